Source: an optimization exercise on an open RTL-to-GDS flow (aim: small area, a short achievable clock period and few clock cycles). Production flows keep margins and buffers that such runs may drop. RTL that was checked went through simulation tests only; none was proved equivalent to the original. The runs stand in the order in which they began. Some may have run side by side, so a run need not build on the results above it, and the first need not be the original design. Not every run is shown, and edits may drop behaviour that the tests do not exercise. Function not checked in runs 4 to 7, 13 to 15, 17, 19 and 20: the RTL went through the layout flow alone. Power figures rest on the tool's default switching activity, not on a simulated workload.

**flow/config.mk**
```make
export PLATFORM = sky130hd
export DESIGN_NAME = soul_va
export DESIGN_NICKNAME = soul_va
export VERILOG_FILES = /design/flow/design.v
export SDC_FILE = /design/flow/constraint.sdc
export NUM_CORES = 4
export LEC_CHECK = 0
export CAP_MARGIN = 20
export CORE_MARGIN = 2
export CORE_UTILIZATION = 40
export SLEW_MARGIN = 20
```
**flow/constraint.sdc**
```tcl
create_clock -name core_clock -period 6.0 [get_ports {clk}]
set_input_delay 1.2000 -clock core_clock [delete_from_list [all_inputs] [get_ports {clk}]]
set_output_delay 1.2000 -clock core_clock [all_outputs]
set_load 0.01 [all_outputs]
```
**flow/design.v**
```verilog
module soul_va (
    input  wire         clk,
    input  wire         rst,         
    input  wire         cmd_valid,
    output wire         cmd_ready,
    input  wire [127:0] cmd,
    output reg          rsp_valid,
    output wire [127:0] rsp
);
    localparam NV = 8;
    reg [15:0]   slot_ch   [0:NV-1];
    reg [31:0]   slot_note [0:NV-1];
    reg [NV-1:0] slot_zero_q;    
    reg [NV-1:0] slot_nan_q;     
    reg [NV-1:0] fresh_q;
    reg [NV-1:0] active_q;
    reg [NV*NV-1:0] older_q;     
    reg          in_v_q;
    reg  [2:0]   in_op_q;        
    reg  [15:0]  in_ch_q;
    reg  [31:0]  in_a_q;
    reg  [31:0]  in_b_q;
    reg          in_ch0_q;       
    reg          in_a0_q;        
    reg          stolen_q;       
    reg          ready_q;
    reg  [2:0]   rsp_kind_q;
    reg  [2:0]   rsp_port_q;
    reg  [15:0]  rsp_ch_q;
    reg  [31:0]  rsp_a_q;
    reg  [31:0]  rsp_b_q;
    reg  [NV-1:0] pend_q;
    assign cmd_ready = ready_q;
    assign rsp = {5'b10010, rsp_kind_q, 5'd0, rsp_port_q, rsp_ch_q, rsp_a_q, rsp_b_q, 32'd0};
    wire [7:0]  cmd_op  = cmd[127:120];
    wire [15:0] cmd_ch  = cmd[111:96];
    wire [31:0] cmd_a   = cmd[95:64];
    wire [31:0] cmd_b   = cmd[63:32];
    wire cmd_va     = (cmd_op[7:3] == 5'b00010) && (cmd_op[2:0] <= 3'd4);
    wire cmd_noteon = (cmd_op == 8'h10);
    wire is_on  = (in_op_q == 3'd0);
    wire is_off = (in_op_q == 3'd1);
    reg [NV-1:0] ch_eq, match, oldest;
    integer i, j;
    always @* begin
        for (i = 0; i < NV; i = i + 1) begin
            ch_eq[i] = fresh_q[i] ? in_ch0_q : (slot_ch[i] == in_ch_q);
            match[i] = ch_eq[i] &&
                       (fresh_q[i] ? in_a0_q
                                   : (!slot_nan_q[i] && (slot_note[i][30:0] == in_a_q[30:0]) &&
                                      (slot_zero_q[i] || (slot_note[i][31] == in_a_q[31]))));
            oldest[i] = 1'b1;
            for (j = 0; j < NV; j = j + 1) begin
                if (j > i) oldest[i] = oldest[i] & older_q[i*NV+j];
                if (j < i) oldest[i] = oldest[i] & !older_q[j*NV+i];
            end
        end
    end
    wire [NV-1:0] hits = is_off ? match : ch_eq;    
    wire          any_hit = |hits;
    wire [NV-1:0] hit_first = hits & (~hits + 1'b1);
    wire [NV-1:0] pend_first = pend_q & (~pend_q + 1'b1);
    function [2:0] enc8(input [NV-1:0] oh);
        enc8 = {|oh[7:4], oh[7] | oh[6] | oh[3] | oh[2], oh[7] | oh[5] | oh[3] | oh[1]};
    endfunction
    wire all_active = &active_q;
    wire rsp_free   = (pend_q == {NV{1'b0}});
    wire steal      = is_on && all_active && !stolen_q;    
    wire go_on   = in_v_q && is_on && rsp_free && !steal;
    wire go_hit  = in_v_q && !is_on && rsp_free && any_hit;
    wire consume = in_v_q && (is_on ? (rsp_free && !steal) : (rsp_free || !any_hit));
    wire load_steal = in_v_q && rsp_free && steal;
    wire load_rsp   = load_steal || go_on || go_hit;
    reg [15:0] vic_ch;
    reg [31:0] vic_note;
    always @* begin
        vic_ch   = 16'd0;
        vic_note = 32'd0;
        for (i = 0; i < NV; i = i + 1) begin
            vic_ch   = vic_ch   | ({16{oldest[i]}} & slot_ch[i]);
            vic_note = vic_note | ({32{oldest[i]}} & slot_note[i]);
        end
    end
    wire [NV-1:0] active_d = go_on  ? (active_q | oldest) :
                             (go_hit && is_off) ? (active_q & ~match) : active_q;
    wire [NV-1:0] pend_d   = load_rsp ? (go_hit ? (hits & ~hit_first) : {NV{1'b0}})
                                      : (pend_q & ~pend_first);
    wire take      = ready_q && cmd_valid;
    wire in_v_d    = take ? cmd_va : (in_v_q && !consume);
    wire in_on_d   = take ? cmd_noteon : is_on;
    wire stolen_d  = take ? 1'b0 : (load_steal ? 1'b1 : (go_on ? 1'b0 : stolen_q));
    wire ready_d   = !in_v_d || ((pend_d == {NV{1'b0}}) &&
                                 !(in_on_d && (&active_d) && !stolen_d));
    always @(posedge clk) begin
        if (ready_q) begin
            in_op_q  <= cmd_op[2:0];
            in_ch_q  <= cmd_ch;
            in_a_q   <= cmd_a;
            in_b_q   <= cmd_b;
            in_ch0_q <= (cmd_ch == 16'd0);
            in_a0_q  <= (cmd_a[30:0] == 31'd0);
        end
        if (rsp_free) begin
            rsp_ch_q <= steal ? vic_ch   : in_ch_q;
            rsp_a_q  <= steal ? vic_note : in_a_q;
            rsp_b_q  <= is_on && !steal ? in_b_q : 32'd0;
            rsp_kind_q <= steal ? 3'd1 : in_op_q;
        end
        rsp_port_q <= load_rsp ? (is_on ? enc8(oldest) : enc8(hit_first)) : enc8(pend_first);
        for (i = 0; i < NV; i = i + 1) begin
            if (go_on && oldest[i]) begin
                slot_ch[i]     <= in_ch_q;
                slot_note[i]   <= in_a_q;
                slot_zero_q[i] <= in_a0_q;
                slot_nan_q[i]  <= (&in_a_q[30:23]) && (|in_a_q[22:0]);
            end
        end
        if (rst) begin
            in_v_q    <= 1'b0;
            stolen_q  <= 1'b0;
            ready_q   <= 1'b1;
            rsp_valid <= 1'b0;
            pend_q    <= {NV{1'b0}};
            active_q  <= {NV{1'b0}};
            fresh_q   <= {NV{1'b1}};
            for (i = 0; i < NV; i = i + 1)
                for (j = 0; j < NV; j = j + 1)
                    older_q[i*NV+j] <= (i < j);
        end else begin
            in_v_q    <= in_v_d;
            stolen_q  <= stolen_d;
            ready_q   <= ready_d;
            rsp_valid <= load_rsp || !rsp_free;
            pend_q    <= pend_d;
            active_q  <= active_d;
            if (go_on)
                fresh_q <= fresh_q & ~oldest;
            for (i = 0; i < NV; i = i + 1)
                for (j = i + 1; j < NV; j = j + 1) begin
                    if (go_on) begin
                        if (oldest[i])      older_q[i*NV+j] <= 1'b0;
                        else if (oldest[j]) older_q[i*NV+j] <= 1'b1;
                    end else if (go_hit && is_off) begin
                        if (match[i] && match[j]) older_q[i*NV+j] <= 1'b1;
                        else if (match[i])        older_q[i*NV+j] <= active_q[j];
                        else if (match[j])        older_q[i*NV+j] <= !active_q[i];
                    end
                end
        end
    end
endmodule
```
**flow/run.sh**
```bash
#!/bin/bash
# synth_recipe.tcl (not shown) runs the flow's synth.tcl, then flattens the netlist and writes it again
# the make line also repeats each setting of config.mk as NAME=value (left out here)
make -C /OpenROAD-flow-scripts/flow DESIGN_CONFIG=/design/flow/config.mk WORK_HOME=/design/flow/orfs CLKGATE_MAP_FILE= SYNTH_SCRIPT=/design/flow/synth_recipe.tcl finish
```
==> results of run 1 <==
synth_stat cells, types with 6 or more instances:
cell type / count
or2_2: 7
nor4_1: 51
nand2b_1: 17
a32oi_1: 8
a211o_1: 7
o211ai_1: 7
a221oi_1: 97
buf_2: 50
inv_1: 22
and3_1: 35
a21o_1: 7
a211oi_1: 6
a21oi_1: 65
nand3_1: 11
and4_1: 6
clkbuf_1: 90
xor2_1: 58
buf_4: 42
nor3_1: 25
o31ai_1: 6
a22o_1: 96
xnor2_1: 323
mux2i_1: 17
nand4_1: 91
o21bai_1: 7
o21ai_0: 54
dfxtp_1: 58
and2_1: 7
edfxtp_1: 568
a31oi_1: 49
nand2_1: 54
nor2_1: 110
metal layers:
metal	global-route usage (%)	share of wire, %	vias to the layer above
met5	0	0	-
li1	-	-	8351
met4	9.03	3.6	0
met2	37.1	46	1098
met3	4.80	9.5	171
met1	33.1	41	9704
through the flow:
stage | power [mW] | hold slack, ns | cells | cell area (um2) | utilization, %
6_report | 9.49 | 0.498 | 3248 | 33200 | 47.3
5_1_grt | 9.74 | 0.527 | 3248 | 33200 | 47.3
4_1_cts | 9.55 | 0.504 | 3248 | 33200 | 47.3
3_5_place_dp | 5.38 | 0.491 | 3130 | 31000 | 44.1
3_3_place_gp | 5.38 | 0.491 | 3130 | 31000 | 44.1
2_1_floorplan | 5.18 | 0.450 | 2159 | 28500 | -
final timing paths:
check                           cells past startpoint  slack, ns  startpoint          end
worst max-delay path                               10       1.63   in_a_q[0]  older_q[13]
worst min-delay path                                1       0.50  older_q[4]   older_q[4]
worst max register to register                     10       1.63   in_a_q[0]  older_q[13]
worst min register to register                      1       0.50  older_q[4]   older_q[4]
area by class of cell:
type	count	area share, %
clock inverters	34	1.12
flip-flops and latches	626	54.9
inverters	22	0.253
repair buffers	215	6.23
clock buffers	84	5.50
multi-input cells	1327	28.4
well taps	940	3.55
flip-flops by register name (all words and copies together) (netlist names), 8 cells and up:
register / count
older_q: 28
in_a_q: 32
slot_ch: 128
slot_zero_q: 8
in_b_q: 32
fresh_q: 8
slot_nan_q: 8
rsp_a_q: 32
rsp_b_q: 32
slot_note: 256
active_q: 8
in_ch_q: 16
rsp_ch_q: 16
where the power goes:
group / internal (mW) / total [mW] / switching [mW]
sequential: 4.80 / 4.90 / 0.105
combinational: 0.196 / 0.389 / 0.193
clock: 2.47 / 4.20 / 1.73
kinds of logic (layout without fill, tap and decap cells):
| family | count (synthesis) | after routing | share of synthesized area, % |
|---|---|---|---|
| AO/OA/AOI/OAI | 446 | 446 | 11.6 |
| XOR/XNOR | 381 | 381 | 11.8 |
| adder cells (fa/ha/maj) | 2 | 2 | 0.0705 |
| buffers and inverters | 206 | 355 | 3.53 |
| flip-flops | 626 | 626 | 64.2 |
| multiplexers | 17 | 17 | 0.599 |
| other | 2 | 42 | 0.0265 |
| AND/OR/NAND/NOR | 439 | 439 | 8.29 |
worst max-delay path: stages (launching register included):
cell	delay (ns)
edfxtp_1	0.72
xnor2_1	0.65
nand4_1	0.25
nor4_1	0.82
a32oi_1	0.30
or2_2	0.46
a21oi_1	0.44
a21boi_0	0.24
a21oi_1	0.07
a21oi_1	0.20
a311o_1	0.14
==> results.py, run 1 <==
metrics = {
    "timing": {
        "grt_setup_unrepaired": "no",
        "tightest_slew_ns": 1.19,
        "fin_ws_ns": 1.63,
        "maxSlewHeadroom_pct": 20.7,
        "hold_viol": 0,
        "finalCritPeriodShare_pct": 72.9,
        "finalMaxSlewViolations": 0,
        "setup_viol": 0,
        "final.min_clock_period_ns": 4.37,
        "fin_skew_ns": 0.0354,
        "fmax_ghz": 0.229,
        "setup_tns_ns": 0,
    },
    "synthesis": {
        "synthFlopType": "edfxtp_1",
        "ys_ff_latch": 626,
        "yosysWarningCount": 3,
        "seq_area_frac_synth_pct": 64.2,
        "synth_edf_count": 568,
        "syn_avg_cell_area_um2": 13.4,
        "synth_area_leaders": "edfxtp_1 60%, xnor2_1 10%, dfxtp_1 4.1%",
        "ys_types": 65,
        "synth_area_um2": 28400,
        "synthArstFlopShare_pct": 0,
        "syn_inst": 2119,
        "synth_top_area_share_pct": 60.1,
        "yosysTopAreaCell": "edfxtp_1",
    },
    "cells_and_area": {
        "nets": 2391,
        "nFillCells": 6218,
        "area_growth_pct": 16.8,
        "layout_commonest_cell": "edfxtp_1",
        "seqCellArea_um2": 18200,
        "drive_above_1_share_pct": 7.41,
        "multi_input_area_um2": 9420,
        "layout_common_cells": "568 x edfxtp_1, 323 x xnor2_1, 177 x clkdlybuf4s50_1",
        "diodes": 0,
    },
    "clock_network": {
        "cts.clk_slew.worst_paths_ns": 0.06,
        "cts_buffers": 68,
        "clock_sinks": 626,
        "cts_buffer_depth": 3,
        "insertion_delay_ns": 0.61,
        "ctsResizeCount": 0,
        "clk_root_buffer_cell": "clkbuf_16",
        "post-cts-setup-buffers": 0,
        "cts_tree": "done",
        "cts_hold_buffers": 0,
        "cts_max_level": 3,
    },
    "floorplanning": {
        "std_cell_rows": 97,
        "die_w_um": 270,
        "initial_core_util_pct": 40.5,
        "coreArea_um2": 70100,
        "die_area_um2": 73100,
        "io_pins": 261,
        "die_y_um": 270,
    },
    "power_and_ir_drop": {
        "ir_drop_v": 0.000156,
        "power_density_nw_per_um2": 286,
        "p_leak_nw": 10.8,
    },
    "critical_path": {
        "crit_path_start_kind": "flip-flop",
        "cp_max_fo": 18,
        "worst_ep_arrival_time_ns": 4.91,
        "crit_path_end_kind": "flip-flop",
        "critPathRequiredTime_ns": 6.54,
        "critical_path_class": "flip-flop to flip-flop",
    },
    "route": {
        "antenna_left": 0,
        "viasPerCell": 5.95,
        "drt_iter0_drc": 2464,
        "wl_mm": 89.5,
        "vias": 19324,
        "wl_per_cell_um": 27.5,
        "firstDrtPassIters": 6,
        "drc": 0,
    },
    "grt": {
        "grt_pass1_vias": 18824,
        "antenna_found_initial": 0,
        "grt.overflow.total": 0,
        "grt_use_total_pct": 23.9,
        "grt_pass1_wl_mm": 130,
        "grt_max_degree": 59,
    },
    "run_status": {
        "status": "timing/DRC/antenna clean",
    },
    "placement": {
        "portBuffers": 178,
        "dp_slack_ns": 1.85,
        "gp_congestion": 0.909,
        "dp_hpwl_mm": 57.9,
    },
    "hold_path": {
        "hp-class": "flip-flop to flip-flop",
    },
    "job": {
        "timing.max_cap.violations": 0,
    },
}
Testbench counts, summed over its fixed seeds: cycles 31,612.
==> inputs of run 2 (changes only) <==
--- a/flow/config.mk
+++ b/flow/config.mk
@@ -7,2 +7,3 @@
 export LEC_CHECK = 0
+export ABC_CLOCK_PERIOD_IN_PS = 2500
 export CAP_MARGIN = 20
@@ -10,2 +11,3 @@
 export CORE_UTILIZATION = 40
+export SETUP_SLACK_MARGIN = 3.5
 export SLEW_MARGIN = 20
==> results.py, run 2 <==
metrics = {
    "critical_path": {
        "path_cells": "nor4_4 -> nand3_1 -> nor2_4 -> nor2_1 -> or4_4 -> nor3_4 -> a21oi_2 -> a41o_1",
        "r2r_start": "older_q[14]",
        "cp_max_fo": 5,
        "crit_path_end_kind": "flip-flop",
        "crit_path_start_kind": "flip-flop",
        "critical_path_class": "flip-flop to flip-flop",
        "reg2regPathDepth": 8,
        "worst_ep_arrival_time_ns": 3.56,
        "critPathRequiredTime_ns": 6.51,
        "cp_slowest_stage_delay_ns": 0.63,
        "crit_path_top_delay_cell": "nor4_4",
        "reg2reg_slack_ns": 2.94,
        "rr_endpoint": "ready_q",
    },
    "placement": {
        "dp_hpwl_mm": 57.6,
        "gp_congestion": 0.905,
        "dp_slack_ns": 1.76,
        "portBuffers": 178,
    },
    "power_and_ir_drop": {
        "power_density_nw_per_um2": 258,
        "ir_drop_v": 0.000189,
        "p_leak_nw": 13.5,
        "totalPowerFinal_mw": 9.81,
    },
    "floorplanning": {
        "die_w_um": 270,
        "io_pins": 261,
        "die_area_um2": 73100,
        "std_cell_rows": 97,
        "initial_core_util_pct": 40.5,
        "die_y_um": 270,
        "coreArea_um2": 70100,
    },
    "cells_and_area": {
        "nFillCells": 5790,
        "nets": 2689,
        "top_regs": "slot_note (256), slot_ch (128)",
        "area_growth_pct": 33.7,
        "layout_commonest_cell": "edfxtp_1",
        "layout_common_cells": "568 x edfxtp_1, 262 x xnor2_1, 228 x buf_4",
        "largest_register_ffs": 256,
        "drive_above_1_share_pct": 26.7,
        "regMostFlops": "slot_note",
    },
    "synthesis": {
        "synth_top_area_share_pct": 60.1,
        "synthFlopType": "edfxtp_1",
        "synth_area_um2": 28400,
        "synthArstFlopShare_pct": 0,
        "ys_types": 65,
        "syn_avg_cell_area_um2": 13.4,
        "yosysTopAreaCell": "edfxtp_1",
        "seq_area_frac_synth_pct": 64.2,
        "synth_edf_count": 568,
        "ys_ff_latch": 626,
        "synth_area_leaders": "edfxtp_1 60%, xnor2_1 10%, dfxtp_1 4.1%",
        "yosysWarningCount": 3,
        "yosysMostFrequentCell": "edfxtp_1",
        "yosys-top-cells-count": "568 x edfxtp_1, 323 x xnor2_1, 110 x nor2_1",
        "syn_inst": 2119,
    },
    "grt": {
        "use_met3_pct": 6.47,
        "gr-usage-met2_pct": 42.2,
        "grt_use_total_pct": 27.1,
        "grt_max_degree": 59,
        "grt_pass1_wl_mm": 145,
        "antenna_found_initial": 1,
        "grt.overflow.total": 0,
        "grt_pass1_vias": 20676,
        "top_usage_layer": "met2",
        "grt.met1_usage_pct": 36.3,
    },
    "hold_path": {
        "worstHoldPathCells": 2,
        "hp-start": "pend_q[1]",
        "hp-class": "flip-flop to flip-flop",
        "min_to": "pend_q[2]",
    },
    "timing": {
        "fmax_ghz": 0.327,
        "setup_tns_ns": 0,
        "setup_viol": 0,
        "hold_viol": 0,
        "finalMaxSlewViolations": 0,
        "tightest_slew_ns": 1.19,
        "fin_ws_ns": 2.94,
        "grt_setup_unrepaired": "yes",
        "finalCritPeriodShare_pct": 50.9,
        "maxSlewHeadroom_pct": 20.2,
        "fin_skew_ns": 0.0293,
        "final.min_clock_period_ns": 3.06,
    },
    "clock_network": {
        "clock_sinks": 626,
        "insertion_delay_ns": 0.64,
        "cts_max_level": 3,
        "clk_root_buffer_cell": "clkbuf_16",
        "cts_tree": "done",
        "cts_buffer_depth": 3,
        "cts_buffers": 69,
        "cts.clk_slew.worst_paths_ns": 0.06,
    },
    "job": {
        "timing.max_cap.violations": 0,
    },
    "route": {
        "viasPerCell": 6.06,
        "drc": 0,
        "firstDrtPassIters": 5,
        "wl_per_cell_um": 29.3,
        "antenna_left": 0,
        "wl_mm": 104,
        "drt_iter0_drc": 3015,
        "vias": 21532,
    },
    "run_status": {
        "status": "timing/DRC/antenna clean",
    },
}
run 2: cell types whose count changed in the layout (fill, tap and decap cells not counted), sizes merged, moves of 3 or more:
cell,before,now
and3,35,39
clkdlybuf4s50,177,81
and4,6,11
inv,23,26
buf,38,318
dlygate4sd2,0,31
clkbuf,84,93
clkinv,24,29
clkdlybuf4s15,0,55
run 2: what timing repair did:
item                       in CTS  in global routing
cloned                         16                  8
gates resized for setup       424                132
setup endpoints to repair     640                398
pin swaps                     101                 90
setup buffers                 237                 41
hold buffers                    0                  0
run 2: cells by family (layout without fill, tap and decap cells):
kind of cell    count (synthesis)  in the layout  synth area share [%]
other cells                     2             43                0.0265
compound gates                446            446                  11.6
simple gates                  439            455                  8.29
mux                            17             17                 0.599
flops                         626            626                  64.2
fa+ha+maj                       2              2                0.0705
xor+xnor                      381            381                  11.8
buf+inv                       206            646                  3.53
run 2: layout make-up:
| class | count | area, um2 | area share (%) |
|---|---|---|---|
| Sequential cell | 626 | 18200 | 48.1 |
| Clock inverter | 44 | 468 | 1.23 |
| Multi-Input combinational cell | 1343 | 11300 | 29.8 |
| Antenna cell | 1 | 2.50 | 0.00659 |
| Clock buffer | 84 | 1800 | 4.75 |
| Tap cell | 940 | 1180 | 3.10 |
| Timing Repair Buffer | 496 | 4870 | 12.8 |
| Inverter | 22 | 92.6 | 0.244 |
run 2: power breakdown:
part           internal, mW  switching (mW)  total [mW]
Clock                  2.48            1.85        4.33
Sequential             4.80          0.0250        4.82
Combinational         0.317           0.341       0.658
Total                  7.59            2.22        9.81
run 2: through the flow:
| stage | instances | hold slack, ns | instance area (um2) | utilization [%] |
|---|---|---|---|---|
| detailed placement | 3125 | 0.477 | 31000 | 44.2 |
| global placement | 3125 | 0.480 | 31000 | 44.2 |
| floorplan | 2159 | 0.450 | 28800 | - |
| finish | 3556 | 0.531 | 37900 | 54.1 |
| CTS | 3506 | 0.532 | 36900 | 52.6 |
| global route | 3555 | 0.555 | 37900 | 54.1 |
run 2: layer usage:
| layer | wire length [um] | up-vias |
|---|---|---|
| met1 | 39800 | 10693 |
| met5 | 0 | - |
| met3 | 12600 | 272 |
| li1 | - | 9004 |
| met4 | 4440 | 0 |
| met2 | 47200 | 1563 |
run 2: worst max-delay path: cells and delay by family (launching register included):
kind | cells | cell delay (ns)
and+or+nand+nor | 6 | 2.14
AOI/OAI and AO/OA | 2 | 0.34
DFF | 1 | 0.45
run 2: worst max-delay path by stage:
| stage | start | to | slack (ns) |
|---|---|---|---|
| 3_3_place_gp | active_q[3] | slot_note[7][7] | 1.84 |
| 6_report | older_q[14] | ready_q | 2.94 |
| 2_1_floorplan | pend_q[1] | older_q[22] | 1.88 |
| 5_1_grt | in_a_q[26] | ready_q | 2.89 |
| 3_5_place_dp | active_q[4] | slot_note[7][20] | 1.76 |
| 4_1_cts | pend_q[2] | ready_q | 2.95 |
==> inputs of run 3 (changes only) <==
--- a/flow/config.mk
+++ b/flow/config.mk
@@ -7,3 +7,3 @@
 export LEC_CHECK = 0
-export ABC_CLOCK_PERIOD_IN_PS = 2500
+export ABC_CLOCK_PERIOD_IN_PS = 1800
 export CAP_MARGIN = 20
@@ -11,3 +11,3 @@
 export CORE_UTILIZATION = 40
-export SETUP_SLACK_MARGIN = 3.5
+export SETUP_SLACK_MARGIN = 4.2
 export SLEW_MARGIN = 20
==> results.py, run 3 <==
metrics = {
    "synthesis": {
        "yosys.area_share.simple_pct": 8.29,
        "seq_area_frac_synth_pct": 64.2,
        "yosys.area_share.xor_xnor_pct": 11.8,
        "synthAdderAreaFrac_pct": 0.0705,
        "yosysMostFrequentCell": "edfxtp_1",
        "syn_inst": 2119,
        "yosysTopAreaCell": "edfxtp_1",
        "syn_avg_cell_area_um2": 13.4,
        "synthMuxAreaShare_pct": 0.599,
        "yosysWarningCount": 3,
        "synth_area_leaders": "edfxtp_1 60%, xnor2_1 10%, dfxtp_1 4.1%",
        "ys_types": 65,
        "synthFlopType": "edfxtp_1",
        "ys_ff_latch": 626,
        "synth_edf_count": 568,
        "synth_top_area_share_pct": 60.1,
        "synth_compound_area_share_pct": 11.6,
        "synth_comb_area_leader": "XOR/XNOR gates",
        "synth_area_um2": 28400,
        "yosys-top-cells-count": "568 x edfxtp_1, 323 x xnor2_1, 110 x nor2_1",
        "synthArstFlopShare_pct": 0,
    },
    "clock_network": {
        "clk_root_buffer_cell": "clkbuf_16",
        "clock_sinks": 626,
        "cts_buffers": 69,
        "cts.clk_slew.worst_paths_ns": 0.06,
        "insertion_delay_ns": 0.64,
        "cts_max_level": 3,
        "cts_buffer_depth": 3,
        "cts_tree": "done",
        "cts_hold_buffers": 0,
    },
    "cells_and_area": {
        "nFillCells": 4977,
        "nets": 2863,
        "layout_common_cells": "568 x edfxtp_1, 240 x xnor2_1, 217 x buf_4",
        "largest_register_ffs": 256,
        "multi_input_area_um2": 13100,
        "layout_commonest_cell": "edfxtp_1",
        "area_growth_pct": 50.4,
        "top_regs": "slot_note (256), slot_ch (128)",
        "drive_above_1_share_pct": 41.3,
        "regMostFlops": "slot_note",
        "seqCellArea_um2": 18300,
    },
    "placement": {
        "dp_slack_ns": 1.86,
        "portBuffers": 178,
        "gp_congestion": 0.926,
        "dp_hpwl_mm": 57.5,
    },
    "route": {
        "wl_mm": 129,
        "drc": 0,
        "drt_iter0_drc": 4322,
        "viasPerCell": 6.57,
        "vias": 24514,
        "wl_per_cell_um": 34.5,
        "antenna_left": 0,
        "firstDrtPassIters": 6,
    },
    "floorplanning": {
        "coreArea_um2": 70100,
        "die_w_um": 270,
        "initial_core_util_pct": 40.5,
        "die_area_um2": 73100,
        "io_pins": 261,
        "die_y_um": 270,
        "std_cell_rows": 97,
    },
    "critical_path": {
        "cp_max_fo": 10,
        "crit_path_start_kind": "flip-flop",
        "crit_path_end_kind": "flip-flop",
        "critical_path_class": "flip-flop to flip-flop",
        "reg2reg_slack_ns": 2.70,
        "worst_ep_arrival_time_ns": 3.82,
        "critPathRequiredTime_ns": 6.52,
    },
    "timing": {
        "grt_setup_unrepaired": "yes",
        "hold_ws_ns": 0.497,
        "setup_tns_ns": 0,
        "setup_viol": 0,
        "fin_skew_ns": 0.0354,
        "maxSlewHeadroom_pct": 21.6,
        "fmax_ghz": 0.303,
        "fin_ws_ns": 2.70,
        "final.min_clock_period_ns": 3.30,
        "finalCritPeriodShare_pct": 55.0,
        "hold_viol": 0,
        "finalMaxSlewViolations": 0,
        "tightest_slew_ns": 1.18,
    },
    "job": {
        "timing.max_cap.violations": 0,
    },
    "grt": {
        "antenna_found_initial": 6,
        "grt_pass1_wl_mm": 153,
        "grt_pass1_vias": 21282,
        "grt_max_degree": 67,
        "grt.overflow.total": 0,
        "grt_use_total_pct": 28.9,
    },
    "power_and_ir_drop": {
        "ir_drop_v": 0.000215,
        "p_leak_nw": 15.3,
        "power_density_nw_per_um2": 231,
    },
    "run_status": {
        "status": "timing/DRC/antenna clean",
    },
    "hold_path": {
        "hp-class": "flip-flop to flip-flop",
    },
}
## run 3: cell count changes in the layout (fill, tap and decap cells not counted), sizes merged, moves of 3 or more
cell / change
and4: +3
buf: +223
clkbuf: +31
clkdlybuf4s15: -44
clkdlybuf4s50: -35
diode: +6
dlygate4sd2: -7
inv: -5
## run 3: stage by stage
stage / utilization, % / instances / instance area [um2] / power [mW]
5_1_grt: 60.9 / 3725 / 42700 / 10.0
2_1_floorplan: - / 2159 / 29300 / 5.21
6_report: 60.9 / 3731 / 42700 / 9.86
3_3_place_gp: 44.5 / 3122 / 31200 / 5.38
3_5_place_dp: 44.5 / 3123 / 31200 / 5.39
4_1_cts: 54.9 / 3575 / 38500 / 9.74
## run 3: timing repair
action | 4_1_cts | 5_1_grt
setup buffers | 289 | 91
resized for setup | 837 | 467
setup endpoints to repair | 747 | 747
pin swaps | 171 | 160
gates cloned | 40 | 58
## run 3: logic make-up after synthesis
kind of cell             count (synthesis)
other                                    2
XOR/XNOR                               381
AND/OR/NAND/NOR                        439
adder cells (fa/ha/maj)                  2
multiplexers                            17
flip-flops                             626
AO/OA/AOI/OAI                          446
buffers and inverters                  206
## run 3: cell type report
class                   count  area share, %
flip-flops and latches    626           42.8
repair inverters            1         0.0176
well taps                 940           2.75
diodes                      7         0.0410
clock inverters            36          0.861
inverters                  22          0.223
multi-input cells        1348           30.6
repair buffers            664           18.3
clock buffers              87           4.37
## run 3: metal layers
layer	share of wire (%)	GRT usage, %	vias to the layer above
li1	-	-	9420
met1	34	38.8	11867
met2	42	44.0	2469
met3	16	6.80	756
met4	8.4	14.3	2
met5	0.012	0	-
## run 3: worst paths after layout
check,from,to,cells after the start
max,in_a_q[0],ready_q,13
min,in_ch_q[10],slot_ch[0][10],0
max reg2reg,in_a_q[0],ready_q,13
min reg2reg,in_ch_q[10],slot_ch[0][10],0
## run 3: report_power, final
group | internal [mW] | switching, mW
Sequential | 4.79 | 0.0257
Combinational | 0.339 | 0.384
Clock | 2.47 | 1.84
Total | 7.61 | 2.25
## run 3: critical path, stage by stage, from the launching register on
cell,delay [ns]
edfxtp_1,0.39
buf_6,0.17
buf_12,0.15
xnor2_1,0.18
nand4_1,0.29
nor4_4,0.56
a32oi_2,0.31
a21oi_2,0.29
nor2_4,0.09
nand4_1,0.12
buf_4,0.16
a21oi_2,0.05
o32a_1,0.20
a41o_1,0.21
==> inputs of run 4 (changes only) <==
--- a/flow/design.v
+++ b/flow/design.v
@@ -59,5 +59,20 @@
     wire [NV-1:0] hits = is_off ? match : ch_eq;    
-    wire          any_hit = |hits;
-    wire [NV-1:0] hit_first = hits & (~hits + 1'b1);
-    wire [NV-1:0] pend_first = pend_q & (~pend_q + 1'b1);
+    wire          any_hit  = |hits;
+    wire          any_match = |match;
+    function many8(input [NV-1:0] x);    
+        reg seen;
+        integer n;
+        begin
+            seen  = 1'b0;
+            many8 = 1'b0;
+            for (n = 0; n < NV; n = n + 1) begin
+                many8 = many8 | (seen & x[n]);
+                seen  = seen | x[n];
+            end
+        end
+    endfunction
+    function [2:0] pe8(input [NV-1:0] x);
+        pe8 = x[0] ? 3'd0 : x[1] ? 3'd1 : x[2] ? 3'd2 : x[3] ? 3'd3 :
+              x[4] ? 3'd4 : x[5] ? 3'd5 : x[6] ? 3'd6 : 3'd7;
+    endfunction
     function [2:0] enc8(input [NV-1:0] oh);
@@ -65,10 +80,16 @@
     endfunction
+    wire [NV-1:0] hits_rest = hits & ~(hits & (~hits + 1'b1));
+    wire [NV-1:0] pend_rest = pend_q & ~(pend_q & (~pend_q + 1'b1));
+    wire hits_many = many8(hits);
+    wire pend_many = many8(pend_q);
     wire all_active = &active_q;
+    wire one_free   = (active_q == 8'b01111111) || (active_q == 8'b10111111) ||
+                      (active_q == 8'b11011111) || (active_q == 8'b11101111) ||
+                      (active_q == 8'b11110111) || (active_q == 8'b11111011) ||
+                      (active_q == 8'b11111101) || (active_q == 8'b11111110);
     wire rsp_free   = (pend_q == {NV{1'b0}});
     wire steal      = is_on && all_active && !stolen_q;    
-    wire go_on   = in_v_q && is_on && rsp_free && !steal;
-    wire go_hit  = in_v_q && !is_on && rsp_free && any_hit;
-    wire consume = in_v_q && (is_on ? (rsp_free && !steal) : (rsp_free || !any_hit));
+    wire go_on      = in_v_q && is_on && rsp_free && !steal;    
+    wire go_off     = in_v_q && is_off && rsp_free;              
     wire load_steal = in_v_q && rsp_free && steal;
-    wire load_rsp   = load_steal || go_on || go_hit;
     reg [15:0] vic_ch;
@@ -83,12 +104,13 @@
     end
-    wire [NV-1:0] active_d = go_on  ? (active_q | oldest) :
-                             (go_hit && is_off) ? (active_q & ~match) : active_q;
-    wire [NV-1:0] pend_d   = load_rsp ? (go_hit ? (hits & ~hit_first) : {NV{1'b0}})
-                                      : (pend_q & ~pend_first);
-    wire take      = ready_q && cmd_valid;
-    wire in_v_d    = take ? cmd_va : (in_v_q && !consume);
-    wire in_on_d   = take ? cmd_noteon : is_on;
-    wire stolen_d  = take ? 1'b0 : (load_steal ? 1'b1 : (go_on ? 1'b0 : stolen_q));
-    wire ready_d   = !in_v_d || ((pend_d == {NV{1'b0}}) &&
-                                 !(in_on_d && (&active_d) && !stolen_d));
+    wire take     = ready_q && cmd_valid;
+    wire consume  = is_on ? (rsp_free && !steal) : (rsp_free || !any_hit);
+    wire in_v_d   = take ? cmd_va : (in_v_q && !consume);
+    wire stolen_d = !take && (load_steal || (stolen_q && !go_on));
+    wire pend_d0  = rsp_free ? (!in_v_q || is_on || !hits_many) : !pend_many;    
+    wire all_act_d = go_on ? (all_active || one_free) :
+                     go_off ? (all_active && !any_match) : all_active;
+    wire ready_d  = take ? (!cmd_va || (pend_d0 && !(cmd_noteon && all_act_d)))
+                         : (!in_v_q || consume ||
+                            (is_on ? (load_steal || (pend_d0 && !(all_active && !stolen_q)))
+                                   : pend_d0));
     always @(posedge clk) begin
@@ -108,3 +130,3 @@
         end
-        rsp_port_q <= load_rsp ? (is_on ? enc8(oldest) : enc8(hit_first)) : enc8(pend_first);
+        rsp_port_q <= rsp_free ? (is_on ? enc8(oldest) : pe8(hits)) : pe8(pend_q);
         for (i = 0; i < NV; i = i + 1) begin
@@ -132,5 +154,8 @@
             ready_q   <= ready_d;
-            rsp_valid <= load_rsp || !rsp_free;
-            pend_q    <= pend_d;
-            active_q  <= active_d;
+            rsp_valid <= !rsp_free || (in_v_q && (is_on || any_hit));
+            pend_q    <= rsp_free ? ({NV{in_v_q && !is_on}} & hits_rest) : pend_rest;
+            if (go_on)
+                active_q <= active_q | oldest;
+            else if (go_off)
+                active_q <= active_q & ~match;
             if (go_on)
@@ -142,3 +167,3 @@
                         else if (oldest[j]) older_q[i*NV+j] <= 1'b1;
-                    end else if (go_hit && is_off) begin
+                    end else if (go_off) begin
                         if (match[i] && match[j]) older_q[i*NV+j] <= 1'b1;
--- a/flow/config.mk
+++ b/flow/config.mk
@@ -7,3 +7,3 @@
 export LEC_CHECK = 0
-export ABC_CLOCK_PERIOD_IN_PS = 1800
+export ABC_CLOCK_PERIOD_IN_PS = 2500
 export CAP_MARGIN = 20
@@ -11,3 +11,3 @@
 export CORE_UTILIZATION = 40
-export SETUP_SLACK_MARGIN = 4.2
+export SETUP_SLACK_MARGIN = 3.5
 export SLEW_MARGIN = 20
==> results.py, run 4 <==
metrics = {
    "run_status": {
        "status": "timing/DRC/antenna clean",
    },
    "synthesis": {
        "synth_top_area_share_pct": 60.4,
        "synth_compound_area_share_pct": 11.8,
        "synth_comb_area_leader": "XOR/XNOR gates",
        "synth_edf_count": 568,
        "yosysWarningCount": 3,
        "syn_inst": 2076,
        "synthAdderAreaFrac_pct": 0.106,
        "yosys.area_share.simple_pct": 7.50,
        "yosys-top-cells-count": "568 x edfxtp_1, 376 x xnor2_1, 97 x a221oi_1, 97 x a22o_1",
        "synthMuxAreaShare_pct": 0.602,
        "yosysMostFrequentCell": "edfxtp_1",
        "synth_area_um2": 28300,
        "syn_avg_cell_area_um2": 13.6,
        "yosys.area_share.xor_xnor_pct": 11.9,
        "synth_area_leaders": "edfxtp_1 60%, xnor2_1 12%, dfxtp_1 4.1%",
        "yosysTopAreaCell": "edfxtp_1",
        "seq_area_frac_synth_pct": 64.5,
        "synthFlopType": "edfxtp_1",
        "ys_types": 70,
        "ys_ff_latch": 626,
        "synthArstFlopShare_pct": 0,
    },
    "critical_path": {
        "crit_path_end_kind": "flip-flop",
        "cp_slowest_stage_delay_ns": 0.43,
        "crit_path_top_delay_cell": "nor4_4",
        "reg2reg_slack_ns": 2.82,
        "crit_path_start_kind": "flip-flop",
        "path_cells": "buf_6 -> buf_4 -> xnor2_2 -> nand4_1 -> nor4_4 -> a32oi_2 -> nor2_4 -> inv_1 -> a31oi_1 -> o22ai_1 -> o21ai_1",
        "critPathRequiredTime_ns": 6.53,
        "path_buf_inv": 3,
        "cp_max_fo": 6,
        "crit_end": "older_q[47]",
        "critical_path_class": "flip-flop to flip-flop",
        "cp-startpoint": "in_a_q[26]",
        "worst_ep_arrival_time_ns": 3.71,
        "cp_num_cells": 11,
        "reg2regPathDepth": 11,
        "rr_endpoint": "older_q[47]",
        "r2r_start": "in_a_q[26]",
        "crit_family": "simple AND/OR/NAND/NOR gates",
    },
    "cells_and_area": {
        "diodes": 0,
        "area_growth_pct": 44.6,
        "fin_cells": 3623,
        "final_core_util_pct": 58.3,
        "drive_above_1_share_pct": 30.3,
        "regMostFlops": "slot_note",
        "top_regs": "slot_note (256), slot_ch (128)",
        "largest_register_ffs": 256,
        "nets": 2764,
        "layout_common_cells": "568 x edfxtp_1, 290 x xnor2_1, 206 x buf_4",
        "layout_commonest_cell": "edfxtp_1",
    },
    "timing": {
        "setup_viol": 0,
        "fin_skew_ns": 0.0330,
        "setup_tns_ns": 0,
        "maxSlewHeadroom_pct": 37.9,
        "finalCritPeriodShare_pct": 53.1,
        "finalMaxSlewViolations": 0,
        "grt_setup_unrepaired": "yes",
        "hold_ws_ns": 0.505,
        "tightest_slew_ns": 0.931,
        "fmax_ghz": 0.314,
        "final.min_clock_period_ns": 3.18,
        "hold_viol": 0,
    },
    "clock_network": {
        "cts_buffers": 68,
        "cts_max_level": 3,
        "cts_buffer_depth": 3,
        "clk_root_buffer_cell": "clkbuf_16",
        "cts.clk_slew.worst_paths_ns": 0.06,
        "cts_tree": "done",
        "clock_sinks": 626,
        "insertion_delay_ns": 0.63,
    },
    "grt": {
        "grt_pass1_wl_mm": 152,
        "antenna_found_initial": 2,
        "grt.overflow.total": 0,
        "grt_pass1_vias": 21193,
        "grt_max_degree": 54,
        "grt_use_total_pct": 28.7,
    },
    "route": {
        "drc": 0,
        "drt_iter0_drc": 3745,
        "antenna_left": 0,
        "firstDrtPassIters": 8,
        "wl_per_cell_um": 30.8,
        "viasPerCell": 6.23,
        "vias": 22580,
        "wl_mm": 112,
    },
    "placement": {
        "gp_congestion": 0.920,
        "placed_cells": 3096,
        "portBuffers": 178,
        "dp_hpwl_mm": 58.4,
    },
    "floorplanning": {
        "initial_core_util_pct": 40.3,
        "std_cell_rows": 97,
        "die_y_um": 270,
        "io_pins": 261,
        "die_w_um": 270,
        "die_area_um2": 72800,
        "coreArea_um2": 70000,
    },
    "power_and_ir_drop": {
        "swShare_pct": 22.2,
        "clock_power_share_pct": 44.4,
        "power_frac_comb_pct": 6.7,
        "power.internal_mw": 7.66,
        "seqPwrFrac_pct": 49.0,
        "p_leak_nw": 14.3,
        "ir_drop_v": 0.000253,
        "power_density_nw_per_um2": 241,
        "totalPowerFinal_mw": 9.85,
        "p_sw_mw": 2.19,
    },
    "hold_path": {
        "hp-class": "flip-flop to flip-flop",
        "hp-start": "in_b_q[9]",
    },
    "job": {
        "timing.max_cap.violations": 0,
    },
}
[run 4: cell types whose count changed after synthesis, moves of 15 or more]
cell | previous run | this run
xnor2_1 | 323 | 376
xor2_1 | 58 | 8
and3_1 | 35 | 4
and2_1 | 7 | 33
a21oi_1 | 65 | 40
nand2b_1 | 17 | 2
[run 4: kinds of logic after synthesis]
kind of cell             Yosys count
flip-flops                       626
AO/OA/AOI/OAI                    447
AND/OR/NAND/NOR                  393
XOR/XNOR                         384
buffers and inverters            204
multiplexers                      17
adder cells (fa/ha/maj)            3
other                              2
[run 4: final cells by class]
class | instances | area, um2
fillers | 5144 | 29200
repair inverters | 6 | 71.3
clock buffers | 79 | 1810
multi-input cells | 1293 | 11400
repair buffers | 616 | 7600
well taps | 940 | 1180
inverters | 22 | 130
clock inverters | 41 | 453
flip-flops and latches | 626 | 18200
[run 4: what timing repair did]
item                       4_1_cts  5_1_grt
setup buffers                  294       54
resized for setup              500      182
hold buffers                     0        0
pin swaps                       88       72
gates cloned                    45       14
setup endpoints to repair      594      510
[run 4: layer usage]
| layer | track usage, % | vias to the layer above | wire length [um] |
|---|---|---|---|
| met3 | 6.85 | 405 | 15300 |
| li1 | - | 9130 | - |
| met2 | 43.9 | 1905 | 49700 |
| met1 | 38.8 | 11138 | 40100 |
| met4 | 13.1 | 2 | 6440 |
| met5 | 0 | - | 13 |
[run 4: power by group through the flow]
stage                     clock network [mW]  registers, mW  logic, mW
after floorplan                            0           4.94      0.246
after global placement                     0           5.00      0.385
after detailed placement                   0           5.00      0.383
after CTS                               4.38           4.82      0.613
after global routing                    4.55           4.83      0.682
final                                   4.37           4.82      0.657
[run 4: how the worst min path moves through the flow]
stage	cells after the start	slack [ns]	end
final	1	0.50	rsp_b_q[9]
after global routing	1	0.53	rsp_b_q[28]
after CTS	2	0.50	pend_q[5]
after detailed placement	2	0.49	pend_q[5]
after global placement	2	0.48	pend_q[5]
after floorplan	2	0.45	older_q[30]
[run 4: through the flow]
step | worst slack (ns) | cell area, um2
global placement | 1.84 | 31000
floorplan | 1.98 | 28600
global route | 2.82 | 40900
detailed placement | 1.83 | 31000
CTS | 3.15 | 39200
finish | 2.82 | 40900
==> inputs of run 5 (changes only) <==
--- a/flow/design.v
+++ b/flow/design.v
@@ -12,4 +12,2 @@
     reg [31:0]   slot_note [0:NV-1];
-    reg [NV-1:0] slot_zero_q;    
-    reg [NV-1:0] slot_nan_q;     
     reg [NV-1:0] fresh_q;
@@ -22,4 +20,3 @@
     reg  [31:0]  in_b_q;
-    reg          in_ch0_q;       
-    reg          in_a0_q;        
+    reg  [NV-1:0] hits_q;        
     reg          stolen_q;       
@@ -40,5 +37,9 @@
     wire cmd_noteon = (cmd_op == 8'h10);
+    wire cmd_noteoff = (cmd_op == 8'h11);
+    wire cmd_ch0    = (cmd_ch == 16'd0);
+    wire cmd_a0     = (cmd_a[30:0] == 31'd0);
+    wire cmd_nan    = (&cmd_a[30:23]) && (|cmd_a[22:0]);
     wire is_on  = (in_op_q == 3'd0);
     wire is_off = (in_op_q == 3'd1);
-    reg [NV-1:0] ch_eq, match, oldest;
+    reg [NV-1:0] oldest;
     integer i, j;
@@ -46,7 +47,2 @@
         for (i = 0; i < NV; i = i + 1) begin
-            ch_eq[i] = fresh_q[i] ? in_ch0_q : (slot_ch[i] == in_ch_q);
-            match[i] = ch_eq[i] &&
-                       (fresh_q[i] ? in_a0_q
-                                   : (!slot_nan_q[i] && (slot_note[i][30:0] == in_a_q[30:0]) &&
-                                      (slot_zero_q[i] || (slot_note[i][31] == in_a_q[31]))));
             oldest[i] = 1'b1;
@@ -58,3 +54,4 @@
     end
-    wire [NV-1:0] hits = is_off ? match : ch_eq;    
+    wire [NV-1:0] hits = hits_q;
+    wire [NV-1:0] match = hits_q;      
     wire          any_hit  = |hits;
@@ -104,2 +101,22 @@
     end
+    wire fwd_ch_eq = (cmd_ch == in_ch_q);
+    wire fwd_a_eq  = !cmd_nan && (cmd_a[30:0] == in_a_q[30:0]) && (cmd_a0 || (cmd_a[31] == in_a_q[31]));
+    reg [NV-1:0] cmd_hits;
+    reg          c_eq, a_eq;
+    always @* begin
+        for (i = 0; i < NV; i = i + 1) begin
+            if (go_on && oldest[i]) begin
+                c_eq = fwd_ch_eq;
+                a_eq = fwd_a_eq;
+            end else if (fresh_q[i]) begin
+                c_eq = cmd_ch0;
+                a_eq = cmd_a0;
+            end else begin
+                c_eq = (cmd_ch == slot_ch[i]);
+                a_eq = !cmd_nan && (cmd_a[30:0] == slot_note[i][30:0]) &&
+                       (cmd_a0 || (cmd_a[31] == slot_note[i][31]));
+            end
+            cmd_hits[i] = c_eq && (a_eq || !cmd_noteoff);
+        end
+    end
     wire take     = ready_q && cmd_valid;
@@ -121,4 +138,3 @@
             in_b_q   <= cmd_b;
-            in_ch0_q <= (cmd_ch == 16'd0);
-            in_a0_q  <= (cmd_a[30:0] == 31'd0);
+            hits_q   <= cmd_hits;
         end
@@ -135,4 +151,2 @@
                 slot_note[i]   <= in_a_q;
-                slot_zero_q[i] <= in_a0_q;
-                slot_nan_q[i]  <= (&in_a_q[30:23]) && (|in_a_q[22:0]);
             end
==> results.py, run 5 <==
metrics = {
    "synthesis": {
        "synth_area_leaders": "edfxtp_1 59%, xnor2_1 12%, dfxtp_1 4.1%",
        "yosysWarningCount": 3,
        "ys_types": 65,
        "seq_area_frac_synth_pct": 62.9,
        "synth_top_area_share_pct": 58.8,
        "synthFlopType": "edfxtp_1",
        "ys_ff_latch": 616,
        "syn_avg_cell_area_um2": 13.3,
        "syn_inst": 2137,
        "yosysMostFrequentCell": "edfxtp_1",
        "synthArstFlopShare_pct": 0,
        "synth_area_um2": 28500,
        "yosys-top-cells-count": "558 x edfxtp_1, 401 x xnor2_1, 106 x clkbuf_1",
        "yosysTopAreaCell": "edfxtp_1",
        "synth_edf_count": 558,
    },
    "clock_network": {
        "cts.clk_slew.worst_paths_ns": 0.06,
        "cts_hold_buffers": 0,
        "cts_tree": "done",
        "insertion_delay_ns": 0.62,
        "clk_root_buffer_cell": "clkbuf_16",
        "cts_max_level": 3,
        "cts_buffers": 69,
        "clock_sinks": 616,
        "cts_buffer_depth": 3,
    },
    "critical_path": {
        "critPathRequiredTime_ns": 6.46,
        "crit_path_start_kind": "input pin",
        "cp_slowest_stage_delay_ns": 0.53,
        "worst_ep_arrival_time_ns": 3.36,
        "crit_path_top_delay_cell": "nor4_1",
        "cp_max_fo": 11,
        "critical_path_class": "input pin to flip-flop",
        "path_cells": "buf_2 -> xnor2_2 -> nand4_1 -> nor4_1 -> a311oi_1 -> or3_4 -> o21ai_1",
        "crit_path_end_kind": "flip-flop",
    },
    "route": {
        "antenna_left": 0,
        "drt_iter0_drc": 3130,
        "drc": 0,
        "wl_mm": 103,
        "firstDrtPassIters": 6,
        "viasPerCell": 6.12,
        "wl_per_cell_um": 29.9,
        "vias": 21161,
    },
    "grt": {
        "grt_use_total_pct": 26.7,
        "grt.overflow.total": 0,
        "grt_pass1_wl_mm": 144,
        "antenna_found_initial": 2,
        "grt_max_degree": 72,
        "grt_pass1_vias": 20044,
    },
    "floorplanning": {
        "die_y_um": 271,
        "initial_core_util_pct": 40.6,
        "io_pins": 261,
        "die_w_um": 271,
        "die_area_um2": 73400,
        "coreArea_um2": 70300,
        "std_cell_rows": 97,
    },
    "timing": {
        "finalMaxSlewViolations": 0,
        "setup_tns_ns": 0,
        "final.min_clock_period_ns": 2.90,
        "hold_ws_ns": 0.508,
        "fmax_ghz": 0.345,
        "setup_viol": 0,
        "fin_skew_ns": 0.0282,
        "hold_viol": 0,
        "grt_setup_unrepaired": "yes",
        "tightest_slew_ns": 1.11,
        "finalCritPeriodShare_pct": 48.3,
        "maxSlewHeadroom_pct": 25.9,
    },
    "placement": {
        "gp_congestion": 1.03,
        "dp_hpwl_mm": 61.0,
        "portBuffers": 178,
    },
    "cells_and_area": {
        "area_growth_pct": 29.5,
        "layout_commonest_cell": "edfxtp_1",
        "multi_input_area_um2": 10800,
        "regMostFlops": "slot_note",
        "seqCellArea_um2": 17900,
        "largest_register_ffs": 256,
        "nets": 2597,
        "nFillCells": 5770,
        "layout_common_cells": "558 x edfxtp_1, 373 x xnor2_1, 98 x a221oi_1",
        "drive_above_1_share_pct": 21.7,
        "top_regs": "slot_note (256), slot_ch (128)",
    },
    "job": {
        "timing.max_cap.violations": 0,
    },
    "hold_path": {
        "hp-class": "flip-flop to flip-flop",
    },
    "run_status": {
        "status": "timing/DRC/antenna clean",
    },
    "power_and_ir_drop": {
        "ir_drop_v": 0.000164,
        "power_density_nw_per_um2": 260,
        "p_leak_nw": 12.3,
    },
}
run 5: worst paths after layout:
kind	slack (ns)	from	cells after the start	end
setup reg to reg	3.29	active_q[4]	12	hits_q[5]
hold reg to reg	0.51	active_q[3]	2	active_q[3]
hold / removal	0.51	active_q[3]	2	active_q[3]
setup / recovery	3.10	cmd[78]	7	hits_q[5]
run 5: metal layers:
metal,track usage (%),wire (um)
met2,41.0,46400
met4,10.9,4750
met1,36.0,40100
met5,0,0
met3,6.77,12100
run 5: repair_timing:
action / 4_1_cts / 5_1_grt
cloned: 26 / 10
resized for setup: 566 / 153
pin swaps: 41 / 34
endpoints found under the setup margin: 633 / 412
setup buffers: 99 / 53
run 5: cell type report:
class | instances | share of cell area [%]
sequential | 616 | 48.6
multi-input combinational | 1363 | 29.3
timing repair buffer | 398 | 12.4
clock buffer | 83 | 5.13
tap | 940 | 3.19
clock inverter | 41 | 1.03
inverter | 13 | 0.224
timing repair inverter | 5 | 0.102
antenna | 1 | 0.00678
run 5: metrics by stage:
| step | instance area, um2 | setup slack, ns | total power, mW | util (%) | instances |
|---|---|---|---|---|---|
| after floorplan | 29000 | 2.99 | 5.15 | - | 2177 |
| after CTS | 35700 | 3.25 | 9.61 | 50.8 | 3396 |
| after global placement | 31200 | 1.62 | 5.36 | 44.3 | 3147 |
| after global routing | 36900 | 3.15 | 9.84 | 52.5 | 3460 |
| after detailed placement | 31200 | 1.59 | 5.36 | 44.3 | 3147 |
| final | 36900 | 3.10 | 9.59 | 52.5 | 3460 |
run 5: logic make-up after synthesis:
kind of cell / after synthesis / share of synthesized area (%)
flops: 616 / 62.9
compound gates: 443 / 11.6
xor+xnor: 432 / 13.3
simple gates: 427 / 8.15
buf+inv: 200 / 3.48
mux: 15 / 0.531
fa+ha+maj: 2 / 0.0702
other cells: 2 / 0.0263
run 5: power by group:
group / leakage (nW) / total (mW) / switching [mW] / internal [mW]
Sequential: 5.83 / 4.78 / 0.0615 / 4.72
Clock: 1.12 / 4.30 / 1.78 / 2.52
Combinational: 5.35 / 0.510 / 0.302 / 0.208
run 5: worst max-delay path, delay by kind of cell:
family,cells,cell delay [ns]
xor gates and xnor gates,1,0.22
buffers and inverters,1,0.39
AOI/OAI and AO/OA,2,0.32
and+or+nand+nor,3,1.21
==> inputs of run 6 (changes only) <==
--- a/flow/config.mk
+++ b/flow/config.mk
@@ -10,4 +10,7 @@
 export CORE_MARGIN = 2
-export CORE_UTILIZATION = 40
-export SETUP_SLACK_MARGIN = 3.5
+export CORE_UTILIZATION = 55
+export CTS_BUF_LIST = sky130_fd_sc_hd__clkbuf_8
+export CTS_CLUSTER_SIZE = 30
+export SETUP_SLACK_MARGIN = 3.8
 export SLEW_MARGIN = 20
+export TNS_END_PERCENT = 5
==> results.py, run 6 <==
metrics = {
    "cells_and_area": {
        "regMostFlops": "slot_note",
        "top_regs": "slot_note (256), slot_ch (128)",
        "fin_cells": 3206,
        "largest_register_ffs": 256,
        "finalInstanceArea_um2": 35500,
        "nets": 2575,
        "drive_above_1_share_pct": 20.2,
        "nFillCells": 3650,
        "layout_common_cells": "558 x edfxtp_1, 370 x xnor2_1, 108 x clkbuf_8",
        "layout_commonest_cell": "edfxtp_1",
        "area_growth_pct": 24.4,
    },
    "synthesis": {
        "yosysWarningCount": 3,
        "ys_ff_latch": 616,
        "ys_types": 65,
        "synthFlopType": "edfxtp_1",
        "synthArstFlopShare_pct": 0,
        "synth_top_area_share_pct": 58.8,
        "syn_inst": 2137,
        "yosysMostFrequentCell": "edfxtp_1",
        "seq_area_frac_synth_pct": 62.9,
        "synth_area_um2": 28500,
        "syn_avg_cell_area_um2": 13.3,
        "synth_edf_count": 558,
        "synth_area_leaders": "edfxtp_1 59%, xnor2_1 12%, dfxtp_1 4.1%",
        "yosysTopAreaCell": "edfxtp_1",
        "yosys-top-cells-count": "558 x edfxtp_1, 401 x xnor2_1, 106 x clkbuf_1",
    },
    "critical_path": {
        "worst_path_most_repeated_cell": "nand2_1",
        "path_cells": "buf_2 -> xnor2_1 -> nand4_1 -> nor4_1 -> o2111ai_1 -> nand2_1 -> nand2_1 -> o21ai_1",
        "crit_path_top_delay_cell": "nor4_1",
        "cp_slowest_stage_delay_ns": 0.44,
        "critPathRequiredTime_ns": 6.54,
        "critical_path_class": "input pin to flip-flop",
        "path_buf_inv": 1,
        "crit_family": "simple AND/OR/NAND/NOR gates",
        "worst_ep_arrival_time_ns": 3.21,
        "cp_max_fo": 11,
        "crit_path_start_kind": "input pin",
        "crit_path_end_kind": "flip-flop",
    },
    "floorplanning": {
        "initial_core_util_pct": 55.6,
        "coreArea_um2": 51300,
        "std_cell_rows": 83,
        "die_area_um2": 53700,
        "die_w_um": 232,
        "die_y_um": 232,
        "io_pins": 261,
    },
    "power_and_ir_drop": {
        "power.internal_mw": 6.63,
        "power_frac_comb_pct": 5.9,
        "p_leak_nw": 12.0,
        "totalPowerFinal_mw": 8.73,
        "ir_drop_v": 0.000178,
        "power_density_nw_per_um2": 246,
        "swShare_pct": 24.0,
        "p_sw_mw": 2.09,
        "clock_power_share_pct": 39.2,
        "seqPwrFrac_pct": 54.9,
    },
    "route": {
        "drc": 0,
        "top_layer": "met4",
        "vias": 21607,
        "wl_mm": 106,
        "wl_per_cell_um": 33.1,
        "antenna_left": 0,
        "viasPerCell": 6.74,
        "drt_iter0_drc": 3208,
        "route.met2.wl_mm": 46.5,
        "route.met3.wl_mm": 14.8,
        "wl_met1_mm": 39.5,
        "firstDrtPassIters": 6,
    },
    "clock_network": {
        "clk_root_buffer_cell": "clkbuf_8",
        "cts_max_level": 3,
        "clock_sinks": 616,
        "cts_buffer_depth": 3,
        "cts_buffers": 100,
        "cts.clk_slew.worst_paths_ns": 0.06,
        "insertion_delay_ns": 0.73,
        "cts_tree": "done",
        "cts_hold_buffers": 0,
    },
    "timing": {
        "hold_viol": 0,
        "final.min_clock_period_ns": 2.67,
        "fmax_ghz": 0.374,
        "setup_viol": 0,
        "setup_tns_ns": 0,
        "fin_skew_ns": 0.0537,
        "maxSlewHeadroom_pct": 29.2,
        "finalCritPeriodShare_pct": 44.5,
        "grt_setup_unrepaired": "yes",
        "finalMaxSlewViolations": 0,
        "tightest_slew_ns": 1.06,
        "fin_ws_ns": 3.33,
    },
    "grt": {
        "antenna_found_initial": 2,
        "grt.overflow.total": 0,
        "grt_pass1_vias": 19371,
        "grt_use_total_pct": 36.6,
        "grt_pass1_wl_mm": 140,
        "grt_max_degree": 101,
    },
    "job": {
        "timing.max_cap.violations": 0,
    },
    "placement": {
        "portBuffers": 178,
        "dp_hpwl_mm": 60.3,
        "gp_congestion": 1.00,
        "dp_slack_ns": 1.39,
        "place_area_um2": 30700,
        "placed_cells": 2880,
    },
    "run_status": {
        "status": "timing/DRC/antenna clean",
    },
    "hold_path": {
        "hp-class": "flip-flop to flip-flop",
    },
}
-- run 6: cell counts after synthesis --
No cell type changed its count.
-- run 6: final timing paths --
| check | start | to | slack [ns] | cells past startpoint |
|---|---|---|---|---|
| max | cmd[81] | hits_q[0] | 3.33 | 8 |
| min | older_q[6] | older_q[6] | 0.51 | 2 |
| max reg2reg | pend_q[6] | slot_note[4][13] | 3.36 | 8 |
| min reg2reg | older_q[6] | older_q[6] | 0.51 | 2 |
-- run 6: layer usage --
layer  vias up  track usage [%]
met4         0             13.5
met1     10769             51.3
met2      1751             54.6
met5         -                0
li1       8782                -
met3       305             10.1
-- run 6: power by group through the flow --
stage               Combinational, mW  Sequential (mW)  Clock [mW]
CTS                             0.494             4.79        3.45
detailed placement              0.485             4.88           0
global route                    0.533             4.79        3.63
floorplan                       0.277             4.87           0
global placement                0.490             4.87           0
finish                          0.516             4.79        3.42
-- run 6: area by class of cell --
class                   instances  area [um2]  area share [%]
repair buffers                343        3810            10.8
clock buffers                 108        1490            4.19
diodes                          2        5.00          0.0141
inverters                      13        95.1           0.268
repair inverters                7        53.8           0.152
well taps                     680         851            2.40
multi-input cells            1363       10900            30.7
flip-flops and latches        616       17900            50.6
clock inverters                74         339           0.956
-- run 6: cell families after synthesis --
group	after synthesis	synth area share (%)
buffers and inverters	200	3.48
and+or+nand+nor	427	8.15
DFF	616	62.9
adders and majority gates	2	0.0702
muxes	15	0.531
other	2	0.0263
xor gates and xnor gates	432	13.3
AOI/OAI and AO/OA	443	11.6
-- run 6: what timing repair did --
action / in CTS / in global routing
hold endpoints to repair: 0 / 0
pin swaps: 32 / 47
setup buffers: 56 / 51
gates resized for setup: 514 / 188
cloned: 16 / 19
setup endpoints to repair: 680 / 705
-- run 6: worst min-delay path: stages, from the launching register on --
cell and delay, ns:
dfxtp_2 0.34, mux2i_1 0.08, nand2b_1 0.06
-- run 6: through the flow --
stage	hold slack (ns)	utilization (%)
CTS	0.508	66.5
finish	0.508	69.1
floorplan	0.452	-
detailed placement	0.487	59.9
global placement	0.488	59.9
global route	0.523	69.1
==> inputs of run 7 (changes only) <==
==> flow/design.v (replaced) <==
module soul_va (
    input  wire         clk,
    input  wire         rst,         
    input  wire         cmd_valid,
    output wire         cmd_ready,
    input  wire [127:0] cmd,
    output reg          rsp_valid,
    output wire [127:0] rsp
);
    localparam NV = 8;
    integer i, j;
    reg [15:0]      slot_ch   [0:NV-1];
    reg [31:0]      slot_note [0:NV-1];
    reg [NV-1:0]    fresh_q;
    reg [NV-1:0]    active_q;
    reg             all_active_q;    
    reg [NV*NV-1:0] older_q;         
    reg [NV-1:0]    oldest_q;        
    reg          in_v_q;
    reg  [2:0]   in_op_q;        
    reg  [15:0]  in_ch_q;
    reg  [31:0]  in_a_q;
    reg  [31:0]  in_b_q;
    reg          in_ch0_q;       
    reg          in_a0_q;        
    reg          in_nan_q;       
    reg  [NV-1:0] pc_ch_q;       
    reg  [NV-1:0] pc_lo_q;       
    reg  [NV-1:0] pc_hi_q;       
    reg           fw_v_q;
    reg           fw_ch_q, fw_lo_q, fw_hi_q;
    reg          stolen_q;       
    reg          ready_q;
    reg  [2:0]   rsp_kind_q;
    reg  [2:0]   rsp_port_q;
    reg  [15:0]  rsp_ch_q;
    reg  [31:0]  rsp_a_q;
    reg  [31:0]  rsp_b_q;
    reg  [NV-1:0] pend_q;
    reg          free_q;         
    assign cmd_ready = ready_q;
    assign rsp = {5'b10010, rsp_kind_q, 5'd0, rsp_port_q, rsp_ch_q, rsp_a_q, rsp_b_q, 32'd0};
    function many8(input [NV-1:0] x);    
        reg seen;
        integer n;
        begin
            seen  = 1'b0;
            many8 = 1'b0;
            for (n = 0; n < NV; n = n + 1) begin
                many8 = many8 | (seen & x[n]);
                seen  = seen | x[n];
            end
        end
    endfunction
    function [2:0] pe8(input [NV-1:0] x);
        pe8 = x[0] ? 3'd0 : x[1] ? 3'd1 : x[2] ? 3'd2 : x[3] ? 3'd3 :
              x[4] ? 3'd4 : x[5] ? 3'd5 : x[6] ? 3'd6 : 3'd7;
    endfunction
    function [2:0] enc8(input [NV-1:0] oh);
        enc8 = {|oh[7:4], oh[7] | oh[6] | oh[3] | oh[2], oh[7] | oh[5] | oh[3] | oh[1]};
    endfunction
    wire [7:0]  cmd_op  = cmd[127:120];
    wire [15:0] cmd_ch  = cmd[111:96];
    wire [31:0] cmd_a   = cmd[95:64];
    wire [31:0] cmd_b   = cmd[63:32];
    wire cmd_va     = (cmd_op[7:3] == 5'b00010) && (cmd_op[2:0] <= 3'd4);
    wire cmd_noteon = (cmd_op == 8'h10);
    wire cmd_a0     = (cmd_a[30:0] == 31'd0);
    reg [NV-1:0] cmd_pc_ch, cmd_pc_lo, cmd_pc_hi;
    always @* begin
        for (i = 0; i < NV; i = i + 1) begin
            cmd_pc_ch[i] = (cmd_ch == slot_ch[i]);
            cmd_pc_lo[i] = (cmd_a[15:0] == slot_note[i][15:0]);
            cmd_pc_hi[i] = (cmd_a[30:16] == slot_note[i][30:16]) &&
                           (cmd_a0 || (cmd_a[31] == slot_note[i][31]));
        end
    end
    wire is_on  = (in_op_q == 3'd0);
    wire is_off = (in_op_q == 3'd1);
    reg [NV-1:0] newest, hits;
    reg          c_eq, n_eq;
    always @* begin
        for (i = 0; i < NV; i = i + 1) begin
            newest[i] = 1'b1;
            for (j = 0; j < NV; j = j + 1) begin
                if (j > i) newest[i] = newest[i] & !older_q[i*NV+j];
                if (j < i) newest[i] = newest[i] & older_q[j*NV+i];
            end
            if (fw_v_q && newest[i]) begin
                c_eq = fw_ch_q;
                n_eq = fw_lo_q && fw_hi_q;
            end else if (fresh_q[i]) begin
                c_eq = in_ch0_q;
                n_eq = in_a0_q;
            end else begin
                c_eq = pc_ch_q[i];
                n_eq = pc_lo_q[i] && pc_hi_q[i];
            end
            hits[i] = c_eq && (!is_off || (n_eq && !in_nan_q));
        end
    end
    wire          any_hit   = |hits;
    wire [NV-1:0] hits_rest = hits & ~(hits & (~hits + 1'b1));
    wire [NV-1:0] pend_rest = pend_q & ~(pend_q & (~pend_q + 1'b1));
    wire          hits_many = many8(hits);
    wire          pend_many = many8(pend_q);
    wire one_free   = (active_q == 8'b01111111) || (active_q == 8'b10111111) ||
                      (active_q == 8'b11011111) || (active_q == 8'b11101111) ||
                      (active_q == 8'b11110111) || (active_q == 8'b11111011) ||
                      (active_q == 8'b11111101) || (active_q == 8'b11111110);
    wire steal      = is_on && all_active_q && !stolen_q;      
    wire go_on      = in_v_q && is_on && free_q && !steal;     
    wire go_off     = in_v_q && is_off && free_q;              
    wire load_steal = in_v_q && free_q && steal;
    reg [15:0] vic_ch;
    reg [31:0] vic_note;
    always @* begin
        vic_ch   = 16'd0;
        vic_note = 32'd0;
        for (i = 0; i < NV; i = i + 1) begin
            vic_ch   = vic_ch   | ({16{oldest_q[i]}} & slot_ch[i]);
            vic_note = vic_note | ({32{oldest_q[i]}} & slot_note[i]);
        end
    end
    reg [NV*NV-1:0] older_d;
    reg [NV-1:0]    oldest_d;
    always @* begin
        older_d = older_q;
        for (i = 0; i < NV; i = i + 1)
            for (j = i + 1; j < NV; j = j + 1) begin
                if (go_on) begin
                    if (oldest_q[i])      older_d[i*NV+j] = 1'b0;
                    else if (oldest_q[j]) older_d[i*NV+j] = 1'b1;
                end else if (go_off) begin
                    if (hits[i] && hits[j]) older_d[i*NV+j] = 1'b1;
                    else if (hits[i])       older_d[i*NV+j] = active_q[j];
                    else if (hits[j])       older_d[i*NV+j] = !active_q[i];
                end
            end
        for (i = 0; i < NV; i = i + 1) begin
            oldest_d[i] = 1'b1;
            for (j = 0; j < NV; j = j + 1) begin
                if (j > i) oldest_d[i] = oldest_d[i] & older_d[i*NV+j];
                if (j < i) oldest_d[i] = oldest_d[i] & !older_d[j*NV+i];
            end
        end
    end
    wire take      = ready_q && cmd_valid;
    wire consume   = is_on ? (free_q && !steal) : (free_q || !any_hit);
    wire in_v_d    = take ? cmd_va : (in_v_q && !consume);
    wire stolen_d  = !take && (load_steal || (stolen_q && !go_on));
    wire free_d    = free_q ? (!in_v_q || is_on || !hits_many) : !pend_many;
    wire all_act_d = go_on ? (all_active_q || one_free) :
                     go_off ? (all_active_q && !any_hit) : all_active_q;
    wire ready_d   = take ? (!cmd_va || (free_d && !(cmd_noteon && all_act_d)))
                          : (!in_v_q || consume ||
                             (is_on ? (load_steal || (free_d && !(all_active_q && !stolen_q)))
                                    : free_d));
    always @(posedge clk) begin
        if (ready_q) begin
            in_op_q  <= cmd_op[2:0];
            in_ch_q  <= cmd_ch;
            in_a_q   <= cmd_a;
            in_b_q   <= cmd_b;
            in_ch0_q <= (cmd_ch == 16'd0);
            in_a0_q  <= cmd_a0;
            in_nan_q <= (&cmd_a[30:23]) && (|cmd_a[22:0]);
            pc_ch_q  <= cmd_pc_ch;
            pc_lo_q  <= cmd_pc_lo;
            pc_hi_q  <= cmd_pc_hi;
            fw_v_q   <= go_on;
            fw_ch_q  <= (cmd_ch == in_ch_q);
            fw_lo_q  <= (cmd_a[15:0] == in_a_q[15:0]);
            fw_hi_q  <= (cmd_a[30:16] == in_a_q[30:16]) && (cmd_a0 || (cmd_a[31] == in_a_q[31]));
        end
        if (free_q) begin
            rsp_ch_q   <= steal ? vic_ch   : in_ch_q;
            rsp_a_q    <= steal ? vic_note : in_a_q;
            rsp_b_q    <= is_on && !steal ? in_b_q : 32'd0;
            rsp_kind_q <= steal ? 3'd1 : in_op_q;
        end
        rsp_port_q <= free_q ? (is_on ? enc8(oldest_q) : pe8(hits)) : pe8(pend_q);
        for (i = 0; i < NV; i = i + 1) begin
            if (go_on && oldest_q[i]) begin
                slot_ch[i]   <= in_ch_q;
                slot_note[i] <= in_a_q;
            end
        end
        if (rst) begin
            in_v_q       <= 1'b0;
            stolen_q     <= 1'b0;
            ready_q      <= 1'b1;
            rsp_valid    <= 1'b0;
            pend_q       <= {NV{1'b0}};
            free_q       <= 1'b1;
            active_q     <= {NV{1'b0}};
            all_active_q <= 1'b0;
            fresh_q      <= {NV{1'b1}};
            oldest_q     <= {{(NV-1){1'b0}}, 1'b1};
            for (i = 0; i < NV; i = i + 1)
                for (j = 0; j < NV; j = j + 1)
                    older_q[i*NV+j] <= (i < j);
        end else begin
            in_v_q       <= in_v_d;
            stolen_q     <= stolen_d;
            ready_q      <= ready_d;
            rsp_valid    <= !free_q || (in_v_q && (is_on || any_hit));
            pend_q       <= free_q ? ({NV{in_v_q && !is_on}} & hits_rest) : pend_rest;
            free_q       <= free_d;
            all_active_q <= all_act_d;
            if (go_on)
                active_q <= active_q | oldest_q;
            else if (go_off)
                active_q <= active_q & ~hits;
            if (go_on)
                fresh_q <= fresh_q & ~oldest_q;
            older_q      <= older_d;
            oldest_q     <= oldest_d;
        end
    end
endmodule
==> results.py, run 7 <==
metrics = {
    "placement": {
        "dp_hpwl_mm": 60.5,
        "place_area_um2": 32400,
        "gp_congestion": 0.955,
        "portBuffers": 178,
        "dp_slack_ns": 1.98,
    },
    "route": {
        "drc": 0,
        "antenna_left": 0,
        "firstDrtPassIters": 6,
        "wl_mm": 101,
        "viasPerCell": 6.67,
        "drt_iter0_drc": 3022,
        "wl_per_cell_um": 30.4,
        "vias": 22182,
    },
    "power_and_ir_drop": {
        "ir_drop_v": 0.000252,
        "p_leak_nw": 12.7,
        "power_density_nw_per_um2": 255,
        "p_sw_mw": 2.17,
        "power_frac_comb_pct": 5.3,
        "clock_power_share_pct": 40.2,
        "power.internal_mw": 7.05,
        "seqPwrFrac_pct": 54.5,
        "swShare_pct": 23.5,
    },
    "synthesis": {
        "yosysTopAreaCell": "edfxtp_1",
        "seq_area_frac_synth_pct": 62.6,
        "synth_top_area_share_pct": 58.1,
        "yosys-top-cells-count": "581 x edfxtp_1, 387 x xnor2_1, 113 x clkbuf_1",
        "synthFlopType": "edfxtp_1",
        "yosysMostFrequentCell": "edfxtp_1",
        "synthArstFlopShare_pct": 0,
        "synth_edf_count": 581,
        "synth_area_um2": 30000,
        "yosysWarningCount": 3,
        "ys_ff_latch": 649,
        "synth_area_leaders": "edfxtp_1 58%, xnor2_1 11%, dfxtp_1 4.5%",
        "ys_types": 83,
        "syn_inst": 2256,
        "syn_avg_cell_area_um2": 13.3,
    },
    "critical_path": {
        "worst_ep_arrival_time_ns": 3.35,
        "crit_path_end_kind": "flip-flop",
        "critical_path_class": "flip-flop to flip-flop",
        "critPathRequiredTime_ns": 6.63,
        "reg2reg_slack_ns": 3.28,
        "cp_max_fo": 6,
        "crit_path_start_kind": "flip-flop",
    },
    "clock_network": {
        "insertion_delay_ns": 0.73,
        "cts_tree": "done",
        "cts.clk_slew.worst_paths_ns": 0.07,
        "cts_max_level": 3,
        "clock_sinks": 649,
        "cts_buffers": 107,
        "clk_root_buffer_cell": "clkbuf_8",
        "cts_buffer_depth": 3,
    },
    "timing": {
        "grt_setup_unrepaired": "yes",
        "final.min_clock_period_ns": 2.72,
        "finalCritPeriodShare_pct": 45.3,
        "finalMaxSlewViolations": 0,
        "maxSlewHeadroom_pct": 35.1,
        "tightest_slew_ns": 0.973,
        "setup_tns_ns": 0,
        "hold_viol": 0,
        "setup_viol": 0,
        "fin_skew_ns": 0.0499,
        "fmax_ghz": 0.368,
        "fin_ws_ns": 3.28,
    },
    "grt": {
        "grt.overflow.total": 0,
        "gr-usage-met2_pct": 54.4,
        "top_usage_layer": "met2",
        "use_met3_pct": 7.97,
        "grt_max_degree": 61,
        "antenna_found_initial": 3,
        "grt_pass1_wl_mm": 144,
        "grt_pass1_vias": 21187,
        "grt_use_total_pct": 35.1,
        "grt.met1_usage_pct": 48.4,
    },
    "floorplanning": {
        "initial_core_util_pct": 55.7,
        "die_y_um": 238,
        "coreArea_um2": 53900,
        "die_area_um2": 56500,
        "die_w_um": 238,
        "std_cell_rows": 85,
        "io_pins": 261,
    },
    "job": {
        "timing.max_cap.violations": 0,
    },
    "cells_and_area": {
        "nFillCells": 4036,
        "nets": 2672,
        "seqCellArea_um2": 18800,
        "multi_input_area_um2": 11500,
        "drive_above_1_share_pct": 18.9,
        "layout_common_cells": "581 x edfxtp_1, 384 x xnor2_1, 113 x clkbuf_8, 113 x buf_4, 109 x nand4_1",
        "area_growth_pct": 20.4,
        "finalInstanceArea_um2": 36200,
        "layout_commonest_cell": "edfxtp_1",
        "top_regs": "slot_note (256), slot_ch (128)",
        "largest_register_ffs": 256,
        "regMostFlops": "slot_note",
    },
    "run_status": {
        "status": "timing/DRC/antenna clean",
    },
    "hold_path": {
        "hp-class": "flip-flop to flip-flop",
    },
}
[run 7: path summary, 6_finish.rpt]
| path | startpoint | endpoint | cells past startpoint |
|---|---|---|---|
| setup / recovery | fw_v_q | ready_q | 10 |
| hold / removal | pend_q[7] | pend_q[7] | 2 |
| setup reg to reg | fw_v_q | ready_q | 10 |
| hold reg to reg | pend_q[7] | pend_q[7] | 2 |
[run 7: stage by stage]
| stage | instances | util, % | power, mW | hold WS, ns |
|---|---|---|---|---|
| 2_1_floorplan | 2296 | - | 5.39 | 0.456 |
| 3_3_place_gp | 3016 | 60.0 | 5.59 | 0.495 |
| 3_5_place_dp | 3017 | 60.0 | 5.59 | 0.503 |
| 4_1_cts | 3291 | 66.0 | 9.22 | 0.513 |
| 5_1_grt | 3326 | 67.1 | 9.49 | 0.538 |
| 6_report | 3327 | 67.1 | 9.22 | 0.521 |
[run 7: kinds of logic (layout without fill, tap and decap cells)]
family	count (synthesis)	in the layout	synth area share [%]
muxes	8	8	0.271
AOI/OAI and AO/OA	512	512	12.6
adders and majority gates	3	3	0.100
buffers and inverters	205	532	3.14
xor gates and xnor gates	434	434	12.7
other	2	43	0.0250
and+or+nand+nor	443	450	8.61
DFF	649	649	62.6
[run 7: layout make-up]
cell class	instances	area share (%)
multi-input cells	1449	31.7
repair inverters	4	0.0830
flip-flops and latches	649	52.1
clock buffers	113	4.30
repair buffers	308	7.86
diodes	1	0.00692
inverters	22	0.301
well taps	696	2.41
clock inverters	85	1.22
[run 7: per-layer routing]
metal	part of all wire, %	wire [um]
met5	0	0
met4	4.2	4270
met3	12	11900
met2	45	46000
met1	39	39000
[run 7: repair_timing]
item	4_1_cts	5_1_grt
setup buffers	67	32
hold buffers	0	0
resized for setup	294	217
cloned	9	3
pin swaps	41	43
setup endpoints to repair	618	560
[run 7: power groups by stage]
stage	registers (mW)	clock network, mW	logic, mW
floorplan	5.11	0	0.278
global placement	5.12	0	0.471
detailed placement	5.12	0	0.468
CTS	5.03	3.73	0.465
global route	5.03	3.94	0.512
finish	5.03	3.70	0.489
[run 7: worst max-delay path, stage by stage (launching register included)]
cell	delay (ns)
edfxtp_1	0.39
buf_6	0.14
nor4b_4	0.32
nand2_1	0.12
o211ai_1	0.42
buf_4	0.23
nor2_4	0.08
maj3_2	0.30
o211ai_1	0.30
nand4_1	0.15
a21oi_2	0.17
==> inputs of run 8 (changes only) <==
--- a/flow/design.v
+++ b/flow/design.v
@@ -23,4 +23,2 @@
     reg  [31:0]  in_b_q;
-    reg          in_ch0_q;       
-    reg          in_a0_q;        
     reg          in_nan_q;       
@@ -29,4 +27,2 @@
     reg  [NV-1:0] pc_hi_q;       
-    reg           fw_v_q;
-    reg           fw_ch_q, fw_lo_q, fw_hi_q;
     reg          stolen_q;       
@@ -68,35 +64,5 @@
     wire cmd_a0     = (cmd_a[30:0] == 31'd0);
-    reg [NV-1:0] cmd_pc_ch, cmd_pc_lo, cmd_pc_hi;
-    always @* begin
-        for (i = 0; i < NV; i = i + 1) begin
-            cmd_pc_ch[i] = (cmd_ch == slot_ch[i]);
-            cmd_pc_lo[i] = (cmd_a[15:0] == slot_note[i][15:0]);
-            cmd_pc_hi[i] = (cmd_a[30:16] == slot_note[i][30:16]) &&
-                           (cmd_a0 || (cmd_a[31] == slot_note[i][31]));
-        end
-    end
     wire is_on  = (in_op_q == 3'd0);
     wire is_off = (in_op_q == 3'd1);
-    reg [NV-1:0] newest, hits;
-    reg          c_eq, n_eq;
-    always @* begin
-        for (i = 0; i < NV; i = i + 1) begin
-            newest[i] = 1'b1;
-            for (j = 0; j < NV; j = j + 1) begin
-                if (j > i) newest[i] = newest[i] & !older_q[i*NV+j];
-                if (j < i) newest[i] = newest[i] & older_q[j*NV+i];
-            end
-            if (fw_v_q && newest[i]) begin
-                c_eq = fw_ch_q;
-                n_eq = fw_lo_q && fw_hi_q;
-            end else if (fresh_q[i]) begin
-                c_eq = in_ch0_q;
-                n_eq = in_a0_q;
-            end else begin
-                c_eq = pc_ch_q[i];
-                n_eq = pc_lo_q[i] && pc_hi_q[i];
-            end
-            hits[i] = c_eq && (!is_off || (n_eq && !in_nan_q));
-        end
-    end
+    wire [NV-1:0] hits = pc_ch_q & ~({NV{is_off}} & ~(pc_lo_q & pc_hi_q & {NV{!in_nan_q}}));
     wire          any_hit   = |hits;
@@ -114,2 +80,24 @@
     wire load_steal = in_v_q && free_q && steal;
+    wire fw_ch = (cmd_ch == in_ch_q);
+    wire fw_lo = (cmd_a[15:0] == in_a_q[15:0]);
+    wire fw_hi = (cmd_a[30:16] == in_a_q[30:16]) && (cmd_a0 || (cmd_a[31] == in_a_q[31]));
+    reg [NV-1:0] cmd_pc_ch, cmd_pc_lo, cmd_pc_hi;
+    always @* begin
+        for (i = 0; i < NV; i = i + 1) begin
+            if (go_on && oldest_q[i]) begin
+                cmd_pc_ch[i] = fw_ch;
+                cmd_pc_lo[i] = fw_lo;
+                cmd_pc_hi[i] = fw_hi;
+            end else if (fresh_q[i]) begin
+                cmd_pc_ch[i] = (cmd_ch == 16'd0);
+                cmd_pc_lo[i] = cmd_a0;
+                cmd_pc_hi[i] = 1'b1;
+            end else begin
+                cmd_pc_ch[i] = (cmd_ch == slot_ch[i]);
+                cmd_pc_lo[i] = (cmd_a[15:0] == slot_note[i][15:0]);
+                cmd_pc_hi[i] = (cmd_a[30:16] == slot_note[i][30:16]) &&
+                               (cmd_a0 || (cmd_a[31] == slot_note[i][31]));
+            end
+        end
+    end
     reg [15:0] vic_ch;
@@ -164,4 +152,2 @@
             in_b_q   <= cmd_b;
-            in_ch0_q <= (cmd_ch == 16'd0);
-            in_a0_q  <= cmd_a0;
             in_nan_q <= (&cmd_a[30:23]) && (|cmd_a[22:0]);
@@ -170,6 +156,2 @@
             pc_hi_q  <= cmd_pc_hi;
-            fw_v_q   <= go_on;
-            fw_ch_q  <= (cmd_ch == in_ch_q);
-            fw_lo_q  <= (cmd_a[15:0] == in_a_q[15:0]);
-            fw_hi_q  <= (cmd_a[30:16] == in_a_q[30:16]) && (cmd_a0 || (cmd_a[31] == in_a_q[31]));
         end
--- a/flow/config.mk
+++ b/flow/config.mk
@@ -11,4 +11,5 @@
 export CORE_UTILIZATION = 55
-export CTS_BUF_LIST = sky130_fd_sc_hd__clkbuf_8
-export CTS_CLUSTER_SIZE = 30
+export CTS_BUF_LIST = sky130_fd_sc_hd__clkbuf_8 sky130_fd_sc_hd__clkbuf_16
+export CTS_CLUSTER_DIAMETER = 80
+export CTS_CLUSTER_SIZE = 16
 export SETUP_SLACK_MARGIN = 3.8
==> results.py, run 8 <==
metrics = {
    "run_status": {
        "status": "timing/DRC/antenna clean",
    },
    "power_and_ir_drop": {
        "ir_drop_v": 0.000252,
        "power_density_nw_per_um2": 238,
        "p_leak_nw": 12.6,
        "totalPowerFinal_mw": 8.40,
    },
    "critical_path": {
        "rr_endpoint": "oldest_q[3]",
        "reg2reg_slack_ns": 3.28,
        "crit_end": "oldest_q[3]",
        "critPathRequiredTime_ns": 6.52,
        "critical_path_class": "flip-flop to flip-flop",
        "r2r_start": "in_op_q[1]",
        "crit_path_start_kind": "flip-flop",
        "cp_max_fo": 7,
        "cp-startpoint": "in_op_q[1]",
        "crit_path_end_kind": "flip-flop",
        "worst_ep_arrival_time_ns": 3.24,
        "reg2regPathDepth": 10,
    },
    "grt": {
        "grt.overflow.total": 0,
        "grt_pass1_vias": 20470,
        "grt_use_total_pct": 34.2,
        "antenna_found_initial": 2,
        "grt_max_degree": 56,
        "grt_pass1_wl_mm": 140,
    },
    "floorplanning": {
        "die_w_um": 236,
        "io_pins": 261,
        "die_area_um2": 55600,
        "die_y_um": 236,
        "initial_core_util_pct": 55.9,
        "coreArea_um2": 52900,
        "std_cell_rows": 84,
    },
    "cells_and_area": {
        "largest_register_ffs": 256,
        "layout_commonest_cell": "edfxtp_1",
        "nets": 2581,
        "top_regs": "slot_note (256), slot_ch (128)",
        "regMostFlops": "slot_note",
        "area_growth_pct": 19.3,
        "drive_above_1_share_pct": 16.4,
        "layout_common_cells": "575 x edfxtp_1, 323 x xor2_1, 110 x xnor2_1",
        "nFillCells": 3950,
    },
    "synthesis": {
        "synth_area_um2": 29500,
        "ys_types": 73,
        "yosysMostFrequentCell": "edfxtp_1",
        "synthArstFlopShare_pct": 0,
        "seq_area_frac_synth_pct": 63.1,
        "synth_area_leaders": "edfxtp_1 58%, xor2_1 9.6%, dfxtp_1 4.6%",
        "synth_edf_count": 575,
        "ys_ff_latch": 643,
        "synthFlopType": "edfxtp_1",
        "synth_top_area_share_pct": 58.5,
        "syn_avg_cell_area_um2": 13.3,
        "syn_inst": 2224,
        "yosysTopAreaCell": "edfxtp_1",
        "yosysWarningCount": 3,
        "yosys-top-cells-count": "575 x edfxtp_1, 324 x xor2_1, 127 x clkbuf_1",
    },
    "clock_network": {
        "cts.clk_slew.worst_paths_ns": 0.08,
        "cts_max_level": 2,
        "insertion_delay_ns": 0.61,
        "cts_hold_buffers": 0,
        "cts_tree": "done",
        "clock_sinks": 643,
        "cts_buffer_depth": 3,
        "clk_root_buffer_cell": "clkbuf_16",
        "cts_buffers": 46,
    },
    "route": {
        "drc": 0,
        "viasPerCell": 6.62,
        "firstDrtPassIters": 6,
        "vias": 20832,
        "wl_per_cell_um": 30.7,
        "antenna_left": 0,
        "drt_iter0_drc": 2461,
        "wl_mm": 96.8,
    },
    "timing": {
        "maxSlewHeadroom_pct": 30.2,
        "finalCritPeriodShare_pct": 45.3,
        "tightest_slew_ns": 1.05,
        "setup_viol": 0,
        "finalMaxSlewViolations": 0,
        "fmax_ghz": 0.368,
        "fin_skew_ns": 0.0181,
        "grt_setup_unrepaired": "yes",
        "setup_tns_ns": 0,
        "final.min_clock_period_ns": 2.72,
        "hold_viol": 0,
    },
    "hold_path": {
        "hp-class": "flip-flop to flip-flop",
    },
    "job": {
        "timing.max_cap.violations": 0,
    },
    "placement": {
        "dp_hpwl_mm": 58.0,
        "portBuffers": 178,
        "gp_congestion": 0.919,
    },
}
## run 8: cell types whose count changed in the layout (fill, tap and decap cells not counted), sizes merged, moves of 21 or more
| cell | delta |
|---|---|
| nand3 | -21 |
| clkinv | -41 |
| clkbuf | -68 |
| xor2 | +277 |
| nand4 | -56 |
| xnor2 | -277 |
| nor4 | +51 |
| inv | -38 |
## run 8: through the flow
step           util, %  area (um2)  worst slack, ns  instances  hold WS [ns]
6_report          66.7       35200             3.28       3149         0.545
5_1_grt           66.6       35200             3.19       3148         0.555
4_1_cts           65.8       34800             3.36       3127         0.537
3_5_place_dp      60.4       31900             1.78       2977         0.508
3_3_place_gp      60.4       31900             1.80       2976         0.479
2_1_floorplan        -       30100             3.28       2264         0.465
## run 8: worst max-delay path, stage by stage, from the launching register on
cell and delay [ns]:
edfxtp_1 0.52, or3b_4 0.50, o21ai_4 0.17, buf_6 0.16
buf_12 0.11, mux2i_1 0.17, mux2i_1 0.10, o211ai_1 0.38
buf_4 0.18, nand4_1 0.11, nor4b_2 0.22
## run 8: worst min path at each step
stage / cells past startpoint / slack [ns] / endpoint / from
after floorplan: 2 / 0.47 / stolen_q / stolen_q
after global placement: 2 / 0.48 / stolen_q / stolen_q
after detailed placement: 2 / 0.51 / stolen_q / stolen_q
after CTS: 2 / 0.54 / stolen_q / stolen_q
after global routing: 2 / 0.55 / pend_q[7] / pend_q[7]
final: 1 / 0.54 / rsp_b_q[20] / in_b_q[20]
## run 8: kinds of logic (layout without fill, tap and decap cells)
kind of cell | after synthesis | in the layout | share of synthesized area (%)
other | 2 | 43 | 0.0254
xor gates and xnor gates | 434 | 434 | 12.9
DFF | 643 | 643 | 63.1
buffers and inverters | 203 | 398 | 3.21
muxes | 11 | 11 | 0.377
and+or+nand+nor | 419 | 420 | 7.87
AOI/OAI and AO/OA | 511 | 511 | 12.5
adders and majority gates | 1 | 1 | 0.0339
## run 8: area by class of cell
type	count	area, um2	area share (%)
antenna	1	2.50	0.00710
clock buffer	47	1180	3.34
clock inverter	11	78.8	0.224
inverter	17	98.8	0.281
multi-input combinational	1419	11100	31.6
sequential	643	18600	52.9
tap	688	861	2.44
timing repair buffer	317	3200	9.08
timing repair inverter	6	45.0	0.128
## run 8: metal layers
metal | GRT usage (%) | up-vias | part of all wire [%]
met5 | 0 | - | 0.030
met4 | 14.5 | 4 | 4.6
met3 | 6.52 | 258 | 9.5
met2 | 53.8 | 1236 | 46
met1 | 47.0 | 10439 | 40
li1 | - | 8895 | -
## run 8: report_power, final
part | leakage, nW | total [mW] | switching, mW | internal (mW)
combinational | 5.83 | 0.472 | 0.284 | 0.189
clock | 0.643 | 2.95 | 1.52 | 1.44
sequential | 6.08 | 4.97 | 0.0596 | 4.91
total | 12.6 | 8.40 | 1.86 | 6.54
## run 8: repair_timing
action / 4_1_cts / 5_1_grt
endpoints found under the setup margin: 610 / 580
setup buffers: 78 / 19
cloned: 14 / 2
pin swaps: 56 / 33
resized for setup: 489 / 111
Testbench counts for the RTL of run 8, summed over its fixed seeds: cycles 31,612.
==> inputs of run 9 (changes only) <==
--- a/flow/config.mk
+++ b/flow/config.mk
@@ -11,5 +11,4 @@
 export CORE_UTILIZATION = 55
-export CTS_BUF_LIST = sky130_fd_sc_hd__clkbuf_8 sky130_fd_sc_hd__clkbuf_16
-export CTS_CLUSTER_DIAMETER = 80
-export CTS_CLUSTER_SIZE = 16
+export CTS_BUF_LIST = sky130_fd_sc_hd__clkbuf_8
+export CTS_CLUSTER_SIZE = 30
 export SETUP_SLACK_MARGIN = 3.8
==> results.py, run 9 <==
metrics = {
    "clock_network": {
        "cts.clk_slew.worst_paths_ns": 0.06,
        "clock_sinks": 643,
        "cts_tree": "done",
        "cts_buffer_depth": 3,
        "cts_buffers": 104,
        "insertion_delay_ns": 0.72,
        "cts_max_level": 3,
        "clk_root_buffer_cell": "clkbuf_8",
    },
    "cells_and_area": {
        "final_core_util_pct": 67.7,
        "largest_register_ffs": 256,
        "layout_commonest_cell": "edfxtp_1",
        "layout_common_cells": "575 x edfxtp_1, 324 x xor2_1, 110 x xnor2_1",
        "top_regs": "slot_note (256), slot_ch (128)",
        "regMostFlops": "slot_note",
        "drive_above_1_share_pct": 18.8,
        "nets": 2649,
        "diodes": 0,
        "fin_cells": 3294,
        "area_growth_pct": 21.3,
        "nFillCells": 3926,
    },
    "placement": {
        "portBuffers": 178,
        "dp_hpwl_mm": 58.0,
        "gp_congestion": 0.919,
        "placed_cells": 2977,
    },
    "timing": {
        "tightest_slew_ns": 1.07,
        "hold_viol": 0,
        "finalMaxSlewViolations": 0,
        "grt_setup_unrepaired": "yes",
        "final.min_clock_period_ns": 2.65,
        "setup_tns_ns": 0,
        "setup_viol": 0,
        "finalCritPeriodShare_pct": 44.2,
        "fin_skew_ns": 0.0327,
        "maxSlewHeadroom_pct": 28.9,
        "fmax_ghz": 0.377,
    },
    "synthesis": {
        "yosysWarningCount": 3,
        "synth_area_leaders": "edfxtp_1 58%, xor2_1 9.6%, dfxtp_1 4.6%",
        "ys_types": 73,
        "syn_inst": 2224,
        "yosysTopAreaCell": "edfxtp_1",
        "synth_edf_count": 575,
        "syn_avg_cell_area_um2": 13.3,
        "ys_ff_latch": 643,
        "seq_area_frac_synth_pct": 63.1,
        "synth_area_um2": 29500,
        "synthFlopType": "edfxtp_1",
        "synthArstFlopShare_pct": 0,
        "synth_top_area_share_pct": 58.5,
        "yosysMostFrequentCell": "edfxtp_1",
        "yosys-top-cells-count": "575 x edfxtp_1, 324 x xor2_1, 127 x clkbuf_1",
    },
    "critical_path": {
        "critPathRequiredTime_ns": 6.64,
        "reg2regPathDepth": 9,
        "cp_max_fo": 7,
        "worst_ep_arrival_time_ns": 3.29,
        "critical_path_class": "flip-flop to flip-flop",
        "crit_path_end_kind": "flip-flop",
        "crit_path_start_kind": "flip-flop",
    },
    "floorplanning": {
        "die_y_um": 236,
        "coreArea_um2": 52900,
        "std_cell_rows": 84,
        "io_pins": 261,
        "initial_core_util_pct": 55.9,
        "die_area_um2": 55600,
        "die_w_um": 236,
    },
    "hold_path": {
        "hp-class": "flip-flop to flip-flop",
        "worstHoldPathCells": 1,
    },
    "route": {
        "drt_iter0_drc": 2557,
        "drc": 0,
        "firstDrtPassIters": 6,
        "vias": 21366,
        "antenna_left": 0,
        "wl_per_cell_um": 29.7,
        "wl_mm": 98.0,
        "viasPerCell": 6.49,
    },
    "power_and_ir_drop": {
        "totalPowerFinal_mw": 8.91,
        "power_density_nw_per_um2": 249,
        "p_leak_nw": 13.0,
        "ir_drop_v": 0.000179,
    },
    "grt": {
        "antenna_found_initial": 2,
        "grt_pass1_vias": 20885,
        "grt_max_degree": 56,
        "grt_pass1_wl_mm": 141,
        "grt_use_total_pct": 34.7,
        "grt.overflow.total": 0,
    },
    "job": {
        "timing.max_cap.violations": 0,
    },
    "run_status": {
        "status": "timing/DRC/antenna clean",
    },
}
## run 9: changes by cell type in the layout (fill, tap and decap cells not counted), moves of 6 or more
cell / change
clkdlybuf4s15_1: +12
nor4_2: +6
clkinv_2: +8
dlygate4sd2_1: -15
clkbuf_8: +106
inv_1: +35
clkinv_1: +31
buf_2: +13
clkbuf_16: -49
buf_8: -6
## run 9: per-stage QoR
step / hold slack, ns / setup WS (ns) / area (um2)
after floorplan: 0.465 / 3.28 / 30100
after global placement: 0.479 / 1.80 / 31900
after detailed placement: 0.508 / 1.78 / 31900
after CTS: 0.535 / 3.37 / 35100
after global routing: 0.552 / 3.26 / 35800
final: 0.540 / 3.35 / 35800
## run 9: final timing paths
| check | slack [ns] | end | from |
|---|---|---|---|
| worst max-delay path | 3.35 | oldest_q[4] | in_op_q[1] |
| worst min-delay path | 0.54 | rsp_b_q[0] | in_b_q[0] |
| worst max register to register | 3.35 | oldest_q[4] | in_op_q[1] |
| worst min register to register | 0.54 | rsp_b_q[0] | in_b_q[0] |
## run 9: layout make-up
cell class	count	area, um2	share of cell area (%)
Sequential cell	643	18600	52.1
Clock buffer	106	1460	4.07
Inverter	17	98.8	0.276
Clock inverter	88	394	1.10
Timing Repair inverter	6	45.0	0.126
Tap cell	688	861	2.40
Timing Repair Buffer	327	3200	8.94
Multi-Input combinational cell	1419	11100	31.0
## run 9: timing repair
action	CTS	global route
gates resized for setup	394	156
setup endpoints to repair	610	590
cloned	14	1
setup buffers	71	37
pin swaps	32	47
hold endpoints to repair	0	0
hold buffers	0	0
## run 9: where the power goes
part	internal (mW)	switching [mW]
Sequential	4.92	0.0601
Clock	1.69	1.79
Combinational	0.178	0.283
Total	6.78	2.13
## run 9: cell families (layout without fill, tap and decap cells)
kind of cell    Yosys count  after routing  share of synthesized area (%)
simple gates            419            420                           7.87
buf+inv                 203            544                           3.21
xor+xnor                434            434                           12.9
mux                      11             11                          0.377
other cells               2             42                         0.0254
flops                   643            643                           63.1
fa+ha+maj                 1              1                         0.0339
compound gates          511            511                           12.5
## run 9: worst max-delay path, cell delays in order, from the launching register on
cell	delay, ns
edfxtp_1	0.51
or3b_4	0.50
o21ai_4	0.17
buf_6	0.16
buf_12	0.11
mux2i_1	0.06
mux2i_1	0.17
o211ai_1	0.21
or4_4	0.59
nor3_2	0.11
## run 9: per-layer routing
| metal | global-route usage (%) | vias up | routed length (um) |
|---|---|---|---|
| met1 | 47.6 | 10669 | 39000 |
| met4 | 14.8 | 2 | 3880 |
| met2 | 54.6 | 1353 | 45300 |
| li1 | - | 9103 | - |
| met3 | 6.64 | 239 | 9740 |
| met5 | 0 | - | 15 |
==> inputs of run 10 (changes only) <==
--- a/flow/design.v
+++ b/flow/design.v
@@ -14,2 +14,3 @@
     reg [NV-1:0]    fresh_q;
+    reg [NV-1:0]    zero_q;          
     reg [NV-1:0]    active_q;
@@ -20,2 +21,5 @@
     reg  [2:0]   in_op_q;        
+    reg          in_on_q;        
+    reg          in_off_q;       
+    reg          in_a0_q;        
     reg  [15:0]  in_ch_q;
@@ -64,4 +68,4 @@
     wire cmd_a0     = (cmd_a[30:0] == 31'd0);
-    wire is_on  = (in_op_q == 3'd0);
-    wire is_off = (in_op_q == 3'd1);
+    wire is_on  = in_on_q;
+    wire is_off = in_off_q;
     wire [NV-1:0] hits = pc_ch_q & ~({NV{is_off}} & ~(pc_lo_q & pc_hi_q & {NV{!in_nan_q}}));
@@ -82,3 +86,3 @@
     wire fw_lo = (cmd_a[15:0] == in_a_q[15:0]);
-    wire fw_hi = (cmd_a[30:16] == in_a_q[30:16]) && (cmd_a0 || (cmd_a[31] == in_a_q[31]));
+    wire fw_hi = (cmd_a[30:16] == in_a_q[30:16]) && (in_a0_q || (cmd_a[31] == in_a_q[31]));
     reg [NV-1:0] cmd_pc_ch, cmd_pc_lo, cmd_pc_hi;
@@ -98,3 +102,3 @@
                 cmd_pc_hi[i] = (cmd_a[30:16] == slot_note[i][30:16]) &&
-                               (cmd_a0 || (cmd_a[31] == slot_note[i][31]));
+                               (zero_q[i] || (cmd_a[31] == slot_note[i][31]));
             end
@@ -149,2 +153,5 @@
             in_op_q  <= cmd_op[2:0];
+            in_on_q  <= (cmd_op[2:0] == 3'd0);
+            in_off_q <= (cmd_op[2:0] == 3'd1);
+            in_a0_q  <= cmd_a0;
             in_ch_q  <= cmd_ch;
@@ -160,5 +167,5 @@
             rsp_a_q    <= steal ? vic_note : in_a_q;
-            rsp_b_q    <= is_on && !steal ? in_b_q : 32'd0;
             rsp_kind_q <= steal ? 3'd1 : in_op_q;
         end
+        rsp_b_q    <= (free_q && is_on && !steal) ? in_b_q : 32'd0;
         rsp_port_q <= free_q ? (is_on ? enc8(oldest_q) : pe8(hits)) : pe8(pend_q);
@@ -168,2 +175,3 @@
                 slot_note[i] <= in_a_q;
+                zero_q[i]    <= in_a0_q;
             end
==> flow/flow/run.sh (new file) <==
#!/bin/bash
# Layout flow: the standard ORFS flow (standard.sh, unchanged synthesis),
# with the port buffers made of plain buffers (sky130_fd_sc_hd__buf_4)
# instead of the delay cells buffer_ports picks by default. Every port still
# gets its own buffer. The full make output goes to flow_make.log here; each
# ORFS step also keeps its own log under orfs/logs/.
set -euo pipefail
bash standard.sh "BUFFER_PORTS_ARGS=-buffer_cell sky130_fd_sc_hd__buf_4" finish > flow_make.log 2>&1
==> flow/standard.sh (new file) <==
#!/bin/bash
# synth_recipe.tcl (not shown) runs the flow's synth.tcl, then flattens the netlist and writes it again
# the make line also repeats each setting of config.mk as NAME=value (left out here)
make -C /OpenROAD-flow-scripts/flow DESIGN_CONFIG=/design/flow/config.mk WORK_HOME=/design/flow/orfs CLKGATE_MAP_FILE= SYNTH_SCRIPT=/design/flow/synth_recipe.tcl "${@:-finish}"
removed: flow/run.sh
==> results.py, run 10 <==
metrics = {
    "synthesis": {
        "synthAdderAreaFrac_pct": 0.0336,
        "yosys-top-cells-count": "554 x edfxtp_1, 378 x xor2_1, 114 x nor4_1",
        "syn_inst": 2268,
        "ys_ff_latch": 654,
        "yosys.area_share.simple_pct": 8.17,
        "yosysWarningCount": 3,
        "synth_edf_count": 554,
        "synthFlopType": "edfxtp_1",
        "synth_comb_area_leader": "compound AO/OA/AOI/OAI gates",
        "ys_types": 79,
        "synth_top_area_share_pct": 55.9,
        "synthMuxAreaShare_pct": 0.168,
        "yosysTopAreaCell": "edfxtp_1",
        "synth_area_um2": 29800,
        "syn_avg_cell_area_um2": 13.1,
        "yosys.area_share.xor_xnor_pct": 12.8,
        "synth_area_leaders": "edfxtp_1 56%, xor2_1 11%, dfxtp_1 6.7%",
        "synthArstFlopShare_pct": 0,
        "seq_area_frac_synth_pct": 62.6,
        "yosysMostFrequentCell": "edfxtp_1",
        "synth_compound_area_share_pct": 13.0,
    },
    "clock_network": {
        "cts_buffer_depth": 3,
        "cts_buffers": 105,
        "cts_tree": "done",
        "clock_sinks": 654,
        "insertion_delay_ns": 0.72,
        "cts_max_level": 3,
        "clk_root_buffer_cell": "clkbuf_8",
        "cts.clk_slew.worst_paths_ns": 0.06,
    },
    "critical_path": {
        "crit_family": "simple AND/OR/NAND/NOR gates",
        "path_buf_inv": 1,
        "critPathRequiredTime_ns": 6.54,
        "cp_max_fo": 11,
        "reg2reg_slack_ns": 3.56,
        "path_cells": "buf_4 -> xor2_1 -> nor4_1 -> nand4_1 -> o21ai_0 -> nand2_1 -> o21ai_0",
        "crit_path_top_delay_cell": "nor4_1",
        "rr_endpoint": "oldest_q[0]",
        "cp_slowest_stage_delay_ns": 0.70,
        "crit_path_start_kind": "input pin",
        "critical_path_class": "input pin to flip-flop",
        "reg2regPathDepth": 5,
        "worst_path_most_repeated_cell": "o21ai_0",
        "r2r_start": "oldest_q[3]",
        "crit_path_end_kind": "flip-flop",
        "cp_num_cells": 7,
        "worst_ep_arrival_time_ns": 3.10,
    },
    "grt": {
        "grt_pass1_vias": 20786,
        "grt_use_total_pct": 34.0,
        "grt_max_degree": 69,
        "antenna_found_initial": 2,
        "grt_pass1_wl_mm": 140,
        "grt.overflow.total": 0,
    },
    "route": {
        "drc": 0,
        "drt_iter0_drc": 2572,
        "vias": 21420,
        "antenna_left": 0,
        "viasPerCell": 6.51,
        "firstDrtPassIters": 5,
        "wl_mm": 96.4,
        "wl_per_cell_um": 29.3,
    },
    "timing": {
        "setup_viol": 0,
        "tightest_slew_ns": 1.04,
        "hold_viol": 0,
        "finalCritPeriodShare_pct": 42.6,
        "finalMaxSlewViolations": 0,
        "final.min_clock_period_ns": 2.56,
        "fmax_ghz": 0.391,
        "hold_ws_ns": 0.439,
        "setup_tns_ns": 0,
        "grt_setup_unrepaired": "yes",
        "maxSlewHeadroom_pct": 30.8,
        "fin_skew_ns": 0.0246,
    },
    "cells_and_area": {
        "drive_above_1_share_pct": 20.3,
        "layout_common_cells": "554 x edfxtp_1, 378 x xor2_1, 248 x buf_4",
        "final_core_util_pct": 64.8,
        "top_regs": "slot_note (256), slot_ch (128)",
        "nets": 2641,
        "largest_register_ffs": 256,
        "regMostFlops": "slot_note",
        "nFillCells": 4118,
        "area_growth_pct": 16.8,
        "layout_commonest_cell": "edfxtp_1",
    },
    "run_status": {
        "status": "timing/DRC/antenna clean",
    },
    "hold_path": {
        "min_to": "rsp_b_q[1]",
        "hp-start": "in_b_q[1]",
        "hp-class": "flip-flop to flip-flop",
        "worstHoldPathCells": 1,
    },
    "power_and_ir_drop": {
        "power_density_nw_per_um2": 258,
        "p_leak_nw": 12.5,
        "ir_drop_v": 0.000165,
        "totalPowerFinal_mw": 8.99,
    },
    "job": {
        "timing.max_cap.violations": 0,
    },
    "floorplanning": {
        "io_pins": 261,
        "die_y_um": 237,
        "die_area_um2": 56000,
        "coreArea_um2": 53700,
        "initial_core_util_pct": 55.5,
        "die_w_um": 237,
        "std_cell_rows": 85,
    },
    "placement": {
        "gp_congestion": 0.938,
        "portBuffers": 178,
        "dp_hpwl_mm": 59.1,
    },
}
[run 10: changes by cell type after synthesis, sizes merged, moves of 21 or more]
| cell | previous run | this run |
|---|---|---|
| dfxtp | 68 | 100 |
| edfxtp | 575 | 554 |
| and3 | 36 | 7 |
| xnor2 | 110 | 56 |
| a211oi | 11 | 34 |
| and2 | 2 | 37 |
| nand4 | 53 | 31 |
| xor2 | 324 | 378 |
[run 10: kinds of logic (layout without fill, tap and decap cells)]
logic type | count (synthesis) | in the layout
DFF | 654 | 654
adders and majority gates | 1 | 1
other | 2 | 44
xor gates and xnor gates | 434 | 434
buffers and inverters | 209 | 493
muxes | 5 | 5
and+or+nand+nor | 421 | 421
AOI/OAI and AO/OA | 542 | 542
[run 10: layout make-up]
cell class              instances  area, um2  share of cell area (%)
diodes                          2       5.00                  0.0144
clock inverters                82        382                    1.10
flip-flops and latches        654      18700                    53.6
inverters                      21        113                   0.324
well taps                     696        871                    2.50
repair buffers                279       2350                    6.76
clock buffers                 107       1470                    4.23
multi-input cells            1445      10900                    31.4
repair inverters                4       30.0                  0.0863
[run 10: routing by layer]
metal	up-vias	GRT usage [%]	share of wire, %
li1	9125	-	-
met5	-	0	0
met4	0	10.7	3.4
met2	1321	54.0	46
met3	221	6.66	9.8
met1	10753	47.5	40
[run 10: timing repair]
| item | in CTS | in global routing |
|---|---|---|
| gates cloned | 4 | 1 |
| endpoints found under the setup margin | 654 | 512 |
| hold endpoints to repair | 0 | 0 |
| gates resized for setup | 59 | 75 |
| setup buffers | 34 | 34 |
| pin swaps | 1 | 28 |
| hold buffers | 0 | 0 |
[run 10: power breakdown]
group / total [mW] / switching, mW / internal, mW
Sequential: 5.03 / 0.0602 / 4.97
Combinational: 0.444 / 0.271 / 0.173
Clock: 3.51 / 1.78 / 1.73
Total: 8.99 / 2.11 / 6.88
[run 10: stage by stage]
step / setup WS [ns] / area [um2] / cells
after floorplan: 3.49 / 30300 / 2308
after global placement: 2.34 / 31600 / 3023
after detailed placement: 2.34 / 31600 / 3025
after CTS: 3.49 / 34100 / 3252
after global routing: 3.49 / 34800 / 3290
final: 3.44 / 34800 / 3290
[run 10: worst reg2reg max path: stages, from the launching register on]
cell and delay (ns):
dfxtp_2 0.69, buf_4 0.76, a21oi_1 0.15, o22ai_1 0.33, nand4_1 0.14, o31ai_1 0.27
[run 10: worst max-delay path by stage]
stage / startpoint / endpoint / slack [ns]
final: cmd[106] / pc_ch_q[7] / 3.44
after global routing: rsp_ch_q[15] / rsp[111] / 3.49
after CTS: rsp_ch_q[4] / rsp[100] / 3.49
after detailed placement: all_active_q / pc_lo_q[5] / 2.34
after global placement: all_active_q / slot_note[3][15] / 2.34
after floorplan: free_q / oldest_q[4] / 3.49
Testbench counts for the RTL of run 10, summed over its fixed seeds: cycles 31,612.
==> inputs of run 11 (changes only) <==
--- a/flow/config.mk
+++ b/flow/config.mk
@@ -11,6 +11,7 @@
 export CORE_UTILIZATION = 55
-export CTS_BUF_LIST = sky130_fd_sc_hd__clkbuf_8
-export CTS_CLUSTER_SIZE = 30
-export SETUP_SLACK_MARGIN = 3.8
+export CTS_BUF_LIST = sky130_fd_sc_hd__clkbuf_8 sky130_fd_sc_hd__clkbuf_16
+export CTS_CLUSTER_DIAMETER = 80
+export CTS_CLUSTER_SIZE = 16
+export SETUP_SLACK_MARGIN = 3.6
 export SLEW_MARGIN = 20
-export TNS_END_PERCENT = 5
+export TNS_END_PERCENT = 100
==> results.py, run 11 <==
metrics = {
    "synthesis": {
        "yosys.area_share.xor_xnor_pct": 12.8,
        "syn_avg_cell_area_um2": 13.1,
        "yosys.area_share.simple_pct": 8.17,
        "synth_top_area_share_pct": 55.9,
        "synth_comb_area_leader": "compound AO/OA/AOI/OAI gates",
        "synth_area_leaders": "edfxtp_1 56%, xor2_1 11%, dfxtp_1 6.7%",
        "yosysMostFrequentCell": "edfxtp_1",
        "synthFlopType": "edfxtp_1",
        "synth_edf_count": 554,
        "syn_inst": 2268,
        "synthMuxAreaShare_pct": 0.168,
        "ys_types": 79,
        "synth_area_um2": 29800,
        "ys_ff_latch": 654,
        "synthAdderAreaFrac_pct": 0.0336,
        "synth_compound_area_share_pct": 13.0,
        "yosysWarningCount": 3,
        "synthArstFlopShare_pct": 0,
        "seq_area_frac_synth_pct": 62.6,
        "yosys-top-cells-count": "554 x edfxtp_1, 378 x xor2_1, 114 x nor4_1",
        "yosysTopAreaCell": "edfxtp_1",
    },
    "placement": {
        "dp_slack_ns": 2.16,
        "gp_congestion": 0.961,
        "portBuffers": 178,
        "dp_hpwl_mm": 58.7,
        "place_area_um2": 31600,
    },
    "critical_path": {
        "cp_slowest_stage_delay_ns": 0.61,
        "crit_family": "simple AND/OR/NAND/NOR gates",
        "critPathRequiredTime_ns": 6.52,
        "worst_ep_arrival_time_ns": 2.96,
        "crit_path_start_kind": "flip-flop",
        "path_cells": "nand3b_1 -> buf_4 -> a211oi_1 -> a211oi_2 -> o211ai_1 -> or4_4 -> nor4b_4",
        "cp_max_fo": 6,
        "critical_path_class": "flip-flop to flip-flop",
        "path_buf_inv": 1,
        "crit_path_top_delay_cell": "or4_4",
        "crit_path_end_kind": "flip-flop",
    },
    "floorplanning": {
        "initial_core_util_pct": 55.5,
        "io_pins": 261,
        "die_w_um": 237,
        "die_area_um2": 56000,
        "coreArea_um2": 53700,
        "die_y_um": 237,
        "std_cell_rows": 85,
    },
    "cells_and_area": {
        "nets": 2584,
        "area_growth_pct": 15.5,
        "nFillCells": 4060,
        "top_regs": "slot_note (256), slot_ch (128)",
        "drive_above_1_share_pct": 19.2,
        "layout_commonest_cell": "edfxtp_1",
        "diodes": 0,
        "finalInstanceArea_um2": 34400,
        "largest_register_ffs": 256,
        "final_core_util_pct": 64.1,
        "regMostFlops": "slot_note",
        "layout_common_cells": "554 x edfxtp_1, 378 x xor2_1, 246 x buf_4",
    },
    "grt": {
        "grt_use_total_pct": 33.6,
        "grt_max_degree": 67,
        "grt.overflow.total": 0,
        "antenna_found_initial": 3,
        "grt_pass1_vias": 20287,
        "grt_pass1_wl_mm": 138,
    },
    "route": {
        "drt_iter0_drc": 2614,
        "vias": 21092,
        "wl_per_cell_um": 30.2,
        "firstDrtPassIters": 5,
        "drc": 0,
        "antenna_left": 0,
        "viasPerCell": 6.66,
        "wl_mm": 95.6,
    },
    "timing": {
        "finalCritPeriodShare_pct": 40.7,
        "fin_skew_ns": 0.0245,
        "final.min_clock_period_ns": 2.44,
        "setup_viol": 0,
        "grt_setup_unrepaired": "yes",
        "fin_ws_ns": 3.56,
        "hold_viol": 0,
        "finalMaxSlewViolations": 0,
        "hold_ws_ns": 0.441,
        "maxSlewHeadroom_pct": 31.6,
        "setup_tns_ns": 0,
        "tightest_slew_ns": 1.03,
        "fmax_ghz": 0.410,
    },
    "clock_network": {
        "cts_buffer_depth": 3,
        "insertion_delay_ns": 0.61,
        "cts_buffers": 47,
        "clk_root_buffer_cell": "clkbuf_16",
        "cts.clk_slew.worst_paths_ns": 0.07,
        "cts_tree": "done",
        "clock_sinks": 654,
        "cts_max_level": 2,
    },
    "power_and_ir_drop": {
        "power_density_nw_per_um2": 248,
        "p_leak_nw": 12.1,
        "ir_drop_v": 0.000266,
    },
    "job": {
        "timing.max_cap.violations": 0,
    },
    "run_status": {
        "status": "timing/DRC/antenna clean",
    },
    "hold_path": {
        "hp-class": "flip-flop to flip-flop",
    },
}
[run 11: cell count changes in the layout (fill, tap and decap cells not counted), sizes merged]
| cell | before | now |
|---|---|---|
| inv | 54 | 28 |
| clkbuf | 108 | 52 |
| bufinv | 2 | 1 |
| diode | 2 | 0 |
| clkinvlp | 14 | 16 |
| buf | 278 | 273 |
| bufbuf | 0 | 1 |
| clkinv | 37 | 1 |
[run 11: timing repair]
item	CTS	global route
setup buffers	48	23
resized for setup	94	58
gates cloned	8	1
setup endpoints to repair	553	70
pin swaps	8	14
hold buffers	0	0
[run 11: kinds of logic (layout without fill, tap and decap cells)]
family,Yosys count,count (layout)
buffers and inverters,209,372
other,2,42
xor gates and xnor gates,434,434
and+or+nand+nor,421,421
adders and majority gates,1,1
DFF,654,654
AOI/OAI and AO/OA,542,542
muxes,5,5
[run 11: path summary, 6_finish.rpt]
kind         startpoint          end  slack (ns)  cells after the start
min reg2reg   in_b_q[8]   rsp_b_q[8]        0.44                      1
max reg2reg    in_nan_q  oldest_q[7]        3.56                      7
min           in_b_q[8]   rsp_b_q[8]        0.44                      1
max            in_nan_q  oldest_q[7]        3.56                      7
[run 11: power by group]
part,internal (mW),switching [mW],total (mW)
clock network,1.50,1.56,3.06
logic,0.175,0.275,0.449
registers,4.96,0.0597,5.02
total,6.64,1.90,8.54
[run 11: area by class of cell]
class / count / area (um2) / area share (%)
clock buffers: 49 / 1230 / 3.56
clock inverters: 18 / 104 / 0.302
inverters: 21 / 115 / 0.335
multi-input cells: 1445 / 11000 / 32.0
flip-flops and latches: 654 / 18700 / 54.3
well taps: 696 / 871 / 2.53
repair buffers: 277 / 2360 / 6.86
repair inverters: 7 / 52.6 / 0.153
[run 11: metal layers]
layer  track usage [%]  vias up  wire length (um)
met2              52.8     1242             44500
met4              11.1        4              3290
met1              47.8    10677             38700
met3              5.79      230              9180
met5                 0        -                23
li1                  -     8939                 -
[run 11: through the flow]
stage	power [mW]	std cells
5_1_grt	8.77	3167
2_1_floorplan	5.39	2308
3_5_place_dp	5.55	3020
3_3_place_gp	5.55	3018
6_report	8.54	3167
4_1_cts	8.56	3143
==> inputs of run 12 (changes only) <==
--- a/flow/config.mk
+++ b/flow/config.mk
@@ -14,3 +14,3 @@
 export CTS_CLUSTER_SIZE = 16
-export SETUP_SLACK_MARGIN = 3.6
+export SETUP_SLACK_MARGIN = 3.9
 export SLEW_MARGIN = 20
==> results.py, run 12 <==
metrics = {
    "grt": {
        "grt_use_total_pct": 35.2,
        "antenna_found_initial": 2,
        "grt_pass1_vias": 20875,
        "grt_max_degree": 52,
        "grt_pass1_wl_mm": 145,
        "grt.overflow.total": 0,
    },
    "floorplanning": {
        "coreArea_um2": 53700,
        "die_w_um": 237,
        "die_y_um": 237,
        "die_area_um2": 56000,
        "std_cell_rows": 85,
        "initial_core_util_pct": 55.5,
        "io_pins": 261,
    },
    "route": {
        "vias": 21631,
        "wl_mm": 102,
        "viasPerCell": 6.66,
        "drc": 0,
        "drt_iter0_drc": 2934,
        "wl_per_cell_um": 31.6,
        "firstDrtPassIters": 6,
        "antenna_left": 0,
    },
    "cells_and_area": {
        "multi_input_area_um2": 12500,
        "seqCellArea_um2": 18700,
        "layout_common_cells": "554 x edfxtp_1, 340 x xor2_1, 157 x buf_4",
        "largest_register_ffs": 256,
        "nFillCells": 3733,
        "final_core_util_pct": 69.7,
        "area_growth_pct": 25.8,
        "nets": 2652,
        "finalInstanceArea_um2": 37500,
        "drive_above_1_share_pct": 28.7,
        "layout_commonest_cell": "edfxtp_1",
        "top_regs": "slot_note (256), slot_ch (128)",
        "regMostFlops": "slot_note",
    },
    "synthesis": {
        "yosysMostFrequentCell": "edfxtp_1",
        "yosys-top-cells-count": "554 x edfxtp_1, 378 x xor2_1, 114 x nor4_1",
        "yosysWarningCount": 3,
        "yosysTopAreaCell": "edfxtp_1",
        "seq_area_frac_synth_pct": 62.6,
        "synth_area_um2": 29800,
        "syn_avg_cell_area_um2": 13.1,
        "ys_ff_latch": 654,
        "synth_area_leaders": "edfxtp_1 56%, xor2_1 11%, dfxtp_1 6.7%",
        "syn_inst": 2268,
        "synth_top_area_share_pct": 55.9,
        "synth_edf_count": 554,
        "synthArstFlopShare_pct": 0,
        "ys_types": 79,
        "synthFlopType": "edfxtp_1",
    },
    "timing": {
        "setup_viol": 0,
        "hold_viol": 0,
        "fin_skew_ns": 0.0308,
        "finalMaxSlewViolations": 0,
        "finalCritPeriodShare_pct": 39.5,
        "final.min_clock_period_ns": 2.37,
        "grt_setup_unrepaired": "yes",
        "hold_ws_ns": 0.441,
        "maxSlewHeadroom_pct": 40.3,
        "tightest_slew_ns": 0.896,
        "fmax_ghz": 0.422,
        "setup_tns_ns": 0,
    },
    "hold_path": {
        "hp-class": "flip-flop to flip-flop",
    },
    "clock_network": {
        "insertion_delay_ns": 0.64,
        "clock_sinks": 654,
        "cts_max_level": 2,
        "cts_buffer_depth": 3,
        "cts_tree": "done",
        "cts.clk_slew.worst_paths_ns": 0.07,
        "clk_root_buffer_cell": "clkbuf_16",
        "cts_hold_buffers": 0,
        "cts_buffers": 47,
    },
    "critical_path": {
        "crit_path_start_kind": "flip-flop",
        "reg2reg_slack_ns": 3.69,
        "path_cells": "buf_6",
        "critical_path_class": "flip-flop to output pin",
        "critPathRequiredTime_ns": 4.80,
        "cp_max_fo": 1,
        "crit_path_end_kind": "output pin",
        "crit_family": "flip-flops",
        "worst_ep_arrival_time_ns": 1.17,
        "cp_slowest_stage_delay_ns": 0.40,
        "path_buf_inv": 1,
        "crit_path_top_delay_cell": "edfxtp_1",
    },
    "placement": {
        "gp_congestion": 0.925,
        "dp_hpwl_mm": 59.9,
        "place_area_um2": 31700,
        "portBuffers": 178,
    },
    "job": {
        "timing.max_cap.violations": 0,
    },
    "power_and_ir_drop": {
        "power_density_nw_per_um2": 234,
        "totalPowerFinal_mw": 8.76,
        "ir_drop_v": 0.000306,
        "p_leak_nw": 13.2,
    },
    "run_status": {
        "status": "timing/DRC/antenna clean",
    },
}
## run 12: stage by stage
step                      setup WS [ns]  cells
after CTS                          3.61   3189
final                              3.63   3248
after detailed placement           2.47   3022
after floorplan                    3.49   2308
after global routing               3.59   3248
after global placement             2.40   3020
## run 12: logic make-up after synthesis
family	count (synthesis)	synth area share, %
flops	654	62.6
compound gates	542	13.0
xor+xnor	434	12.8
simple gates	421	8.17
buf+inv	209	3.31
mux	5	0.168
other cells	2	0.0252
fa+ha+maj	1	0.0336
## run 12: area by class of cell
cell class	instances	area share (%)
sequential	654	49.9
multi-input combinational	1449	33.3
timing repair buffer	344	10.3
clock buffer	51	3.38
tap	696	2.32
clock inverter	28	0.401
inverter	21	0.291
timing repair inverter	4	0.0802
antenna	1	0.00668
## run 12: worst paths after layout
kind                                  from          to  cells after the start
worst max-delay path            rsp_a_q[8]     rsp[72]                      1
worst min-delay path             in_b_q[4]  rsp_b_q[4]                      1
worst max register to register    in_nan_q     ready_q                      8
worst min register to register   in_b_q[4]  rsp_b_q[4]                      1
## run 12: where the power goes
part           switching [mW]  internal [mW]  total [mW]
Sequential             0.0650           4.97        5.03
Clock                    1.61           1.56        3.17
Combinational           0.322          0.245       0.567
## run 12: routing by layer
metal	vias to the layer above	global-route usage, %	part of all wire (%)
met1	10999	50.7	41
met4	0	12.3	4.1
li1	9080	-	-
met2	1306	55.2	46
met5	-	0	0
met3	246	4.81	9.0
## run 12: what timing repair did
action,4_1_cts,5_1_grt
pin swaps,88,114
gates cloned,10,9
resized for setup,397,203
setup endpoints to repair,651,251
setup buffers,78,49
==> inputs of run 13 (changes only) <==
--- a/flow/design.v
+++ b/flow/design.v
@@ -116,4 +116,27 @@
     end
+    function older(input integer a, input integer b);    
+        older = (a < b) ? older_q[a*NV+b] : !older_q[b*NV+a];
+    endfunction
+    wire          any_miss = !any_hit;
+    wire [NV-1:0] hit_low  = hits & (~hits + 1'b1);
+    reg  [NV-1:0] second, off_oldest;
+    reg           rest_active;
+    always @* begin
+        for (i = 0; i < NV; i = i + 1) begin
+            second[i] = !oldest_q[i];
+            for (j = 0; j < NV; j = j + 1)
+                if (j != i) second[i] = second[i] & (older(i, j) || oldest_q[j]);
+        end
+        rest_active = 1'b1;
+        for (j = 0; j < NV; j = j + 1)
+            rest_active = rest_active & (active_q[j] || hits[j]);
+        for (i = 0; i < NV; i = i + 1) begin
+            off_oldest[i] = !active_q[i] || any_miss;
+            for (j = 0; j < NV; j = j + 1)
+                if (j != i) off_oldest[i] = off_oldest[i] & (older(i, j) || hits[j]);
+            off_oldest[i] = hits[i] ? (hit_low[i] && rest_active) : off_oldest[i];
+        end
+    end
     reg [NV*NV-1:0] older_d;
-    reg [NV-1:0]    oldest_d;
+    wire [NV-1:0]   oldest_d = go_on ? second : go_off ? off_oldest : oldest_q;
     always @* begin
@@ -131,9 +154,2 @@
             end
-        for (i = 0; i < NV; i = i + 1) begin
-            oldest_d[i] = 1'b1;
-            for (j = 0; j < NV; j = j + 1) begin
-                if (j > i) oldest_d[i] = oldest_d[i] & older_d[i*NV+j];
-                if (j < i) oldest_d[i] = oldest_d[i] & !older_d[j*NV+i];
-            end
-        end
     end
--- a/flow/config.mk
+++ b/flow/config.mk
@@ -14,3 +14,3 @@
 export CTS_CLUSTER_SIZE = 16
-export SETUP_SLACK_MARGIN = 3.9
+export SETUP_SLACK_MARGIN = 3.6
 export SLEW_MARGIN = 20
==> results.py, run 13 <==
metrics = {
    "cells_and_area": {
        "layout_common_cells": "554 x edfxtp_1, 392 x xor2_1, 228 x buf_4",
        "drive_above_1_share_pct": 15.8,
        "top_regs": "slot_note (256), slot_ch (128)",
        "regMostFlops": "slot_note",
        "nets": 2673,
        "layout_commonest_cell": "edfxtp_1",
        "largest_register_ffs": 256,
        "fin_cells": 3286,
        "area_growth_pct": 13.6,
        "finalInstanceArea_um2": 34500,
        "final_core_util_pct": 63.0,
    },
    "critical_path": {
        "r2r_start": "in_nan_q",
        "reg2reg_slack_ns": 3.45,
        "rr_endpoint": "oldest_q[0]",
        "crit_path_top_delay_cell": "nor3_2",
        "critPathRequiredTime_ns": 6.48,
        "worst_ep_arrival_time_ns": 3.03,
        "crit_path_end_kind": "flip-flop",
        "critical_path_class": "flip-flop to flip-flop",
        "cp_slowest_stage_delay_ns": 0.74,
        "cp_max_fo": 5,
        "crit_path_start_kind": "flip-flop",
        "reg2regPathDepth": 7,
        "path_cells": "buf_6 -> and4b_1 -> nor3_2 -> a2111oi_4 -> nand2_1 -> nor3_1 -> or4_1",
    },
    "floorplanning": {
        "die_w_um": 239,
        "coreArea_um2": 54800,
        "io_pins": 261,
        "initial_core_util_pct": 55.4,
        "std_cell_rows": 86,
        "die_area_um2": 57100,
        "die_y_um": 239,
    },
    "clock_network": {
        "cts_hold_buffers": 0,
        "cts_tree": "done",
        "cts_buffer_depth": 3,
        "cts_buffers": 47,
        "cts.clk_slew.worst_paths_ns": 0.08,
        "cts_max_level": 2,
        "insertion_delay_ns": 0.64,
        "clock_sinks": 654,
        "clk_root_buffer_cell": "clkbuf_16",
    },
    "timing": {
        "grt_setup_unrepaired": "yes",
        "fin_ws_ns": 3.45,
        "final.min_clock_period_ns": 2.55,
        "tightest_slew_ns": 1.04,
        "hold_ws_ns": 0.433,
        "setup_viol": 0,
        "maxSlewHeadroom_pct": 30.5,
        "fmax_ghz": 0.392,
        "finalCritPeriodShare_pct": 42.5,
        "setup_tns_ns": 0,
        "hold_viol": 0,
        "fin_skew_ns": 0.0393,
        "finalMaxSlewViolations": 0,
    },
    "placement": {
        "portBuffers": 178,
        "gp_congestion": 0.965,
        "placed_cells": 3145,
        "place_area_um2": 32200,
        "dp_slack_ns": 2.50,
        "dp_hpwl_mm": 59.6,
    },
    "synthesis": {
        "yosysWarningCount": 3,
        "syn_avg_cell_area_um2": 12.6,
        "synth_area_leaders": "edfxtp_1 55%, xor2_1 11%, dfxtp_1 6.6%",
        "yosys-top-cells-count": "554 x edfxtp_1, 392 x xor2_1, 141 x clkbuf_1",
        "syn_inst": 2401,
        "synth_area_um2": 30300,
        "ys_types": 70,
        "yosysTopAreaCell": "edfxtp_1",
        "synthFlopType": "edfxtp_1",
        "synth_edf_count": 554,
        "yosysMostFrequentCell": "edfxtp_1",
        "synthArstFlopShare_pct": 0,
        "ys_ff_latch": 654,
        "synth_top_area_share_pct": 54.8,
        "seq_area_frac_synth_pct": 61.4,
    },
    "hold_path": {
        "min_to": "rsp_b_q[20]",
        "hp-start": "in_b_q[20]",
        "hp-class": "flip-flop to flip-flop",
        "worstHoldPathCells": 1,
    },
    "power_and_ir_drop": {
        "ir_drop_v": 0.000253,
        "power_density_nw_per_um2": 248,
        "totalPowerFinal_mw": 8.54,
        "p_leak_nw": 12.3,
    },
    "route": {
        "wl_mm": 98.0,
        "firstDrtPassIters": 8,
        "vias": 21746,
        "wl_per_cell_um": 29.8,
        "drc": 0,
        "viasPerCell": 6.62,
        "drt_iter0_drc": 2659,
        "antenna_left": 0,
    },
    "grt": {
        "antenna_found_initial": 0,
        "grt_max_degree": 62,
        "grt_pass1_wl_mm": 142,
        "grt.overflow.total": 0,
        "grt_use_total_pct": 34.0,
        "grt_pass1_vias": 21121,
    },
    "run_status": {
        "status": "timing/DRC/antenna clean",
    },
    "job": {
        "timing.max_cap.violations": 0,
    },
}
## run 13: changes by cell type after synthesis, moves of 22 or more
cell / change
clkbuf_1: +31
a211oi_1: -28
nor3_1: +28
mux2i_1: +26
nor2_1: +25
o22ai_1: +22
## run 13: layout make-up
class / count / area [um2]
antenna: 1 / 2.50
clock buffer: 49 / 1230
clock inverter: 39 / 174
fill: 4319 / 20300
inverter: 31 / 173
multi-input combinational: 1551 / 11200
sequential: 654 / 18700
tap: 704 / 881
timing repair buffer: 252 / 2130
timing repair inverter: 5 / 35.0
## run 13: how the worst max path moves through the flow
stage | startpoint | endpoint
after floorplan | free_q | slot_ch[4][0]
after global placement | free_q | oldest_q[0]
after detailed placement | free_q | oldest_q[0]
after CTS | in_nan_q | oldest_q[0]
after global routing | in_nan_q | oldest_q[4]
final | in_nan_q | oldest_q[0]
## run 13: power by group
part	total, mW	internal (mW)	switching, mW
clock network	3.10	1.48	1.61
registers	5.02	4.96	0.0600
logic	0.421	0.165	0.256
## run 13: what timing repair did
| item | in CTS | in global routing |
|---|---|---|
| cloned | 9 | 0 |
| setup buffers | 32 | 11 |
| resized for setup | 79 | 40 |
| pin swaps | 11 | 7 |
| setup endpoints to repair | 525 | 127 |
## run 13: routing by layer
layer	part of all wire, %	vias to the layer above	GRT usage [%]
li1	-	9346	-
met1	40	10952	47.4
met2	47	1236	54.1
met3	9.1	212	5.37
met4	3.4	0	12.4
met5	0	-	0
## run 13: worst max-delay path, delay by kind of cell (launching register included)
kind,cells,cell delay (ns)
and+or+nand+nor,5,1.76
buffers and inverters,1,0.13
DFF,1,0.39
AOI/OAI and AO/OA,1,0.13
## run 13: cell families (layout without fill, tap and decap cells)
family / count (synthesis) / count (layout) / share of synthesized area [%]
and+or+nand+nor: 463 / 464 / 8.20
adders and majority gates: 3 / 3 / 0.0990
buffers and inverters: 237 / 376 / 3.50
DFF: 654 / 654 / 61.4
AOI/OAI and AO/OA: 578 / 578 / 13.2
xor gates and xnor gates: 433 / 433 / 12.5
muxes: 31 / 31 / 1.02
other: 2 / 43 / 0.0247
==> inputs of run 14 (changes only) <==
--- a/flow/config.mk
+++ b/flow/config.mk
@@ -14,3 +14,3 @@
 export CTS_CLUSTER_SIZE = 16
-export SETUP_SLACK_MARGIN = 3.6
+export SETUP_SLACK_MARGIN = 3.75
 export SLEW_MARGIN = 20
==> results.py, run 14 <==
metrics = {
    "run_status": {
        "status": "timing/DRC/antenna clean",
    },
    "route": {
        "wl_per_cell_um": 30.5,
        "vias": 22242,
        "firstDrtPassIters": 8,
        "drt_iter0_drc": 3175,
        "antenna_left": 0,
        "wl_mm": 101,
        "viasPerCell": 6.70,
        "drc": 0,
    },
    "power_and_ir_drop": {
        "p_leak_nw": 12.7,
        "ir_drop_v": 0.000206,
        "power_density_nw_per_um2": 237,
    },
    "timing": {
        "maxSlewHeadroom_pct": 45.9,
        "final.min_clock_period_ns": 2.44,
        "finalCritPeriodShare_pct": 40.7,
        "hold_viol": 0,
        "fin_ws_ns": 3.56,
        "setup_viol": 0,
        "hold_ws_ns": 0.438,
        "grt_setup_unrepaired": "yes",
        "tightest_slew_ns": 0.811,
        "setup_tns_ns": 0,
        "fmax_ghz": 0.409,
        "finalMaxSlewViolations": 0,
        "fin_skew_ns": 0.0260,
    },
    "critical_path": {
        "critical_path_class": "flip-flop to flip-flop",
        "crit_path_end_kind": "flip-flop",
        "crit_family": "simple AND/OR/NAND/NOR gates",
        "path_cells": "nand4_1 -> nor4b_1 -> or4_1 -> o21ai_1 -> a221oi_4 -> a211oi_1",
        "critPathRequiredTime_ns": 6.50,
        "path_buf_inv": 0,
        "cp_max_fo": 9,
        "crit_path_start_kind": "flip-flop",
        "worst_ep_arrival_time_ns": 2.94,
        "crit_path_top_delay_cell": "dfxtp_1",
        "cp_slowest_stage_delay_ns": 0.75,
    },
    "clock_network": {
        "cts_hold_buffers": 0,
        "insertion_delay_ns": 0.62,
        "clk_root_buffer_cell": "clkbuf_16",
        "cts.clk_slew.worst_paths_ns": 0.08,
        "clock_sinks": 654,
        "cts_buffer_depth": 3,
        "cts_tree": "done",
        "cts_max_level": 2,
        "cts_buffers": 47,
    },
    "cells_and_area": {
        "final_core_util_pct": 65.6,
        "nFillCells": 4175,
        "area_growth_pct": 18.4,
        "regMostFlops": "slot_note",
        "diodes": 0,
        "drive_above_1_share_pct": 22.1,
        "fin_cells": 3320,
        "nets": 2717,
        "layout_common_cells": "554 x edfxtp_1, 392 x xor2_1, 162 x buf_4",
        "largest_register_ffs": 256,
        "layout_commonest_cell": "edfxtp_1",
        "top_regs": "slot_note (256), slot_ch (128)",
    },
    "synthesis": {
        "synth_area_leaders": "edfxtp_1 55%, xor2_1 11%, dfxtp_1 6.6%",
        "yosys-top-cells-count": "554 x edfxtp_1, 392 x xor2_1, 141 x clkbuf_1",
        "syn_avg_cell_area_um2": 12.6,
        "synth_top_area_share_pct": 54.8,
        "yosysWarningCount": 3,
        "syn_inst": 2401,
        "synth_edf_count": 554,
        "synthFlopType": "edfxtp_1",
        "yosysTopAreaCell": "edfxtp_1",
        "seq_area_frac_synth_pct": 61.4,
        "ys_types": 70,
        "ys_ff_latch": 654,
        "synthArstFlopShare_pct": 0,
        "synth_area_um2": 30300,
        "yosysMostFrequentCell": "edfxtp_1",
    },
    "floorplanning": {
        "coreArea_um2": 54800,
        "io_pins": 261,
        "initial_core_util_pct": 55.4,
        "die_w_um": 239,
        "std_cell_rows": 86,
        "die_y_um": 239,
        "die_area_um2": 57100,
    },
    "grt": {
        "grt_max_degree": 68,
        "grt_use_total_pct": 34.6,
        "grt.overflow.total": 0,
        "grt_pass1_wl_mm": 144,
        "grt_pass1_vias": 21215,
        "antenna_found_initial": 3,
    },
    "placement": {
        "dp_hpwl_mm": 59.6,
        "placed_cells": 3145,
        "dp_slack_ns": 2.61,
        "portBuffers": 178,
        "gp_congestion": 0.938,
    },
    "hold_path": {
        "hp-class": "flip-flop to flip-flop",
    },
    "job": {
        "timing.max_cap.violations": 0,
    },
}
==> run 14: kinds of logic after synthesis <==
| group | count (synthesis) | share of synthesized area (%) |
|---|---|---|
| other cells | 2 | 0.0247 |
| mux | 31 | 1.02 |
| fa+ha+maj | 3 | 0.0990 |
| simple gates | 463 | 8.20 |
| compound gates | 578 | 13.2 |
| flops | 654 | 61.4 |
| buf+inv | 237 | 3.50 |
| xor+xnor | 433 | 12.5 |
==> run 14: metal layers <==
metal | track usage [%] | vias to the layer above | share of wire [%]
li1 | - | 9429 | -
met1 | 49.8 | 11135 | 40
met2 | 53.4 | 1415 | 46
met3 | 6.00 | 259 | 11
met4 | 11.4 | 4 | 3.6
met5 | 0 | - | 0.018
==> run 14: power by group <==
part	leakage [nW]	switching, mW	internal, mW
registers	6.10	0.0636	4.96
logic	5.88	0.269	0.182
clock network	0.757	1.60	1.45
total	12.7	1.93	6.60
==> run 14: final timing paths <==
path / from / end / slack [ns] / cells past startpoint
setup reg to reg: active_q[6] / ready_q / 3.56 / 6
hold reg to reg: in_b_q[6] / rsp_b_q[6] / 0.44 / 1
setup / recovery: active_q[6] / ready_q / 3.56 / 6
hold / removal: in_b_q[6] / rsp_b_q[6] / 0.44 / 1
==> run 14: per-stage QoR <==
| stage | cell area (um2) | power [mW] |
|---|---|---|
| 4_1_cts | 35300 | 8.54 |
| 2_1_floorplan | 31500 | 5.39 |
| 3_5_place_dp | 32500 | 5.54 |
| 5_1_grt | 35900 | 8.73 |
| 3_3_place_gp | 32400 | 5.53 |
| 6_report | 35900 | 8.53 |
==> run 14: final cells by class <==
type	count	area, um2	area share (%)
sequential	654	18700	52.1
timing repair inverter	5	37.5	0.104
clock inverter	31	146	0.407
clock buffer	48	1200	3.34
multi-input combinational	1554	11900	33.1
inverter	31	203	0.564
timing repair buffer	293	2870	8.00
tap	704	881	2.45
==> run 14: worst register-to-register path, stage by stage (launching register included) <==
cell,delay (ns)
dfxtp_1,0.75
nand4_1,0.28
nor4b_1,0.55
or4_1,0.20
o21ai_1,0.18
a221oi_4,0.28
a211oi_1,0.07
==> run 14: repair_timing <==
item | CTS | global route
endpoints found under the hold margin | 0 | 0
gates resized for setup | 231 | 113
endpoints found under the setup margin | 662 | 266
gates cloned | 9 | 1
setup buffers | 63 | 23
pin swaps | 35 | 33
==> inputs of run 15 (changes only) <==
--- a/flow/config.mk
+++ b/flow/config.mk
@@ -7,6 +7,6 @@
 export LEC_CHECK = 0
-export ABC_CLOCK_PERIOD_IN_PS = 2500
+export ABC_CLOCK_PERIOD_IN_PS = 1500
 export CAP_MARGIN = 20
 export CORE_MARGIN = 2
-export CORE_UTILIZATION = 55
+export CORE_UTILIZATION = 70
 export CTS_BUF_LIST = sky130_fd_sc_hd__clkbuf_8 sky130_fd_sc_hd__clkbuf_16
@@ -14,3 +14,3 @@
 export CTS_CLUSTER_SIZE = 16
-export SETUP_SLACK_MARGIN = 3.75
+export SETUP_SLACK_MARGIN = 3.6
 export SLEW_MARGIN = 20
==> results.py, run 15 <==
metrics = {
    "timing": {
        "setup_viol": 0,
        "final.min_clock_period_ns": 2.49,
        "finalMaxSlewViolations": 0,
        "grt_setup_unrepaired": "yes",
        "setup_tns_ns": 0,
        "maxSlewHeadroom_pct": 27.1,
        "hold_viol": 0,
        "fmax_ghz": 0.402,
        "finalCritPeriodShare_pct": 41.5,
        "fin_skew_ns": 0.0261,
        "tightest_slew_ns": 1.09,
    },
    "clock_network": {
        "clk_root_buffer_cell": "clkbuf_16",
        "cts_hold_buffers": 0,
        "cts_max_level": 2,
        "cts_buffer_depth": 3,
        "cts.clk_slew.worst_paths_ns": 0.08,
        "cts_buffers": 46,
        "cts_tree": "done",
        "clock_sinks": 654,
        "insertion_delay_ns": 0.62,
    },
    "synthesis": {
        "seq_area_frac_synth_pct": 61.4,
        "yosysTopAreaCell": "edfxtp_1",
        "syn_inst": 2401,
        "synthFlopType": "edfxtp_1",
        "synth_edf_count": 554,
        "ys_ff_latch": 654,
        "synth_top_area_share_pct": 54.8,
        "syn_avg_cell_area_um2": 12.6,
        "ys_types": 70,
        "yosysWarningCount": 3,
        "yosysMostFrequentCell": "edfxtp_1",
        "synth_area_leaders": "edfxtp_1 55%, xor2_1 11%, dfxtp_1 6.6%",
        "yosys-top-cells-count": "554 x edfxtp_1, 392 x xor2_1, 141 x clkbuf_1",
        "synthArstFlopShare_pct": 0,
        "synth_area_um2": 30300,
    },
    "placement": {
        "portBuffers": 178,
        "dp_hpwl_mm": 57.2,
        "place_area_um2": 32000,
        "gp_congestion": 0.956,
    },
    "cells_and_area": {
        "nets": 2666,
        "top_regs": "slot_note (256), slot_ch (128)",
        "layout_common_cells": "554 x edfxtp_1, 392 x xor2_1, 225 x buf_4",
        "diodes": 0,
        "finalInstanceArea_um2": 34200,
        "largest_register_ffs": 256,
        "area_growth_pct": 12.6,
        "regMostFlops": "slot_note",
        "layout_commonest_cell": "edfxtp_1",
        "drive_above_1_share_pct": 15.6,
        "final_core_util_pct": 79.7,
    },
    "floorplanning": {
        "std_cell_rows": 76,
        "die_y_um": 212,
        "initial_core_util_pct": 70.8,
        "coreArea_um2": 42900,
        "die_w_um": 212,
        "die_area_um2": 45000,
        "io_pins": 261,
    },
    "route": {
        "viasPerCell": 7.18,
        "firstDrtPassIters": 14,
        "drt_iter0_drc": 4040,
        "wl_per_cell_um": 30.1,
        "antenna_left": 0,
        "vias": 22615,
        "wl_mm": 94.8,
        "drc": 0,
    },
    "critical_path": {
        "cp_num_cells": 7,
        "cp-startpoint": "cmd[67]",
        "crit_family": "simple AND/OR/NAND/NOR gates",
        "cp_slowest_stage_delay_ns": 0.57,
        "crit_path_start_kind": "input pin",
        "critPathRequiredTime_ns": 6.45,
        "cp_max_fo": 11,
        "path_cells": "buf_4 -> xor2_1 -> nor4_1 -> nand4_1 -> nor2_1 -> a21oi_2 -> a21oi_1",
        "worst_ep_arrival_time_ns": 2.94,
        "rr_endpoint": "oldest_q[0]",
        "critical_path_class": "input pin to flip-flop",
        "reg2regPathDepth": 6,
        "reg2reg_slack_ns": 3.57,
        "crit_end": "pc_lo_q[6]",
        "crit_path_end_kind": "flip-flop",
        "path_buf_inv": 1,
        "r2r_start": "in_nan_q",
        "crit_path_top_delay_cell": "nor4_1",
    },
    "grt": {
        "grt_pass1_vias": 21238,
        "antenna_found_initial": 0,
        "grt.overflow.total": 0,
        "grt_use_total_pct": 41.6,
        "grt_max_degree": 67,
        "grt_pass1_wl_mm": 137,
    },
    "power_and_ir_drop": {
        "p_leak_nw": 12.2,
        "power_density_nw_per_um2": 246,
        "ir_drop_v": 0.000282,
    },
    "hold_path": {
        "hp-class": "flip-flop to flip-flop",
    },
    "run_status": {
        "status": "timing/DRC/antenna clean",
    },
    "job": {
        "timing.max_cap.violations": 0,
    },
}
run 15: logic make-up (layout without fill, tap and decap cells):
| family | after synthesis | count (layout) | synth area share (%) |
|---|---|---|---|
| adder cells (fa/ha/maj) | 3 | 3 | 0.0990 |
| buffers and inverters | 237 | 357 | 3.50 |
| XOR/XNOR | 433 | 433 | 12.5 |
| AND/OR/NAND/NOR | 463 | 466 | 8.20 |
| other | 2 | 42 | 0.0247 |
| flip-flops | 654 | 654 | 61.4 |
| multiplexers | 31 | 31 | 1.02 |
| AO/OA/AOI/OAI | 578 | 578 | 13.2 |
run 15: what timing repair did:
| item | 4_1_cts | 5_1_grt |
|---|---|---|
| pin swaps | 8 | 10 |
| setup buffers | 26 | 16 |
| cloned | 4 | 1 |
| endpoints found under the setup margin | 505 | 98 |
| gates resized for setup | 64 | 42 |
run 15: through the flow:
stage / hold slack [ns] / worst slack (ns) / total power, mW / std cells
global placement: 0.422 / 2.37 / 5.52 / 3025
CTS: 0.441 / 3.54 / 8.38 / 3132
finish: 0.439 / 3.51 / 8.41 / 3149
floorplan: 0.420 / 3.54 / 5.37 / 2441
detailed placement: 0.424 / 2.27 / 5.53 / 3025
global route: 0.453 / 3.49 / 8.57 / 3149
run 15: cell type report:
type / count / area, um2
timing repair inverter: 2 / 12.5
inverter: 31 / 165
multi-input combinational: 1553 / 11200
clock buffer: 47 / 1180
fill: 2431 / 8710
sequential: 654 / 18700
timing repair buffer: 247 / 2080
clock inverter: 30 / 134
tap: 585 / 732
run 15: metal layers:
metal / GRT usage [%] / part of all wire (%) / vias up
met2: 64.9 / 46 / 1979
li1: - / - / 9318
met5: 0 / 0 / -
met3: 10.1 / 14 / 380
met4: 17.4 / 4.8 / 0
met1: 56.6 / 35 / 10938
run 15: worst min-delay path by stage:
stage	slack, ns	depth (start not counted)	to	from
floorplan	0.42	1	rsp_b_q[0]	in_b_q[0]
CTS	0.44	1	rsp_b_q[3]	in_b_q[3]
global placement	0.42	1	rsp_b_q[5]	in_b_q[5]
finish	0.44	1	rsp_b_q[2]	in_b_q[2]
global route	0.45	1	rsp_b_q[11]	in_b_q[11]
detailed placement	0.42	1	rsp_b_q[3]	in_b_q[3]
run 15: where the power goes:
part           switching, mW  leakage, nW  internal, mW
clock                   1.54        0.739          1.42
sequential            0.0608         6.08          4.96
combinational          0.263         5.39         0.165
total                   1.87         12.2          6.55
==> inputs of run 16 (changes only) <==
--- a/flow/design.v
+++ b/flow/design.v
@@ -116,27 +116,4 @@
     end
-    function older(input integer a, input integer b);    
-        older = (a < b) ? older_q[a*NV+b] : !older_q[b*NV+a];
-    endfunction
-    wire          any_miss = !any_hit;
-    wire [NV-1:0] hit_low  = hits & (~hits + 1'b1);
-    reg  [NV-1:0] second, off_oldest;
-    reg           rest_active;
-    always @* begin
-        for (i = 0; i < NV; i = i + 1) begin
-            second[i] = !oldest_q[i];
-            for (j = 0; j < NV; j = j + 1)
-                if (j != i) second[i] = second[i] & (older(i, j) || oldest_q[j]);
-        end
-        rest_active = 1'b1;
-        for (j = 0; j < NV; j = j + 1)
-            rest_active = rest_active & (active_q[j] || hits[j]);
-        for (i = 0; i < NV; i = i + 1) begin
-            off_oldest[i] = !active_q[i] || any_miss;
-            for (j = 0; j < NV; j = j + 1)
-                if (j != i) off_oldest[i] = off_oldest[i] & (older(i, j) || hits[j]);
-            off_oldest[i] = hits[i] ? (hit_low[i] && rest_active) : off_oldest[i];
-        end
-    end
     reg [NV*NV-1:0] older_d;
-    wire [NV-1:0]   oldest_d = go_on ? second : go_off ? off_oldest : oldest_q;
+    reg [NV-1:0]    oldest_d;
     always @* begin
@@ -154,2 +131,9 @@
             end
+        for (i = 0; i < NV; i = i + 1) begin
+            oldest_d[i] = 1'b1;
+            for (j = 0; j < NV; j = j + 1) begin
+                if (j > i) oldest_d[i] = oldest_d[i] & older_d[i*NV+j];
+                if (j < i) oldest_d[i] = oldest_d[i] & !older_d[j*NV+i];
+            end
+        end
     end
==> results.py, run 16 <==
metrics = {
    "timing": {
        "setup_tns_ns": 0,
        "setup_viol": 0,
        "final.min_clock_period_ns": 2.43,
        "tightest_slew_ns": 1.04,
        "finalCritPeriodShare_pct": 40.6,
        "hold_ws_ns": 0.442,
        "fin_skew_ns": 0.0145,
        "fmax_ghz": 0.411,
        "grt_setup_unrepaired": "yes",
        "hold_viol": 0,
        "finalMaxSlewViolations": 0,
        "maxSlewHeadroom_pct": 30.7,
        "fin_ws_ns": 3.57,
    },
    "synthesis": {
        "yosysMostFrequentCell": "edfxtp_1",
        "syn_avg_cell_area_um2": 13.1,
        "yosys-top-cells-count": "554 x edfxtp_1, 378 x xor2_1, 114 x nor4_1",
        "synth_top_area_share_pct": 55.9,
        "yosysTopAreaCell": "edfxtp_1",
        "synthFlopType": "edfxtp_1",
        "synth_area_um2": 29800,
        "yosysWarningCount": 3,
        "seq_area_frac_synth_pct": 62.6,
        "synthArstFlopShare_pct": 0,
        "synth_edf_count": 554,
        "syn_inst": 2268,
        "synth_area_leaders": "edfxtp_1 56%, xor2_1 11%, dfxtp_1 6.7%",
        "ys_ff_latch": 654,
        "ys_types": 79,
    },
    "critical_path": {
        "reg2regPathDepth": 7,
        "worst_ep_arrival_time_ns": 2.78,
        "critical_path_class": "flip-flop to flip-flop",
        "critPathRequiredTime_ns": 6.35,
        "rr_endpoint": "pc_lo_q[5]",
        "reg2reg_slack_ns": 3.57,
        "r2r_start": "in_v_q",
        "crit_path_start_kind": "flip-flop",
        "cp_max_fo": 23,
        "crit_path_end_kind": "flip-flop",
    },
    "grt": {
        "grt_pass1_wl_mm": 134,
        "grt_max_degree": 56,
        "grt_pass1_vias": 20842,
        "grt_use_total_pct": 41.1,
        "grt.overflow.total": 0,
        "antenna_found_initial": 0,
    },
    "cells_and_area": {
        "nets": 2554,
        "drive_above_1_share_pct": 18.0,
        "layout_common_cells": "554 x edfxtp_1, 378 x xor2_1, 232 x buf_4",
        "layout_commonest_cell": "edfxtp_1",
        "regMostFlops": "slot_note",
        "fin_cells": 2982,
        "nFillCells": 2418,
        "area_growth_pct": 13.2,
        "final_core_util_pct": 80.4,
        "largest_register_ffs": 256,
        "diodes": 0,
        "top_regs": "slot_note (256), slot_ch (128)",
    },
    "power_and_ir_drop": {
        "seqPwrFrac_pct": 59.3,
        "power_frac_comb_pct": 5.2,
        "power_density_nw_per_um2": 252,
        "ir_drop_v": 0.000270,
        "swShare_pct": 22.1,
        "p_sw_mw": 1.88,
        "clock_power_share_pct": 35.5,
        "power.internal_mw": 6.60,
        "p_leak_nw": 11.9,
    },
    "clock_network": {
        "clk_root_buffer_cell": "clkbuf_16",
        "clock_sinks": 654,
        "cts_buffers": 47,
        "cts_tree": "done",
        "cts_buffer_depth": 3,
        "cts_hold_buffers": 0,
        "cts_max_level": 2,
        "cts.clk_slew.worst_paths_ns": 0.07,
        "insertion_delay_ns": 0.61,
    },
    "floorplanning": {
        "io_pins": 261,
        "die_w_um": 210,
        "std_cell_rows": 75,
        "initial_core_util_pct": 71.0,
        "die_y_um": 210,
        "die_area_um2": 44200,
        "coreArea_um2": 41900,
    },
    "placement": {
        "dp_hpwl_mm": 56.3,
        "dp_slack_ns": 2.32,
        "portBuffers": 178,
        "gp_congestion": 0.990,
        "placed_cells": 2862,
    },
    "route": {
        "drc": 0,
        "wl_mm": 92.0,
        "antenna_left": 0,
        "drt_iter0_drc": 3651,
        "firstDrtPassIters": 7,
        "wl_per_cell_um": 30.9,
        "viasPerCell": 7.27,
        "vias": 21685,
    },
    "hold_path": {
        "hp-start": "in_b_q[28]",
        "hp-class": "flip-flop to flip-flop",
        "worstHoldPathCells": 1,
        "min_to": "rsp_b_q[28]",
    },
    "run_status": {
        "status": "timing/DRC/antenna clean",
    },
    "job": {
        "timing.max_cap.violations": 0,
    },
}
[run 16: area by class of cell]
type,instances,area (um2),share of cell area [%]
timing repair buffer,247,1990,5.92
multi-input combinational,1446,10900,32.3
sequential,654,18700,55.4
clock inverter,20,105,0.312
inverter,21,109,0.323
tap,539,674,2.00
clock buffer,49,1230,3.64
timing repair inverter,6,42.5,0.126
[run 16: routing by layer]
metal,routed length [um],part of all wire [%],vias to the layer above,global-route usage (%)
met5,0,0,-,0
met4,4850,5.3,0,18.3
met3,12500,14,386,9.34
met2,42400,46,1891,64.5
met1,32300,35,10498,55.7
li1,-,-,8910,-
[run 16: power by group through the flow]
stage	Sequential, mW	Combinational (mW)	Clock, mW
after floorplan	5.12	0.265	0
after global placement	5.12	0.410	0
after detailed placement	5.13	0.414	0
after CTS	5.03	0.427	3.00
after global routing	5.03	0.465	3.15
final	5.03	0.445	3.01
[run 16: stage by stage]
stage / area (um2) / total power [mW]
6_report: 33700 / 8.48
4_1_cts: 33300 / 8.45
2_1_floorplan: 30300 / 5.39
3_5_place_dp: 31400 / 5.54
5_1_grt: 33700 / 8.65
3_3_place_gp: 31400 / 5.53
[run 16: worst max-delay path by stage]
stage	slack, ns	start	to	cells after the start
after floorplan	3.33	free_q	oldest_q[4]	7
after detailed placement	2.32	all_active_q	oldest_q[6]	7
after CTS	3.55	oldest_q[4]	oldest_q[6]	6
after global routing	3.52	in_v_q	oldest_q[6]	9
final	3.57	in_v_q	pc_lo_q[5]	7
after global placement	2.27	all_active_q	oldest_q[6]	7
[run 16: critical path: stages, from the launching register on]
cell and delay, ns:
dfxtp_2 0.44, nand3_4 0.22, nor2_4 0.33, nand2_1 0.33
clkinvlp_4 0.22, buf_4 0.17, buf_6 0.29, o21ai_0 0.15
[run 16: kinds of logic (layout without fill, tap and decap cells)]
family          Yosys count  after routing  synth area share [%]
flops                   654            654                  62.6
compound gates          542            542                  13.0
xor+xnor                434            434                  12.8
simple gates            421            422                  8.17
buf+inv                 209            343                  3.31
mux                       5              5                 0.168
other cells               2             42                0.0252
fa+ha+maj                 1              1                0.0336
[run 16: what timing repair did]
item,CTS,global route
endpoints found under the setup margin,504,121
gates cloned,8,1
pin swaps,2,11
gates resized for setup,63,63
setup buffers,33,9
Testbench counts for the RTL of run 16, summed over its fixed seeds: cycles 31,612.
==> inputs of run 17 (changes only) <==
--- a/flow/design.v
+++ b/flow/design.v
@@ -28,5 +28,4 @@
     reg          in_nan_q;       
-    reg  [NV-1:0] pc_ch_q;       
-    reg  [NV-1:0] pc_lo_q;       
-    reg  [NV-1:0] pc_hi_q;       
+    reg  [2*NV-1:0] pc_ch_q;     
+    reg  [4*NV-1:0] pc_nt_q;     
     reg          stolen_q;       
@@ -70,3 +69,6 @@
     wire is_off = in_off_q;
-    wire [NV-1:0] hits = pc_ch_q & ~({NV{is_off}} & ~(pc_lo_q & pc_hi_q & {NV{!in_nan_q}}));
+    wire [NV-1:0] ch_eq = pc_ch_q[NV-1:0] & pc_ch_q[2*NV-1:NV];
+    wire [NV-1:0] nt_eq = pc_nt_q[NV-1:0] & pc_nt_q[2*NV-1:NV] & pc_nt_q[3*NV-1:2*NV] &
+                          pc_nt_q[4*NV-1:3*NV];
+    wire [NV-1:0] hits  = ch_eq & ~({NV{is_off}} & ~(nt_eq & {NV{!in_nan_q}}));
     wire          any_hit   = |hits;
@@ -84,6 +86,11 @@
     wire load_steal = in_v_q && free_q && steal;
-    wire fw_ch = (cmd_ch == in_ch_q);
-    wire fw_lo = (cmd_a[15:0] == in_a_q[15:0]);
-    wire fw_hi = (cmd_a[30:16] == in_a_q[30:16]) && (in_a0_q || (cmd_a[31] == in_a_q[31]));
-    reg [NV-1:0] cmd_pc_ch, cmd_pc_lo, cmd_pc_hi;
+    wire [1:0] fw_ch = {cmd_ch[15:8] == in_ch_q[15:8], cmd_ch[7:0] == in_ch_q[7:0]};
+    wire [3:0] fw_nt = {(cmd_a[30:24] == in_a_q[30:24]) && (in_a0_q || (cmd_a[31] == in_a_q[31])),
+                        cmd_a[23:16] == in_a_q[23:16], cmd_a[15:8] == in_a_q[15:8],
+                        cmd_a[7:0] == in_a_q[7:0]};
+    wire [1:0] z_ch  = {cmd_ch[15:8] == 8'd0, cmd_ch[7:0] == 8'd0};
+    wire [3:0] z_nt  = {cmd_a[30:24] == 7'd0, cmd_a[23:16] == 8'd0, cmd_a[15:8] == 8'd0,
+                        cmd_a[7:0] == 8'd0};
+    reg [2*NV-1:0] cmd_pc_ch;
+    reg [4*NV-1:0] cmd_pc_nt;
     always @* begin
@@ -91,14 +98,15 @@
             if (go_on && oldest_q[i]) begin
-                cmd_pc_ch[i] = fw_ch;
-                cmd_pc_lo[i] = fw_lo;
-                cmd_pc_hi[i] = fw_hi;
+                {cmd_pc_ch[NV+i], cmd_pc_ch[i]} = fw_ch;
+                {cmd_pc_nt[3*NV+i], cmd_pc_nt[2*NV+i], cmd_pc_nt[NV+i], cmd_pc_nt[i]} = fw_nt;
             end else if (fresh_q[i]) begin
-                cmd_pc_ch[i] = (cmd_ch == 16'd0);
-                cmd_pc_lo[i] = cmd_a0;
-                cmd_pc_hi[i] = 1'b1;
+                {cmd_pc_ch[NV+i], cmd_pc_ch[i]} = z_ch;
+                {cmd_pc_nt[3*NV+i], cmd_pc_nt[2*NV+i], cmd_pc_nt[NV+i], cmd_pc_nt[i]} = z_nt;
             end else begin
-                cmd_pc_ch[i] = (cmd_ch == slot_ch[i]);
-                cmd_pc_lo[i] = (cmd_a[15:0] == slot_note[i][15:0]);
-                cmd_pc_hi[i] = (cmd_a[30:16] == slot_note[i][30:16]) &&
-                               (zero_q[i] || (cmd_a[31] == slot_note[i][31]));
+                cmd_pc_ch[i]      = (cmd_ch[7:0]  == slot_ch[i][7:0]);
+                cmd_pc_ch[NV+i]   = (cmd_ch[15:8] == slot_ch[i][15:8]);
+                cmd_pc_nt[i]      = (cmd_a[7:0]   == slot_note[i][7:0]);
+                cmd_pc_nt[NV+i]   = (cmd_a[15:8]  == slot_note[i][15:8]);
+                cmd_pc_nt[2*NV+i] = (cmd_a[23:16] == slot_note[i][23:16]);
+                cmd_pc_nt[3*NV+i] = (cmd_a[30:24] == slot_note[i][30:24]) &&
+                                    (zero_q[i] || (cmd_a[31] == slot_note[i][31]));
             end
@@ -161,4 +169,3 @@
             pc_ch_q  <= cmd_pc_ch;
-            pc_lo_q  <= cmd_pc_lo;
-            pc_hi_q  <= cmd_pc_hi;
+            pc_nt_q  <= cmd_pc_nt;
         end
==> results.py, run 17 <==
metrics = {
    "synthesis": {
        "yosys-top-cells-count": "578 x edfxtp_1, 349 x xnor2_1, 131 x clkbuf_1",
        "yosysTopAreaCell": "edfxtp_1",
        "ys_types": 78,
        "synthFlopType": "edfxtp_1",
        "synth_edf_count": 578,
        "synth_area_um2": 30900,
        "yosysWarningCount": 3,
        "seq_area_frac_synth_pct": 62.6,
        "synth_top_area_share_pct": 56.1,
        "yosysMostFrequentCell": "edfxtp_1",
        "syn_inst": 2349,
        "synth_area_leaders": "edfxtp_1 56%, xnor2_1 9.9%, dfxtp_1 6.5%",
        "ys_ff_latch": 678,
        "synthArstFlopShare_pct": 0,
        "syn_avg_cell_area_um2": 13.2,
    },
    "cells_and_area": {
        "diodes": 0,
        "nFillCells": 2478,
        "layout_common_cells": "578 x edfxtp_1, 349 x xnor2_1, 253 x buf_4",
        "top_regs": "slot_note (256), slot_ch (128)",
        "nets": 2662,
        "area_growth_pct": 14.9,
        "layout_commonest_cell": "edfxtp_1",
        "finalInstanceArea_um2": 35500,
        "seqCellArea_um2": 19400,
        "final_core_util_pct": 80.9,
        "fin_cells": 3152,
        "largest_register_ffs": 256,
        "drive_above_1_share_pct": 18.3,
        "multi_input_area_um2": 11300,
        "regMostFlops": "slot_note",
    },
    "power_and_ir_drop": {
        "ir_drop_v": 0.000327,
        "power_frac_comb_pct": 5.1,
        "power.internal_mw": 6.81,
        "clock_power_share_pct": 34.9,
        "p_leak_nw": 12.2,
        "swShare_pct": 21.6,
        "power_density_nw_per_um2": 245,
        "seqPwrFrac_pct": 60.0,
        "p_sw_mw": 1.88,
    },
    "critical_path": {
        "worst_path_most_repeated_cell": "buf_6",
        "crit_path_start_kind": "flip-flop",
        "worst_ep_arrival_time_ns": 3.07,
        "cp_slowest_stage_delay_ns": 0.54,
        "path_cells": "buf_6 -> nand3b_1 -> buf_6 -> o21ai_2 -> nor3_1 -> o32a_1 -> or4_4 -> o41ai_2",
        "cp_max_fo": 5,
        "critical_path_class": "flip-flop to flip-flop",
        "crit_path_top_delay_cell": "or4_4",
        "critPathRequiredTime_ns": 6.51,
        "crit_path_end_kind": "flip-flop",
    },
    "timing": {
        "setup_tns_ns": 0,
        "finalMaxSlewViolations": 0,
        "fin_skew_ns": 0.0199,
        "grt_setup_unrepaired": "yes",
        "setup_viol": 0,
        "finalCritPeriodShare_pct": 42.7,
        "fin_ws_ns": 3.44,
        "tightest_slew_ns": 1.12,
        "final.min_clock_period_ns": 2.56,
        "maxSlewHeadroom_pct": 25.5,
        "fmax_ghz": 0.390,
        "hold_viol": 0,
    },
    "route": {
        "firstDrtPassIters": 5,
        "antenna_left": 0,
        "wl_per_cell_um": 30.4,
        "route.met3.wl_mm": 12.5,
        "vias": 22765,
        "drt_iter0_drc": 3498,
        "route.met2.wl_mm": 44.3,
        "wl_mm": 95.8,
        "viasPerCell": 7.22,
        "top_layer": "met4",
        "drc": 0,
        "wl_met1_mm": 34.7,
    },
    "run_status": {
        "status": "timing/DRC/antenna clean",
    },
    "clock_network": {
        "cts_max_level": 2,
        "cts_buffers": 48,
        "cts_hold_buffers": 0,
        "cts_buffer_depth": 3,
        "cts_tree": "done",
        "insertion_delay_ns": 0.60,
        "clock_sinks": 678,
        "clk_root_buffer_cell": "clkbuf_16",
        "cts.clk_slew.worst_paths_ns": 0.08,
    },
    "grt": {
        "grt.overflow.total": 0,
        "grt_pass1_vias": 21876,
        "grt_use_total_pct": 39.9,
        "grt_max_degree": 112,
        "grt_pass1_wl_mm": 137,
        "antenna_found_initial": 0,
    },
    "job": {
        "timing.max_cap.violations": 0,
    },
    "floorplanning": {
        "die_y_um": 214,
        "coreArea_um2": 43900,
        "die_area_um2": 45900,
        "initial_core_util_pct": 70.4,
        "die_w_um": 214,
        "std_cell_rows": 77,
        "io_pins": 261,
    },
    "placement": {
        "dp_hpwl_mm": 56.7,
        "placed_cells": 2992,
        "dp_slack_ns": 1.71,
        "place_area_um2": 32700,
        "gp_congestion": 1.01,
        "portBuffers": 178,
    },
    "hold_path": {
        "hp-class": "flip-flop to flip-flop",
    },
}
run 17: cell types whose count changed after synthesis, moves of 21 or more:
cell      delta
xnor2_1    +293
clkbuf_1    +21
edfxtp_1    +24
nor3_1      +35
o21ai_0     -51
xor2_1     -295
a21oi_1     +39
nand4_1     +62
nor4_1      -77
run 17: final cells by class:
class	count	share of cell area, %
clock inverter	30	0.334
timing repair inverter	3	0.0739
tap	592	2.08
sequential	678	54.6
timing repair buffer	287	6.94
inverter	19	0.746
clock buffer	49	3.45
multi-input combinational	1494	31.8
run 17: final timing paths:
path,startpoint,end,slack [ns],cells after the start
worst max-delay path,in_off_q,oldest_q[0],3.44,8
worst max register to register,in_off_q,oldest_q[0],3.44,8
worst min register to register,in_b_q[19],rsp_b_q[19],0.45,1
worst min-delay path,in_b_q[19],rsp_b_q[19],0.45,1
run 17: through the flow:
stage	power (mW)	hold WS, ns
after floorplan	5.60	0.420
after global placement	5.74	0.424
after detailed placement	5.75	0.427
after CTS	8.69	0.448
after global routing	8.89	0.463
final	8.69	0.447
run 17: power groups by stage:
stage | Sequential [mW] | Clock (mW) | Combinational, mW
final | 5.21 | 3.04 | 0.446
after global placement | 5.31 | 0 | 0.420
after floorplan | 5.31 | 0 | 0.295
after global routing | 5.22 | 3.20 | 0.471
after CTS | 5.21 | 3.04 | 0.435
after detailed placement | 5.32 | 0 | 0.427
run 17: routing by layer:
metal,vias to the layer above,global-route usage [%]
li1,9344,-
met1,11168,55.7
met2,1924,62.1
met3,329,7.79
met4,0,16.7
met5,-,0
run 17: kinds of logic after synthesis:
family / after synthesis / synth area share, %
muxes: 1 / 0.0364
and+or+nand+nor: 417 / 7.68
other: 2 / 0.0243
buffers and inverters: 217 / 3.22
adders and majority gates: 4 / 0.129
xor gates and xnor gates: 432 / 12.2
DFF: 678 / 62.6
AOI/OAI and AO/OA: 598 / 14.1
run 17: timing repair:
action / 4_1_cts / 5_1_grt
resized for setup: 80 / 75
setup endpoints to repair: 534 / 94
pin swaps: 8 / 12
cloned: 0 / 7
setup buffers: 52 / 22
run 17: worst max-delay path: cells and delay by family, from the launching register on:
family	cells	cell delay [ns]
buf+inv	2	0.39
flops	1	0.51
compound gates	3	0.66
simple gates	3	0.92
==> inputs of run 18 (changes only) <==
==> flow/design.v: back to that of run 10 <==
--- a/flow/config.mk
+++ b/flow/config.mk
@@ -14,3 +14,3 @@
 export CTS_CLUSTER_SIZE = 16
-export SETUP_SLACK_MARGIN = 3.6
+export SETUP_SLACK_MARGIN = 3.7
 export SLEW_MARGIN = 20
==> results.py, run 18 <==
metrics = {
    "run_status": {
        "status": "timing/DRC/antenna clean",
    },
    "clock_network": {
        "clock_sinks": 654,
        "cts_buffer_depth": 3,
        "insertion_delay_ns": 0.63,
        "cts_buffers": 46,
        "clk_root_buffer_cell": "clkbuf_16",
        "cts.clk_slew.worst_paths_ns": 0.08,
        "cts_max_level": 2,
        "cts_tree": "done",
    },
    "timing": {
        "grt_setup_unrepaired": "yes",
        "maxSlewHeadroom_pct": 22.1,
        "fmax_ghz": 0.409,
        "finalMaxSlewViolations": 0,
        "final.min_clock_period_ns": 2.44,
        "setup_viol": 0,
        "tightest_slew_ns": 1.17,
        "finalCritPeriodShare_pct": 40.7,
        "hold_viol": 0,
        "setup_tns_ns": 0,
        "fin_skew_ns": 0.0188,
    },
    "critical_path": {
        "crit_path_end_kind": "flip-flop",
        "cp_slowest_stage_delay_ns": 0.53,
        "cp_max_fo": 11,
        "crit_path_start_kind": "input pin",
        "crit_path_top_delay_cell": "nor4_1",
        "critical_path_class": "input pin to flip-flop",
        "path_cells": "buf_4 -> xor2_1 -> nor4_1 -> nand4_1 -> nor2_1 -> a21oi_2 -> o21ai_1",
        "worst_ep_arrival_time_ns": 2.91,
        "path_buf_inv": 1,
        "crit_family": "simple AND/OR/NAND/NOR gates",
        "critPathRequiredTime_ns": 6.47,
    },
    "power_and_ir_drop": {
        "seqPwrFrac_pct": 59.6,
        "swShare_pct": 22.4,
        "power_density_nw_per_um2": 245,
        "p_sw_mw": 1.90,
        "power_frac_comb_pct": 5.5,
        "clock_power_share_pct": 35.0,
        "power.internal_mw": 6.55,
        "p_leak_nw": 12.3,
        "ir_drop_v": 0.000357,
    },
    "grt": {
        "grt_pass1_wl_mm": 136,
        "grt_use_total_pct": 41.9,
        "antenna_found_initial": 1,
        "grt_pass1_vias": 21154,
        "grt_max_degree": 77,
        "grt.overflow.total": 0,
    },
    "synthesis": {
        "syn_inst": 2268,
        "synthArstFlopShare_pct": 0,
        "ys_ff_latch": 654,
        "yosysWarningCount": 3,
        "synth_area_leaders": "edfxtp_1 56%, xor2_1 11%, dfxtp_1 6.7%",
        "yosysTopAreaCell": "edfxtp_1",
        "synthFlopType": "edfxtp_1",
        "synth_edf_count": 554,
        "yosysMostFrequentCell": "edfxtp_1",
        "synth_top_area_share_pct": 55.9,
        "seq_area_frac_synth_pct": 62.6,
        "syn_avg_cell_area_um2": 13.1,
        "synth_area_um2": 29800,
        "ys_types": 79,
        "yosys-top-cells-count": "554 x edfxtp_1, 378 x xor2_1, 114 x nor4_1",
    },
    "cells_and_area": {
        "fin_cells": 3037,
        "layout_common_cells": "554 x edfxtp_1, 378 x xor2_1, 221 x buf_4",
        "nFillCells": 2253,
        "multi_input_area_um2": 11100,
        "regMostFlops": "slot_note",
        "nets": 2600,
        "top_regs": "slot_note (256), slot_ch (128)",
        "largest_register_ffs": 256,
        "seqCellArea_um2": 18700,
        "layout_commonest_cell": "edfxtp_1",
        "area_growth_pct": 16.0,
        "final_core_util_pct": 82.3,
        "drive_above_1_share_pct": 20.7,
    },
    "floorplanning": {
        "die_area_um2": 44200,
        "coreArea_um2": 41900,
        "io_pins": 261,
        "die_w_um": 210,
        "initial_core_util_pct": 71.0,
        "std_cell_rows": 75,
        "die_y_um": 210,
    },
    "route": {
        "wl_per_cell_um": 31.0,
        "antenna_left": 0,
        "drt_iter0_drc": 3509,
        "wl_mm": 94.0,
        "firstDrtPassIters": 7,
        "vias": 22123,
        "drc": 0,
        "viasPerCell": 7.28,
    },
    "placement": {
        "dp_hpwl_mm": 55.6,
        "placed_cells": 2862,
        "portBuffers": 178,
        "gp_congestion": 0.976,
    },
    "job": {
        "timing.max_cap.violations": 0,
    },
    "hold_path": {
        "hp-class": "flip-flop to flip-flop",
    },
}
==> run 18: cells by family after synthesis <==
| group | count (synthesis) | share of synthesized area (%) |
|---|---|---|
| DFF | 654 | 62.6 |
| AOI/OAI and AO/OA | 542 | 13.0 |
| xor gates and xnor gates | 434 | 12.8 |
| and+or+nand+nor | 421 | 8.17 |
| buffers and inverters | 209 | 3.31 |
| muxes | 5 | 0.168 |
| other | 2 | 0.0252 |
| adders and majority gates | 1 | 0.0336 |
==> run 18: final cells by class <==
cell class	instances	share of cell area [%]
tap	539	1.95
timing repair buffer	294	7.53
clock inverter	29	0.380
timing repair inverter	7	0.152
multi-input combinational	1445	32.2
sequential	654	54.0
clock buffer	47	3.37
antenna	1	0.00725
inverter	21	0.326
==> run 18: metal layers <==
metal / track usage (%) / up-vias / wire [um]
li1: - / 8976 / -
met1: 56.4 / 10664 / 32800
met2: 64.8 / 2065 / 42400
met3: 9.92 / 418 / 13200
met4: 20.5 / 0 / 5630
met5: 0 / - / 0
==> run 18: final timing paths <==
check	start	endpoint	slack [ns]	cells after the start
hold reg to reg	in_b_q[8]	rsp_b_q[8]	0.44	1
setup reg to reg	in_nan_q	ready_q	3.61	10
setup / recovery	cmd[68]	pc_lo_q[7]	3.56	7
hold / removal	in_b_q[8]	rsp_b_q[8]	0.44	1
==> run 18: power by group through the flow <==
stage               Sequential (mW)  Clock [mW]  Combinational, mW
global placement               5.13           0              0.405
CTS                            5.03        2.94              0.436
floorplan                      5.12           0              0.277
detailed placement             5.13           0              0.408
finish                         5.03        2.95              0.461
global route                   5.04        3.08              0.481
==> run 18: repair_timing <==
item                                    4_1_cts  5_1_grt
pin swaps                                    23       37
setup buffers                                67       24
hold buffers                                  0        0
cloned                                        7        0
resized for setup                           136       78
endpoints found under the setup margin      613       90
==> run 18: stage by stage <==
step           area [um2]  power, mW  hold WS, ns  setup WS [ns]
4_1_cts             34000       8.41        0.441           3.60
5_1_grt             34500       8.60        0.456           3.50
2_1_floorplan       30500       5.40        0.420           3.41
6_report            34500       8.45        0.437           3.56
3_5_place_dp        31400       5.54        0.424           2.12
3_3_place_gp        31400       5.53        0.424           2.21
Testbench counts for the RTL of run 18, summed over its fixed seeds: cycles 31,612.
==> inputs of run 19 (changes only) <==
--- a/flow/design.v
+++ b/flow/design.v
@@ -90,3 +90,3 @@
         for (i = 0; i < NV; i = i + 1) begin
-            if (go_on && oldest_q[i]) begin
+            if (in_v_q && is_on && oldest_q[i]) begin
                 cmd_pc_ch[i] = fw_ch;
--- a/flow/config.mk
+++ b/flow/config.mk
@@ -14,3 +14,3 @@
 export CTS_CLUSTER_SIZE = 16
-export SETUP_SLACK_MARGIN = 3.7
+export SETUP_SLACK_MARGIN = 3.6
 export SLEW_MARGIN = 20
==> results.py, run 19 <==
metrics = {
    "clock_network": {
        "cts.clk_slew.worst_paths_ns": 0.08,
        "clk_root_buffer_cell": "clkbuf_16",
        "clock_sinks": 654,
        "insertion_delay_ns": 0.62,
        "cts_max_level": 2,
        "cts_buffers": 46,
        "cts_tree": "done",
        "cts_buffer_depth": 3,
        "cts_hold_buffers": 0,
    },
    "cells_and_area": {
        "nFillCells": 2393,
        "layout_common_cells": "554 x edfxtp_1, 384 x xor2_1, 231 x buf_4",
        "largest_register_ffs": 256,
        "nets": 2576,
        "diodes": 0,
        "regMostFlops": "slot_note",
        "area_growth_pct": 13.2,
        "finalInstanceArea_um2": 33800,
        "drive_above_1_share_pct": 17.2,
        "layout_commonest_cell": "edfxtp_1",
        "top_regs": "slot_note (256), slot_ch (128)",
    },
    "route": {
        "vias": 21816,
        "firstDrtPassIters": 8,
        "wl_mm": 92.7,
        "viasPerCell": 7.22,
        "antenna_left": 0,
        "wl_per_cell_um": 30.7,
        "drt_iter0_drc": 3743,
        "drc": 0,
    },
    "floorplanning": {
        "die_w_um": 210,
        "coreArea_um2": 42000,
        "std_cell_rows": 75,
        "die_area_um2": 44300,
        "die_y_um": 210,
        "io_pins": 261,
        "initial_core_util_pct": 70.9,
    },
    "critical_path": {
        "cp_max_fo": 5,
        "cp-startpoint": "in_nan_q",
        "reg2regPathDepth": 8,
        "crit_path_end_kind": "flip-flop",
        "worst_ep_arrival_time_ns": 3.04,
        "critical_path_class": "flip-flop to flip-flop",
        "crit_path_start_kind": "flip-flop",
        "r2r_start": "in_nan_q",
        "critPathRequiredTime_ns": 6.53,
    },
    "timing": {
        "fmax_ghz": 0.397,
        "finalMaxSlewViolations": 0,
        "tightest_slew_ns": 0.964,
        "maxSlewHeadroom_pct": 35.7,
        "fin_skew_ns": 0.0274,
        "hold_ws_ns": 0.436,
        "finalCritPeriodShare_pct": 42.0,
        "hold_viol": 0,
        "final.min_clock_period_ns": 2.52,
        "setup_viol": 0,
        "grt_setup_unrepaired": "yes",
        "setup_tns_ns": 0,
    },
    "hold_path": {
        "worstHoldPathCells": 1,
        "hp-start": "in_b_q[4]",
        "hp-class": "flip-flop to flip-flop",
    },
    "power_and_ir_drop": {
        "p_leak_nw": 12.5,
        "ir_drop_v": 0.000259,
        "power_density_nw_per_um2": 251,
    },
    "run_status": {
        "status": "timing/DRC/antenna clean",
    },
    "synthesis": {
        "yosys-top-cells-count": "554 x edfxtp_1, 384 x xor2_1, 115 x clkbuf_1",
        "synth_area_um2": 29800,
        "yosysMostFrequentCell": "edfxtp_1",
        "syn_inst": 2285,
        "synthArstFlopShare_pct": 0,
        "ys_ff_latch": 654,
        "syn_avg_cell_area_um2": 13.1,
        "ys_types": 78,
        "seq_area_frac_synth_pct": 62.5,
        "yosysWarningCount": 3,
        "synth_area_leaders": "edfxtp_1 56%, xor2_1 11%, dfxtp_1 6.7%",
        "yosysTopAreaCell": "edfxtp_1",
        "synth_edf_count": 554,
        "synthFlopType": "edfxtp_1",
        "synth_top_area_share_pct": 55.8,
    },
    "placement": {
        "gp_congestion": 0.978,
        "portBuffers": 178,
        "place_area_um2": 31500,
        "dp_hpwl_mm": 54.2,
    },
    "grt": {
        "top_usage_layer": "met2",
        "grt_pass1_wl_mm": 134,
        "grt_pass1_vias": 21066,
        "antenna_found_initial": 5,
        "grt.met1_usage_pct": 57.1,
        "gr-usage-met2_pct": 62.4,
        "grt_use_total_pct": 41.2,
        "grt.overflow.total": 0,
        "use_met3_pct": 10.0,
        "grt_max_degree": 65,
    },
    "job": {
        "timing.max_cap.violations": 0,
    },
}
==> run 19: cell count changes after synthesis, sizes merged, moves of 10 or more <==
cell / before / now
a211oi: 34 / 6
a21oi: 56 / 71
nand2: 75 / 87
nor2: 35 / 61
nor3: 33 / 21
o21ai: 76 / 55
o22ai: 16 / 6
==> run 19: kinds of logic (layout without fill, tap and decap cells) <==
family | after synthesis | after routing | share of synthesized area [%]
muxes | 1 | 1 | 0.0336
buffers and inverters | 201 | 356 | 3.19
adders and majority gates | 3 | 3 | 0.101
AOI/OAI and AO/OA | 528 | 528 | 12.7
DFF | 654 | 654 | 62.5
and+or+nand+nor | 463 | 466 | 8.72
other | 2 | 42 | 0.0252
xor gates and xnor gates | 433 | 433 | 12.7
==> run 19: worst paths after layout <==
path	endpoint	slack [ns]
worst min-delay path	rsp_b_q[4]	0.44
worst max register to register	oldest_q[5]	3.48
worst min register to register	rsp_b_q[4]	0.44
worst max-delay path	oldest_q[5]	3.48
==> run 19: per-stage QoR <==
stage / power, mW / setup WS (ns) / utilization (%) / cells
after floorplan: 5.38 / 3.33 / - / 2325
after detailed placement: 5.54 / 2.52 / 74.9 / 2881
after global routing: 8.64 / 3.38 / 80.3 / 3022
after CTS: 8.44 / 3.58 / 79.7 / 3014
final: 8.46 / 3.48 / 80.3 / 3022
after global placement: 5.53 / 2.58 / 74.8 / 2880
==> run 19: repair_timing <==
action / in CTS / in global routing
pin swaps: 10 / 6
resized for setup: 57 / 41
endpoints found under the setup margin: 485 / 91
setup buffers: 41 / 7
gates cloned: 6 / 1
==> run 19: critical path, stage by stage, from the launching register on <==
cell       delay, ns
edfxtp_1        0.38
buf_4           0.17
buf_4           0.14
and4b_2         0.37
a2111oi_1       0.09
a31o_1          0.22
a221o_1         0.42
nor4bb_2        0.36
nor4bb_4        0.27
==> run 19: power breakdown <==
| part | switching (mW) | leakage [nW] | internal [mW] |
|---|---|---|---|
| Clock | 1.56 | 0.792 | 1.44 |
| Sequential | 0.0628 | 6.09 | 4.97 |
| Combinational | 0.265 | 5.60 | 0.169 |
==> run 19: area by class of cell <==
cell class	count	area [um2]	share of cell area, %
clock buffer	48	1190	3.52
clock inverter	38	164	0.486
inverter	16	75.1	0.222
multi-input combinational	1473	10900	32.3
sequential	654	18700	55.3
tap	539	674	2.00
timing repair buffer	251	2080	6.16
timing repair inverter	3	20.0	0.0593
==> run 19: routing by layer <==
layer  vias to the layer above  part of all wire [%]
li1                       8971                     -
met1                     10507                    35
met2                      1933                    45
met3                       399                    15
met4                         6                   5.0
met5                         -                 0.030
==> inputs of run 20 (changes only) <==
--- a/flow/config.mk
+++ b/flow/config.mk
@@ -10,3 +10,3 @@
 export CORE_MARGIN = 2
-export CORE_UTILIZATION = 70
+export CORE_UTILIZATION = 62
 export CTS_BUF_LIST = sky130_fd_sc_hd__clkbuf_8 sky130_fd_sc_hd__clkbuf_16
==> results.py, run 20 <==
metrics = {
    "clock_network": {
        "clk_root_buffer_cell": "clkbuf_16",
        "cts.clk_slew.worst_paths_ns": 0.08,
        "cts_tree": "done",
        "cts_buffer_depth": 3,
        "cts_hold_buffers": 0,
        "clock_sinks": 654,
        "cts_max_level": 2,
        "insertion_delay_ns": 0.63,
        "cts_buffers": 46,
    },
    "floorplanning": {
        "io_pins": 261,
        "die_w_um": 223,
        "coreArea_um2": 47600,
        "std_cell_rows": 80,
        "initial_core_util_pct": 62.6,
        "die_area_um2": 49900,
        "die_y_um": 223,
    },
    "power_and_ir_drop": {
        "power_density_nw_per_um2": 249,
        "totalPowerFinal_mw": 8.45,
        "ir_drop_v": 0.000320,
        "p_leak_nw": 12.5,
    },
    "critical_path": {
        "crit_path_start_kind": "flip-flop",
        "critPathRequiredTime_ns": 6.51,
        "crit_end": "oldest_q[5]",
        "reg2reg_slack_ns": 3.55,
        "r2r_start": "in_on_q",
        "rr_endpoint": "oldest_q[5]",
        "cp-startpoint": "in_on_q",
        "cp_max_fo": 10,
        "critical_path_class": "flip-flop to flip-flop",
        "crit_path_end_kind": "flip-flop",
        "worst_ep_arrival_time_ns": 2.97,
        "reg2regPathDepth": 8,
    },
    "placement": {
        "place_area_um2": 31600,
        "dp_hpwl_mm": 56.5,
        "gp_congestion": 0.960,
        "placed_cells": 2961,
        "dp_slack_ns": 2.41,
        "portBuffers": 178,
    },
    "route": {
        "firstDrtPassIters": 6,
        "viasPerCell": 6.80,
        "vias": 21079,
        "drt_iter0_drc": 3068,
        "wl_per_cell_um": 30.0,
        "wl_mm": 92.9,
        "antenna_left": 0,
        "drc": 0,
    },
    "timing": {
        "finalMaxSlewViolations": 0,
        "hold_viol": 0,
        "tightest_slew_ns": 1.06,
        "fin_ws_ns": 3.55,
        "grt_setup_unrepaired": "yes",
        "maxSlewHeadroom_pct": 29.5,
        "setup_viol": 0,
        "final.min_clock_period_ns": 2.45,
        "setup_tns_ns": 0,
        "fmax_ghz": 0.408,
        "finalCritPeriodShare_pct": 40.9,
        "hold_ws_ns": 0.441,
        "fin_skew_ns": 0.0255,
    },
    "grt": {
        "grt_pass1_wl_mm": 134,
        "grt_pass1_vias": 20463,
        "grt_max_degree": 60,
        "antenna_found_initial": 2,
        "grt.overflow.total": 0,
        "grt_use_total_pct": 36.8,
    },
    "cells_and_area": {
        "final_core_util_pct": 71.1,
        "area_growth_pct": 13.6,
        "fin_cells": 3100,
        "finalInstanceArea_um2": 33900,
        "layout_common_cells": "554 x edfxtp_1, 384 x xor2_1, 231 x buf_4",
        "diodes": 0,
        "top_regs": "slot_note (256), slot_ch (128)",
        "nets": 2578,
        "layout_commonest_cell": "edfxtp_1",
        "largest_register_ffs": 256,
        "drive_above_1_share_pct": 17.0,
        "regMostFlops": "slot_note",
    },
    "synthesis": {
        "yosysWarningCount": 3,
        "synthFlopType": "edfxtp_1",
        "synth_area_um2": 29800,
        "synth_top_area_share_pct": 55.8,
        "synth_area_leaders": "edfxtp_1 56%, xor2_1 11%, dfxtp_1 6.7%",
        "syn_avg_cell_area_um2": 13.1,
        "syn_inst": 2285,
        "synth_edf_count": 554,
        "ys_ff_latch": 654,
        "seq_area_frac_synth_pct": 62.5,
        "synthArstFlopShare_pct": 0,
        "yosysTopAreaCell": "edfxtp_1",
        "ys_types": 78,
        "yosysMostFrequentCell": "edfxtp_1",
        "yosys-top-cells-count": "554 x edfxtp_1, 384 x xor2_1, 115 x clkbuf_1",
    },
    "hold_path": {
        "hp-class": "flip-flop to flip-flop",
    },
    "run_status": {
        "status": "timing/DRC/antenna clean",
    },
    "job": {
        "timing.max_cap.violations": 0,
    },
}
## run 20: cell count changes in the layout (fill, tap and decap cells not counted), moves of 2 or more
cell      change
nand2_4       -2
nor4bb_1      +2
nor4_1        -2
and2_4        -2
o21ai_1       +2
buf_12        +5
and2_2        +3
nor4_4        +3
## run 20: layout make-up
cell class                      count  area [um2]
Sequential cell                   654       18700
Fill cell                        3372       13800
Multi-Input combinational cell   1473       10900
Timing Repair Buffer              254        2160
Clock buffer                       47        1180
Tap cell                          615         769
Clock inverter                     39         168
Inverter                           16        77.6
Timing Repair inverter              2        15.0
## run 20: power breakdown
group	leakage, nW	switching [mW]	internal [mW]
clock network	0.787	1.56	1.43
logic	5.61	0.265	0.173
registers	6.09	0.0609	4.97
total	12.5	1.89	6.56
## run 20: worst max-delay path, cell delays in order (launching register included)
cell,delay (ns)
edfxtp_1,0.53
inv_4,0.10
nor3_4,0.22
buf_12,0.16
buf_4,0.22
a21oi_1,0.09
a221o_1,0.46
nor4bb_1,0.31
nor4bb_1,0.25
## run 20: kinds of logic after synthesis
kind of cell / Yosys count / synth area share (%)
fa+ha+maj: 3 / 0.101
other cells: 2 / 0.0252
xor+xnor: 433 / 12.7
buf+inv: 201 / 3.19
compound gates: 528 / 12.7
simple gates: 463 / 8.72
flops: 654 / 62.5
mux: 1 / 0.0336
## run 20: worst min-delay path by stage
stage	start	to	slack, ns	depth (start not counted)
3_3_place_gp	in_b_q[19]	rsp_b_q[19]	0.42	1
5_1_grt	in_b_q[17]	rsp_b_q[17]	0.45	1
3_5_place_dp	in_b_q[24]	rsp_b_q[24]	0.43	1
6_report	in_b_q[15]	rsp_b_q[15]	0.44	1
4_1_cts	in_b_q[15]	rsp_b_q[15]	0.44	1
2_1_floorplan	in_b_q[0]	rsp_b_q[0]	0.42	1
## run 20: layer usage
layer / GRT usage, % / wire length [um] / up-vias
li1: - / - / 8966
met1: 51.2 / 35900 / 10458
met2: 57.6 / 43000 / 1420
met3: 6.82 / 10300 / 235
met4: 15.0 / 3790 / 0
met5: 0 / 0 / -
## run 20: repair_timing
| item | in CTS | in global routing |
|---|---|---|
| setup buffers | 37 | 9 |
| cloned | 4 | 3 |
| setup endpoints to repair | 528 | 104 |
| pin swaps | 5 | 5 |
| resized for setup | 40 | 46 |
==> inputs of run 21 (changes only) <==
--- a/flow/design.v
+++ b/flow/design.v
@@ -90,3 +90,3 @@
         for (i = 0; i < NV; i = i + 1) begin
-            if (in_v_q && is_on && oldest_q[i]) begin
+            if (go_on && oldest_q[i]) begin
                 cmd_pc_ch[i] = fw_ch;
--- a/flow/config.mk
+++ b/flow/config.mk
@@ -10,3 +10,3 @@
 export CORE_MARGIN = 2
-export CORE_UTILIZATION = 62
+export CORE_UTILIZATION = 66
 export CTS_BUF_LIST = sky130_fd_sc_hd__clkbuf_8 sky130_fd_sc_hd__clkbuf_16
@@ -14,3 +14,3 @@
 export CTS_CLUSTER_SIZE = 16
-export SETUP_SLACK_MARGIN = 3.6
+export SETUP_SLACK_MARGIN = 3.5
 export SLEW_MARGIN = 20
==> results.py, run 21 <==
metrics = {
    "run_status": {
        "status": "timing/DRC/antenna clean",
    },
    "critical_path": {
        "critPathRequiredTime_ns": 6.45,
        "reg2regPathDepth": 5,
        "worst_ep_arrival_time_ns": 2.97,
        "reg2reg_slack_ns": 3.54,
        "r2r_start": "oldest_q[2]",
        "crit_path_end_kind": "flip-flop",
        "cp_slowest_stage_delay_ns": 0.57,
        "crit_path_top_delay_cell": "nor4_1",
        "cp_max_fo": 11,
        "crit_path_start_kind": "input pin",
        "rr_endpoint": "oldest_q[1]",
        "critical_path_class": "input pin to flip-flop",
        "path_cells": "buf_4 -> xor2_1 -> nor4_1 -> nand3_1 -> nor4_1 -> o21ai_0 -> o21ai_0",
    },
    "cells_and_area": {
        "nFillCells": 2841,
        "diodes": 0,
        "layout_commonest_cell": "edfxtp_1",
        "top_regs": "slot_note (256), slot_ch (128)",
        "nets": 2549,
        "drive_above_1_share_pct": 15.9,
        "area_growth_pct": 12.5,
        "regMostFlops": "slot_note",
        "layout_common_cells": "554 x edfxtp_1, 378 x xor2_1, 225 x buf_4",
        "fin_cells": 3039,
        "final_core_util_pct": 75.4,
        "largest_register_ffs": 256,
    },
    "route": {
        "wl_per_cell_um": 30.3,
        "wl_mm": 92.0,
        "firstDrtPassIters": 7,
        "drt_iter0_drc": 3370,
        "drc": 0,
        "antenna_left": 0,
        "vias": 21414,
        "viasPerCell": 7.05,
    },
    "clock_network": {
        "cts_tree": "done",
        "cts.clk_slew.worst_paths_ns": 0.07,
        "cts_buffers": 47,
        "insertion_delay_ns": 0.62,
        "clock_sinks": 654,
        "cts_buffer_depth": 3,
        "cts_max_level": 2,
        "clk_root_buffer_cell": "clkbuf_16",
    },
    "synthesis": {
        "yosysMostFrequentCell": "edfxtp_1",
        "synth_area_um2": 29800,
        "ys_types": 79,
        "seq_area_frac_synth_pct": 62.6,
        "yosysWarningCount": 3,
        "syn_avg_cell_area_um2": 13.1,
        "synth_top_area_share_pct": 55.9,
        "synthFlopType": "edfxtp_1",
        "yosysTopAreaCell": "edfxtp_1",
        "synthArstFlopShare_pct": 0,
        "yosys-top-cells-count": "554 x edfxtp_1, 378 x xor2_1, 114 x nor4_1",
        "synth_edf_count": 554,
        "synth_area_leaders": "edfxtp_1 56%, xor2_1 11%, dfxtp_1 6.7%",
        "ys_ff_latch": 654,
        "syn_inst": 2268,
    },
    "floorplanning": {
        "coreArea_um2": 44400,
        "die_area_um2": 46800,
        "io_pins": 261,
        "std_cell_rows": 77,
        "initial_core_util_pct": 67.1,
        "die_y_um": 216,
        "die_w_um": 216,
    },
    "hold_path": {
        "hp-start": "in_b_q[0]",
        "min_to": "rsp_b_q[0]",
        "worstHoldPathCells": 1,
        "hp-class": "flip-flop to flip-flop",
    },
    "timing": {
        "setup_viol": 0,
        "hold_ws_ns": 0.439,
        "hold_viol": 0,
        "maxSlewHeadroom_pct": 31.7,
        "fin_skew_ns": 0.0192,
        "grt_setup_unrepaired": "yes",
        "setup_tns_ns": 0,
        "finalCritPeriodShare_pct": 42.0,
        "final.min_clock_period_ns": 2.52,
        "tightest_slew_ns": 1.02,
        "fmax_ghz": 0.397,
        "fin_ws_ns": 3.48,
        "finalMaxSlewViolations": 0,
    },
    "job": {
        "timing.max_cap.violations": 0,
    },
    "power_and_ir_drop": {
        "seqPwrFrac_pct": 58.8,
        "p_sw_mw": 1.89,
        "power_density_nw_per_um2": 255,
        "clock_power_share_pct": 36.2,
        "ir_drop_v": 0.000267,
        "swShare_pct": 22.2,
        "power_frac_comb_pct": 5.0,
        "p_leak_nw": 11.9,
        "power.internal_mw": 6.65,
    },
    "grt": {
        "grt_pass1_wl_mm": 134,
        "antenna_found_initial": 2,
        "grt_pass1_vias": 20544,
        "grt_max_degree": 70,
        "grt_use_total_pct": 38.7,
        "grt.overflow.total": 0,
    },
    "placement": {
        "gp_congestion": 0.970,
        "placed_cells": 2914,
        "dp_slack_ns": 2.14,
        "dp_hpwl_mm": 55.6,
        "portBuffers": 178,
    },
}
run 21: cell types whose count changed after synthesis, sizes merged, moves of 7 or more:
cell / before / now
a211oi: 6 / 34
a21oi: 71 / 56
buf: 70 / 77
nand2: 87 / 75
nand3: 35 / 28
nor2: 61 / 35
nor3: 21 / 33
o21ai: 55 / 76
o22ai: 6 / 16
xnor2: 49 / 56
run 21: worst max-delay path by stage:
stage                  from          end  slack [ns]  cells after the start
3_5_place_dp   all_active_q  oldest_q[4]        2.14                      6
5_1_grt            in_off_q  oldest_q[3]        3.45                      8
6_report            cmd[80]   pc_hi_q[2]        3.48                      7
2_1_floorplan        free_q  oldest_q[4]        3.33                      7
3_3_place_gp   all_active_q  oldest_q[4]        2.21                      6
4_1_cts             cmd[76]   pc_lo_q[2]        3.51                      7
run 21: cell families (layout without fill, tap and decap cells):
kind of cell               count (synthesis)  after routing  synth area share (%)
AOI/OAI and AO/OA                        542            542                  13.0
xor gates and xnor gates                 434            434                  12.8
adders and majority gates                  1              1                0.0336
buffers and inverters                    209            348                  3.31
DFF                                      654            654                  62.6
muxes                                      5              5                 0.168
other                                      2             42                0.0252
and+or+nand+nor                          421            421                  8.17
run 21: per-stage QoR:
| stage | instance area, um2 | power (mW) |
|---|---|---|
| CTS | 33300 | 8.53 |
| detailed placement | 31400 | 5.54 |
| global placement | 31400 | 5.53 |
| finish | 33500 | 8.54 |
| floorplan | 30100 | 5.37 |
| global route | 33500 | 8.73 |
run 21: layout make-up:
cell class | count | area [um2] | area share [%]
Clock buffer | 49 | 1230 | 3.66
Clock inverter | 29 | 161 | 0.482
Inverter | 21 | 113 | 0.336
Multi-Input combinational cell | 1445 | 10600 | 31.6
Sequential cell | 654 | 18700 | 55.7
Tap cell | 592 | 741 | 2.21
Timing Repair Buffer | 241 | 1960 | 5.85
Timing Repair inverter | 8 | 60.1 | 0.179
run 21: power by group through the flow:
stage	sequential, mW	combinational, mW	clock (mW)
6_report	5.03	0.429	3.09
5_1_grt	5.03	0.452	3.24
4_1_cts	5.03	0.417	3.09
3_5_place_dp	5.13	0.408	0
3_3_place_gp	5.12	0.406	0
2_1_floorplan	5.12	0.254	0
run 21: layer usage:
| layer | wire length (um) | vias up | global-route usage [%] |
|---|---|---|---|
| li1 | - | 8884 | - |
| met1 | 34000 | 10554 | 54.3 |
| met2 | 42300 | 1683 | 60.7 |
| met3 | 11800 | 289 | 7.35 |
| met4 | 3960 | 4 | 14.5 |
| met5 | 19 | - | 0 |
run 21: timing repair:
item	4_1_cts	5_1_grt
hold buffers	0	0
resized for setup	35	31
setup buffers	36	3
pin swaps	1	1
endpoints found under the setup margin	494	60
cloned	8	0
run 21: critical path: cells and delay by family:
family	cells	cell delay (ns)
AOI/OAI and AO/OA	2	0.23
buffers and inverters	1	0.18
xor gates and xnor gates	1	0.16
and+or+nand+nor	3	1.19
Testbench counts for the RTL of run 21, summed over its fixed seeds: cycles 31,612.
==> inputs of run 22 (changes only) <==
--- a/flow/config.mk
+++ b/flow/config.mk
@@ -10,7 +10,7 @@
 export CORE_MARGIN = 2
-export CORE_UTILIZATION = 66
+export CORE_UTILIZATION = 70
 export CTS_BUF_LIST = sky130_fd_sc_hd__clkbuf_8 sky130_fd_sc_hd__clkbuf_16
-export CTS_CLUSTER_DIAMETER = 80
-export CTS_CLUSTER_SIZE = 16
-export SETUP_SLACK_MARGIN = 3.5
+export CTS_CLUSTER_DIAMETER = 60
+export CTS_CLUSTER_SIZE = 12
+export SETUP_SLACK_MARGIN = 3.6
 export SLEW_MARGIN = 20
==> results.py, run 22 <==
metrics = {
    "run_status": {
        "status": "timing/DRC/antenna clean",
    },
    "cells_and_area": {
        "area_growth_pct": 14.4,
        "top_regs": "slot_note (256), slot_ch (128)",
        "seqCellArea_um2": 18700,
        "nFillCells": 2333,
        "drive_above_1_share_pct": 17.8,
        "layout_commonest_cell": "edfxtp_1",
        "largest_register_ffs": 256,
        "regMostFlops": "slot_note",
        "finalInstanceArea_um2": 34100,
        "multi_input_area_um2": 10800,
        "layout_common_cells": "554 x edfxtp_1, 378 x xor2_1, 212 x buf_4",
        "nets": 2560,
        "diodes": 0,
        "fin_cells": 3005,
    },
    "route": {
        "viasPerCell": 7.30,
        "wl_per_cell_um": 31.2,
        "drc": 0,
        "antenna_left": 0,
        "wl_mm": 93.9,
        "drt_iter0_drc": 3908,
        "vias": 21944,
        "firstDrtPassIters": 6,
    },
    "clock_network": {
        "clock_sinks": 654,
        "cts_max_level": 2,
        "cts_buffer_depth": 3,
        "clk_root_buffer_cell": "clkbuf_16",
        "cts.clk_slew.worst_paths_ns": 0.06,
        "insertion_delay_ns": 0.65,
        "cts_tree": "done",
        "cts_hold_buffers": 0,
        "cts_buffers": 61,
    },
    "critical_path": {
        "rr_endpoint": "oldest_q[1]",
        "cp-startpoint": "in_nan_q",
        "reg2regPathDepth": 7,
        "critical_path_class": "flip-flop to flip-flop",
        "worst_ep_arrival_time_ns": 2.98,
        "crit_end": "oldest_q[1]",
        "crit_path_start_kind": "flip-flop",
        "critPathRequiredTime_ns": 6.57,
        "cp_max_fo": 12,
        "reg2reg_slack_ns": 3.59,
        "crit_path_end_kind": "flip-flop",
        "r2r_start": "in_nan_q",
    },
    "placement": {
        "dp_hpwl_mm": 56.3,
        "gp_congestion": 0.990,
        "placed_cells": 2862,
        "portBuffers": 178,
        "place_area_um2": 31400,
    },
    "timing": {
        "final.min_clock_period_ns": 2.41,
        "maxSlewHeadroom_pct": 32.0,
        "setup_viol": 0,
        "hold_viol": 0,
        "fin_skew_ns": 0.0197,
        "finalCritPeriodShare_pct": 40.2,
        "finalMaxSlewViolations": 0,
        "tightest_slew_ns": 1.02,
        "setup_tns_ns": 0,
        "grt_setup_unrepaired": "yes",
        "hold_ws_ns": 0.440,
        "fmax_ghz": 0.415,
    },
    "floorplanning": {
        "die_y_um": 210,
        "io_pins": 261,
        "initial_core_util_pct": 71.0,
        "coreArea_um2": 41900,
        "std_cell_rows": 75,
        "die_area_um2": 44200,
        "die_w_um": 210,
    },
    "grt": {
        "grt.overflow.total": 0,
        "grt_use_total_pct": 42.0,
        "grt_max_degree": 56,
        "grt_pass1_vias": 21059,
        "antenna_found_initial": 1,
        "grt_pass1_wl_mm": 136,
    },
    "synthesis": {
        "ys_types": 79,
        "syn_inst": 2268,
        "yosysMostFrequentCell": "edfxtp_1",
        "seq_area_frac_synth_pct": 62.6,
        "synth_area_leaders": "edfxtp_1 56%, xor2_1 11%, dfxtp_1 6.7%",
        "synth_edf_count": 554,
        "synthArstFlopShare_pct": 0,
        "ys_ff_latch": 654,
        "synthFlopType": "edfxtp_1",
        "yosysWarningCount": 3,
        "synth_area_um2": 29800,
        "syn_avg_cell_area_um2": 13.1,
        "synth_top_area_share_pct": 55.9,
        "yosysTopAreaCell": "edfxtp_1",
        "yosys-top-cells-count": "554 x edfxtp_1, 378 x xor2_1, 114 x nor4_1",
    },
    "power_and_ir_drop": {
        "power_density_nw_per_um2": 263,
        "swShare_pct": 22.4,
        "p_leak_nw": 12.1,
        "ir_drop_v": 0.000350,
        "seqPwrFrac_pct": 56.1,
        "clock_power_share_pct": 39.0,
        "power.internal_mw": 6.96,
        "p_sw_mw": 2.01,
        "power_frac_comb_pct": 5.0,
    },
    "hold_path": {
        "hp-start": "in_b_q[14]",
        "hp-class": "flip-flop to flip-flop",
        "worstHoldPathCells": 1,
    },
    "job": {
        "timing.max_cap.violations": 0,
    },
}
run 22: logic make-up (layout without fill, tap and decap cells):
kind of cell,Yosys count,in the layout,share of synthesized area [%]
adders and majority gates,1,1,0.0336
DFF,654,654,62.6
buffers and inverters,209,367,3.31
and+or+nand+nor,421,421,8.17
muxes,5,5,0.168
xor gates and xnor gates,434,434,12.8
AOI/OAI and AO/OA,542,542,13.0
other,2,42,0.0252
run 22: per-layer routing:
layer	vias up	share of wire, %	global-route usage, %
met5	-	0.012	0
li1	8933	-	-
met4	2	5.6	19.8
met1	10574	35	57.3
met2	2044	45	64.9
met3	391	14	9.49
run 22: how the worst min path moves through the flow:
stage	end	slack [ns]
global placement	rsp_b_q[9]	0.42
global route	rsp_b_q[19]	0.45
floorplan	rsp_b_q[0]	0.42
detailed placement	rsp_b_q[28]	0.43
CTS	rsp_b_q[28]	0.44
finish	rsp_b_q[14]	0.44
run 22: final cells by class:
class,instances,area share [%]
Clock buffer,61,4.48
Clock inverter,39,0.536
Inverter,21,0.319
Multi-Input combinational cell,1445,31.8
Sequential cell,654,54.8
Tap cell,539,1.98
Timing Repair Buffer,240,5.97
Timing Repair inverter,6,0.132
run 22: repair_timing:
item | 4_1_cts | 5_1_grt
setup buffers | 24 | 12
pin swaps | 2 | 9
cloned | 7 | 0
gates resized for setup | 66 | 63
setup endpoints to repair | 505 | 355
run 22: power by group through the flow:
stage	sequential [mW]	clock (mW)	combinational (mW)
after floorplan	5.12	0	0.265
after global placement	5.12	0	0.410
after detailed placement	5.13	0	0.414
after CTS	5.03	3.49	0.428
after global routing	5.04	3.65	0.465
final	5.03	3.50	0.447
run 22: metrics by stage:
| stage | power [mW] | utilization (%) | setup slack [ns] |
|---|---|---|---|
| 6_report | 8.98 | 81.2 | 3.59 |
| 5_1_grt | 9.15 | 81.2 | 3.51 |
| 4_1_cts | 8.94 | 80.2 | 3.57 |
| 3_5_place_dp | 5.54 | 74.8 | 2.32 |
| 3_3_place_gp | 5.53 | 74.8 | 2.27 |
| 2_1_floorplan | 5.39 | - | 3.33 |
run 22: worst max-delay path, stage by stage (launching register included):
cell and delay (ns):
edfxtp_1 0.37, buf_4 0.19, nand3b_1 0.31, a211oi_2 0.44, a211oi_1 0.10, o32ai_1 0.48, and4b_1 0.26, and4_1 0.18

==> afterwards: timing with drivers on the ports <==
No port has a modelled driver above. Below, the same layouts with a new extraction and two added sets of constraints. Step 1 (the two cells are an assumption about what drives the block):
set clk [get_ports {clk}]
set_driving_cell -lib_cell sky130_fd_sc_hd__clkbuf_16 $clk
set_driving_cell -lib_cell sky130_fd_sc_hd__buf_2 [delete_from_list [all_inputs] $clk]
Step 2, shift: input delay + t, output delay - t, t = (earliest + latest rising clock arrival at the registers) / 2. This alone moves slack from input paths to output paths. a / b / c = ideal / step 1 / step 2; a / b = the first two.
| run | shift t [ns] | setup WS [ns] | cell pins on the clock port's net |
|---|---|---|---|
| run 1 | 0.655 | 1.626 / 1.626 / 1.626 | 1 |
| run 2 | 0.687 | 2.944 / 2.944 / 2.338 | 1 |
| run 3 | 0.681 | 2.697 / 2.697 / 2.286 | 1 |
| run 4 | 0.682 | 2.816 / 2.816 / 2.816 | 1 |
| run 5 | 0.671 | 3.102 / 3.139 / 2.468 | 1 |
| run 6 | 0.767 | 3.328 / 3.300 / 2.533 | 1 |
| run 7 | 0.764 | 3.280 / 3.280 / 2.724 | 1 |
| run 8 | 0.667 | 3.280 / 3.280 / 2.801 | 1 |
| run 9 | 0.764 | 3.347 / 3.347 / 2.681 | 1 |
| run 10 | 0.776 | 3.443 / 3.481 / 2.710 | 1 |
| run 11 | 0.665 | 3.560 / 3.560 / 2.970 | 1 |
| run 12 | 0.682 | 3.630 / 3.568 / 3.117 | 1 |
| run 13 | 0.678 | 3.449 / 3.449 / 2.916 | 1 |
| run 14 | 0.673 | 3.557 / 3.539 / 3.087 | 1 |
| run 15 | 0.665 | 3.510 / 3.546 / 2.882 | 1 |
| run 16 | 0.661 | 3.566 / 3.566 / 2.958 | 1 |
| run 17 | 0.655 | 3.437 / 3.437 / 2.941 | 1 |
| run 18 | 0.678 | 3.558 / 3.560 / 2.916 | 1 |
| run 19 | 0.668 | 3.482 / 3.482 / 2.916 | 1 |
| run 20 | 0.677 | 3.546 / 3.546 / 2.893 | 1 |
| run 21 | 0.667 | 3.479 / 3.513 / 2.846 | 1 |
| run 22 | 0.696 | 3.589 / 3.541 / 2.924 | 1 |
After both steps every run listed still meets setup and hold. For run 6, which loses most, drivers alone change the setup slack by -0.028 ns; drivers and shift together by -0.795 ns.
